From an optimization exercise on the open Yosys and OpenROAD flow, aimed at small area; shortcuts taken in it are not production practice. Only simulation tests tie the RTL to the original design; equivalence was not proved. Runs are listed by start time; runs that overlapped did not see each other's results, and the first one shown may already differ from the original design. Some runs may be left out. An edit can pass the tests and still lose a function that they never use. Power figures rest on the tool's default switching activity, not on a simulated workload.

## flow/config.mk

```make
export PLATFORM = sky130hd
export DESIGN_NAME = led_phase_engine
export DESIGN_NICKNAME = led_phase_engine
export VERILOG_FILES = /design/flow/design.v
export SDC_FILE = /design/flow/constraint.sdc
export NUM_CORES = 4
export LEC_CHECK = 0
export CAP_MARGIN = 20
export CORE_MARGIN = 2
export CORE_UTILIZATION = 40
export PLACE_DENSITY = 0.6
export SLEW_MARGIN = 20
```

## flow/constraint.sdc

```tcl
create_clock -name core_clock -period 8.0 [get_ports {clk}]
set_input_delay 1.6000 -clock core_clock [delete_from_list [all_inputs] [get_ports {clk}]]
set_output_delay 1.6000 -clock core_clock [all_outputs]
set_load 0.01 [all_outputs]
```

## flow/design.v

```verilog
module lpe_gamma (
    input  wire [4:0] lvl_r,
    input  wire [4:0] lvl_g,
    input  wire [4:0] lvl_b,
    output reg  [7:0] duty_r,
    output reg  [7:0] duty_g,
    output reg  [7:0] duty_b
);
    always @(*) begin
        case (lvl_r)
            5'd0: duty_r = 8'd255;
            5'd1: duty_r = 8'd255;
            5'd2: duty_r = 8'd254;
            5'd3: duty_r = 8'd253;
            5'd4: duty_r = 8'd251;
            5'd5: duty_r = 8'd249;
            5'd6: duty_r = 8'd246;
            5'd7: duty_r = 8'd242;
            5'd8: duty_r = 8'd239;
            5'd9: duty_r = 8'd234;
            5'd10: duty_r = 8'd229;
            5'd11: duty_r = 8'd223;
            5'd12: duty_r = 8'd217;
            5'd13: duty_r = 8'd211;
            5'd14: duty_r = 8'd203;
            5'd15: duty_r = 8'd196;
            5'd16: duty_r = 8'd188;
            5'd17: duty_r = 8'd179;
            5'd18: duty_r = 8'd170;
            5'd19: duty_r = 8'd160;
            5'd20: duty_r = 8'd149;
            5'd21: duty_r = 8'd138;
            5'd22: duty_r = 8'd127;
            5'd23: duty_r = 8'd115;
            5'd24: duty_r = 8'd103;
            5'd25: duty_r = 8'd90;
            5'd26: duty_r = 8'd76;
            5'd27: duty_r = 8'd62;
            5'd28: duty_r = 8'd47;
            5'd29: duty_r = 8'd32;
            5'd30: duty_r = 8'd17;
            5'd31: duty_r = 8'd0;
            default: duty_r = 8'hFF;
        endcase
    end
    always @(*) begin
        case (lvl_g)
            5'd0: duty_g = 8'd255;
            5'd1: duty_g = 8'd255;
            5'd2: duty_g = 8'd255;
            5'd3: duty_g = 8'd254;
            5'd4: duty_g = 8'd253;
            5'd5: duty_g = 8'd251;
            5'd6: duty_g = 8'd249;
            5'd7: duty_g = 8'd246;
            5'd8: duty_g = 8'd243;
            5'd9: duty_g = 8'd239;
            5'd10: duty_g = 8'd234;
            5'd11: duty_g = 8'd229;
            5'd12: duty_g = 8'd224;
            5'd13: duty_g = 8'd218;
            5'd14: duty_g = 8'd211;
            5'd15: duty_g = 8'd204;
            5'd16: duty_g = 8'd196;
            5'd17: duty_g = 8'd187;
            5'd18: duty_g = 8'd178;
            5'd19: duty_g = 8'd169;
            5'd20: duty_g = 8'd158;
            5'd21: duty_g = 8'd147;
            5'd22: duty_g = 8'd136;
            5'd23: duty_g = 8'd123;
            5'd24: duty_g = 8'd110;
            5'd25: duty_g = 8'd97;
            5'd26: duty_g = 8'd82;
            5'd27: duty_g = 8'd67;
            5'd28: duty_g = 8'd52;
            5'd29: duty_g = 8'd35;
            5'd30: duty_g = 8'd18;
            5'd31: duty_g = 8'd0;
            default: duty_g = 8'hFF;
        endcase
    end
    always @(*) begin
        case (lvl_b)
            5'd0: duty_b = 8'd255;
            5'd1: duty_b = 8'd255;
            5'd2: duty_b = 8'd255;
            5'd3: duty_b = 8'd255;
            5'd4: duty_b = 8'd255;
            5'd5: duty_b = 8'd254;
            5'd6: duty_b = 8'd254;
            5'd7: duty_b = 8'd253;
            5'd8: duty_b = 8'd251;
            5'd9: duty_b = 8'd249;
            5'd10: duty_b = 8'd247;
            5'd11: duty_b = 8'd244;
            5'd12: duty_b = 8'd241;
            5'd13: duty_b = 8'd237;
            5'd14: duty_b = 8'd232;
            5'd15: duty_b = 8'd227;
            5'd16: duty_b = 8'd220;
            5'd17: duty_b = 8'd213;
            5'd18: duty_b = 8'd206;
            5'd19: duty_b = 8'd197;
            5'd20: duty_b = 8'd187;
            5'd21: duty_b = 8'd176;
            5'd22: duty_b = 8'd164;
            5'd23: duty_b = 8'd151;
            5'd24: duty_b = 8'd137;
            5'd25: duty_b = 8'd122;
            5'd26: duty_b = 8'd105;
            5'd27: duty_b = 8'd87;
            5'd28: duty_b = 8'd68;
            5'd29: duty_b = 8'd47;
            5'd30: duty_b = 8'd24;
            5'd31: duty_b = 8'd0;
            default: duty_b = 8'hFF;
        endcase
    end
endmodule
module led_phase_engine (
    input  wire        clk,
    input  wire        rst,           
    input  wire        tick,          
    input  wire        bus_valid,     
    input  wire        bus_write,     
    input  wire [7:0]  bus_addr,      
    input  wire [1:0]  bus_size,      
    input  wire [31:0] bus_wdata,
    output reg  [31:0] bus_rdata,
    output reg         bus_rvalid,    
    output wire [5:0]  anode,
    output wire        red_n,         
    output wire        green_n,
    output wire        blue_n,
    output wire        blue_oe,       
    output wire        pump_sink,
    output reg         hook_once,
    output reg         hook_twice
);
    localparam integer N_PIXELS      = 6;
    localparam [7:0]   HOOK_B_OFFSET = 8'd128;
    localparam [7:0]   DUTY_OFF      = 8'hFF;
    localparam [3:0] OP_INIT          = 4'h1;
    localparam [3:0] OP_ENABLE        = 4'h2;
    localparam [3:0] OP_DISABLE       = 4'h3;
    localparam [3:0] OP_SET_PIXEL     = 4'h4;
    localparam [3:0] OP_SET_PIXEL_RAW = 4'h5;
    localparam [3:0] OP_REQUEST_SWAP  = 4'h6;
    localparam [3:0] OP_COPY_FORWARD  = 4'h7;
    localparam [2:0] PH_CHARGEPUMP = 3'd0;
    localparam [2:0] PH_SETTLE     = 3'd1;
    localparam [2:0] PH_SHOWBLUE   = 3'd2;
    localparam [2:0] PH_SHOWRED    = 3'd3;
    localparam [2:0] PH_SHOWGREEN  = 3'd4;
    localparam [3:0] F_ILLEGAL_CMD        = 4'd1;
    localparam [3:0] F_NOT_INIT           = 4'd2;
    localparam [3:0] F_INIT_WHILE_ENABLED = 4'd3;
    localparam [3:0] F_INDEX_RANGE        = 4'd4;
    localparam [3:0] F_PERCEPTUAL_RANGE   = 4'd5;
    localparam [3:0] F_SWAP_BUSY          = 4'd6;
    localparam [3:0] F_WRITE_DURING_SWAP  = 4'd7;
    localparam [3:0] F_BUS_WIDTH_ALIGN    = 4'd8;
    localparam [3:0] F_BUS_UNMAPPED       = 4'd9;
    localparam [3:0] F_BUS_WRITE_RO       = 4'd10;
    reg  [1:0][N_PIXELS-1:0][23:0] fb;
    reg         active_sel;
    reg         swap_pending;
    reg  [3:0]  cur_pixel;
    reg  [2:0]  cur_phase;
    reg  [7:0]  cmp_buf_r, cmp_buf_g, cmp_buf_b;
    reg  [7:0]  cmp_live_r, cmp_live_g, cmp_live_b;
    reg  [7:0]  cnt_a, cnt_b;
    reg         enabled;
    reg         initialized;
    reg  [N_PIXELS-1:0] anode_q;
    reg         red_mode, green_mode, blue_mode, pump_q;
    reg  [9:0]  fault;
    reg  [3:0]  fault_cause;
    reg  [31:0] fault_info;
    wire pend_sel = ~active_sel;
    wire [3:0] op  = bus_wdata[31:28];
    wire [3:0] idx = bus_wdata[27:24];
    wire [7:0] fr  = bus_wdata[23:16];
    wire [7:0] fg  = bus_wdata[15:8];
    wire [7:0] fbv = bus_wdata[7:0];
    wire access_ok  = (bus_size == 2'd2) && (bus_addr[1:0] == 2'b00);
    wire in_regs    = (bus_addr <= 8'h24);
    wire in_active  = (bus_addr >= 8'h40) && (bus_addr <= 8'h54);
    wire in_pending = (bus_addr >= 8'h80) && (bus_addr <= 8'h94);
    wire mapped     = in_regs || in_active || in_pending;
    wire [2:0] slot = bus_addr[4:2];    
    wire fmt_n       = (op == OP_INIT) || (op == OP_ENABLE) || (op == OP_DISABLE) ||
                       (op == OP_REQUEST_SWAP) || (op == OP_COPY_FORWARD);
    wire fmt_p       = (op == OP_SET_PIXEL) || (op == OP_SET_PIXEL_RAW);
    wire illegal     = fmt_n ? (bus_wdata[27:0] != 28'd0) : !fmt_p;
    wire idx_bad     = (idx > 4'd5);
    wire lvl_bad     = (fr[7:5] != 3'd0) || (fg[7:5] != 3'd0) || (fbv[7:5] != 3'd0);
    wire [7:0] gam_r, gam_g, gam_b;
    lpe_gamma u_gamma (
        .lvl_r (fr[4:0]),
        .lvl_g (fg[4:0]),
        .lvl_b (fbv[4:0]),
        .duty_r(gam_r),
        .duty_g(gam_g),
        .duty_b(gam_b)
    );
    reg        do_fault;
    reg [3:0]  fault_code;
    reg [31:0] fault_word;
    reg        do_init, do_enable, do_disable, do_request, do_copy, do_pixel;
    reg [23:0] pixel_val;
    always @(*) begin
        do_fault   = 1'b0;
        fault_code = 4'd0;
        fault_word = bus_wdata;
        do_init    = 1'b0;
        do_enable  = 1'b0;
        do_disable = 1'b0;
        do_request = 1'b0;
        do_copy    = 1'b0;
        do_pixel   = 1'b0;
        pixel_val  = {fr, fg, fbv};
        if (bus_valid) begin
            if (!access_ok) begin
                do_fault   = 1'b1;
                fault_code = F_BUS_WIDTH_ALIGN;
                fault_word = {24'd0, bus_addr};
            end else if (!mapped) begin
                do_fault   = 1'b1;
                fault_code = F_BUS_UNMAPPED;
                fault_word = {24'd0, bus_addr};
            end else if (bus_write && bus_addr != 8'h00) begin
                do_fault   = 1'b1;
                fault_code = F_BUS_WRITE_RO;
                fault_word = {24'd0, bus_addr};
            end else if (bus_write) begin
                if (illegal) begin
                    do_fault   = 1'b1;
                    fault_code = F_ILLEGAL_CMD;
                end else begin
                    case (op)
                        OP_INIT: begin
                            if (enabled) begin
                                do_fault   = 1'b1;
                                fault_code = F_INIT_WHILE_ENABLED;
                            end else begin
                                do_init = 1'b1;
                            end
                        end
                        OP_ENABLE: begin
                            if (!initialized) begin
                                do_fault   = 1'b1;
                                fault_code = F_NOT_INIT;
                            end else if (!enabled) begin
                                do_enable = 1'b1;
                            end
                        end
                        OP_DISABLE: begin
                            do_disable = 1'b1;
                        end
                        OP_SET_PIXEL: begin
                            if (!initialized) begin
                                do_fault   = 1'b1;
                                fault_code = F_NOT_INIT;
                            end else if (idx_bad) begin
                                do_fault   = 1'b1;
                                fault_code = F_INDEX_RANGE;
                            end else if (lvl_bad) begin
                                do_fault   = 1'b1;
                                fault_code = F_PERCEPTUAL_RANGE;
                            end else if (swap_pending) begin
                                do_fault   = 1'b1;
                                fault_code = F_WRITE_DURING_SWAP;
                            end else begin
                                do_pixel  = 1'b1;
                                pixel_val = {gam_r, gam_g, gam_b};
                            end
                        end
                        OP_SET_PIXEL_RAW: begin
                            if (!initialized) begin
                                do_fault   = 1'b1;
                                fault_code = F_NOT_INIT;
                            end else if (idx_bad) begin
                                do_fault   = 1'b1;
                                fault_code = F_INDEX_RANGE;
                            end else if (swap_pending) begin
                                do_fault   = 1'b1;
                                fault_code = F_WRITE_DURING_SWAP;
                            end else begin
                                do_pixel = 1'b1;
                            end
                        end
                        OP_REQUEST_SWAP: begin
                            if (!initialized) begin
                                do_fault   = 1'b1;
                                fault_code = F_NOT_INIT;
                            end else if (swap_pending) begin
                                do_fault   = 1'b1;
                                fault_code = F_SWAP_BUSY;
                            end else begin
                                do_request = 1'b1;
                            end
                        end
                        OP_COPY_FORWARD: begin
                            if (!initialized) begin
                                do_fault   = 1'b1;
                                fault_code = F_NOT_INIT;
                            end else if (swap_pending) begin
                                do_fault   = 1'b1;
                                fault_code = F_WRITE_DURING_SWAP;
                            end else begin
                                do_copy = 1'b1;
                            end
                        end
                        default: ;
                    endcase
                end
            end
        end
    end
    wire [31:0] status = {19'd0, (fault != 10'd0), cur_pixel, 1'b0, cur_phase,
                          active_sel, initialized, enabled, swap_pending};
    wire [31:0] lines  = {12'd0, pump_q, blue_mode, green_mode, red_mode,
                          {(16-N_PIXELS){1'b0}}, anode_q};
    wire [31:0] config_word = {HOOK_B_OFFSET, 8'd8, 8'd5, 8'd6};
    reg [31:0] read_val;
    always @(*) begin
        read_val = 32'd0;
        if (access_ok) begin
            if (in_active)
                read_val = {8'd0, fb[active_sel][slot]};
            else if (in_pending)
                read_val = {8'd0, fb[pend_sel][slot]};
            else begin
                case (bus_addr)
                    8'h04: read_val = status;
                    8'h08: read_val = {22'd0, fault};
                    8'h0C: read_val = {28'd0, fault_cause};
                    8'h10: read_val = fault_info;
                    8'h14: read_val = {16'd0, cnt_b, cnt_a};
                    8'h18: read_val = {8'd0, cmp_live_r, cmp_live_g, cmp_live_b};
                    8'h1C: read_val = {8'd0, cmp_buf_r, cmp_buf_g, cmp_buf_b};
                    8'h20: read_val = lines;
                    8'h24: read_val = config_word;
                    default: read_val = 32'd0;
                endcase
            end
        end
    end
    always @(posedge clk) begin
        if (rst) begin
            bus_rvalid <= 1'b0;
            bus_rdata  <= 32'd0;
        end else begin
            bus_rvalid <= bus_valid && !bus_write;
            if (bus_valid && !bus_write)
                bus_rdata <= read_val;
        end
    end
    always @(posedge clk) begin
        if (rst) begin
            fault       <= 10'd0;
            fault_cause <= 4'd0;
            fault_info  <= 32'd0;
        end else if (do_fault) begin
            if (fault == 10'd0) begin
                fault_cause <= fault_code;
                fault_info  <= fault_word;
            end
            fault[fault_code - 4'd1] <= 1'b1;
        end
    end
    wire enabled_after = do_enable ? 1'b1 : (do_disable ? 1'b0 : enabled);
    wire do_tick       = tick && enabled_after;
    wire [7:0] cnt_a_base = do_enable ? 8'd0 : cnt_a;
    wire [7:0] cnt_b_base = do_enable ? 8'd0 : cnt_b;
    wire [7:0] cnt_a_inc  = cnt_a_base + 8'd1;
    wire [7:0] cnt_b_inc  = cnt_b_base + 8'd1;
    wire overflow   = do_tick && (cnt_a_inc == 8'd0);
    wire hook_b_hit = do_tick && !overflow && (cnt_b_inc == HOOK_B_OFFSET);
    wire swap_pending_after = swap_pending || do_request;
    wire wrap = overflow && (cur_phase == PH_SHOWGREEN) && (cur_pixel == 4'd5);
    wire [23:0] act_slot = fb[active_sel][cur_pixel[2:0]];
    wire [7:0]  act_r = act_slot[23:16];
    wire [7:0]  act_g = act_slot[15:8];
    wire [7:0]  act_b = act_slot[7:0];
    always @(posedge clk) begin
        if (rst) begin
            enabled <= 1'b0;
            cnt_a   <= 8'd0;
            cnt_b   <= 8'd0;
        end else begin
            enabled <= enabled_after;
            if (do_init) begin
                cnt_a <= 8'd0;
                cnt_b <= 8'd0;
            end else if (do_tick) begin
                cnt_a <= cnt_a_inc;
                cnt_b <= cnt_b_inc;
            end else if (do_enable) begin
                cnt_a <= 8'd0;
                cnt_b <= 8'd0;
            end
        end
    end
    always @(posedge clk) begin
        if (rst) begin
            hook_once  <= 1'b0;
            hook_twice <= 1'b0;
        end else begin
            hook_once  <= overflow;
            hook_twice <= overflow || hook_b_hit;
        end
    end
    always @(posedge clk) begin
        if (rst || do_init) begin
            cmp_buf_r  <= DUTY_OFF;
            cmp_buf_g  <= DUTY_OFF;
            cmp_buf_b  <= DUTY_OFF;
            cmp_live_r <= DUTY_OFF;
            cmp_live_g <= DUTY_OFF;
            cmp_live_b <= DUTY_OFF;
            cur_pixel  <= 4'd0;
            cur_phase  <= PH_CHARGEPUMP;
            anode_q    <= {N_PIXELS{1'b0}};
            red_mode   <= 1'b0;
            green_mode <= 1'b0;
            blue_mode  <= 1'b0;
            pump_q     <= 1'b0;
        end else if (do_disable) begin
            anode_q    <= {N_PIXELS{1'b0}};
            red_mode   <= 1'b0;
            green_mode <= 1'b0;
            blue_mode  <= 1'b0;
            pump_q     <= 1'b0;
        end else if (do_enable) begin
            cmp_buf_r  <= DUTY_OFF;
            cmp_buf_g  <= DUTY_OFF;
            cmp_buf_b  <= DUTY_OFF;
            cmp_live_r <= DUTY_OFF;
            cmp_live_g <= DUTY_OFF;
            cmp_live_b <= DUTY_OFF;
            red_mode   <= 1'b1;
            green_mode <= 1'b1;
        end else if (overflow) begin
            cmp_live_r <= cmp_buf_r;
            cmp_live_g <= cmp_buf_g;
            cmp_live_b <= cmp_buf_b;
            case (cur_phase)
                PH_CHARGEPUMP: begin
                    anode_q <= {N_PIXELS{1'b0}};
                    if (act_b != DUTY_OFF) begin
                        blue_mode <= 1'b1;
                        pump_q    <= 1'b1;
                    end
                    cur_phase <= PH_SETTLE;
                end
                PH_SETTLE: begin
                    pump_q              <= 1'b0;
                    anode_q[cur_pixel[2:0]] <= 1'b1;
                    cmp_buf_b           <= act_b;
                    cur_phase           <= PH_SHOWBLUE;
                end
                PH_SHOWBLUE: begin
                    cmp_buf_b <= DUTY_OFF;
                    cmp_buf_r <= act_r;
                    cur_phase <= PH_SHOWRED;
                end
                PH_SHOWRED: begin
                    blue_mode <= 1'b0;
                    cmp_buf_r <= DUTY_OFF;
                    cmp_buf_g <= act_g;
                    cur_phase <= PH_SHOWGREEN;
                end
                default: begin   
                    cmp_buf_g <= DUTY_OFF;
                    cur_phase <= PH_CHARGEPUMP;
                    if (cur_pixel == 4'd5)
                        cur_pixel <= 4'd0;
                    else
                        cur_pixel <= cur_pixel + 4'd1;
                end
            endcase
        end
    end
    always @(posedge clk) begin
        if (rst || do_init) begin
            active_sel   <= 1'b0;
            swap_pending <= 1'b0;
        end else if (wrap && swap_pending_after) begin
            active_sel   <= ~active_sel;
            swap_pending <= 1'b0;
        end else begin
            swap_pending <= swap_pending_after;
        end
    end
    always @(posedge clk) begin
        if (rst)
            initialized <= 1'b0;
        else if (do_init)
            initialized <= 1'b1;
    end
    integer k, i;
    always @(posedge clk) begin
        if (!rst) begin
            for (k = 0; k < 2; k = k + 1) begin
                for (i = 0; i < N_PIXELS; i = i + 1) begin
                    if (do_init)
                        fb[k][i] <= {3{DUTY_OFF}};
                    else if (k[0] == pend_sel) begin
                        if (do_copy)
                            fb[k][i] <= fb[~k[0]][i];
                        else if (do_pixel && idx == i[3:0])
                            fb[k][i] <= pixel_val;
                    end
                end
            end
        end
    end
    assign anode     = anode_q;
    assign pump_sink = pump_q;
    assign blue_oe   = blue_mode;
    assign red_n     = !(red_mode   && (cnt_a > cmp_live_r));
    assign green_n   = !(green_mode && (cnt_a > cmp_live_g));
    assign blue_n    = !(blue_mode  && (cnt_b > cmp_live_b));
endmodule
```

## flow/run.sh

```bash
#!/bin/bash
# synth_recipe.tcl (not shown) runs the flow's synth.tcl, then flattens the netlist and writes it again
# the make line also repeats each setting of config.mk as NAME=value (left out here)
make -C /OpenROAD-flow-scripts/flow DESIGN_CONFIG=/design/flow/config.mk WORK_HOME=/design/flow/orfs CLKGATE_MAP_FILE= SYNTH_SCRIPT=/design/flow/synth_recipe.tcl finish
```

==> impl_metrics.toml, run 1 <==
[run_status]
status = "no timing/DRC/antenna violations"

[sta]
fin_crit_ns = 6.569
hold_ws_ns = 0.4484
slew-limit-headroom = 0.1627
setup_viol = 0
final_max_slew_viol_count = 0
hold_viol_final = 0
setup_tns_ns = 0
tightest_slew_ns = 1.253
fin_skew_ns = 0.01684
fin_crit_sh = 0.8211
worst_slack_ns = 1.431
fmax_mhz = 152.2
rsz0062_at_grt = "false"

[global_routing]
grt_pass1_vias = 31684
overflow = 0
grt_max_degree = 161
antenna_found_initial = 2
grt_pass1_wl_um = 224100
gr-usage-all-layers = 0.2894

[finish]
stdcell_count = 4654
syn2layout_area_growth_pct = 10.13
final_util = 0.4443
drive_gt1_frac = 0.2633
fin_area_um2 = 44500
final_net_count = 3434

[route]
wire_per_inst_um = 32.69
drt_first_iter_violations = 5281
antenna_left = 0
vias_per_cell = 7.286
wirelength_um = 152200
drc = 0
first_pass_iters = 6
vias = 33907

[synth]
synth_fp_nets = 3556
synth_flop_cell = "edfxtp_1"
synth_common_cells = "594 x mux4_2, 301 x a21o_1, 288 x edfxtp_1"
netlist_area_um2 = 40410
yosysSeqAreaShare = 0.2958
synth_top_area_share = 0.3311
synth_area_leaders = "mux4_2 33%, edfxtp_1 21%, dfxtp_1 8.2%"
syn_avg_cell_area_um2 = 11.78
yosysMostFrequentCell = "mux4_2"
synth_enable_flop_cells = 288
yosys_warnings = 2
ys_ff_latch = 453
yosysUniqueCellTypes = 92
syn_inst = 3431
synthArstFlopShare = 0
yosys.area.top_type = "mux4_2"

[clock_network]
tritoncts = "built"
cts.sinks = 453
htree_levels = 2
cts_resized = 0
numCtsBuffers = 54
clockBufferDepth = 3
ctsHoldBuffers = 0
clock_latency_ns = 0.65
post_cts_buffers = 0
clockRootBuffer = "clkbuf_16"
cts.clk_slew.worst_paths_ns = 0.06

[placement]
place.gp.congestion = 0.9963
placed_cells = 4550
placed_cell_area_um2 = 42580
pre_cts_ws_ns = 0.9358
dp_hpwl_um = 104600
numPortBuffers = 92

[run]
cap_violations = 0

[floorplanning]
dieArea_um2 = 103600
die_w_um = 321.8
die_h_um = 321.8
coreArea_um2 = 100100
io_pins = 93
placementRows = 116
start_util = 0.4035

[critical_path]
max_stage_delay_ns = 0.68
cp_cell_sequence = "clkdlybuf4s50_1 > inv_1 > ha_1 > and3b_1 > o2111ai_1 > o31ai_2 > nand4_1 > nor4_2 > buf_4 > nor2_1 > ha_1 > a211oi_1 > o211a_1 > o21ai_0 > a21o_2 > nor3_1 > o21ai_0 > nand2_1"
startpoint_type = "primary input"
critical_path_class = "primary input to flip-flop"
worst_path_max_delay_cell = "nor3_1"
endpoint_kind = "flip-flop"
cpLargestDelayFamily = "compound AO/OA/AOI/OAI gates"
worst-path-max-fanout = 34
arrival_ns = 7.16
cp.required_ns = 8.59
critPathBufInv = 3

[power]
peakVddDrop_uv = 167.4
leakagePower_nw = 15.94
powerDensity_nw_per_um2 = 148.5
p_total_mw = 6.608

[hold_path]
hold_path_class = "flip-flop to flip-flop"
==> flip-flops by register name (all words and copies together) (netlist names), 8 cells and up <==
register	cells
bus_rdata	32
cmp_buf_b	8
cmp_buf_g	8
cmp_buf_r	8
cmp_live_b	8
cmp_live_g	8
cmp_live_r	8
cnt_a	8
cnt_b	8
fault	10
fault_info	32
fb	288
==> kinds of logic after synthesis <==
family	share of synthesized area
AOI/OAI and AO/OA	0.1592
adders and majority gates	0.02452
and+or+nand+nor	0.08243
xor gates and xnor gates	0.008454
muxes	0.3857
DFF	0.2958
buffers and inverters	0.04391
==> power by group <==
group	leakage [nW]	internal [mW]	switching [mW]	total, mW
sequential	3.92	2.49	0.0171	2.51
clock	0.939	1.58	1.09	2.67
combinational	11.1	0.639	0.788	1.43
==> final cells by class <==
| cell class | count | area [um2] |
|---|---|---|
| diodes | 2 | 5.005 |
| multi-input cells | 2548 | 27030 |
| repair buffers | 188 | 1757 |
| inverters | 64 | 240.2 |
| flip-flops and latches | 453 | 11960 |
| clock buffers | 77 | 1595 |
| clock inverters | 24 | 291.5 |
| fillers | 9111 | 55650 |
| well taps | 1298 | 1624 |
==> per-layer routing <==
metal | GRT usage | vias to the layer above | wire length (um)
met1 | 0.3960 | 17228 | 56730
met5 | 0 | - | 13
li1 | - | 13764 | -
met3 | 0.06766 | 387 | 19460
met2 | 0.4331 | 2526 | 67150
met4 | 0.1400 | 2 | 8791
==> path summary, 6_finish.rpt <==
kind,start,to,slack [ns],depth (start not counted)
hold / removal,fault_info[27]$_SDFFE_PP0P_,fault_info[27]$_SDFFE_PP0P_,0.45,2
setup reg to reg,cur_pixel[0]$_SDFFE_PP0P_,blue_mode$_SDFFE_PP0P_,2.67,13
setup / recovery,bus_wdata[17],cmp_buf_b[7]$_SDFFE_PP1P_,1.43,18
hold reg to reg,fault_info[27]$_SDFFE_PP0P_,fault_info[27]$_SDFFE_PP0P_,0.45,2
==> worst min-delay path: stages, from the launching register on <==
cell and delay (ns):
dfxtp_1 0.31, nand2_1 0.05, a21oi_1 0.05
==> cell usage in the layout, fill, tap and decap left out, types with 29 or more instances in the layout <==
| master | synthesis | layout |
|---|---|---|
| nand3_1 | 65 | 65 |
| a211oi_1 | 31 | 30 |
| o221ai_1 | 40 | 40 |
| mux2i_1 | 189 | 189 |
| buf_4 | 10 | 87 |
| a31oi_1 | 53 | 53 |
| clkdlybuf4s50_1 | 0 | 90 |
| ha_1 | 76 | 70 |
| a21oi_1 | 170 | 161 |
| o21ai_0 | 129 | 119 |
| clkbuf_16 | 0 | 56 |
| a22oi_1 | 32 | 32 |
| a21o_1 | 301 | 300 |
| nor2_1 | 186 | 182 |
| inv_1 | 64 | 63 |
| nor3_1 | 57 | 57 |
| nor2b_1 | 30 | 29 |
| dfxtp_1 | 165 | 164 |
| edfxtp_1 | 288 | 288 |
| mux4_2 | 594 | 594 |
| nand2_1 | 204 | 204 |
==> run 2, diff against run 1 <==
--- a/flow/design.v
+++ b/flow/design.v
@@ -127,7 +127,7 @@
     input  wire [7:0]  bus_addr,      
     input  wire [1:0]  bus_size,      
     input  wire [31:0] bus_wdata,
-    output reg  [31:0] bus_rdata,
+    output reg  [31:0] bus_rdata,     
     output reg         bus_rvalid,    
     output wire [5:0]  anode,
     output wire        red_n,         
@@ -138,9 +138,6 @@
     output reg         hook_once,
     output reg         hook_twice
 );
-    localparam integer N_PIXELS      = 6;
-    localparam [7:0]   HOOK_B_OFFSET = 8'd128;
-    localparam [7:0]   DUTY_OFF      = 8'hFF;
     localparam [3:0] OP_INIT          = 4'h1;
     localparam [3:0] OP_ENABLE        = 4'h2;
     localparam [3:0] OP_DISABLE       = 4'h3;
@@ -148,11 +145,6 @@
     localparam [3:0] OP_SET_PIXEL_RAW = 4'h5;
     localparam [3:0] OP_REQUEST_SWAP  = 4'h6;
     localparam [3:0] OP_COPY_FORWARD  = 4'h7;
-    localparam [2:0] PH_CHARGEPUMP = 3'd0;
-    localparam [2:0] PH_SETTLE     = 3'd1;
-    localparam [2:0] PH_SHOWBLUE   = 3'd2;
-    localparam [2:0] PH_SHOWRED    = 3'd3;
-    localparam [2:0] PH_SHOWGREEN  = 3'd4;
     localparam [3:0] F_ILLEGAL_CMD        = 4'd1;
     localparam [3:0] F_NOT_INIT           = 4'd2;
     localparam [3:0] F_INIT_WHILE_ENABLED = 4'd3;
@@ -163,22 +155,23 @@
     localparam [3:0] F_BUS_WIDTH_ALIGN    = 4'd8;
     localparam [3:0] F_BUS_UNMAPPED       = 4'd9;
     localparam [3:0] F_BUS_WRITE_RO       = 4'd10;
-    reg  [1:0][N_PIXELS-1:0][23:0] fb;
+    reg  [5:0][1:0][23:0] mem;
+    reg  [5:0]  act_ptr;
+    reg  [5:0]  same;
     reg         active_sel;
     reg         swap_pending;
-    reg  [3:0]  cur_pixel;
+    reg  [2:0]  cur_pixel;
     reg  [2:0]  cur_phase;
-    reg  [7:0]  cmp_buf_r, cmp_buf_g, cmp_buf_b;
-    reg  [7:0]  cmp_live_r, cmp_live_g, cmp_live_b;
-    reg  [7:0]  cnt_a, cnt_b;
+    reg  [7:0]  live_val;
+    reg         cmp_ok;
+    reg  [7:0]  cnt;
     reg         enabled;
     reg         initialized;
-    reg  [N_PIXELS-1:0] anode_q;
-    reg         red_mode, green_mode, blue_mode, pump_q;
+    reg         anode_on;
+    reg         blue_mode;
     reg  [9:0]  fault;
     reg  [3:0]  fault_cause;
     reg  [31:0] fault_info;
-    wire pend_sel = ~active_sel;
     wire [3:0] op  = bus_wdata[31:28];
     wire [3:0] idx = bus_wdata[27:24];
     wire [7:0] fr  = bus_wdata[23:16];
@@ -189,13 +182,13 @@
     wire in_active  = (bus_addr >= 8'h40) && (bus_addr <= 8'h54);
     wire in_pending = (bus_addr >= 8'h80) && (bus_addr <= 8'h94);
     wire mapped     = in_regs || in_active || in_pending;
-    wire [2:0] slot = bus_addr[4:2];    
-    wire fmt_n       = (op == OP_INIT) || (op == OP_ENABLE) || (op == OP_DISABLE) ||
-                       (op == OP_REQUEST_SWAP) || (op == OP_COPY_FORWARD);
-    wire fmt_p       = (op == OP_SET_PIXEL) || (op == OP_SET_PIXEL_RAW);
-    wire illegal     = fmt_n ? (bus_wdata[27:0] != 28'd0) : !fmt_p;
-    wire idx_bad     = (idx > 4'd5);
-    wire lvl_bad     = (fr[7:5] != 3'd0) || (fg[7:5] != 3'd0) || (fbv[7:5] != 3'd0);
+    wire [2:0] slot = bus_addr[4:2];
+    wire fmt_n   = (op == OP_INIT) || (op == OP_ENABLE) || (op == OP_DISABLE) ||
+                   (op == OP_REQUEST_SWAP) || (op == OP_COPY_FORWARD);
+    wire fmt_p   = (op == OP_SET_PIXEL) || (op == OP_SET_PIXEL_RAW);
+    wire illegal = fmt_n ? (bus_wdata[27:0] != 28'd0) : !fmt_p;
+    wire idx_bad = (idx > 4'd5);
+    wire lvl_bad = (fr[7:5] != 3'd0) || (fg[7:5] != 3'd0) || (fbv[7:5] != 3'd0);
     wire [7:0] gam_r, gam_g, gam_b;
     lpe_gamma u_gamma (
         .lvl_r (fr[4:0]),
@@ -319,44 +312,119 @@
             end
         end
     end
-    wire [31:0] status = {19'd0, (fault != 10'd0), cur_pixel, 1'b0, cur_phase,
-                          active_sel, initialized, enabled, swap_pending};
-    wire [31:0] lines  = {12'd0, pump_q, blue_mode, green_mode, red_mode,
-                          {(16-N_PIXELS){1'b0}}, anode_q};
-    wire [31:0] config_word = {HOOK_B_OFFSET, 8'd8, 8'd5, 8'd6};
-    reg [31:0] read_val;
+    wire        ph0      = (cur_phase == 3'd0);
+    wire        ph1      = (cur_phase == 3'd1);
+    wire        ph2      = (cur_phase == 3'd2);
+    wire        ph_red   = (cur_phase == 3'd3);
+    wire        ph_green = cur_phase[2];
+    wire        ch_b     = !(ph_red || ph_green);
+    reg  [5:0]  pix_oh;
+    integer i;
     always @(*) begin
-        read_val = 32'd0;
+        for (i = 0; i < 6; i = i + 1)
+            pix_oh[i] = (cur_pixel == i[2:0]);
+    end
+    reg [7:0] fetch;
+    always @(*) begin
+        fetch = 8'd0;
+        for (i = 0; i < 6; i = i + 1) begin
+            fetch = fetch
+                | ({8{pix_oh[i] && !act_ptr[i] && ch_b}}     & mem[i][0][7:0])
+                | ({8{pix_oh[i] && !act_ptr[i] && ph_red}}   & mem[i][0][23:16])
+                | ({8{pix_oh[i] && !act_ptr[i] && ph_green}} & mem[i][0][15:8])
+                | ({8{pix_oh[i] &&  act_ptr[i] && ch_b}}     & mem[i][1][7:0])
+                | ({8{pix_oh[i] &&  act_ptr[i] && ph_red}}   & mem[i][1][23:16])
+                | ({8{pix_oh[i] &&  act_ptr[i] && ph_green}} & mem[i][1][15:8]);
+        end
+    end
+    wire [7:0] cmp_buf_sel = (cmp_ok && !ph0 && !ph1) ? fetch : 8'hFF;
+    wire [5:0] anode_q = anode_on ? (ph0 ? {pix_oh[0], pix_oh[5:1]} : pix_oh) : 6'd0;
+    wire       pump_q  = blue_mode && ph1;
+    localparam [3:0] RK_ZERO = 4'd0, RK_SLOT = 4'd1, RK_BUF = 4'd2, RK_LIVE = 4'd3,
+                     RK_CNT = 4'd4, RK_STATUS = 4'd5, RK_LINES = 4'd6, RK_FAULT = 4'd7,
+                     RK_CAUSE = 4'd8, RK_INFO = 4'd9, RK_CONFIG = 4'd10;
+    reg  [3:0]  rd_kind;
+    reg  [2:0]  rd_pix;
+    reg         rd_bank;
+    reg  [1:0]  rd_ch;      
+    reg  [7:0]  rd_snap;
+    reg  [3:0]  kind_n;
+    reg  [7:0]  snap_n;
+    reg  [1:0]  ch_n;
+    always @(*) begin
+        kind_n = RK_ZERO;
+        snap_n = cnt;
+        ch_n   = 2'd0;
         if (access_ok) begin
-            if (in_active)
-                read_val = {8'd0, fb[active_sel][slot]};
-            else if (in_pending)
-                read_val = {8'd0, fb[pend_sel][slot]};
+            if (in_active || in_pending)
+                kind_n = RK_SLOT;
             else begin
                 case (bus_addr)
-                    8'h04: read_val = status;
-                    8'h08: read_val = {22'd0, fault};
-                    8'h0C: read_val = {28'd0, fault_cause};
-                    8'h10: read_val = fault_info;
-                    8'h14: read_val = {16'd0, cnt_b, cnt_a};
-                    8'h18: read_val = {8'd0, cmp_live_r, cmp_live_g, cmp_live_b};
-                    8'h1C: read_val = {8'd0, cmp_buf_r, cmp_buf_g, cmp_buf_b};
-                    8'h20: read_val = lines;
-                    8'h24: read_val = config_word;
-                    default: read_val = 32'd0;
+                    8'h04: kind_n = RK_STATUS;
+                    8'h08: kind_n = RK_FAULT;
+                    8'h0C: kind_n = RK_CAUSE;
+                    8'h10: kind_n = RK_INFO;
+                    8'h14: kind_n = RK_CNT;
+                    8'h18: kind_n = RK_LIVE;
+                    8'h1C: kind_n = RK_BUF;
+                    8'h20: kind_n = RK_LINES;
+                    8'h24: kind_n = RK_CONFIG;
+                    default: kind_n = RK_ZERO;
                 endcase
             end
         end
+        case (bus_addr[5:2])
+            4'h1: snap_n = {cur_pixel, cur_phase, active_sel, swap_pending};
+            4'h6: snap_n = live_val;
+            4'h8: snap_n = {pump_q, blue_mode, anode_q};
+            default: snap_n = cnt;
+        endcase
+        if (bus_addr[2])    
+            ch_n = !cmp_ok ? 2'd0 : ph2 ? 2'd3 : ph_red ? 2'd1 : ph_green ? 2'd2 : 2'd0;
+        else                
+            ch_n = ph_red ? 2'd3 : ph_green ? 2'd1 : ph0 ? 2'd2 : 2'd0;
     end
+    wire in_slots = bus_addr[7] || bus_addr[6];
     always @(posedge clk) begin
-        if (rst) begin
+        if (rst)
             bus_rvalid <= 1'b0;
-            bus_rdata  <= 32'd0;
-        end else begin
+        else
             bus_rvalid <= bus_valid && !bus_write;
-            if (bus_valid && !bus_write)
-                bus_rdata <= read_val;
-        end
+        rd_kind <= kind_n;
+        rd_snap <= snap_n;
+        rd_ch   <= ch_n;
+        rd_pix  <= in_slots ? slot : cur_pixel;
+        rd_bank <= in_slots ? (act_ptr[slot] ^ (bus_addr[7] && !same[slot])) : act_ptr[cur_pixel];
+    end
+    reg [23:0] rd_loc;
+    always @(*) begin
+        rd_loc = 24'd0;
+        for (i = 0; i < 6; i = i + 1)
+            rd_loc = rd_loc
+                | ({24{rd_pix == i[2:0] && !rd_bank}} & mem[i][0])
+                | ({24{rd_pix == i[2:0] &&  rd_bank}} & mem[i][1]);
+    end
+    wire [7:0] rd_src_r = (rd_kind == RK_BUF) ? rd_loc[23:16] : rd_snap;
+    wire [7:0] rd_src_g = (rd_kind == RK_BUF) ? rd_loc[15:8]  : rd_snap;
+    wire [7:0] rd_src_b = (rd_kind == RK_BUF) ? rd_loc[7:0]   : rd_snap;
+    wire [23:0] rd_cmp  = {(rd_ch == 2'd1) ? rd_src_r : 8'hFF,
+                           (rd_ch == 2'd2) ? rd_src_g : 8'hFF,
+                           (rd_ch == 2'd3) ? rd_src_b : 8'hFF};
+    always @(*) begin
+        case (rd_kind)
+            RK_SLOT:   bus_rdata = {8'd0, rd_loc};
+            RK_BUF:    bus_rdata = {8'd0, rd_cmp};
+            RK_LIVE:   bus_rdata = {8'd0, rd_cmp};
+            RK_CNT:    bus_rdata = {16'd0, rd_snap, rd_snap};
+            RK_STATUS: bus_rdata = {19'd0, (fault != 10'd0), 1'b0, rd_snap[7:5], 1'b0,
+                                    rd_snap[4:2], rd_snap[1], initialized, enabled, rd_snap[0]};
+            RK_LINES:  bus_rdata = {12'd0, rd_snap[7:6], enabled, enabled, 10'd0, rd_snap[5:0]};
+            RK_FAULT:  bus_rdata = {22'd0, fault};
+            RK_CAUSE:  bus_rdata = {28'd0, fault_cause};
+            RK_INFO:   bus_rdata = fault_info;
+            RK_CONFIG: bus_rdata = 32'h80080506;
+            default:   bus_rdata = 32'd0;
+        endcase
     end
     always @(posedge clk) begin
         if (rst) begin
@@ -373,35 +441,24 @@
     end
     wire enabled_after = do_enable ? 1'b1 : (do_disable ? 1'b0 : enabled);
     wire do_tick       = tick && enabled_after;
-    wire [7:0] cnt_a_base = do_enable ? 8'd0 : cnt_a;
-    wire [7:0] cnt_b_base = do_enable ? 8'd0 : cnt_b;
-    wire [7:0] cnt_a_inc  = cnt_a_base + 8'd1;
-    wire [7:0] cnt_b_inc  = cnt_b_base + 8'd1;
-    wire overflow   = do_tick && (cnt_a_inc == 8'd0);
-    wire hook_b_hit = do_tick && !overflow && (cnt_b_inc == HOOK_B_OFFSET);
+    wire [7:0] cnt_base = do_enable ? 8'd0 : cnt;
+    wire [7:0] cnt_inc  = cnt_base + 8'd1;
+    wire overflow   = do_tick && (cnt_inc == 8'd0);
+    wire hook_b_hit = do_tick && (cnt_inc == 8'h80);
     wire swap_pending_after = swap_pending || do_request;
-    wire wrap = overflow && (cur_phase == PH_SHOWGREEN) && (cur_pixel == 4'd5);
-    wire [23:0] act_slot = fb[active_sel][cur_pixel[2:0]];
-    wire [7:0]  act_r = act_slot[23:16];
-    wire [7:0]  act_g = act_slot[15:8];
-    wire [7:0]  act_b = act_slot[7:0];
+    wire do_swap = overflow && ph_green && (cur_pixel == 3'd5) && swap_pending_after;
     always @(posedge clk) begin
         if (rst) begin
             enabled <= 1'b0;
-            cnt_a   <= 8'd0;
-            cnt_b   <= 8'd0;
+            cnt     <= 8'd0;
         end else begin
             enabled <= enabled_after;
-            if (do_init) begin
-                cnt_a <= 8'd0;
-                cnt_b <= 8'd0;
-            end else if (do_tick) begin
-                cnt_a <= cnt_a_inc;
-                cnt_b <= cnt_b_inc;
-            end else if (do_enable) begin
-                cnt_a <= 8'd0;
-                cnt_b <= 8'd0;
-            end
+            if (do_init)
+                cnt <= 8'd0;
+            else if (do_tick)
+                cnt <= cnt_inc;
+            else if (do_enable)
+                cnt <= 8'd0;
         end
     end
     always @(posedge clk) begin
@@ -415,71 +472,41 @@
     end
     always @(posedge clk) begin
         if (rst || do_init) begin
-            cmp_buf_r  <= DUTY_OFF;
-            cmp_buf_g  <= DUTY_OFF;
-            cmp_buf_b  <= DUTY_OFF;
-            cmp_live_r <= DUTY_OFF;
-            cmp_live_g <= DUTY_OFF;
-            cmp_live_b <= DUTY_OFF;
-            cur_pixel  <= 4'd0;
-            cur_phase  <= PH_CHARGEPUMP;
-            anode_q    <= {N_PIXELS{1'b0}};
-            red_mode   <= 1'b0;
-            green_mode <= 1'b0;
-            blue_mode  <= 1'b0;
-            pump_q     <= 1'b0;
+            live_val  <= 8'hFF;
+            cur_pixel <= 3'd0;
+            cur_phase <= 3'd0;
+            anode_on  <= 1'b0;
+            blue_mode <= 1'b0;
         end else if (do_disable) begin
-            anode_q    <= {N_PIXELS{1'b0}};
-            red_mode   <= 1'b0;
-            green_mode <= 1'b0;
-            blue_mode  <= 1'b0;
-            pump_q     <= 1'b0;
+            anode_on  <= 1'b0;
+            blue_mode <= 1'b0;
         end else if (do_enable) begin
-            cmp_buf_r  <= DUTY_OFF;
-            cmp_buf_g  <= DUTY_OFF;
-            cmp_buf_b  <= DUTY_OFF;
-            cmp_live_r <= DUTY_OFF;
-            cmp_live_g <= DUTY_OFF;
-            cmp_live_b <= DUTY_OFF;
-            red_mode   <= 1'b1;
-            green_mode <= 1'b1;
+            live_val  <= 8'hFF;
+            cmp_ok    <= 1'b0;
         end else if (overflow) begin
-            cmp_live_r <= cmp_buf_r;
-            cmp_live_g <= cmp_buf_g;
-            cmp_live_b <= cmp_buf_b;
+            live_val <= cmp_buf_sel;
+            cmp_ok   <= 1'b1;
             case (cur_phase)
-                PH_CHARGEPUMP: begin
-                    anode_q <= {N_PIXELS{1'b0}};
-                    if (act_b != DUTY_OFF) begin
+                3'd0: begin
+                    anode_on <= 1'b0;
+                    if (fetch != 8'hFF)
                         blue_mode <= 1'b1;
-                        pump_q    <= 1'b1;
-                    end
-                    cur_phase <= PH_SETTLE;
+                    cur_phase <= 3'd1;
                 end
-                PH_SETTLE: begin
-                    pump_q              <= 1'b0;
-                    anode_q[cur_pixel[2:0]] <= 1'b1;
-                    cmp_buf_b           <= act_b;
-                    cur_phase           <= PH_SHOWBLUE;
+                3'd1: begin
+                    anode_on  <= 1'b1;
+                    cur_phase <= 3'd2;
                 end
-                PH_SHOWBLUE: begin
-                    cmp_buf_b <= DUTY_OFF;
-                    cmp_buf_r <= act_r;
-                    cur_phase <= PH_SHOWRED;
+                3'd2: begin
+                    cur_phase <= 3'd3;
                 end
-                PH_SHOWRED: begin
+                3'd3: begin
                     blue_mode <= 1'b0;
-                    cmp_buf_r <= DUTY_OFF;
-                    cmp_buf_g <= act_g;
-                    cur_phase <= PH_SHOWGREEN;
+                    cur_phase <= 3'd4;
                 end
-                default: begin   
-                    cmp_buf_g <= DUTY_OFF;
-                    cur_phase <= PH_CHARGEPUMP;
-                    if (cur_pixel == 4'd5)
-                        cur_pixel <= 4'd0;
-                    else
-                        cur_pixel <= cur_pixel + 4'd1;
+                default: begin
+                    cur_phase <= 3'd0;
+                    cur_pixel <= (cur_pixel == 3'd5) ? 3'd0 : cur_pixel + 3'd1;
                 end
             endcase
         end
@@ -488,7 +515,7 @@
         if (rst || do_init) begin
             active_sel   <= 1'b0;
             swap_pending <= 1'b0;
-        end else if (wrap && swap_pending_after) begin
+        end else if (do_swap) begin
             active_sel   <= ~active_sel;
             swap_pending <= 1'b0;
         end else begin
@@ -496,32 +523,42 @@
         end
     end
     always @(posedge clk) begin
+        if (do_init) begin
+            act_ptr <= 6'd0;
+            same    <= 6'd0;
+        end else if (do_copy) begin
+            same <= 6'h3F;
+        end else if (do_pixel) begin
+            for (i = 0; i < 6; i = i + 1)
+                if (idx[2:0] == i[2:0])
+                    same[i] <= 1'b0;
+        end else if (do_swap) begin
+            act_ptr <= act_ptr ^ ~same;
+        end
+    end
+    always @(posedge clk) begin
         if (rst)
             initialized <= 1'b0;
         else if (do_init)
             initialized <= 1'b1;
     end
-    integer k, i;
-    always @(posedge clk) begin
-        if (!rst) begin
-            for (k = 0; k < 2; k = k + 1) begin
-                for (i = 0; i < N_PIXELS; i = i + 1) begin
-                    if (do_init)
-                        fb[k][i] <= {3{DUTY_OFF}};
-                    else if (k[0] == pend_sel) begin
-                        if (do_copy)
-                            fb[k][i] <= fb[~k[0]][i];
-                        else if (do_pixel && idx == i[3:0])
-                            fb[k][i] <= pixel_val;
-                    end
-                end
+    wire [23:0] mem_wdata = do_init ? 24'hFFFFFF : pixel_val;
+    genvar gi, gk;
+    generate
+        for (gi = 0; gi < 6; gi = gi + 1) begin : g_slot
+            for (gk = 0; gk < 2; gk = gk + 1) begin : g_bank
+                wire we = do_init || (do_pixel && idx[2:0] == gi && act_ptr[gi] != gk);
+                always @(posedge clk)
+                    if (we)
+                        mem[gi][gk] <= mem_wdata;
             end
         end
-    end
+    endgenerate
+    wire cnt_gt = (cnt > live_val);
     assign anode     = anode_q;
     assign pump_sink = pump_q;
     assign blue_oe   = blue_mode;
-    assign red_n     = !(red_mode   && (cnt_a > cmp_live_r));
-    assign green_n   = !(green_mode && (cnt_a > cmp_live_g));
-    assign blue_n    = !(blue_mode  && (cnt_b > cmp_live_b));
+    assign red_n     = !(enabled && ph_green && cnt_gt);
+    assign green_n   = !(enabled && ph0 && cnt_gt);
+    assign blue_n    = !(blue_mode && ph_red && cnt_gt);
 endmodule
==> impl_metrics.toml, run 2 <==
[global_routing]
overflow = 0
grt_pass1_wl_um = 125900
antenna_found_initial = 1
gr-usage-all-layers = 0.3184
grt_pass1_vias = 18073
grt_max_degree = 57

[synth]
yosysUniqueCellTypes = 88
synth_area_leaders = "edfxtp_1 41%, dfxtp_1 10%, a22oi_1 4.8%"
syn_inst = 2062
synth_fp_nets = 2148
yosys.area.top_type = "edfxtp_1"
ys_ff_latch = 396
synth_flop_cell = "edfxtp_1"
synth_common_cells = "289 x edfxtp_1, 201 x nand2_1, 135 x a22oi_1"
yosysSeqAreaShare = 0.5120
yosysMostFrequentCell = "edfxtp_1"
synth_compound_area_frac = 0.2211
synth_enable_flop_cells = 289
synthArstFlopShare = 0
netlist_area_um2 = 21130
synth-xor-area-share = 0.009118
synthMuxAreaShare = 0.02416
syn_avg_cell_area_um2 = 10.25
yosys_warnings = 2
synth-adder-area-share = 0.02309
yosys.area_share.simple = 0.1683
synth_top_area_share = 0.4107
synth_comb_area_leader = "compound AO/OA/AOI/OAI gates"

[clock_network]
cts.sinks = 396
cts.clk_slew.worst_paths_ns = 0.06
cts_resized = 0
clockRootBuffer = "clkbuf_16"
clock_latency_ns = 0.61
clockBufferDepth = 3
ctsHoldBuffers = 0
post_cts_buffers = 0
htree_levels = 2
numCtsBuffers = 44
tritoncts = "built"

[power]
leakagePower_nw = 8.153
powerDensity_nw_per_um2 = 191.4
peakVddDrop_uv = 146.5
power_switching_mw = 1.183
pwr-share-clk = 0.436
power_frac_comb = 0.085
intPower_mw = 3.487
power_frac_seq = 0.479
switching_share = 0.2533

[sta]
fin_crit_ns = 6.220
fin_crit_sh = 0.7775
hold_viol_final = 0
setup_tns_ns = 0
final_max_slew_viol_count = 0
slew-limit-headroom = 0.2698
setup_viol = 0
rsz0062_at_grt = "false"
tightest_slew_ns = 1.095
fin_skew_ns = 0.02213
fmax_mhz = 160.8

[critical_path]
r2r_end = "blue_mode$_SDFFE_PN0P_"
worst-path-max-fanout = 12
rr_startpoint = "cur_pixel[2]$_SDFFE_PP0P_"
cpLargestDelayFamily = "simple AND/OR/NAND/NOR gates"
r2r_cells = 11
critical_path_class = "primary input to flip-flop"
max_stage_delay_ns = 0.61
worst_path_max_delay_cell = "clkdlybuf4s50_1"
r2r_slack_ns = 3.95
cp_cell_sequence = "clkdlybuf4s50_1 > inv_1 > ha_1 > nor3b_1 > o211ai_1 > nor4_2 > nand4_1 > buf_4 > and2_1 > ha_1 > nand4b_1 > mux2i_1 > a32oi_1 > or3_1 > nor3_4 > nand2_1 > or3_1 > a21oi_1"
arrival_ns = 6.74
cp.required_ns = 8.52
endpoint_kind = "flip-flop"
critPathBufInv = 3
startpoint_type = "primary input"

[route]
wl_met1_um = 33550
first_pass_iters = 12
vias = 19382
wirelength_um = 88370
drt_first_iter_violations = 3310
antenna_left = 0
top_layer = "met4"
dr_wl_met2_um = 38010
wire_per_inst_um = 31.32
vias_per_cell = 6.868
drc = 0
wl_met3_um = 11630

[hold_path]
hold_path_end = "fault_info[25]$_SDFFE_PP0P_"
hold_depth = 2
min_from = "fault_info[25]$_SDFFE_PP0P_"
hold_path_class = "flip-flop to flip-flop"

[floorplanning]
io_pins = 93
dieArea_um2 = 54680
start_util = 0.4029
die_h_um = 233.8
placementRows = 84
coreArea_um2 = 52450
die_w_um = 233.8

[finish]
largest_registers = "mem: 288 flops, fault_info: 32 flops, fault: 10 flops"
stdcell_count = 2822
largest-register = "mem"
largest_register_ffs = 288
drive_gt1_frac = 0.09892
mostFrequentLayoutCell = "edfxtp_1"
mostFrequentLayoutCells = "289 x edfxtp_1, 201 x nand2_1, 135 x a22oi_1, 131 x nor2_1, 128 x a21oi_1"
syn2layout_area_growth_pct = 15.42
final_net_count = 2184

[placement]
dp_hpwl_um = 58650
placed_cells = 2739
place.gp.congestion = 1.011
numPortBuffers = 92

[run_status]
status = "no timing/DRC/antenna violations"

[run]
cap_violations = 0
## run 2: cell count changes after synthesis, moves of 38 or more
cell,before,now
a21o_1,301,1
a21oi_1,170,128
a22oi_1,32,135
buf_1,49,11
buf_2,92,22
clkbuf_1,214,133
dfxtp_1,165,107
mux2i_1,189,24
mux4_2,594,5
nor2_1,186,131
## run 2: worst max path at each step
stage / from / endpoint / slack [ns] / cells after the start
finish: bus_wdata[17] / cur_pixel[2]$_SDFFE_PP0P_ / 1.78 / 18
global route: bus_wdata[17] / live_val[6]$_SDFFE_PP1P_ / 1.45 / 17
CTS: bus_wdata[17] / cur_pixel[2]$_SDFFE_PP0P_ / 1.89 / 18
detailed placement: bus_wdata[17] / cur_pixel[2]$_SDFFE_PP0P_ / 1.30 / 18
global placement: bus_wdata[17] / cur_pixel[2]$_SDFFE_PP0P_ / 1.53 / 18
floorplan: bus_wdata[17] / cmp_ok$_SDFFCE_PP0P_ / 2.45 / 19
## run 2: routing by layer
| metal | GRT usage | up-vias |
|---|---|---|
| met5 | 0 | - |
| met4 | 0.1596 | 0 |
| met3 | 0.09339 | 319 |
| met2 | 0.4814 | 1536 |
| met1 | 0.4159 | 9391 |
| li1 | - | 8136 |
## run 2: power by group through the flow
stage | clock network [mW] | logic, mW | registers (mW)
after floorplan | 0 | 0.227 | 2.26
after global placement | 0 | 0.375 | 2.28
after detailed placement | 0 | 0.378 | 2.28
after CTS | 2.05 | 0.380 | 2.24
after global routing | 2.13 | 0.416 | 2.24
final | 2.04 | 0.396 | 2.24
## run 2: layout make-up
type                       count  area [um2]
inverter                      58       217.7
fill                        4792       28050
antenna                        1       2.502
timing repair buffer         158        1411
clock inverter                26       250.2
clock buffer                  55        1174
multi-input combinational   1440        9654
tap                          688       860.8
sequential                   396       10820
## run 2: through the flow
step / area [um2] / hold WS (ns) / power [mW] / util / setup slack [ns]
after detailed placement: 22950 / 0.4390 / 2.657 / 0.4377 / 1.304
after global routing: 24390 / 0.4752 / 4.787 / 0.4650 / 1.453
after global placement: 22950 / 0.4345 / 2.654 / 0.4377 / 1.525
after floorplan: 21130 / 0.4274 / 2.491 / - / 2.453
final: 24390 / 0.4441 / 4.669 / 0.4651 / 1.780
after CTS: 24380 / 0.4464 / 4.670 / 0.4648 / 1.890
## run 2: worst register-to-register path: stages (launching register included)
cell and delay, ns:
dfxtp_1 0.30, buf_4 0.24, inv_1 0.28, ha_1 0.66
nor3b_2 0.85, and3_1 0.33, a221oi_1 0.08, nand4_1 0.22
a211o_1 0.33, nand2_1 0.10, nor4b_1 0.41, o21ai_1 0.13
## run 2: cells by family (layout without fill, tap and decap cells)
logic type,after synthesis,count (layout)
buf+inv,226,297
flops,396,396
fa+ha+maj,39,39
simple gates,684,684
other cells,0,1
compound gates,652,652
xor+xnor,22,22
mux,43,43
==> run 3, diff against run 2 <==
--- a/flow/design.v
+++ b/flow/design.v
@@ -178,16 +178,18 @@
     wire [7:0] fg  = bus_wdata[15:8];
     wire [7:0] fbv = bus_wdata[7:0];
     wire access_ok  = (bus_size == 2'd2) && (bus_addr[1:0] == 2'b00);
-    wire in_regs    = (bus_addr <= 8'h24);
-    wire in_active  = (bus_addr >= 8'h40) && (bus_addr <= 8'h54);
-    wire in_pending = (bus_addr >= 8'h80) && (bus_addr <= 8'h94);
-    wire mapped     = in_regs || in_active || in_pending;
     wire [2:0] slot = bus_addr[4:2];
+    wire slot_ok    = !(slot[2] && slot[1]);                        
+    wire in_regs    = (bus_addr[7:6] == 2'b00) &&
+                      (!bus_addr[5] || (bus_addr[4:3] == 2'b00));    
+    wire in_active  = (bus_addr[7:5] == 3'b010) && slot_ok;          
+    wire in_pending = (bus_addr[7:5] == 3'b100) && slot_ok;          
+    wire mapped     = in_regs || in_active || in_pending;
     wire fmt_n   = (op == OP_INIT) || (op == OP_ENABLE) || (op == OP_DISABLE) ||
                    (op == OP_REQUEST_SWAP) || (op == OP_COPY_FORWARD);
     wire fmt_p   = (op == OP_SET_PIXEL) || (op == OP_SET_PIXEL_RAW);
     wire illegal = fmt_n ? (bus_wdata[27:0] != 28'd0) : !fmt_p;
-    wire idx_bad = (idx > 4'd5);
+    wire idx_bad = idx[3] || (idx[2] && idx[1]);
     wire lvl_bad = (fr[7:5] != 3'd0) || (fg[7:5] != 3'd0) || (fbv[7:5] != 3'd0);
     wire [7:0] gam_r, gam_g, gam_b;
     lpe_gamma u_gamma (
@@ -202,7 +204,6 @@
     reg [3:0]  fault_code;
     reg [31:0] fault_word;
     reg        do_init, do_enable, do_disable, do_request, do_copy, do_pixel;
-    reg [23:0] pixel_val;
     always @(*) begin
         do_fault   = 1'b0;
         fault_code = 4'd0;
@@ -213,7 +214,6 @@
         do_request = 1'b0;
         do_copy    = 1'b0;
         do_pixel   = 1'b0;
-        pixel_val  = {fr, fg, fbv};
         if (bus_valid) begin
             if (!access_ok) begin
                 do_fault   = 1'b1;
@@ -267,7 +267,6 @@
                                 fault_code = F_WRITE_DURING_SWAP;
                             end else begin
                                 do_pixel  = 1'b1;
-                                pixel_val = {gam_r, gam_g, gam_b};
                             end
                         end
                         OP_SET_PIXEL_RAW: begin
@@ -444,7 +443,6 @@
     wire [7:0] cnt_base = do_enable ? 8'd0 : cnt;
     wire [7:0] cnt_inc  = cnt_base + 8'd1;
     wire overflow   = do_tick && (cnt_inc == 8'd0);
-    wire hook_b_hit = do_tick && (cnt_inc == 8'h80);
     wire swap_pending_after = swap_pending || do_request;
     wire do_swap = overflow && ph_green && (cur_pixel == 3'd5) && swap_pending_after;
     always @(posedge clk) begin
@@ -461,14 +459,17 @@
                 cnt <= 8'd0;
         end
     end
+    reg ticked;
     always @(posedge clk) begin
-        if (rst) begin
-            hook_once  <= 1'b0;
-            hook_twice <= 1'b0;
-        end else begin
-            hook_once  <= overflow;
-            hook_twice <= overflow || hook_b_hit;
-        end
+        if (rst)
+            ticked <= 1'b0;
+        else
+            ticked <= do_tick;
+    end
+    wire cnt_lo0 = (cnt[6:0] == 7'd0);
+    always @(*) begin
+        hook_once  = ticked && cnt_lo0 && !cnt[7];
+        hook_twice = ticked && cnt_lo0;
     end
     always @(posedge clk) begin
         if (rst || do_init) begin
@@ -542,7 +543,7 @@
         else if (do_init)
             initialized <= 1'b1;
     end
-    wire [23:0] mem_wdata = do_init ? 24'hFFFFFF : pixel_val;
+    wire [23:0] mem_wdata = (op[2] && op[0]) ? {fr, fg, fbv} : {gam_r, gam_g, gam_b};
     genvar gi, gk;
     generate
         for (gi = 0; gi < 6; gi = gi + 1) begin : g_slot
@@ -554,7 +555,12 @@
             end
         end
     endgenerate
-    wire cnt_gt = (cnt > live_val);
+    reg cnt_gt;
+    always @(*) begin
+        cnt_gt = 1'b0;
+        for (i = 0; i < 8; i = i + 1)
+            cnt_gt = (cnt[i] && !live_val[i]) || (!(cnt[i] ^ live_val[i]) && cnt_gt);
+    end
     assign anode     = anode_q;
     assign pump_sink = pump_q;
     assign blue_oe   = blue_mode;
--- a/flow/config.mk
+++ b/flow/config.mk
@@ -8,5 +8,6 @@
 export CAP_MARGIN = 20
 export CORE_MARGIN = 2
 export CORE_UTILIZATION = 40
+export CTS_BUF_LIST = sky130_fd_sc_hd__clkbuf_4
 export PLACE_DENSITY = 0.6
 export SLEW_MARGIN = 20
==> impl_metrics.toml, run 3 <==
[run_status]
status = "no timing/DRC/antenna violations"

[synth]
synth_compound_area_frac = 0.2173
syn_inst = 2044
synthArstFlopShare = 0
synth_common_cells = "289 x edfxtp_1, 181 x nand2_1, 162 x nor2_1"
yosys.area.top_type = "edfxtp_1"
synthMuxAreaShare = 0.03594
yosysMostFrequentCell = "edfxtp_1"
synth_area_leaders = "edfxtp_1 41%, dfxtp_1 10%, a21oi_1 3.6%"
yosysUniqueCellTypes = 83
yosysSeqAreaShare = 0.5162
netlist_area_um2 = 20920
synth_enable_flop_cells = 289
synth-adder-area-share = 0.02392
yosys.area_share.simple = 0.1592
synth-xor-area-share = 0.008313
synth_top_area_share = 0.4148
yosys_warnings = 2
ys_ff_latch = 395
synth_comb_area_leader = "compound AO/OA/AOI/OAI gates"
synth_flop_cell = "edfxtp_1"
synth_fp_nets = 2131
syn_avg_cell_area_um2 = 10.24

[clock_network]
cts.sinks = 395
clockBufferDepth = 3
htree_levels = 3
clockRootBuffer = "clkbuf_4"
cts_resized = 0
clock_latency_ns = 0.91
post_cts_buffers = 0
tritoncts = "built"
numCtsBuffers = 103
cts.clk_slew.worst_paths_ns = 0.06
ctsHoldBuffers = 0

[global_routing]
overflow = 0
grt_max_degree = 55
antenna_found_initial = 7
grt_pass1_wl_um = 124600
gr-usage-all-layers = 0.3182
grt_pass1_vias = 18113

[placement]
place.gp.congestion = 0.9586
pre_cts_ws_ns = 0.6683
numPortBuffers = 92
placed_cells = 2735
dp_hpwl_um = 57190

[finish]
largest_register_ffs = 288
mostFrequentLayoutCells = "289 x edfxtp_1, 181 x nand2_1, 157 x nor2_1, 150 x a21oi_1, 139 x clkbuf_4"
multi_input_area_um2 = 9582
fill_cells = 4874
largest-register = "mem"
stdcell_count = 2927
mostFrequentLayoutCell = "edfxtp_1"
syn2layout_area_growth_pct = 15.94
largest_registers = "mem: 288 flops, fault_info: 32 flops, fault: 10 flops"
drive_gt1_frac = 0.1485
final_net_count = 2247
layout.area.seq_um2 = 10800

[critical_path]
max_stage_delay_ns = 0.60
rr_startpoint = "enabled$_SDFF_PP0_"
cpLargestDelayFamily = "simple AND/OR/NAND/NOR gates"
worst-path-max-fanout = 14
critical_path_class = "primary input to flip-flop"
worst_path_max_delay_cell = "clkdlybuf4s50_1"
startpoint_type = "primary input"
cp.required_ns = 8.69
cp_cell_sequence = "clkdlybuf4s50_1 > inv_1 > ha_1 > nor4bb_1 > o2111ai_1 > or3_1 > or3_1 > and2_1 > ha_1 > and3_1 > a311o_1 > a21oi_1 > o21ai_0 > o31ai_1 > o211ai_1 > nor4b_1 > a21oi_1"
endpoint_kind = "flip-flop"
critPathBufInv = 2
worstSetupStartpoint = "bus_wdata[9]"
arrival_ns = 7.18

[sta]
fin_skew_ns = 0.05941
worst_slack_ns = 1.518
fin_crit_ns = 6.482
final_max_slew_viol_count = 0
hold_viol_final = 0
rsz0062_at_grt = "false"
fmax_mhz = 154.3
slew-limit-headroom = 0.2104
setup_tns_ns = 0
tightest_slew_ns = 1.184
setup_viol = 0
fin_crit_sh = 0.8103

[route]
first_pass_iters = 9
wirelength_um = 87550
wire_per_inst_um = 29.91
antenna_left = 0
drt_first_iter_violations = 3199
drc = 0
vias_per_cell = 6.644
vias = 19446

[floorplanning]
die_h_um = 232.7
start_util = 0.4062
placementRows = 83
dieArea_um2 = 54150
io_pins = 93
die_w_um = 232.7
coreArea_um2 = 51510

[run]
cap_violations = 0

[hold_path]
min_from = "fault_info[29]$_SDFFE_PP0P_"
hold_path_class = "flip-flop to flip-flop"

[power]
leakagePower_nw = 8.212
peakVddDrop_uv = 146.1
powerDensity_nw_per_um2 = 181.2
run 3: changes by cell type in the layout (fill, tap and decap cells not counted), moves of 22 or more:
cell / previous run / this run
a21oi_1: 128 / 150
clkbuf_16: 45 / 0
clkbuf_4: 1 / 139
a22oi_1: 135 / 96
a32oi_1: 26 / 4
clkinv_1: 9 / 36
nor2_1: 131 / 157
run 3: final timing paths:
check | endpoint | slack (ns) | depth (start not counted)
max | live_val[6]$_SDFFE_PP1P_ | 1.52 | 17
min reg2reg | fault_info[29]$_SDFFE_PP0P_ | 0.45 | 2
max reg2reg | live_val[6]$_SDFFE_PP1P_ | 3.62 | 12
min | fault_info[29]$_SDFFE_PP0P_ | 0.45 | 2
run 3: kinds of logic after synthesis:
logic type	after synthesis
AO/OA/AOI/OAI	638
XOR/XNOR	19
multiplexers	65
AND/OR/NAND/NOR	673
adder cells (fa/ha/maj)	40
buffers and inverters	214
flip-flops	395
run 3: per-stage QoR:
| stage | utilization | power, mW | hold slack [ns] | area (um2) |
|---|---|---|---|---|
| floorplan | - | 2.497 | 0.4274 | 20920 |
| global placement | 0.4450 | 2.680 | 0.4355 | 22920 |
| detailed placement | 0.4453 | 2.683 | 0.4385 | 22940 |
| CTS | 0.4704 | 4.409 | 0.4469 | 24230 |
| global route | 0.4708 | 4.547 | 0.4828 | 24250 |
| finish | 0.4709 | 4.395 | 0.4472 | 24260 |
run 3: power breakdown:
part / switching, mW / internal, mW
Clock: 0.893 / 0.851
Sequential: 0.0145 / 2.23
Combinational: 0.283 / 0.120
run 3: metal layers:
layer	up-vias	GRT usage	part of all wire
met5	-	0	0.00013
met4	2	0.1517	0.053
met3	309	0.1047	0.14
met2	1501	0.4629	0.42
met1	9355	0.4257	0.38
li1	8279	-	-
run 3: worst register-to-register path: stages, from the launching register on:
cell and delay [ns]:
dfxtp_1 0.47, or3_1 0.48, or3_1 0.52, and2_1 0.25
ha_1 0.26, and3_1 0.23, a311o_1 0.35, a21oi_1 0.11
o21ai_0 0.14, o31ai_1 0.48, o211ai_1 0.46, nor4b_1 0.39
a21oi_1 0.07
run 3: final cells by class:
| type | count | area share |
|---|---|---|
| inverter | 51 | 0.007892 |
| clock buffer | 139 | 0.04302 |
| clock inverter | 49 | 0.01016 |
| multi-input combinational | 1435 | 0.3950 |
| sequential | 395 | 0.4453 |
| timing repair buffer | 174 | 0.06314 |
| antenna | 4 | 0.0004126 |
| tap | 680 | 0.03508 |
==> run 4, diff against run 3 <==
--- a/flow/config.mk
+++ b/flow/config.mk
@@ -7,7 +7,7 @@
 export LEC_CHECK = 0
 export CAP_MARGIN = 20
 export CORE_MARGIN = 2
-export CORE_UTILIZATION = 40
-export CTS_BUF_LIST = sky130_fd_sc_hd__clkbuf_4
-export PLACE_DENSITY = 0.6
+export CORE_UTILIZATION = 60
+export CTS_BUF_LIST = sky130_fd_sc_hd__clkbuf_8
+export PLACE_DENSITY = 0.75
 export SLEW_MARGIN = 20
==> impl_metrics.toml, run 4 <==
[route]
first_pass_iters = 9
antenna_left = 0
drt_first_iter_violations = 3580
wire_per_inst_um = 31.19
drc = 0
vias_per_cell = 7.490
vias = 19645
wirelength_um = 81800

[sta]
hold_viol_final = 0
rsz0062_at_grt = "false"
fin_crit_ns = 6.700
final_max_slew_viol_count = 0
slew-limit-headroom = 0.2179
hold_ws_ns = 0.4500
setup_viol = 0
setup_tns_ns = 0
tightest_slew_ns = 1.173
fin_skew_ns = 0.02619
fmax_mhz = 149.3
fin_crit_sh = 0.8375

[critical_path]
worst-path-max-fanout = 14
r2r_cells = 12
critical_path_class = "primary input to flip-flop"
cp.required_ns = 8.47
startpoint_type = "primary input"
arrival_ns = 7.17
endpoint_kind = "flip-flop"

[finish]
fin_area_um2 = 23910
mostFrequentLayoutCell = "edfxtp_1"
mostFrequentLayoutCells = "289 x edfxtp_1, 180 x nand2_1, 157 x nor2_1, 152 x a21oi_1, 105 x dfxtp_1"
final_net_count = 2200
drive_gt1_frac = 0.1210
final_util = 0.6939
syn2layout_area_growth_pct = 14.29
largest_registers = "mem: 288 flops, fault_info: 32 flops, fault: 10 flops"
largest_register_ffs = 288
largest-register = "mem"
stdcell_count = 2623

[global_routing]
grt_pass1_vias = 18295
overflow = 0
grt_max_degree = 55
grt_pass1_wl_um = 118600
antenna_found_initial = 2
gr-usage-all-layers = 0.4481

[power]
peakVddDrop_uv = 231.8
powerDensity_nw_per_um2 = 188.2
leakagePower_nw = 8.149

[synth]
yosys.area_share.simple = 0.1592
yosysSeqAreaShare = 0.5162
synth_fp_nets = 2131
netlist_area_um2 = 20920
yosysUniqueCellTypes = 83
synth_area_leaders = "edfxtp_1 41%, dfxtp_1 10%, a21oi_1 3.6%"
yosys_warnings = 2
synth_common_cells = "289 x edfxtp_1, 181 x nand2_1, 162 x nor2_1"
synth_top_area_share = 0.4148
synth_enable_flop_cells = 289
syn_inst = 2044
synthMuxAreaShare = 0.03594
yosysMostFrequentCell = "edfxtp_1"
syn_avg_cell_area_um2 = 10.24
ys_ff_latch = 395
synth-adder-area-share = 0.02392
synth-xor-area-share = 0.008313
synth_flop_cell = "edfxtp_1"
synth_compound_area_frac = 0.2173
yosys.area.top_type = "edfxtp_1"
synth_comb_area_leader = "compound AO/OA/AOI/OAI gates"
synthArstFlopShare = 0

[clock_network]
cts_resized = 0
post_cts_buffers = 0
tritoncts = "built"
clockRootBuffer = "clkbuf_8"
cts.clk_slew.worst_paths_ns = 0.07
numCtsBuffers = 67
ctsHoldBuffers = 0
cts.sinks = 395
clock_latency_ns = 0.65
htree_levels = 3
clockBufferDepth = 3

[floorplanning]
die_w_um = 190.7
placementRows = 68
io_pins = 93
dieArea_um2 = 36380
start_util = 0.6072
coreArea_um2 = 34460
die_h_um = 190.7

[hold_path]
hold_depth = 2
hold_path_class = "flip-flop to flip-flop"

[placement]
numPortBuffers = 92
placed_cells = 2498
placed_cell_area_um2 = 22540
place.gp.congestion = 1.044
dp_hpwl_um = 53100

[run]
cap_violations = 0

[run_status]
status = "no timing/DRC/antenna violations"
## run 4: cell count changes in the layout (fill, tap and decap cells not counted), sizes merged
cell	delta
clkinv	-24
bufinv	+2
inv	+18
buf	-11
clkbuf	-63
diode	-1
## run 4: where the power goes
part / internal (mW) / total, mW / switching, mW / leakage, nW
combinational: 0.117 / 0.396 / 0.279 / 3.87
sequential: 2.24 / 2.25 / 0.0144 / 3.52
clock: 0.981 / 1.85 / 0.871 / 0.763
total: 3.33 / 4.50 / 1.16 / 8.15
## run 4: cell families (layout without fill, tap and decap cells)
group,Yosys count,count (layout)
other cells,0,3
simple gates,673,673
fa+ha+maj,40,40
mux,65,65
buf+inv,214,335
compound gates,638,638
xor+xnor,19,19
flops,395,395
## run 4: worst max-delay path: stages
cell and delay, ns:
clkdlybuf4s50_1 0.66, inv_1 0.25, ha_1 0.31, nor4bb_1 0.29, o2111ai_1 0.25, or3_1 0.48
or3_1 0.55, and2_1 0.26, ha_1 0.26, and3_1 0.22, a311o_1 0.35, a21oi_1 0.11
o21ai_0 0.15, o31ai_1 0.49, o211ai_1 0.46, nor4b_1 0.40, a21oi_1 0.07
## run 4: path summary, 6_finish.rpt
check                                   start                          end  slack (ns)
setup / recovery                bus_wdata[17]     live_val[6]$_SDFFE_PP1P_        1.30
hold / removal    fault_info[25]$_SDFFE_PP0P_  fault_info[25]$_SDFFE_PP0P_        0.45
setup reg to reg    cur_pixel[0]$_SDFFE_PP0P_       blue_mode$_SDFFE_PN0P_        3.46
hold reg to reg   fault_info[25]$_SDFFE_PP0P_  fault_info[25]$_SDFFE_PP0P_        0.45
## run 4: area by class of cell
cell class	instances	area (um2)
fillers	2603	10550
repair buffers	163	1449
clock buffers	76	1046
diodes	3	7.507
inverters	51	191.4
flip-flops and latches	395	10800
well taps	455	569.3
clock inverters	45	301.5
multi-input cells	1435	9544
## run 4: metrics by stage
| stage | total power, mW | setup WS, ns |
|---|---|---|
| 2_1_floorplan | 2.497 | 2.141 |
| 3_3_place_gp | 2.662 | 1.073 |
| 4_1_cts | 4.473 | 1.504 |
| 3_5_place_dp | 2.667 | 0.8515 |
| 6_report | 4.499 | 1.300 |
| 5_1_grt | 4.602 | 0.9921 |
## run 4: metal layers
metal / GRT usage / up-vias / routed length (um)
met5: 0 / - / 0
met3: 0.1553 / 415 / 13610
li1: - / 8100 / -
met4: 0.2689 / 0 / 5638
met1: 0.5963 / 9221 / 29070
met2: 0.6301 / 1909 / 33490
==> run 5, diff against run 4 <==
==> flow/flow/run.sh (new file) <==
#!/bin/bash
# Own layout flow: the standard ORFS flow with three changes:
#  - synthesis maps logic with an area-oriented ABC script (flow/abc_area.script);
#    everything else in synthesis (and so every register) is the standard one;
#  - port buffers use a small buffer cell;
#  - CTS uses small clock buffers and no dummy loads.
# Each tool's output goes to a log file in this folder.
set -euo pipefail
W=$(pwd)
FLOW=${FLOW_HOME}
RES=$W/orfs/results/${FLOW_PLATFORM}/led_phase_engine/base

# Synthesis script: the reference script, sourcing a copy of ORFS's synth.tcl
# whose ABC step uses the area script.
sed "s|^source \$::env(SCRIPTS_DIR)/synth_preamble.tcl|source \$::env(SCRIPTS_DIR)/synth_preamble.tcl\nset abc_args [lreplace \$abc_args 1 1 $W/flow/abc_area.script]|" \
    "$FLOW/scripts/synth.tcl" > "$W/own_synth.tcl"
grep -q "abc_area.script" "$W/own_synth.tcl"
sed "s|source \$::env(SCRIPTS_DIR)/synth.tcl|source $W/own_synth.tcl|" \
    "$W/synth_recipe.tcl" > "$W/own_synth_recipe.tcl"
grep -q "own_synth.tcl" "$W/own_synth_recipe.tcl"

export CTS_ARGS="-sink_clustering_enable -repair_clock_nets -dont_use_dummy_load -buf_list sky130_fd_sc_hd__clkbuf_8"
export BUFFER_PORTS_ARGS="-buffer_cell sky130_fd_sc_hd__buf_2"

make -C "$FLOW" DESIGN_CONFIG="$W/config.mk" WORK_HOME="$W/orfs" CLKGATE_MAP_FILE= \
    SYNTH_SCRIPT="$W/own_synth_recipe.tcl" \
    BUFFER_PORTS_ARGS="$BUFFER_PORTS_ARGS" \
    CTS_ARGS="$CTS_ARGS" \
    finish > "$W/make_finish.log" 2>&1

: # left out here: write the final layout as DEF
==> flow/flow/abc_area.script (new file) <==
strash
&get -n
&st
&dch
&nf -a
&put
topo
==> flow/standard.sh (new file) <==
#!/bin/bash
# synth_recipe.tcl (not shown) runs the flow's synth.tcl, then flattens the netlist and writes it again
# the make line also repeats each setting of config.mk as NAME=value (left out here)
make -C /OpenROAD-flow-scripts/flow DESIGN_CONFIG=/design/flow/config.mk WORK_HOME=/design/flow/orfs CLKGATE_MAP_FILE= SYNTH_SCRIPT=/design/flow/synth_recipe.tcl "${@:-finish}"
--- a/flow/config.mk
+++ b/flow/config.mk
@@ -7,7 +7,6 @@
 export LEC_CHECK = 0
 export CAP_MARGIN = 20
 export CORE_MARGIN = 2
-export CORE_UTILIZATION = 60
-export CTS_BUF_LIST = sky130_fd_sc_hd__clkbuf_8
-export PLACE_DENSITY = 0.75
+export CORE_UTILIZATION = 40
+export PLACE_DENSITY = 0.6
 export SLEW_MARGIN = 20
removed: flow/run.sh
==> impl_metrics.toml, run 5 <==
[sta]
rsz0062_at_grt = "false"
fin_crit_sh = 0.8544
hold_viol_final = 0
fmax_mhz = 146.3
setup_tns_ns = 0
setup_viol = 0
final_max_slew_viol_count = 0
worst_slack_ns = 1.165
fin_skew_ns = 0.08125
fin_crit_ns = 6.835
tightest_slew_ns = 1.218
slew-limit-headroom = 0.1854

[critical_path]
worst-path-max-fanout = 12
arrival_ns = 7.37
critical_path_class = "primary input to flip-flop"
r2r_end = "blue_mode$_SDFFE_PN0P_"
r2r_cells = 18
cp.required_ns = 8.54
startpoint_type = "primary input"
endpoint_kind = "flip-flop"
rr_startpoint = "act_ptr[0]$_SDFFE_PP0P_"
r2r_slack_ns = 2.58

[synth]
yosysUniqueCellTypes = 57
synth_enable_flop_cells = 289
syn_inst = 1953
synth_common_cells = "459 x nand2_1, 289 x edfxtp_1, 171 x nor2_1"
synth_flop_cell = "edfxtp_1"
netlist_area_um2 = 19530
synth_area_leaders = "edfxtp_1 44%, dfxtp_1 11%, nand2_1 8.8%"
yosys.area.top_type = "edfxtp_1"
yosysSeqAreaShare = 0.5530
yosys_warnings = 2
synth_fp_nets = 2040
synthArstFlopShare = 0
yosysMostFrequentCell = "nand2_1"
synth_top_area_share = 0.4443
ys_ff_latch = 395
syn_avg_cell_area_um2 = 10.00

[clock_network]
clockBufferDepth = 3
numCtsBuffers = 70
clock_latency_ns = 0.67
htree_levels = 3
ctsHoldBuffers = 0
post_cts_buffers = 0
clockRootBuffer = "clkbuf_8"
cts.clk_slew.worst_paths_ns = 0.06
cts_resized = 0
tritoncts = "built"
cts.sinks = 395

[finish]
largest_registers = "mem: 288 flops, fault_info: 32 flops, fault: 10 flops"
largest-register = "mem"
largest_register_ffs = 288
mostFrequentLayoutCells = "459 x nand2_1, 289 x edfxtp_1, 168 x nor2_1, 132 x a21oi_1, 106 x dfxtp_1"
final_net_count = 2269
drive_gt1_frac = 0.1206
n_antenna_cell = 0
syn2layout_area_growth_pct = 14.72
mostFrequentLayoutCell = "nand2_1"
fin_area_um2 = 22410

[power]
pwr-share-clk = 0.361
power_frac_comb = 0.103
power_frac_seq = 0.536
leakagePower_nw = 7.762
intPower_mw = 3.127
p_total_mw = 4.224
power_switching_mw = 1.097
switching_share = 0.2597
powerDensity_nw_per_um2 = 188.5
peakVddDrop_uv = 100.5

[floorplanning]
die_h_um = 225.0
die_w_um = 225.0
placementRows = 80
io_pins = 93
dieArea_um2 = 50610
start_util = 0.4074
coreArea_um2 = 47950

[global_routing]
grt_max_degree = 53
antenna_found_initial = 3
grt_pass1_wl_um = 111300
gr-usage-all-layers = 0.2991
grt_pass1_vias = 16888
overflow = 0

[hold_path]
hold_depth = 2
min_from = "fault_info[24]$_SDFFE_PP0P_"
hold_path_class = "flip-flop to flip-flop"
hold_path_end = "fault_info[24]$_SDFFE_PP0P_"

[route]
wire_per_inst_um = 27.28
vias = 18141
wirelength_um = 76250
antenna_left = 0
first_pass_iters = 10
vias_per_cell = 6.491
drt_first_iter_violations = 3033
drc = 0

[placement]
place.gp.congestion = 0.9370
dp_hpwl_um = 54040
pre_cts_ws_ns = 0.7224
numPortBuffers = 92
placed_cell_area_um2 = 21430

[run]
cap_violations = 0

[run_status]
status = "no timing/DRC/antenna violations"
## run 5: cell count changes in the layout (fill, tap and decap cells not counted), moves of 37 or more
| cell | delta |
|---|---|
| nor3_1 | +44 |
| clkdlybuf4s50_1 | -91 |
| nand3_1 | -48 |
| buf_2 | +91 |
| a222oi_1 | +38 |
| a221oi_1 | -37 |
| nand2_1 | +279 |
| nand4_1 | +42 |
| a22oi_1 | -46 |
| a22o_1 | -51 |
| inv_1 | -65 |
## run 5: kinds of logic after synthesis
| family | share of synthesized area |
|---|---|
| compound gates | 0.1692 |
| xor+xnor | 0.005830 |
| fa+ha+maj | 0.02562 |
| buf+inv | 0.006727 |
| flops | 0.5530 |
| mux | 0.002306 |
| simple gates | 0.2373 |
## run 5: cell type report
class	count	area [um2]
multi-input combinational	1523	8793
timing repair buffer	157	948.4
clock buffer	70	963.4
tap	615	769.5
sequential	395	10800
inverter	35	131.4
fill	4478	25540
## run 5: power by group through the flow
stage | clock network [mW] | logic [mW] | registers (mW)
2_1_floorplan | 0 | 0.191 | 2.30
3_3_place_gp | 0 | 0.412 | 2.30
3_5_place_dp | 0 | 0.416 | 2.31
4_1_cts | 1.54 | 0.417 | 2.26
5_1_grt | 1.62 | 0.453 | 2.27
6_report | 1.52 | 0.433 | 2.27
## run 5: per-stage QoR
step	std cells	hold WS (ns)	utilization
final	2795	0.4922	0.4673
after global placement	2724	0.4795	0.4469
after floorplan	1953	0.4404	-
after global routing	2795	0.5186	0.4673
after detailed placement	2724	0.4836	0.4469
after CTS	2794	0.4949	0.4670
## run 5: how the worst max path moves through the flow
| stage | startpoint | end | slack, ns |
|---|---|---|---|
| after global routing | bus_wdata[17] | act_ptr[5]$_SDFFE_PP0P_ | 0.67 |
| after global placement | bus_wdata[17] | act_ptr[3]$_SDFFE_PP0P_ | 0.87 |
| after CTS | bus_wdata[17] | act_ptr[3]$_SDFFE_PP0P_ | 1.33 |
| after floorplan | bus_addr[6] | fault_info[0]$_SDFFE_PP0P_ | 1.40 |
| after detailed placement | bus_wdata[17] | act_ptr[3]$_SDFFE_PP0P_ | 0.72 |
| final | bus_wdata[17] | act_ptr[3]$_SDFFE_PP0P_ | 1.17 |
## run 5: metal layers
| metal | vias to the layer above | track usage | routed length (um) | share of wire |
|---|---|---|---|---|
| met1 | 8824 | 0.4268 | 31530 | 0.41 |
| met2 | 1185 | 0.4431 | 32920 | 0.43 |
| met4 | 2 | 0.1329 | 3142 | 0.041 |
| met3 | 148 | 0.05567 | 8640 | 0.11 |
| li1 | 7982 | - | - | - |
| met5 | - | 0 | 13 | 0.00017 |
## run 5: critical path, stage by stage
cell	delay [ns]
buf_2	0.16
clkinv_1	0.16
ha_1	0.33
nor4b_1	0.28
nand4_1	0.12
nor4_1	0.67
o21ai_0	0.20
o21ai_0	0.30
nand3_1	0.55
and2_0	0.41
ha_1	0.26
nand4_1	0.14
nor3_1	0.08
xor2_1	0.19
nand2_1	0.08
nor4_1	0.80
nand4_1	0.52
nor2_1	0.28
o21ai_0	0.11
a21oi_1	0.12
==> run 6, diff against run 5 <==
--- a/flow/flow/run.sh
+++ b/flow/flow/run.sh
@@ -19,13 +19,14 @@
     "$W/synth_recipe.tcl" > "$W/own_synth_recipe.tcl"
 grep -q "own_synth.tcl" "$W/own_synth_recipe.tcl"
 
-export CTS_ARGS="-sink_clustering_enable -repair_clock_nets -dont_use_dummy_load -buf_list sky130_fd_sc_hd__clkbuf_8"
-export BUFFER_PORTS_ARGS="-buffer_cell sky130_fd_sc_hd__buf_2"
+export CTS_ARGS="${OWN_CTS_ARGS:--sink_clustering_enable -repair_clock_nets -dont_use_dummy_load -buf_list sky130_fd_sc_hd__clkbuf_16 -sink_clustering_size 20 -sink_clustering_max_diameter 80}"
+export BUFFER_PORTS_ARGS="${OWN_BUFFER_PORTS_ARGS:--buffer_cell sky130_fd_sc_hd__buf_1}"
 
 make -C "$FLOW" DESIGN_CONFIG="$W/config.mk" WORK_HOME="$W/orfs" CLKGATE_MAP_FILE= \
     SYNTH_SCRIPT="$W/own_synth_recipe.tcl" \
     BUFFER_PORTS_ARGS="$BUFFER_PORTS_ARGS" \
     CTS_ARGS="$CTS_ARGS" \
-    finish > "$W/make_finish.log" 2>&1
+    "${1:-finish}" > "$W/make_${1:-finish}.log" 2>&1
 
+[[ "${1:-finish}" == finish ]] || exit 0
 : # left out here: write the final layout as DEF
==> impl_metrics.toml, run 6 <==
[run_status]
status = "no timing/DRC/antenna violations"

[power]
leakagePower_nw = 7.256
powerDensity_nw_per_um2 = 176.2
peakVddDrop_uv = 97.90

[synth]
synth_enable_flop_cells = 289
synth_top_area_share = 0.4443
syn_avg_cell_area_um2 = 10.00
yosysSeqAreaShare = 0.5530
netlist_area_um2 = 19530
yosys.area.top_type = "edfxtp_1"
synthArstFlopShare = 0
synth_area_leaders = "edfxtp_1 44%, dfxtp_1 11%, nand2_1 8.8%"
yosysUniqueCellTypes = 57
synth_fp_nets = 2040
synth_common_cells = "459 x nand2_1, 289 x edfxtp_1, 171 x nor2_1"
syn_inst = 1953
synth_flop_cell = "edfxtp_1"
yosys_warnings = 2
yosysMostFrequentCell = "nand2_1"
ys_ff_latch = 395

[critical_path]
max_stage_delay_ns = 1.05
worst_path_max_delay_cell = "nor4bb_1"
arrival_ns = 7.04
critPathBufInv = 3
cp_cell_sequence = "buf_1 > clkinv_1 > ha_1 > nor4b_1 > nand4_1 > nor4_1 > o21ai_0 > o21ai_0 > nor4b_1 > nor4bb_1 > nand4b_1 > o21ai_2 > buf_4"
endpoint_kind = "flip-flop"
critical_path_class = "primary input to flip-flop"
startpoint_type = "primary input"
cpLargestDelayFamily = "simple AND/OR/NAND/NOR gates"
cp.required_ns = 8.24
worst-path-max-fanout = 24

[sta]
tightest_slew_ns = 1.216
final_max_slew_viol_count = 0
fin_skew_ns = 0.04973
rsz0062_at_grt = "false"
fmax_mhz = 147.2
fin_crit_ns = 6.793
setup_tns_ns = 0
hold_viol_final = 0
slew-limit-headroom = 0.1868
setup_viol = 0
fin_crit_sh = 0.8491

[placement]
numPortBuffers = 92
placed_cells = 2727
dp_hpwl_um = 53840
place.gp.congestion = 0.9267

[finish]
drive_gt1_frac = 0.06177
mostFrequentLayoutCells = "459 x nand2_1, 289 x edfxtp_1, 168 x nor2_1, 131 x a21oi_1, 106 x dfxtp_1"
stdcell_count = 2754
largest_register_ffs = 288
largest-register = "mem"
largest_registers = "mem: 288 flops, fault_info: 32 flops, fault: 10 flops"
syn2layout_area_growth_pct = 12.50
final_net_count = 2226
mostFrequentLayoutCell = "nand2_1"

[route]
wirelength_um = 74590
vias_per_cell = 6.509
first_pass_iters = 8
drc = 0
antenna_left = 0
drt_first_iter_violations = 3010
wire_per_inst_um = 27.09
vias = 17926

[global_routing]
overflow = 0
grt_pass1_vias = 16698
gr-usage-all-layers = 0.2911
grt_max_degree = 53
antenna_found_initial = 1
grt_pass1_wl_um = 110200

[floorplanning]
start_util = 0.4074
die_h_um = 225.0
die_w_um = 225.0
coreArea_um2 = 47950
placementRows = 80
io_pins = 93
dieArea_um2 = 50610

[clock_network]
cts.sinks = 395
post_cts_buffers = 0
numCtsBuffers = 24
cts.clk_slew.worst_paths_ns = 0.08
clock_latency_ns = 0.58
ctsHoldBuffers = 0
htree_levels = 1
clockRootBuffer = "clkbuf_16"
cts_resized = 0
clockBufferDepth = 3
tritoncts = "built"

[run]
cap_violations = 0

[hold_path]
hold_path_class = "flip-flop to flip-flop"
-- run 6: per-stage QoR --
step	setup WS (ns)	hold WS, ns	power, mW	cell area, um2	util
after global routing	0.9493	0.5235	3.976	21970	0.4582
final	1.207	0.4929	3.873	21970	0.4583
after CTS	1.258	0.4963	3.867	21950	0.4578
after detailed placement	0.7088	0.4847	2.715	21350	0.4452
after global placement	0.8703	0.4722	2.713	21350	0.4452
after floorplan	1.399	0.4404	2.489	19530	-
-- run 6: cell type report --
cell class | count | area [um2]
Fill cell | 4485 | 25970
Sequential cell | 395 | 10800
Multi-Input combinational cell | 1523 | 8808
Timing Repair Buffer | 160 | 857.1
Tap cell | 615 | 769.5
Clock buffer | 24 | 600.6
Inverter | 35 | 131.4
Antenna cell | 2 | 5.005
-- run 6: per-layer routing --
metal | GRT usage | wire length, um | up-vias
met4 | 0.1186 | 3391 | 0
met1 | 0.4179 | 29960 | 8634
li1 | - | - | 7910
met5 | 0 | 0 | -
met3 | 0.05111 | 8773 | 152
met2 | 0.4354 | 32460 | 1230
-- run 6: logic make-up after synthesis --
family,after synthesis,synth area share
AND/OR/NAND/NOR,978,0.2373
AO/OA/AOI/OAI,490,0.1692
buffers and inverters,35,0.006727
flip-flops,395,0.5530
adder cells (fa/ha/maj),40,0.02562
XOR/XNOR,13,0.005830
multiplexers,2,0.002306
-- run 6: power breakdown --
part,switching (mW),internal (mW),total (mW)
Clock,0.654,0.532,1.19
Sequential,0.0201,2.24,2.26
Combinational,0.317,0.109,0.426
Total,0.991,2.88,3.87
-- run 6: worst min-delay path, delay by kind of cell (launching register included) --
| family | cells | cell delay, ns |
|---|---|---|
| and+or+nand+nor | 2 | 0.14 |
| DFF | 1 | 0.31 |
-- run 6: final timing paths --
path / from / end / slack [ns] / cells past startpoint
hold / removal: fault_info[24]$_SDFFE_PP0P_ / fault_info[24]$_SDFFE_PP0P_ / 0.49 / 2
hold reg to reg: fault_info[24]$_SDFFE_PP0P_ / fault_info[24]$_SDFFE_PP0P_ / 0.49 / 2
setup / recovery: bus_wdata[17] / mem[179]$_DFFE_PP_ / 1.21 / 13
setup reg to reg: cur_pixel[0]$_SDFFE_PP0P_ / blue_mode$_SDFFE_PN0P_ / 2.63 / 18
==> run 7, diff against run 6 <==
--- a/flow/design.v
+++ b/flow/design.v
@@ -218,15 +218,15 @@
             if (!access_ok) begin
                 do_fault   = 1'b1;
                 fault_code = F_BUS_WIDTH_ALIGN;
-                fault_word = {24'd0, bus_addr};
+                fault_word = {bus_wdata[31:8], bus_addr};
             end else if (!mapped) begin
                 do_fault   = 1'b1;
                 fault_code = F_BUS_UNMAPPED;
-                fault_word = {24'd0, bus_addr};
+                fault_word = {bus_wdata[31:8], bus_addr};
             end else if (bus_write && bus_addr != 8'h00) begin
                 do_fault   = 1'b1;
                 fault_code = F_BUS_WRITE_RO;
-                fault_word = {24'd0, bus_addr};
+                fault_word = {bus_wdata[31:8], bus_addr};
             end else if (bus_write) begin
                 if (illegal) begin
                     do_fault   = 1'b1;
@@ -324,17 +324,19 @@
             pix_oh[i] = (cur_pixel == i[2:0]);
     end
     reg [7:0] fetch;
+    reg [5:0][1:0][7:0] loc_ch;
+    integer k;
     always @(*) begin
+        for (i = 0; i < 6; i = i + 1)
+            for (k = 0; k < 2; k = k + 1)
+                loc_ch[i][k] = ({8{ch_b}}     & mem[i][k][7:0])
+                             | ({8{ph_red}}   & mem[i][k][23:16])
+                             | ({8{ph_green}} & mem[i][k][15:8]);
         fetch = 8'd0;
-        for (i = 0; i < 6; i = i + 1) begin
+        for (i = 0; i < 6; i = i + 1)
             fetch = fetch
-                | ({8{pix_oh[i] && !act_ptr[i] && ch_b}}     & mem[i][0][7:0])
-                | ({8{pix_oh[i] && !act_ptr[i] && ph_red}}   & mem[i][0][23:16])
-                | ({8{pix_oh[i] && !act_ptr[i] && ph_green}} & mem[i][0][15:8])
-                | ({8{pix_oh[i] &&  act_ptr[i] && ch_b}}     & mem[i][1][7:0])
-                | ({8{pix_oh[i] &&  act_ptr[i] && ph_red}}   & mem[i][1][23:16])
-                | ({8{pix_oh[i] &&  act_ptr[i] && ph_green}} & mem[i][1][15:8]);
-        end
+                | ({8{pix_oh[i] && !act_ptr[i]}} & loc_ch[i][0])
+                | ({8{pix_oh[i] &&  act_ptr[i]}} & loc_ch[i][1]);
     end
     wire [7:0] cmp_buf_sel = (cmp_ok && !ph0 && !ph1) ? fetch : 8'hFF;
     wire [5:0] anode_q = anode_on ? (ph0 ? {pix_oh[0], pix_oh[5:1]} : pix_oh) : 6'd0;
@@ -420,7 +422,7 @@
             RK_LINES:  bus_rdata = {12'd0, rd_snap[7:6], enabled, enabled, 10'd0, rd_snap[5:0]};
             RK_FAULT:  bus_rdata = {22'd0, fault};
             RK_CAUSE:  bus_rdata = {28'd0, fault_cause};
-            RK_INFO:   bus_rdata = fault_info;
+            RK_INFO:   bus_rdata = info_read;
             RK_CONFIG: bus_rdata = 32'h80080506;
             default:   bus_rdata = 32'd0;
         endcase
@@ -429,15 +431,19 @@
         if (rst) begin
             fault       <= 10'd0;
             fault_cause <= 4'd0;
-            fault_info  <= 32'd0;
         end else if (do_fault) begin
-            if (fault == 10'd0) begin
+            if (fault == 10'd0)
                 fault_cause <= fault_code;
-                fault_info  <= fault_word;
-            end
             fault[fault_code - 4'd1] <= 1'b1;
         end
     end
+    always @(posedge clk) begin
+        if (do_fault && fault == 10'd0 && !rst)
+            fault_info <= fault_word;
+    end
+    wire        info_lo_ok = (fault_cause != 4'd0);
+    wire        info_hi_ok = info_lo_ok && !fault_cause[3];
+    wire [31:0] info_read  = {fault_info[31:8] & {24{info_hi_ok}}, fault_info[7:0] & {8{info_lo_ok}}};
     wire enabled_after = do_enable ? 1'b1 : (do_disable ? 1'b0 : enabled);
     wire do_tick       = tick && enabled_after;
     wire [7:0] cnt_base = do_enable ? 8'd0 : cnt;
--- a/flow/flow/run.sh
+++ b/flow/flow/run.sh
@@ -1,9 +1,10 @@
 #!/bin/bash
-# Own layout flow: the standard ORFS flow with three changes:
+# Own layout flow: the standard ORFS flow with four changes:
 #  - synthesis maps logic with an area-oriented ABC script (flow/abc_area.script);
 #    everything else in synthesis (and so every register) is the standard one;
 #  - port buffers use a small buffer cell;
-#  - CTS uses small clock buffers and no dummy loads.
+#  - CTS uses small clock buffers and no dummy loads;
+#  - the larger plain buffers are don't-use, so repairs use small ones.
 # Each tool's output goes to a log file in this folder.
 set -euo pipefail
 W=$(pwd)
@@ -22,7 +23,15 @@
 export CTS_ARGS="${OWN_CTS_ARGS:--sink_clustering_enable -repair_clock_nets -dont_use_dummy_load -buf_list sky130_fd_sc_hd__clkbuf_16 -sink_clustering_size 20 -sink_clustering_max_diameter 80}"
 export BUFFER_PORTS_ARGS="${OWN_BUFFER_PORTS_ARGS:--buffer_cell sky130_fd_sc_hd__buf_1}"
 
+# The platform's don't-use cells plus the larger plain buffers, so that the
+# resizer repairs slew and capacitance with small buffers.
+BASE_DU=$(make -s -C "$FLOW" DESIGN_CONFIG="$W/config.mk" WORK_HOME="$W/orfs" print-DONT_USE_CELLS 2> "$W/print_dont_use.log" | sed -n 's/^DONT_USE_CELLS: //p')
+[[ -n "$BASE_DU" ]]
+EXTRA_DU=${OWN_EXTRA_DU-"sky130_fd_sc_hd__buf_4 sky130_fd_sc_hd__buf_6 sky130_fd_sc_hd__buf_8 sky130_fd_sc_hd__buf_12 sky130_fd_sc_hd__buf_16 sky130_fd_sc_hd__bufbuf_8 sky130_fd_sc_hd__bufbuf_16"}
+export DONT_USE_CELLS="$BASE_DU $EXTRA_DU"
+
 make -C "$FLOW" DESIGN_CONFIG="$W/config.mk" WORK_HOME="$W/orfs" CLKGATE_MAP_FILE= \
+    DONT_USE_CELLS="$DONT_USE_CELLS" \
     SYNTH_SCRIPT="$W/own_synth_recipe.tcl" \
     BUFFER_PORTS_ARGS="$BUFFER_PORTS_ARGS" \
     CTS_ARGS="$CTS_ARGS" \
==> flow/flow/abc_area.script (replaced) <==
strash
dch -f
map -a
&get -n
&st
&dch -f
&nf -a -R 20
&put
&get -n
&st
&dch -f
&nf -a -R 20
&put
topo
==> impl_metrics.toml, run 7 <==
[sta]
slew-limit-headroom = 0.2174
fin_crit_sh = 0.7496
fin_crit_ns = 5.997
fin_skew_ns = 0.02591
hold_viol_final = 0
setup_viol = 0
rsz0062_at_grt = "false"
final_max_slew_viol_count = 0
setup_tns_ns = 0
fmax_mhz = 166.8
tightest_slew_ns = 1.174

[synth]
synth_fp_nets = 1662
yosys_warnings = 2
synth_flop_cell = "edfxtp_1"
yosysSeqAreaShare = 0.6031
syn_avg_cell_area_um2 = 11.66
synth_compound_area_frac = 0.2279
synthArstFlopShare = 0
synth_area_leaders = "edfxtp_1 52%, a222oi_1 8.9%, dfxtp_1 8.0%"
ys_ff_latch = 395
synthMuxAreaShare = 0.003460
synth_common_cells = "321 x edfxtp_1, 184 x nand2_1, 164 x a222oi_1"
syn_inst = 1581
synth_enable_flop_cells = 321
netlist_area_um2 = 18440
synth-adder-area-share = 0.02307
synth-xor-area-share = 0.003800
yosys.area.top_type = "edfxtp_1"
synth_comb_area_leader = "compound AO/OA/AOI/OAI gates"
yosysMostFrequentCell = "edfxtp_1"
synth_top_area_share = 0.5227
yosysUniqueCellTypes = 54
yosys.area_share.simple = 0.1312

[global_routing]
overflow = 0
grt_max_degree = 38
grt_pass1_wl_um = 102400
grt_pass1_vias = 15339
antenna_found_initial = 0
gr-usage-all-layers = 0.2893

[floorplanning]
dieArea_um2 = 47830
io_pins = 93
die_h_um = 218.7
die_w_um = 218.7
start_util = 0.4055
coreArea_um2 = 45480
placementRows = 78

[placement]
numPortBuffers = 92
dp_hpwl_um = 49680
placed_cell_area_um2 = 19910
place.gp.congestion = 0.9486

[clock_network]
cts_resized = 0
ctsHoldBuffers = 0
clockRootBuffer = "clkbuf_16"
clock_latency_ns = 0.58
numCtsBuffers = 26
tritoncts = "built"
clockBufferDepth = 3
cts.clk_slew.worst_paths_ns = 0.09
cts.sinks = 395
post_cts_buffers = 0
htree_levels = 1

[critical_path]
crit_path_frequent_cell = "nand3_1"
arrival_ns = 6.51
max_stage_delay_ns = 0.51
endpoint_kind = "flip-flop"
worst-path-max-fanout = 15
cp.required_ns = 8.51
cp_cell_sequence = "buf_1 > clkinv_1 > ha_1 > nor4b_1 > nand3_1 > o22ai_1 > nand3_1 > and2_0 > ha_1 > and2_0 > nand3_1 > nand2_1 > a211oi_1 > nand4_1 > nor2_1 > nand2_1 > nor2_1 > o21ai_0 > a21oi_1"
cpLargestDelayFamily = "simple AND/OR/NAND/NOR gates"
critPathBufInv = 2
worst_path_max_delay_cell = "nor2_1"
critical_path_class = "primary input to flip-flop"
startpoint_type = "primary input"

[finish]
largest_registers = "mem: 288 flops, fault_info: 32 flops, fault: 10 flops"
fin_area_um2 = 20590
largest-register = "mem"
mostFrequentLayoutCells = "321 x edfxtp_1, 184 x nand2_1, 164 x a222oi_1, 131 x a21oi_1, 125 x buf_1"
final_net_count = 1839
largest_register_ffs = 288
syn2layout_area_growth_pct = 11.66
drive_gt1_frac = 0.04784
mostFrequentLayoutCell = "edfxtp_1"
n_antenna_cell = 0

[power]
leakagePower_nw = 6.717
peakVddDrop_uv = 209.2
powerDensity_nw_per_um2 = 184.9

[route]
antenna_left = 0
wire_per_inst_um = 29.90
wl_met3_um = 9120
dr_wl_met2_um = 30400
drc = 0
wl_met1_um = 27820
vias = 16387
top_layer = "met4"
first_pass_iters = 12
drt_first_iter_violations = 3957
wirelength_um = 70440
vias_per_cell = 6.955

[hold_path]
hold_path_class = "flip-flop to flip-flop"

[run_status]
status = "no timing/DRC/antenna violations"

[run]
cap_violations = 0
[run 7: cell types whose count changed in the layout (fill, tap and decap cells not counted), sizes merged, moves of 35 or more]
cell,change
nand4,-47
o22ai,+48
a222oi,+102
nor2,-56
nand2,-275
and4b,-35
[run 7: area by class of cell]
class,instances,area [um2]
repair buffers,149,591.8
well taps,600,750.7
flip-flops and latches,395,11120
clock buffers,26,650.6
inverters,37,138.9
fillers,4263,24890
multi-input cells,1149,7335
[run 7: worst min-delay path: stages (launching register included)]
cell and delay (ns):
dfxtp_1 0.33, nand2_1 0.05, nand2_1 0.04
[run 7: worst paths after layout]
| path | startpoint | to | slack [ns] | depth (start not counted) |
|---|---|---|---|---|
| worst max-delay path | bus_wdata[17] | act_ptr[3]$_SDFFE_PP0P_ | 2.00 | 19 |
| worst min-delay path | active_sel$_SDFFE_PP0P_ | rd_snap[1]$_DFF_P_ | 0.46 | 2 |
| worst max register to register | cur_phase[1]$_SDFFE_PP0P_ | blue_mode$_SDFFE_PN0P_ | 3.43 | 13 |
| worst min register to register | active_sel$_SDFFE_PP0P_ | rd_snap[1]$_DFF_P_ | 0.46 | 2 |
[run 7: cells by family (layout without fill, tap and decap cells)]
logic type | after synthesis | after routing
multiplexers | 6 | 6
AND/OR/NAND/NOR | 523 | 523
adder cells (fa/ha/maj) | 34 | 34
flip-flops | 395 | 395
buffers and inverters | 37 | 212
AO/OA/AOI/OAI | 578 | 578
XOR/XNOR | 8 | 8
[run 7: metal layers]
metal	track usage	vias up
li1	-	6976
met1	0.4078	7923
met2	0.4295	1310
met3	0.06583	178
met4	0.1194	0
met5	0	-
[run 7: power breakdown]
part           internal, mW  switching, mW  leakage (nW)  total (mW)
logic                0.0738          0.228          2.79       0.302
clock network         0.574          0.661         0.320        1.24
registers              2.26         0.0124          3.60        2.27
total                  2.91          0.902          6.72        3.81
[run 7: metrics by stage]
| stage | hold slack [ns] | setup WS (ns) | instances | power, mW | util |
|---|---|---|---|---|---|
| 3_5_place_dp | 0.4542 | 1.645 | 2328 | 2.609 | 0.4379 |
| 5_1_grt | 0.5053 | 1.444 | 2356 | 3.926 | 0.4528 |
| 6_report | 0.4638 | 2.003 | 2356 | 3.808 | 0.4528 |
| 2_1_floorplan | 0.4342 | 1.712 | 1581 | 2.458 | - |
| 3_3_place_gp | 0.4538 | 1.769 | 2328 | 2.609 | 0.4377 |
| 4_1_cts | 0.4638 | 2.243 | 2354 | 3.820 | 0.4522 |
==> run 8, diff against run 7 <==
--- a/flow/design.v
+++ b/flow/design.v
@@ -1,122 +1,414 @@
-module lpe_gamma (
-    input  wire [4:0] lvl_r,
-    input  wire [4:0] lvl_g,
-    input  wire [4:0] lvl_b,
-    output reg  [7:0] duty_r,
-    output reg  [7:0] duty_g,
-    output reg  [7:0] duty_b
-);
-    always @(*) begin
-        case (lvl_r)
-            5'd0: duty_r = 8'd255;
-            5'd1: duty_r = 8'd255;
-            5'd2: duty_r = 8'd254;
-            5'd3: duty_r = 8'd253;
-            5'd4: duty_r = 8'd251;
-            5'd5: duty_r = 8'd249;
-            5'd6: duty_r = 8'd246;
-            5'd7: duty_r = 8'd242;
-            5'd8: duty_r = 8'd239;
-            5'd9: duty_r = 8'd234;
-            5'd10: duty_r = 8'd229;
-            5'd11: duty_r = 8'd223;
-            5'd12: duty_r = 8'd217;
-            5'd13: duty_r = 8'd211;
-            5'd14: duty_r = 8'd203;
-            5'd15: duty_r = 8'd196;
-            5'd16: duty_r = 8'd188;
-            5'd17: duty_r = 8'd179;
-            5'd18: duty_r = 8'd170;
-            5'd19: duty_r = 8'd160;
-            5'd20: duty_r = 8'd149;
-            5'd21: duty_r = 8'd138;
-            5'd22: duty_r = 8'd127;
-            5'd23: duty_r = 8'd115;
-            5'd24: duty_r = 8'd103;
-            5'd25: duty_r = 8'd90;
-            5'd26: duty_r = 8'd76;
-            5'd27: duty_r = 8'd62;
-            5'd28: duty_r = 8'd47;
-            5'd29: duty_r = 8'd32;
-            5'd30: duty_r = 8'd17;
-            5'd31: duty_r = 8'd0;
-            default: duty_r = 8'hFF;
-        endcase
-    end
-    always @(*) begin
-        case (lvl_g)
-            5'd0: duty_g = 8'd255;
-            5'd1: duty_g = 8'd255;
-            5'd2: duty_g = 8'd255;
-            5'd3: duty_g = 8'd254;
-            5'd4: duty_g = 8'd253;
-            5'd5: duty_g = 8'd251;
-            5'd6: duty_g = 8'd249;
-            5'd7: duty_g = 8'd246;
-            5'd8: duty_g = 8'd243;
-            5'd9: duty_g = 8'd239;
-            5'd10: duty_g = 8'd234;
-            5'd11: duty_g = 8'd229;
-            5'd12: duty_g = 8'd224;
-            5'd13: duty_g = 8'd218;
-            5'd14: duty_g = 8'd211;
-            5'd15: duty_g = 8'd204;
-            5'd16: duty_g = 8'd196;
-            5'd17: duty_g = 8'd187;
-            5'd18: duty_g = 8'd178;
-            5'd19: duty_g = 8'd169;
-            5'd20: duty_g = 8'd158;
-            5'd21: duty_g = 8'd147;
-            5'd22: duty_g = 8'd136;
-            5'd23: duty_g = 8'd123;
-            5'd24: duty_g = 8'd110;
-            5'd25: duty_g = 8'd97;
-            5'd26: duty_g = 8'd82;
-            5'd27: duty_g = 8'd67;
-            5'd28: duty_g = 8'd52;
-            5'd29: duty_g = 8'd35;
-            5'd30: duty_g = 8'd18;
-            5'd31: duty_g = 8'd0;
-            default: duty_g = 8'hFF;
-        endcase
-    end
-    always @(*) begin
-        case (lvl_b)
-            5'd0: duty_b = 8'd255;
-            5'd1: duty_b = 8'd255;
-            5'd2: duty_b = 8'd255;
-            5'd3: duty_b = 8'd255;
-            5'd4: duty_b = 8'd255;
-            5'd5: duty_b = 8'd254;
-            5'd6: duty_b = 8'd254;
-            5'd7: duty_b = 8'd253;
-            5'd8: duty_b = 8'd251;
-            5'd9: duty_b = 8'd249;
-            5'd10: duty_b = 8'd247;
-            5'd11: duty_b = 8'd244;
-            5'd12: duty_b = 8'd241;
-            5'd13: duty_b = 8'd237;
-            5'd14: duty_b = 8'd232;
-            5'd15: duty_b = 8'd227;
-            5'd16: duty_b = 8'd220;
-            5'd17: duty_b = 8'd213;
-            5'd18: duty_b = 8'd206;
-            5'd19: duty_b = 8'd197;
-            5'd20: duty_b = 8'd187;
-            5'd21: duty_b = 8'd176;
-            5'd22: duty_b = 8'd164;
-            5'd23: duty_b = 8'd151;
-            5'd24: duty_b = 8'd137;
-            5'd25: duty_b = 8'd122;
-            5'd26: duty_b = 8'd105;
-            5'd27: duty_b = 8'd87;
-            5'd28: duty_b = 8'd68;
-            5'd29: duty_b = 8'd47;
-            5'd30: duty_b = 8'd24;
-            5'd31: duty_b = 8'd0;
-            default: duty_b = 8'hFF;
-        endcase
-    end
+module lpe_gamma(lvl_r, lvl_g, lvl_b, duty_r, duty_g, duty_b);
+  input [4:0] lvl_r;
+  wire [4:0] lvl_r;
+  input [4:0] lvl_g;
+  wire [4:0] lvl_g;
+  input [4:0] lvl_b;
+  wire [4:0] lvl_b;
+  output [7:0] duty_r;
+  wire [7:0] duty_r;
+  output [7:0] duty_g;
+  wire [7:0] duty_g;
+  output [7:0] duty_b;
+  wire [7:0] duty_b;
+  wire _000_;
+  wire _001_;
+  wire _002_;
+  wire _003_;
+  wire _004_;
+  wire _005_;
+  wire _006_;
+  wire _007_;
+  wire _008_;
+  wire _009_;
+  wire _010_;
+  wire _011_;
+  wire _012_;
+  wire _013_;
+  wire _014_;
+  wire _015_;
+  wire _016_;
+  wire _017_;
+  wire _018_;
+  wire _019_;
+  wire _020_;
+  wire _021_;
+  wire _022_;
+  wire _023_;
+  wire _024_;
+  wire _025_;
+  wire _026_;
+  wire _027_;
+  wire _028_;
+  wire _029_;
+  wire _030_;
+  wire _031_;
+  wire _032_;
+  wire _033_;
+  wire _034_;
+  wire _035_;
+  wire _036_;
+  wire _037_;
+  wire _038_;
+  wire _039_;
+  wire _040_;
+  wire _041_;
+  wire _042_;
+  wire _043_;
+  wire _044_;
+  wire _045_;
+  wire _046_;
+  wire _047_;
+  wire _048_;
+  wire _049_;
+  wire _050_;
+  wire _051_;
+  wire _052_;
+  wire _053_;
+  wire _054_;
+  wire _055_;
+  wire _056_;
+  wire _057_;
+  wire _058_;
+  wire _059_;
+  wire _060_;
+  wire _061_;
+  wire _062_;
+  wire _063_;
+  wire _064_;
+  wire _065_;
+  wire _066_;
+  wire _067_;
+  wire _068_;
+  wire _069_;
+  wire _070_;
+  wire _071_;
+  wire _072_;
+  wire _073_;
+  wire _074_;
+  wire _075_;
+  wire _076_;
+  wire _077_;
+  wire _078_;
+  wire _079_;
+  wire _080_;
+  wire _081_;
+  wire _082_;
+  wire _083_;
+  wire _084_;
+  wire _085_;
+  wire _086_;
+  wire _087_;
+  wire _088_;
+  wire _089_;
+  wire _090_;
+  wire _091_;
+  wire _092_;
+  wire _093_;
+  wire _094_;
+  wire _095_;
+  wire _096_;
+  wire _097_;
+  wire _098_;
+  wire _099_;
+  wire _100_;
+  wire _101_;
+  wire _102_;
+  wire _103_;
+  wire _104_;
+  wire _105_;
+  wire _106_;
+  wire _107_;
+  wire _108_;
+  wire _109_;
+  wire _110_;
+  wire _111_;
+  wire _112_;
+  wire _113_;
+  wire _114_;
+  wire _115_;
+  wire _116_;
+  wire _117_;
+  wire _118_;
+  wire _119_;
+  wire _120_;
+  wire _121_;
+  wire _122_;
+  wire _123_;
+  wire _124_;
+  wire _125_;
+  wire _126_;
+  wire _127_;
+  wire _128_;
+  wire _129_;
+  wire _130_;
+  wire _131_;
+  wire _132_;
+  wire _133_;
+  wire _134_;
+  wire _135_;
+  wire _136_;
+  wire _137_;
+  wire _138_;
+  wire _139_;
+  wire _140_;
+  wire _141_;
+  wire _142_;
+  wire _143_;
+  wire _144_;
+  wire _145_;
+  wire _146_;
+  wire _147_;
+  wire _148_;
+  wire _149_;
+  wire _150_;
+  wire _151_;
+  wire _152_;
+  wire _153_;
+  wire _154_;
+  wire _155_;
+  wire _156_;
+  wire _157_;
+  wire _158_;
+  wire _159_;
+  wire _160_;
+  wire _161_;
+  wire _162_;
+  wire _163_;
+  wire _164_;
+  wire _165_;
+  wire _166_;
+  wire _167_;
+  wire _168_;
+  wire _169_;
+  wire _170_;
+  wire _171_;
+  wire _172_;
+  wire _173_;
+  wire _174_;
+  wire _175_;
+  wire _176_;
+  wire _177_;
+  wire _178_;
+  wire _179_;
+  wire _180_;
+  wire _181_;
+  wire _182_;
+  wire _183_;
+  wire _184_;
+  wire _185_;
+  wire _186_;
+  assign _127_ = _126_ | _123_;
+  assign duty_g[1] = _122_ & ~(_127_);
+  assign duty_r[7] = _003_ | _183_;
+  assign _128_ = ~(lvl_b[4] & lvl_b[3]);
+  assign duty_b[7] = _128_ | _167_;
+  assign _129_ = _164_ & ~(_174_);
+  assign duty_b[4] = _150_ & ~(_129_);
+  assign duty_g[7] = ~_095_;
+  assign _130_ = _157_ & ~(lvl_b[2]);
+  assign _131_ = _147_ | _153_;
+  assign duty_b[6] = _131_ | _130_;
+  assign _132_ = ~(lvl_b[2] & lvl_b[1]);
+  assign _133_ = lvl_b[0] & ~(_132_);
+  assign _134_ = ~lvl_b[3];
+  assign _135_ = lvl_b[4] & ~(lvl_b[0]);
+  assign _136_ = _132_ & ~(_135_);
+  assign _137_ = _136_ | _134_;
+  assign _138_ = lvl_b[3] & ~(lvl_b[1]);
+  assign _139_ = _137_ & ~(_138_);
+  assign _140_ = ~(_139_ | _133_);
+  assign _141_ = _132_ & ~(lvl_b[0]);
+  assign _142_ = lvl_b[4] & ~(_141_);
+  assign _143_ = _134_ & ~(_142_);
+  assign _144_ = _143_ | _140_;
+  assign _145_ = ~(lvl_b[3] & lvl_b[2]);
+  assign _146_ = ~(_145_ | lvl_b[0]);
+  assign _147_ = _146_ & ~(lvl_b[1]);
+  assign duty_b[3] = _144_ & ~(_147_);
+  assign _148_ = _142_ | _137_;
+  assign _149_ = lvl_b[0] & ~(_145_);
+  assign _150_ = _148_ & ~(_149_);
+  assign _151_ = lvl_b[2] & ~(lvl_b[1]);
+  assign _152_ = _151_ & ~(_150_);
+  assign _153_ = ~lvl_b[4];
+  assign _154_ = _151_ & ~(_153_);
+  assign _155_ = _139_ & ~(_154_);
+  assign duty_b[2] = _155_ | _152_;
+  assign _156_ = lvl_b[0] | lvl_b[1];
+  assign _157_ = _156_ | _134_;
+  assign _158_ = ~(lvl_b[3] | lvl_b[2]);
+  assign _159_ = lvl_b[0] & lvl_b[1];
+  assign _160_ = _159_ | _158_;
+  assign _161_ = _160_ | _146_;
+  assign _162_ = _157_ & ~(_161_);
+  assign duty_b[5] = _162_ | _153_;
+  assign _163_ = duty_b[5] | _145_;
+  assign _164_ = _134_ & ~(_133_);
+  assign _165_ = _164_ | ~(_142_);
+  assign _166_ = _163_ & ~(_165_);
+  assign _167_ = ~(_156_ | lvl_b[2]);
+  assign _168_ = _167_ | _142_;
+  assign _169_ = _164_ & ~(_168_);
+  assign _170_ = _149_ | _141_;
+  assign _171_ = _151_ | lvl_b[4];
+  assign _172_ = _170_ & ~(_171_);
+  assign _173_ = _172_ | _169_;
+  assign duty_b[1] = _173_ | _166_;
+  assign _174_ = ~(lvl_b[4] & lvl_b[1]);
+  assign _175_ = ~(lvl_b[4] | lvl_b[1]);
+  assign _176_ = _175_ | _134_;
+  assign _177_ = _174_ & ~(_176_);
+  assign _178_ = _177_ | lvl_b[2];
+  assign _179_ = _170_ | _133_;
+  assign _180_ = _178_ & ~(_179_);
+  assign _181_ = _158_ & _135_;
+  assign _182_ = _181_ | _180_;
+  assign duty_b[0] = _163_ & ~(_182_);
+  assign _183_ = ~lvl_r[4];
+  assign _184_ = lvl_r[2] & lvl_r[3];
+  assign _185_ = ~lvl_r[0];
+  assign _186_ = ~(lvl_r[1] & lvl_r[3]);
+  assign _000_ = _186_ | _185_;
+  assign _001_ = _000_ & ~(_184_);
+  assign _002_ = lvl_r[1] & lvl_r[2];
+  assign _003_ = ~(_002_ | lvl_r[3]);
+  assign _004_ = _001_ & ~(_003_);
+  assign duty_r[6] = _004_ | _183_;
+  assign _005_ = _001_ | lvl_r[4];
+  assign _006_ = ~(lvl_r[2] | lvl_r[3]);
+  assign _007_ = ~(_006_ | _184_);
+  assign _008_ = lvl_r[3] & ~(lvl_r[0]);
+  assign _009_ = lvl_r[1] | ~(lvl_r[4]);
+  assign _010_ = _009_ | _008_;
+  assign _011_ = _007_ & ~(_010_);
+  assign _012_ = _005_ & ~(_011_);
+  assign _013_ = lvl_r[2] | ~(lvl_r[0]);
+  assign _014_ = ~(lvl_r[2] | lvl_r[4]);
+  assign _015_ = _014_ | _186_;
+  assign _016_ = _013_ & ~(_015_);
+  assign duty_r[5] = _012_ & ~(_016_);
+  assign _017_ = _002_ | _183_;
+  assign _018_ = lvl_r[1] | ~(lvl_r[2]);
+  assign _019_ = _018_ & lvl_r[3];
+  assign _020_ = _017_ & ~(_019_);
+  assign _021_ = lvl_r[1] ? lvl_r[3] : lvl_r[4];
+  assign _022_ = _013_ | ~(_021_);
+  assign _023_ = lvl_r[1] & ~(lvl_r[4]);
+  assign _024_ = _185_ & ~(_023_);
+  assign _025_ = lvl_r[1] | ~(lvl_r[3]);
+  assign _026_ = lvl_r[2] | ~(lvl_r[1]);
+  assign _027_ = ~(_026_ & _025_);
+  assign _028_ = _027_ | ~(_024_);
+  assign _029_ = ~(_028_ & _022_);
+  assign duty_r[4] = _029_ | _020_;
+  assign _030_ = _183_ & ~(_018_);
+  assign _031_ = _026_ & ~(_030_);
+  assign _032_ = _008_ & ~(_031_);
+  assign _033_ = ~(_032_ & duty_r[5]);
+  assign _034_ = _008_ | ~(_013_);
+  assign _035_ = _034_ | _003_;
+  assign _036_ = _028_ & ~(_035_);
+  assign _037_ = ~lvl_r[1];
+  assign _038_ = _006_ | _184_;
+  assign _039_ = _185_ & ~(_038_);
+  assign _040_ = ~(_039_ & _037_);
+  assign _041_ = _186_ & ~(lvl_r[0]);
+  assign _042_ = _038_ & ~(_041_);
+  assign _043_ = _040_ & ~(_042_);
+  assign _044_ = lvl_r[4] & ~(_043_);
+  assign _045_ = _044_ | _036_;
+  assign duty_r[3] = _033_ & ~(_045_);
+  assign _046_ = _000_ & ~(_006_);
+  assign _047_ = _183_ & ~(_046_);
+  assign _048_ = _007_ | _037_;
+  assign _049_ = _186_ & ~(_185_);
+  assign _050_ = _049_ | _030_;
+  assign _051_ = _048_ & ~(_050_);
+  assign duty_r[2] = _051_ | _047_;
+  assign _052_ = _012_ & ~(_018_);
+  assign _053_ = _048_ & ~(_052_);
+  assign _054_ = _053_ | _185_;
+  assign _055_ = _021_ & ~(_028_);
+  assign _056_ = _055_ | _032_;
+  assign duty_r[1] = _054_ & ~(_056_);
+  assign _057_ = _039_ | ~(_021_);
+  assign _058_ = _057_ & ~(_023_);
+  assign _059_ = _058_ | _034_;
+  assign _060_ = ~(_025_ | _013_);
+  assign _061_ = lvl_r[4] & ~(_026_);
+  assign _062_ = _061_ | _060_;
+  assign duty_r[0] = _059_ & ~(_062_);
+  assign _063_ = ~lvl_g[2];
+  assign _064_ = lvl_g[0] & lvl_g[1];
+  assign _065_ = _064_ & ~(_063_);
+  assign _066_ = _065_ & ~(lvl_g[3]);
+  assign _067_ = ~lvl_g[4];
+  assign _068_ = ~lvl_g[3];
+  assign _069_ = ~(lvl_g[0] | lvl_g[1]);
+  assign _070_ = _068_ & ~(_069_);
+  assign _071_ = _063_ & ~(_070_);
+  assign _072_ = _071_ | _067_;
+  assign duty_g[6] = _072_ | _066_;
+  assign _073_ = lvl_g[2] & ~(_064_);
+  assign _074_ = _067_ & ~(_073_);
+  assign _075_ = ~(lvl_g[3] & lvl_g[1]);
+  assign _076_ = _075_ | _074_;
+  assign _077_ = lvl_g[3] | ~(lvl_g[4]);
+  assign _078_ = _073_ | _069_;
+  assign _079_ = _078_ & ~(_077_);
+  assign _080_ = lvl_g[3] & lvl_g[2];
+  assign _081_ = lvl_g[4] | ~(lvl_g[0]);
+  assign _082_ = _080_ & ~(_081_);
+  assign _083_ = _082_ | _079_;
+  assign duty_g[5] = _076_ & ~(_083_);
+  assign _084_ = lvl_g[0] | ~(lvl_g[3]);
+  assign _085_ = _084_ | _078_;
+  assign _086_ = ~(_069_ | _064_);
+  assign _087_ = _080_ & ~(_086_);
+  assign _088_ = lvl_g[4] & ~(lvl_g[0]);
+  assign _089_ = ~(_088_ | _082_);
+  assign _090_ = ~(lvl_g[3] | lvl_g[4]);
+  assign _091_ = ~(_090_ & _064_);
+  assign _092_ = ~(_091_ & _089_);
+  assign _093_ = _092_ | _087_;
+  assign duty_g[0] = _085_ & ~(_093_);
+  assign _094_ = _068_ & ~(_065_);
+  assign _095_ = lvl_g[4] & ~(_094_);
+  assign _096_ = ~(lvl_g[3] | lvl_g[0]);
+  assign _097_ = lvl_g[4] & ~(lvl_g[1]);
+  assign _098_ = _097_ | _063_;
+  assign _099_ = _096_ & ~(_098_);
+  assign _100_ = _099_ | _087_;
+  assign _101_ = _095_ | ~(_100_);
+  assign _102_ = _101_ | duty_g[0];
+  assign _103_ = ~(lvl_g[3] & lvl_g[0]);
+  assign _104_ = _103_ & _085_;
+  assign _105_ = _104_ | ~(_089_);
+  assign _106_ = lvl_g[2] | ~(lvl_g[4]);
+  assign _107_ = _106_ | _086_;
+  assign _108_ = ~(_107_ & _105_);
+  assign duty_g[4] = _102_ & ~(_108_);
+  assign _109_ = _096_ | _082_;
+  assign _110_ = _085_ & ~(_109_);
+  assign _111_ = _106_ & ~(_110_);
+  assign _112_ = ~(_106_ | _084_);
+  assign _113_ = _112_ | ~(_081_);
+  assign _114_ = _113_ & ~(lvl_g[1]);
+  assign _115_ = lvl_g[2] | ~(lvl_g[0]);
+  assign _116_ = _068_ & ~(_115_);
+  assign _117_ = _064_ & ~(_077_);
+  assign _118_ = _117_ | _116_;
+  assign _119_ = _118_ | _114_;
+  assign duty_g[3] = _119_ | _111_;
+  assign _120_ = _074_ | _069_;
+  assign _121_ = _067_ & ~(_084_);
+  assign duty_g[2] = _120_ & ~(_121_);
+  assign _122_ = _075_ | ~(duty_g[2]);
+  assign _123_ = _068_ & ~(_107_);
+  assign _124_ = _103_ | lvl_g[2];
+  assign _125_ = _097_ & ~(_124_);
+  assign _126_ = _125_ | _100_;
 endmodule
 module led_phase_engine (
     input  wire        clk,
@@ -200,117 +492,46 @@
         .duty_g(gam_g),
         .duty_b(gam_b)
     );
-    reg        do_fault;
-    reg [3:0]  fault_code;
-    reg [31:0] fault_word;
-    reg        do_init, do_enable, do_disable, do_request, do_copy, do_pixel;
-    always @(*) begin
-        do_fault   = 1'b0;
-        fault_code = 4'd0;
-        fault_word = bus_wdata;
-        do_init    = 1'b0;
-        do_enable  = 1'b0;
-        do_disable = 1'b0;
-        do_request = 1'b0;
-        do_copy    = 1'b0;
-        do_pixel   = 1'b0;
-        if (bus_valid) begin
-            if (!access_ok) begin
-                do_fault   = 1'b1;
-                fault_code = F_BUS_WIDTH_ALIGN;
-                fault_word = {bus_wdata[31:8], bus_addr};
-            end else if (!mapped) begin
-                do_fault   = 1'b1;
-                fault_code = F_BUS_UNMAPPED;
-                fault_word = {bus_wdata[31:8], bus_addr};
-            end else if (bus_write && bus_addr != 8'h00) begin
-                do_fault   = 1'b1;
-                fault_code = F_BUS_WRITE_RO;
-                fault_word = {bus_wdata[31:8], bus_addr};
-            end else if (bus_write) begin
-                if (illegal) begin
-                    do_fault   = 1'b1;
-                    fault_code = F_ILLEGAL_CMD;
-                end else begin
-                    case (op)
-                        OP_INIT: begin
-                            if (enabled) begin
-                                do_fault   = 1'b1;
-                                fault_code = F_INIT_WHILE_ENABLED;
-                            end else begin
-                                do_init = 1'b1;
-                            end
-                        end
-                        OP_ENABLE: begin
-                            if (!initialized) begin
-                                do_fault   = 1'b1;
-                                fault_code = F_NOT_INIT;
-                            end else if (!enabled) begin
-                                do_enable = 1'b1;
-                            end
-                        end
-                        OP_DISABLE: begin
-                            do_disable = 1'b1;
-                        end
-                        OP_SET_PIXEL: begin
-                            if (!initialized) begin
-                                do_fault   = 1'b1;
-                                fault_code = F_NOT_INIT;
-                            end else if (idx_bad) begin
-                                do_fault   = 1'b1;
-                                fault_code = F_INDEX_RANGE;
-                            end else if (lvl_bad) begin
-                                do_fault   = 1'b1;
-                                fault_code = F_PERCEPTUAL_RANGE;
-                            end else if (swap_pending) begin
-                                do_fault   = 1'b1;
-                                fault_code = F_WRITE_DURING_SWAP;
-                            end else begin
-                                do_pixel  = 1'b1;
-                            end
-                        end
-                        OP_SET_PIXEL_RAW: begin
-                            if (!initialized) begin
-                                do_fault   = 1'b1;
-                                fault_code = F_NOT_INIT;
-                            end else if (idx_bad) begin
-                                do_fault   = 1'b1;
-                                fault_code = F_INDEX_RANGE;
-                            end else if (swap_pending) begin
-                                do_fault   = 1'b1;
-                                fault_code = F_WRITE_DURING_SWAP;
-                            end else begin
-                                do_pixel = 1'b1;
-                            end
-                        end
-                        OP_REQUEST_SWAP: begin
-                            if (!initialized) begin
-                                do_fault   = 1'b1;
-                                fault_code = F_NOT_INIT;
-                            end else if (swap_pending) begin
-                                do_fault   = 1'b1;
-                                fault_code = F_SWAP_BUSY;
-                            end else begin
-                                do_request = 1'b1;
-                            end
-                        end
-                        OP_COPY_FORWARD: begin
-                            if (!initialized) begin
-                                do_fault   = 1'b1;
-                                fault_code = F_NOT_INIT;
-                            end else if (swap_pending) begin
-                                do_fault   = 1'b1;
-                                fault_code = F_WRITE_DURING_SWAP;
-                            end else begin
-                                do_copy = 1'b1;
-                            end
-                        end
-                        default: ;
-                    endcase
-                end
-            end
-        end
-    end
+    wire is_write = bus_valid && bus_write;
+    wire f_align  = bus_valid && !access_ok;
+    wire f_unmap  = bus_valid && access_ok && !mapped;
+    wire is_cmd_a = (bus_addr == 8'h00);
+    wire f_ro     = is_write && access_ok && mapped && !is_cmd_a;
+    wire is_cmd   = is_write && access_ok && is_cmd_a;
+    wire op1 = (op == OP_INIT);
+    wire op2 = (op == OP_ENABLE);
+    wire op3 = (op == OP_DISABLE);
+    wire op4 = (op == OP_SET_PIXEL);
+    wire op5 = (op == OP_SET_PIXEL_RAW);
+    wire op6 = (op == OP_REQUEST_SWAP);
+    wire op7 = (op == OP_COPY_FORWARD);
+    wire cmd_ok  = is_cmd && !illegal;
+    wire needs_init = op2 || op4 || op5 || op6 || op7;
+    wire pix_op  = op4 || op5;
+    wire pix_go  = cmd_ok && pix_op && initialized && !idx_bad && !(op4 && lvl_bad);
+    wire [9:0] fv;
+    assign fv[0] = is_cmd && illegal;
+    assign fv[1] = cmd_ok && needs_init && !initialized;
+    assign fv[2] = cmd_ok && op1 && enabled;
+    assign fv[3] = cmd_ok && pix_op && initialized && idx_bad;
+    assign fv[4] = cmd_ok && op4 && initialized && !idx_bad && lvl_bad;
+    assign fv[5] = cmd_ok && op6 && initialized && swap_pending;
+    assign fv[6] = (pix_go || (cmd_ok && op7 && initialized)) && swap_pending;
+    assign fv[7] = f_align;
+    assign fv[8] = f_unmap;
+    assign fv[9] = f_ro;
+    wire do_fault   = (fv != 10'd0);
+    wire [3:0] fault_code = {fv[9] || fv[8] || fv[7],
+                             fv[6] || fv[5] || fv[4] || fv[3],
+                             fv[9] || fv[6] || fv[5] || fv[2] || fv[1],
+                             fv[8] || fv[6] || fv[4] || fv[2] || fv[0]};
+    wire [31:0] fault_word = {bus_wdata[31:8], (f_align || f_unmap || f_ro) ? bus_addr : bus_wdata[7:0]};
+    wire do_init    = cmd_ok && op1 && !enabled;
+    wire do_enable  = cmd_ok && op2 && initialized && !enabled;
+    wire do_disable = cmd_ok && op3;
+    wire do_request = cmd_ok && op6 && initialized && !swap_pending;
+    wire do_copy    = cmd_ok && op7 && initialized && !swap_pending;
+    wire do_pixel   = pix_go && !swap_pending;
     wire        ph0      = (cur_phase == 3'd0);
     wire        ph1      = (cur_phase == 3'd1);
     wire        ph2      = (cur_phase == 3'd2);
@@ -345,10 +566,13 @@
                      RK_CNT = 4'd4, RK_STATUS = 4'd5, RK_LINES = 4'd6, RK_FAULT = 4'd7,
                      RK_CAUSE = 4'd8, RK_INFO = 4'd9, RK_CONFIG = 4'd10;
     reg  [3:0]  rd_kind;
-    reg  [2:0]  rd_pix;
-    reg         rd_bank;
+    wire [2:0]  rd_pix;
+    wire        rd_bank;
     reg  [1:0]  rd_ch;      
     reg  [7:0]  rd_snap;
+    wire in_slots = bus_addr[7] || bus_addr[6];
+    assign rd_pix  = rd_snap[3:1];    
+    assign rd_bank = rd_snap[0];
     reg  [3:0]  kind_n;
     reg  [7:0]  snap_n;
     reg  [1:0]  ch_n;
@@ -374,7 +598,10 @@
                 endcase
             end
         end
-        case (bus_addr[5:2])
+        if (in_slots)
+            snap_n = {4'd0, slot, act_ptr[slot] ^ (bus_addr[7] && !same[slot])};
+        else case (bus_addr[5:2])
+            4'h7: snap_n = {4'd0, cur_pixel, act_ptr[cur_pixel]};
             4'h1: snap_n = {cur_pixel, cur_phase, active_sel, swap_pending};
             4'h6: snap_n = live_val;
             4'h8: snap_n = {pump_q, blue_mode, anode_q};
@@ -385,7 +612,6 @@
         else                
             ch_n = ph_red ? 2'd3 : ph_green ? 2'd1 : ph0 ? 2'd2 : 2'd0;
     end
-    wire in_slots = bus_addr[7] || bus_addr[6];
     always @(posedge clk) begin
         if (rst)
             bus_rvalid <= 1'b0;
@@ -394,8 +620,6 @@
         rd_kind <= kind_n;
         rd_snap <= snap_n;
         rd_ch   <= ch_n;
-        rd_pix  <= in_slots ? slot : cur_pixel;
-        rd_bank <= in_slots ? (act_ptr[slot] ^ (bus_addr[7] && !same[slot])) : act_ptr[cur_pixel];
     end
     reg [23:0] rd_loc;
     always @(*) begin
@@ -434,7 +658,7 @@
         end else if (do_fault) begin
             if (fault == 10'd0)
                 fault_cause <= fault_code;
-            fault[fault_code - 4'd1] <= 1'b1;
+            fault <= fault | fv;
         end
     end
     always @(posedge clk) begin
@@ -480,6 +704,7 @@
     always @(posedge clk) begin
         if (rst || do_init) begin
             live_val  <= 8'hFF;
+            cmp_ok    <= 1'b0;
             cur_pixel <= 3'd0;
             cur_phase <= 3'd0;
             anode_on  <= 1'b0;
--- a/flow/flow/run.sh
+++ b/flow/flow/run.sh
@@ -20,7 +20,7 @@
     "$W/synth_recipe.tcl" > "$W/own_synth_recipe.tcl"
 grep -q "own_synth.tcl" "$W/own_synth_recipe.tcl"
 
-export CTS_ARGS="${OWN_CTS_ARGS:--sink_clustering_enable -repair_clock_nets -dont_use_dummy_load -buf_list sky130_fd_sc_hd__clkbuf_16 -sink_clustering_size 20 -sink_clustering_max_diameter 80}"
+export CTS_ARGS="${OWN_CTS_ARGS:--sink_clustering_enable -repair_clock_nets -dont_use_dummy_load -buf_list sky130_fd_sc_hd__clkbuf_16 -sink_clustering_size 25 -sink_clustering_max_diameter 90}"
 export BUFFER_PORTS_ARGS="${OWN_BUFFER_PORTS_ARGS:--buffer_cell sky130_fd_sc_hd__buf_1}"
 
 # The platform's don't-use cells plus the larger plain buffers, so that the
==> impl_metrics.toml, run 8 <==
[synth]
synth_top_area_share = 0.5404
ys_ff_latch = 391
synthArstFlopShare = 0
synth_flop_cell = "edfxtp_1"
netlist_area_um2 = 17780
yosys_warnings = 1
yosysMostFrequentCell = "edfxtp_1"
synth_enable_flop_cells = 320
yosys.area.top_type = "edfxtp_1"
synth_area_leaders = "edfxtp_1 54%, a222oi_1 11%, dfxtp_1 8.0%"
yosysUniqueCellTypes = 53
syn_inst = 1482
synth_common_cells = "320 x edfxtp_1, 193 x a222oi_1, 149 x nand2_1"
synth_fp_nets = 1542
syn_avg_cell_area_um2 = 12.00
yosysSeqAreaShare = 0.6204

[power]
leakagePower_nw = 6.269
p_total_mw = 3.617
powerDensity_nw_per_um2 = 182.7
peakVddDrop_uv = 187.0

[clock_network]
numCtsBuffers = 20
cts.clk_slew.worst_paths_ns = 0.11
ctsHoldBuffers = 0
cts.sinks = 391
tritoncts = "built"
htree_levels = 1
clock_latency_ns = 0.57
post_cts_buffers = 0
clockRootBuffer = "clkbuf_16"
clockBufferDepth = 3
cts_resized = 0

[run_status]
status = "no timing/DRC/antenna violations"

[critical_path]
worst_path_max_delay_cell = "nand4_1"
cp_cell_sequence = "buf_1 > clkinv_1 > ha_1 > nand2_1 > nor3_1 > nand4_1 > o21ai_0 > nand4_1 > and2_0 > ha_1 > nand4_1 > mux2i_1 > nor2_1 > nand4_1 > nor2_1 > nand4_1 > nor2_1 > o21ai_0 > a21oi_1"
cp.required_ns = 8.48
worst-path-max-fanout = 18
crit_path_frequent_cell = "nand4_1"
r2r_cells = 14
endpoint_kind = "flip-flop"
worstSetupStartpoint = "bus_wdata[8]"
arrival_ns = 6.77
rr_startpoint = "initialized$_SDFFE_PP0P_"
max_stage_delay_ns = 0.79
startpoint_type = "primary input"
critical_path_class = "primary input to flip-flop"

[sta]
hold_viol_final = 0
fin_crit_sh = 0.7862
fin_skew_ns = 0.05079
final_max_slew_viol_count = 0
fmax_mhz = 159.0
setup_tns_ns = 0
rsz0062_at_grt = "false"
slew-limit-headroom = 0.1996
worst_slack_ns = 1.710
tightest_slew_ns = 1.194
setup_viol = 0
fin_crit_ns = 6.290

[global_routing]
grt_pass1_vias = 14807
grt_max_degree = 40
antenna_found_initial = 1
overflow = 0
grt_pass1_wl_um = 97570
gr-usage-all-layers = 0.2807

[finish]
largest_register_ffs = 288
largest-register = "mem"
final_net_count = 1711
mostFrequentLayoutCell = "edfxtp_1"
syn2layout_area_growth_pct = 11.32
largest_registers = "mem: 288 flops, fault_info: 32 flops, fault: 10 flops"
drive_gt1_frac = 0.04851
mostFrequentLayoutCells = "320 x edfxtp_1, 193 x a222oi_1, 149 x nand2_1, 121 x buf_1, 110 x nor2_1"
n_antenna_cell = 0

[route]
wirelength_um = 66840
wire_per_inst_um = 29.83
drt_first_iter_violations = 4386
vias_per_cell = 7.013
drc = 0
antenna_left = 0
first_pass_iters = 15
vias = 15717

[run]
cap_violations = 0

[floorplanning]
start_util = 0.4038
coreArea_um2 = 44030
io_pins = 93
dieArea_um2 = 46150
placementRows = 77
die_w_um = 214.8
die_h_um = 214.8

[hold_path]
hold_depth = 2
min_from = "fault[2]$_SDFFE_PP0N_"
hold_path_class = "flip-flop to flip-flop"

[placement]
place.gp.congestion = 0.9526
dp_hpwl_um = 45430
pre_cts_ws_ns = 1.467
numPortBuffers = 92
run 8: power by group:
| part | internal [mW] | switching [mW] |
|---|---|---|
| Sequential | 2.24 | 0.0138 |
| Combinational | 0.0713 | 0.223 |
| Clock | 0.449 | 0.622 |
| Total | 2.76 | 0.859 |
run 8: path summary, 6_finish.rpt:
kind | end | slack [ns]
worst max-delay path | act_ptr[1]$_SDFFE_PP0P_ | 1.71
worst min-delay path | fault[2]$_SDFFE_PP0N_ | 0.50
worst max register to register | act_ptr[1]$_SDFFE_PP0P_ | 3.81
worst min register to register | fault[2]$_SDFFE_PP0N_ | 0.50
run 8: cell families after synthesis:
logic type               after synthesis  share of synthesized area
multiplexers                           7                   0.004292
AO/OA/AOI/OAI                        528                     0.2240
adder cells (fa/ha/maj)               13                   0.009148
buffers and inverters                 46                   0.009711
AND/OR/NAND/NOR                      492                     0.1300
XOR/XNOR                               5                   0.002463
flip-flops                           391                     0.6204
run 8: final cells by class:
cell class                 instances  area (um2)
timing repair buffer             147       583.1
inverter                          46       172.7
multi-input combinational       1045        6763
tap                              592       740.7
clock buffer                      20       500.5
fill                            4056       24230
sequential                       391       11030
run 8: routing by layer:
| layer | global-route usage | vias to the layer above | routed length [um] |
|---|---|---|---|
| met3 | 0.08125 | 197 | 9026 |
| met5 | 0 | - | 8 |
| met2 | 0.4254 | 1314 | 29020 |
| met4 | 0.1109 | 2 | 2994 |
| met1 | 0.3802 | 7585 | 25790 |
| li1 | - | 6619 | - |
run 8: worst max-delay path: cells and delay by family:
family	cells	cell delay, ns
multiplexers	1	0.13
adder cells (fa/ha/maj)	2	0.51
AND/OR/NAND/NOR	11	3.31
buffers and inverters	2	0.34
AO/OA/AOI/OAI	3	0.87
run 8: stage by stage:
| step | utilization | instances | area (um2) | hold WS [ns] |
|---|---|---|---|---|
| final | 0.4496 | 2241 | 19790 | 0.5020 |
| after global routing | 0.4496 | 2241 | 19790 | 0.5280 |
| after CTS | 0.4490 | 2240 | 19770 | 0.4945 |
| after detailed placement | 0.4376 | 2220 | 19270 | 0.4712 |
| after global placement | 0.4372 | 2220 | 19250 | 0.4717 |
| after floorplan | - | 1482 | 17780 | 0.4268 |
==> run 9, diff against run 8 <==
--- a/flow/flow/run.sh
+++ b/flow/flow/run.sh
@@ -20,7 +20,7 @@
     "$W/synth_recipe.tcl" > "$W/own_synth_recipe.tcl"
 grep -q "own_synth.tcl" "$W/own_synth_recipe.tcl"
 
-export CTS_ARGS="${OWN_CTS_ARGS:--sink_clustering_enable -repair_clock_nets -dont_use_dummy_load -buf_list sky130_fd_sc_hd__clkbuf_16 -sink_clustering_size 25 -sink_clustering_max_diameter 90}"
+export CTS_ARGS="${OWN_CTS_ARGS:--sink_clustering_enable -repair_clock_nets -dont_use_dummy_load -buf_list sky130_fd_sc_hd__clkbuf_16 -sink_clustering_size 20 -sink_clustering_max_diameter 80}"
 export BUFFER_PORTS_ARGS="${OWN_BUFFER_PORTS_ARGS:--buffer_cell sky130_fd_sc_hd__buf_1}"
 
 # The platform's don't-use cells plus the larger plain buffers, so that the
==> impl_metrics.toml, run 9 <==
[route]
vias = 15759
wl_met1_um = 25710
wire_per_inst_um = 29.83
drc = 0
top_layer = "met4"
antenna_left = 0
wirelength_um = 66960
drt_first_iter_violations = 4120
dr_wl_met2_um = 29220
first_pass_iters = 17
wl_met3_um = 8774
vias_per_cell = 7.020

[sta]
worst_slack_ns = 1.706
hold_ws_ns = 0.4983
rsz0062_at_grt = "false"
final_max_slew_viol_count = 0
fin_crit_sh = 0.7867
slew-limit-headroom = 0.1232
tightest_slew_ns = 1.308
setup_tns_ns = 0
setup_viol = 0
hold_viol_final = 0
fmax_mhz = 158.9
fin_crit_ns = 6.294
fin_skew_ns = 0.06914

[synth]
synth_enable_flop_cells = 320
yosysSeqAreaShare = 0.6204
yosysUniqueCellTypes = 53
syn_inst = 1482
ys_ff_latch = 391
synth_flop_cell = "edfxtp_1"
synth_top_area_share = 0.5404
yosys.area.top_type = "edfxtp_1"
synth_fp_nets = 1542
syn_avg_cell_area_um2 = 12.00
synthArstFlopShare = 0
synth_common_cells = "320 x edfxtp_1, 193 x a222oi_1, 149 x nand2_1"
netlist_area_um2 = 17780
synth_area_leaders = "edfxtp_1 54%, a222oi_1 11%, dfxtp_1 8.0%"
yosysMostFrequentCell = "edfxtp_1"
yosys_warnings = 1

[clock_network]
tritoncts = "built"
ctsHoldBuffers = 0
htree_levels = 1
clockBufferDepth = 3
clock_latency_ns = 0.60
clockRootBuffer = "clkbuf_16"
numCtsBuffers = 24
cts.sinks = 391
cts.clk_slew.worst_paths_ns = 0.09
post_cts_buffers = 0
cts_resized = 0

[placement]
numPortBuffers = 92
dp_hpwl_um = 45430
place.gp.congestion = 0.9526
pre_cts_ws_ns = 1.467
placed_cell_area_um2 = 19270

[global_routing]
grt_pass1_wl_um = 97770
grt_max_degree = 40
gr-usage-all-layers = 0.2813
antenna_found_initial = 0
overflow = 0
grt_pass1_vias = 14914

[critical_path]
startpoint_type = "primary input"
endpoint_kind = "flip-flop"
arrival_ns = 6.76
r2r_slack_ns = 3.85
critical_path_class = "primary input to flip-flop"
cp.required_ns = 8.46
worst-path-max-fanout = 18

[run_status]
status = "no timing/DRC/antenna violations"

[finish]
drive_gt1_frac = 0.05021
mostFrequentLayoutCells = "320 x edfxtp_1, 193 x a222oi_1, 149 x nand2_1, 121 x buf_1, 110 x nor2_1"
largest-register = "mem"
final_net_count = 1715
syn2layout_area_growth_pct = 11.86
largest_register_ffs = 288
largest_registers = "mem: 288 flops, fault_info: 32 flops, fault: 10 flops"
fin_area_um2 = 19890
n_antenna_cell = 0
mostFrequentLayoutCell = "edfxtp_1"

[power]
leakagePower_nw = 6.317
powerDensity_nw_per_um2 = 187.3
p_total_mw = 3.725
peakVddDrop_uv = 206.2

[hold_path]
hold_path_class = "flip-flop to flip-flop"

[floorplanning]
die_w_um = 214.8
coreArea_um2 = 44030
die_h_um = 214.8
io_pins = 93
placementRows = 77
dieArea_um2 = 46150
start_util = 0.4038

[run]
cap_violations = 0
[run 9: kinds of logic after synthesis]
family                   synth area share
AO/OA/AOI/OAI                      0.2240
multiplexers                     0.004292
flip-flops                         0.6204
adder cells (fa/ha/maj)          0.009148
buffers and inverters            0.009711
XOR/XNOR                         0.002463
AND/OR/NAND/NOR                    0.1300
[run 9: path summary, 6_finish.rpt]
check | endpoint | startpoint | depth (start not counted)
setup / recovery | act_ptr[0]$_SDFFE_PP0P_ | bus_wdata[8] | 19
hold / removal | fault[2]$_SDFFE_PP0N_ | fault[2]$_SDFFE_PP0N_ | 2
setup reg to reg | act_ptr[0]$_SDFFE_PP0P_ | initialized$_SDFFE_PP0P_ | 14
hold reg to reg | fault[2]$_SDFFE_PP0N_ | fault[2]$_SDFFE_PP0N_ | 2
[run 9: routing by layer]
layer,up-vias,global-route usage
met3,243,0.07389
met1,7632,0.3821
met2,1245,0.4271
met5,-,0
li1,6639,-
met4,0,0.1188
[run 9: worst max-delay path, stage by stage]
cell and delay (ns):
buf_1 0.20, clkinv_1 0.14, ha_1 0.25, nand2_1 0.11
nor3_1 0.21, nand4_1 0.12, o21ai_0 0.64, nand4_1 0.79
and2_0 0.43, ha_1 0.26, nand4_1 0.13, nor2_1 0.08
xor2_1 0.21, nand4_1 0.21, nor2_1 0.46, nand4_1 0.41
nor2_1 0.24, o21ai_0 0.10, a21oi_1 0.15
[run 9: power by group]
part / switching, mW / leakage, nW / internal, mW
Clock: 0.648 / 0.296 / 0.532
Combinational: 0.222 / 2.50 / 0.0713
Sequential: 0.0135 / 3.52 / 2.24
[run 9: through the flow]
step,utilization,cells
after global routing,0.4517,2245
after CTS,0.4513,2244
after floorplan,-,1482
after global placement,0.4372,2220
final,0.4517,2245
after detailed placement,0.4376,2220
[run 9: layout make-up]
cell class | count | area (um2)
clock buffers | 24 | 600.6
well taps | 592 | 740.7
inverters | 46 | 172.7
fillers | 4045 | 24140
multi-input cells | 1045 | 6758
repair buffers | 147 | 583.1
flip-flops and latches | 391 | 11030

-- what the ideal ports hide --
The results above use ideal ports. As a check the final layouts listed here were re-extracted and re-timed, cells and wires unchanged.
Step 1 (the two cells are an assumption about what drives the block):
set clk [get_ports {clk}]
set_driving_cell -lib_cell sky130_fd_sc_hd__clkbuf_16 $clk
set_driving_cell -lib_cell sky130_fd_sc_hd__buf_2 [delete_from_list [all_inputs] $clk]
Step 2 also shifts input and output timing later by t, the mid clock arrival at the registers, as if the neighbouring blocks saw the same clock.
Three values: no drivers, after step 1, after step 2; two values: the first two.
run | t, ns | slack for setup (ns) | worst setup path after step 2 | latest minus earliest clock arrival (ns)
run 1 | 0.718 | 1.431 / 1.479 / 0.762 | input to register | 0.016 / 0.017
run 2 | 0.652 | 1.780 / 1.779 / 1.164 | input to register | 0.025 / 0.026
run 3 | 0.932 | 1.518 / 1.481 / 0.619 | input to register | 0.064 / 0.063
run 4 | 0.688 | 1.300 / 1.327 / 0.640 | input to register | 0.029 / 0.029
run 5 | 0.673 | 1.165 / 1.194 / 0.520 | input to register | 0.087 / 0.087
run 6 | 0.611 | 1.207 / 1.244 / 0.634 | input to register | 0.051 / 0.051
run 7 | 0.619 | 2.003 / 2.039 / 1.420 | input to register | 0.028 / 0.027
run 8 | 0.599 | 1.710 / 1.745 / 1.146 | input to register | 0.052 / 0.052
run 9 | 0.613 | 1.706 / 1.743 / 1.130 | input to register | 0.082 / 0.082
After both steps every run listed still meets setup and hold. For run 3, which loses most, drivers alone change the setup slack by -0.037 ns; drivers and shift together by -0.899 ns.
